What follows belongs to an exercise in optimizing a design on an open flow for small area; a production flow would make more cautious choices.
At most, simulation tests tie the RTL to the original design; equivalence was not proved.
Order is by start time. A run may have started before the one above it ended, and the first run may already hold edits.
Some runs may be left out. An edit can pass the tests and still lose a function that they never use.
Function not checked in runs 7 and 10 to 12: the RTL went through the layout flow alone.
No driver is modelled on the clock port, so clocking that relies on it looks cheaper here than on a real chip.
Power and IR drop assume default switching activity.

[design/flow/design.v]
module me221_ckstep (
    input  wire [7:0] a,
    input  wire [7:0] b,
    input  wire [7:0] x,
    output wire [7:0] a_next,
    output wire [7:0] b_next
);
    wire [8:0] s = {1'b0, a} + {1'b0, x};
    wire [8:0] s_red = s - 9'd255;
    assign a_next = (s >= 9'd255) ? s_red[7:0] : s[7:0];
    wire [8:0] t = {1'b0, b} + {1'b0, a_next};
    wire [8:0] t_red = t - 9'd255;
    assign b_next = (t >= 9'd255) ? t_red[7:0] : t[7:0];
endmodule
module me221_cke (
    input  wire        clk,
    input  wire        rst,
    input  wire        clr,      
    input  wire        upd,      
    input  wire [7:0]  x,
    output wire [15:0] sum,      
    output wire [15:0] sum_next  
);
    reg  [7:0] a, b;
    wire [7:0] a_n, b_n;
    me221_ckstep u_step (.a(a), .b(b), .x(x), .a_next(a_n), .b_next(b_n));
    always @(posedge clk) begin
        if (rst || clr) begin
            a <= 8'h00;
            b <= 8'h00;
        end else if (upd) begin
            a <= a_n;
            b <= b_n;
        end
    end
    assign sum      = {b, a};
    assign sum_next = {b_n, a_n};
endmodule
module me221_rx (
    input  wire        clk,
    input  wire        rst,
    input  wire        arm,         
    input  wire        push,        
    input  wire [7:0]  x,
    input  wire [2:0]  rd_sel,      
    output reg  [15:0] rd_data,     
    output wire [15:0] push_resp    
);
    localparam [3:0] PH_MAGIC0 = 4'd0, PH_MAGIC1 = 4'd1, PH_LEN_LO = 4'd2,
                     PH_LEN_HI = 4'd3, PH_TYPE = 4'd4, PH_CLASS = 4'd5,
                     PH_CMD = 4'd6, PH_PAYLOAD = 4'd7, PH_CK_LO = 4'd8,
                     PH_CK_HI = 4'd9, PH_DONE = 4'd10, PH_ERROR = 4'd11;
    reg [3:0]  phase;
    reg [15:0] len;
    reg [7:0]  typ, cls, cmd;
    reg [15:0] ckw;
    reg [7:0]  a, b;
    reg [15:0] pcnt;
    reg        magerr, typerr, clserr, cmdunk, ckerr, ovr;
    reg [3:0]  phase_n;
    reg [15:0] len_n, ckw_n, pcnt_n;
    reg [7:0]  typ_n, cls_n, cmd_n, a_n, b_n;
    reg        magerr_n, typerr_n, clserr_n, cmdunk_n, ckerr_n, ovr_n;
    wire [7:0] sa, sb;
    me221_ckstep u_step (.a(a), .b(b), .x(x), .a_next(sa), .b_next(sb));
    wire known = ((cls == 8'h00) && (x == 8'h01 || x == 8'h02 || x == 8'h03)) ||
                 ((cls == 8'h04) && (x == 8'h00 || x == 8'h01));
    wire [15:0] pcnt_inc = pcnt + 16'd1;
    always @(*) begin
        phase_n = phase; len_n = len; typ_n = typ; cls_n = cls; cmd_n = cmd;
        ckw_n = ckw; a_n = a; b_n = b; pcnt_n = pcnt;
        magerr_n = magerr; typerr_n = typerr; clserr_n = clserr;
        cmdunk_n = cmdunk; ckerr_n = ckerr; ovr_n = ovr;
        case (phase)
            PH_MAGIC0: begin
                if (x == 8'h4D) phase_n = PH_MAGIC1;
                else begin magerr_n = 1'b1; phase_n = PH_ERROR; end
            end
            PH_MAGIC1: begin
                if (x == 8'h45) phase_n = PH_LEN_LO;
                else begin magerr_n = 1'b1; phase_n = PH_ERROR; end
            end
            PH_LEN_LO: begin len_n[7:0] = x;  phase_n = PH_LEN_HI; end
            PH_LEN_HI: begin len_n[15:8] = x; phase_n = PH_TYPE; end
            PH_TYPE: begin
                typ_n = x; a_n = sa; b_n = sb;
                if (x != 8'h00 && x != 8'h0F) typerr_n = 1'b1;
                phase_n = PH_CLASS;
            end
            PH_CLASS: begin
                cls_n = x; a_n = sa; b_n = sb;
                if (x > 8'h08) clserr_n = 1'b1;
                phase_n = PH_CMD;
            end
            PH_CMD: begin
                cmd_n = x; a_n = sa; b_n = sb;
                if (!known) cmdunk_n = 1'b1;
                phase_n = (len == 16'd0) ? PH_CK_LO : PH_PAYLOAD;
            end
            PH_PAYLOAD: begin
                a_n = sa; b_n = sb;
                pcnt_n = pcnt_inc;
                if (pcnt_inc == len) phase_n = PH_CK_LO;
            end
            PH_CK_LO: begin ckw_n[7:0] = x; phase_n = PH_CK_HI; end
            PH_CK_HI: begin
                ckw_n[15:8] = x;
                if ({x, ckw[7:0]} != {b, a}) ckerr_n = 1'b1;
                phase_n = PH_DONE;
            end
            default: begin  
                ovr_n = 1'b1;
            end
        endcase
    end
    always @(posedge clk) begin
        if (rst || arm) begin
            phase <= PH_MAGIC0;
            len <= 16'h0; typ <= 8'h0; cls <= 8'h0; cmd <= 8'h0;
            ckw <= 16'h0; a <= 8'h0; b <= 8'h0; pcnt <= 16'h0;
            magerr <= 1'b0; typerr <= 1'b0; clserr <= 1'b0;
            cmdunk <= 1'b0; ckerr <= 1'b0; ovr <= 1'b0;
        end else if (push) begin
            phase <= phase_n;
            len <= len_n; typ <= typ_n; cls <= cls_n; cmd <= cmd_n;
            ckw <= ckw_n; a <= a_n; b <= b_n; pcnt <= pcnt_n;
            magerr <= magerr_n; typerr <= typerr_n; clserr <= clserr_n;
            cmdunk <= cmdunk_n; ckerr <= ckerr_n; ovr <= ovr_n;
        end
    end
    wire err   = magerr | typerr | clserr | ckerr;
    wire err_n = magerr_n | typerr_n | clserr_n | ckerr_n;
    wire [15:0] status   = {4'h0, phase, err, ovr, ckerr, cmdunk, clserr,
                            typerr, magerr, phase == PH_DONE};
    wire [15:0] status_n = {4'h0, phase_n, err_n, ovr_n, ckerr_n, cmdunk_n,
                            clserr_n, typerr_n, magerr_n, phase_n == PH_DONE};
    assign push_resp = {phase, status_n[11:0]};
    always @(*) begin
        case (rd_sel)
            3'd0: rd_data = status;
            3'd1: rd_data = len;
            3'd2: rd_data = {8'h00, typ};
            3'd3: rd_data = {8'h00, cls};
            3'd4: rd_data = {8'h00, cmd};
            3'd5: rd_data = ckw;
            3'd6: rd_data = {b, a};
            default: rd_data = pcnt;
        endcase
    end
endmodule
module me221_tx (
    input  wire        clk,
    input  wire        rst,
    input  wire        clr,         
    input  wire        set,         
    input  wire [3:0]  set_sel,
    input  wire        go,          
    input  wire        step,        
    input  wire [7:0]  x,
    input  wire [2:0]  rd_sel,      
    output reg  [15:0] rd_data,     
    output wire [15:0] step_resp,   
    output wire        busy,
    output wire        codeok
);
    localparam [3:0] PH_MAGIC0 = 4'd0, PH_MAGIC1 = 4'd1, PH_LEN_LO = 4'd2,
                     PH_LEN_HI = 4'd3, PH_TYPE = 4'd4, PH_CLASS = 4'd5,
                     PH_CMD = 4'd6, PH_PAYLOAD = 4'd7, PH_CK_LO = 4'd8,
                     PH_CK_HI = 4'd9, PH_DONE = 4'd10, PH_IDLE = 4'd12;
    reg [3:0]  phase;
    reg [15:0] len;
    reg [7:0]  typ, cls, cmd;
    reg [7:0]  a, b;
    reg [15:0] pcnt;
    reg [3:0]  phase_n;
    reg [7:0]  byte_out;
    reg        upd_ck;
    reg [15:0] pcnt_n;
    wire [7:0] sa, sb;
    me221_ckstep u_step (.a(a), .b(b), .x(byte_out), .a_next(sa), .b_next(sb));
    wire [15:0] pcnt_inc = pcnt + 16'd1;
    assign busy   = (phase <= PH_CK_HI);
    assign codeok = (typ == 8'h00 || typ == 8'h0F) && (cls <= 8'h08);
    always @(*) begin
        phase_n  = phase;
        byte_out = 8'h00;
        upd_ck   = 1'b0;
        pcnt_n   = pcnt;
        case (phase)
            PH_MAGIC0:  begin byte_out = 8'h4D;     phase_n = PH_MAGIC1; end
            PH_MAGIC1:  begin byte_out = 8'h45;     phase_n = PH_LEN_LO; end
            PH_LEN_LO:  begin byte_out = len[7:0];  phase_n = PH_LEN_HI; end
            PH_LEN_HI:  begin byte_out = len[15:8]; phase_n = PH_TYPE; end
            PH_TYPE:    begin byte_out = typ; upd_ck = 1'b1; phase_n = PH_CLASS; end
            PH_CLASS:   begin byte_out = cls; upd_ck = 1'b1; phase_n = PH_CMD; end
            PH_CMD: begin
                byte_out = cmd; upd_ck = 1'b1;
                phase_n = (len == 16'd0) ? PH_CK_LO : PH_PAYLOAD;
            end
            PH_PAYLOAD: begin
                byte_out = x; upd_ck = 1'b1;
                pcnt_n = pcnt_inc;
                if (pcnt_inc == len) phase_n = PH_CK_LO;
            end
            PH_CK_LO:   begin byte_out = a; phase_n = PH_CK_HI; end
            PH_CK_HI:   begin byte_out = b; phase_n = PH_DONE; end
            default: ;
        endcase
    end
    always @(posedge clk) begin
        if (rst || clr) begin
            phase <= PH_IDLE;
            len <= 16'h0; typ <= 8'h0; cls <= 8'h0; cmd <= 8'h0;
            a <= 8'h0; b <= 8'h0; pcnt <= 16'h0;
        end else if (set) begin
            case (set_sel)
                4'd1: len[7:0]  <= x;
                4'd2: typ       <= x;
                4'd3: cls       <= x;
                4'd4: cmd       <= x;
                4'd9: len[15:8] <= x;
                default: ;
            endcase
        end else if (go) begin
            phase <= PH_MAGIC0;
            a <= 8'h0; b <= 8'h0; pcnt <= 16'h0;
        end else if (step) begin
            phase <= phase_n;
            pcnt  <= pcnt_n;
            if (upd_ck) begin
                a <= sa;
                b <= sb;
            end
        end
    end
    assign step_resp = {4'h0, phase, byte_out};
    wire [15:0] status = {4'h0, phase, 5'd0, codeok, busy, phase == PH_DONE};
    always @(*) begin
        case (rd_sel)
            3'd0: rd_data = status;
            3'd1: rd_data = len;
            3'd2: rd_data = {8'h00, typ};
            3'd3: rd_data = {8'h00, cls};
            3'd4: rd_data = {8'h00, cmd};
            3'd5: rd_data = {b, a};
            default: rd_data = pcnt;
        endcase
    end
endmodule
module me221_fe (
    input  wire        clk,
    input  wire        rst,          
    input  wire        cmd_valid,
    input  wire [15:0] cmd,
    output reg         resp_valid,
    output reg  [17:0] resp          
);
    localparam [1:0] ST_OK = 2'b00, ST_ILLEGAL = 2'b01, ST_REFUSED = 2'b10;
    localparam [3:0] OP_NOP = 4'h0, OP_CK_CLR = 4'h1, OP_CK_UPD = 4'h2,
                     OP_CK_RD = 4'h3, OP_RX_RST = 4'h4, OP_RX_PUSH = 4'h5,
                     OP_RX_RD = 4'h6, OP_TX_SET = 4'h7, OP_TX_GO = 4'h8,
                     OP_TX_STEP = 4'h9, OP_TX_RD = 4'hA, OP_TX_RST = 4'hB;
    wire [3:0] op   = cmd[15:12];
    wire [3:0] sel  = cmd[11:8];
    wire [7:0] data = cmd[7:0];
    wire sel_zero  = (sel == 4'h0);
    wire data_zero = (data == 8'h00);
    reg legal;
    always @(*) begin
        case (op)
            OP_NOP, OP_CK_CLR, OP_CK_RD, OP_RX_RST, OP_TX_GO, OP_TX_RST:
                legal = sel_zero && data_zero;
            OP_CK_UPD, OP_RX_PUSH, OP_TX_STEP:
                legal = sel_zero;
            OP_RX_RD:  legal = (sel < 4'd8) && data_zero;
            OP_TX_RD:  legal = (sel < 4'd7) && data_zero;
            OP_TX_SET: legal = (sel == 4'd1) || (sel == 4'd2) || (sel == 4'd3) ||
                               (sel == 4'd4) || (sel == 4'd9);
            default:   legal = 1'b0;
        endcase
    end
    wire do_cmd = cmd_valid && legal;
    wire [15:0] cke_sum, cke_sum_next;
    wire [15:0] rx_rd_data, rx_push_resp;
    wire [15:0] tx_rd_data, tx_step_resp;
    wire        tx_busy, tx_codeok;
    wire tx_set_ok  = !tx_busy;
    wire tx_go_ok   = !tx_busy && tx_codeok;
    wire tx_step_ok = tx_busy;
    me221_cke u_cke (
        .clk(clk), .rst(rst),
        .clr(do_cmd && op == OP_CK_CLR),
        .upd(do_cmd && op == OP_CK_UPD),
        .x(data),
        .sum(cke_sum), .sum_next(cke_sum_next)
    );
    me221_rx u_rx (
        .clk(clk), .rst(rst),
        .arm(do_cmd && op == OP_RX_RST),
        .push(do_cmd && op == OP_RX_PUSH),
        .x(data),
        .rd_sel(sel[2:0]), .rd_data(rx_rd_data),
        .push_resp(rx_push_resp)
    );
    me221_tx u_tx (
        .clk(clk), .rst(rst),
        .clr(do_cmd && op == OP_TX_RST),
        .set(do_cmd && op == OP_TX_SET && tx_set_ok),
        .set_sel(sel),
        .go(do_cmd && op == OP_TX_GO && tx_go_ok),
        .step(do_cmd && op == OP_TX_STEP && tx_step_ok),
        .x(data),
        .rd_sel(sel[2:0]), .rd_data(tx_rd_data),
        .step_resp(tx_step_resp),
        .busy(tx_busy), .codeok(tx_codeok)
    );
    reg [17:0] resp_n;
    always @(*) begin
        if (!legal) begin
            resp_n = {ST_ILLEGAL, 16'h0000};
        end else begin
            case (op)
                OP_CK_UPD:  resp_n = {ST_OK, cke_sum_next};
                OP_CK_RD:   resp_n = {ST_OK, cke_sum};
                OP_RX_PUSH: resp_n = {ST_OK, rx_push_resp};
                OP_RX_RD:   resp_n = {ST_OK, rx_rd_data};
                OP_TX_SET:  resp_n = tx_set_ok  ? {ST_OK, 16'h0000} : {ST_REFUSED, 16'h0000};
                OP_TX_GO:   resp_n = tx_go_ok   ? {ST_OK, 16'h0000} : {ST_REFUSED, 16'h0000};
                OP_TX_STEP: resp_n = tx_step_ok ? {ST_OK, tx_step_resp} : {ST_REFUSED, 16'h0000};
                OP_TX_RD:   resp_n = {ST_OK, tx_rd_data};
                default:    resp_n = {ST_OK, 16'h0000};
            endcase
        end
    end
    always @(posedge clk) begin
        if (rst) begin
            resp_valid <= 1'b0;
            resp       <= 18'h0;
        end else begin
            resp_valid <= cmd_valid;
            if (cmd_valid) resp <= resp_n;
        end
    end
endmodule
[design/flow/run.sh]
#!/bin/bash
# synth_recipe.tcl (not shown) runs the flow's synth.tcl, then flattens the netlist and writes it again
# the make line also repeats each setting of config.mk as NAME=value (left out here)
make -C /OpenROAD-flow-scripts/flow DESIGN_CONFIG=/design/flow/config.mk WORK_HOME=/design/flow/orfs CLKGATE_MAP_FILE= SYNTH_SCRIPT=/design/flow/synth_recipe.tcl finish
[design/flow/config.mk]
export PLATFORM = sky130hd
export DESIGN_NAME = me221_fe
export DESIGN_NICKNAME = me221_fe
export VERILOG_FILES = /design/flow/design.v
export SDC_FILE = /design/flow/constraint.sdc
export NUM_CORES = 4
export LEC_CHECK = 0
export CAP_MARGIN = 20
export CORE_MARGIN = 2
export CORE_UTILIZATION = 40
export SLEW_MARGIN = 20
[design/flow/constraint.sdc]
create_clock -name core_clock -period 8.0 [get_ports {clk}]
set_input_delay 1.6000 -clock core_clock [delete_from_list [all_inputs] [get_ports {clk}]]
set_output_delay 1.6000 -clock core_clock [all_outputs]
set_load 0.01 [all_outputs]
==> run notes, run 1 <==
- result of the run: no timing/DRC/antenna violations
- buffer levels on the longest clock path: 3
- clock root buffer: sky130_fd_sc_hd__clkbuf_16
- number of global-route vias before repair: 14600
- half-perimeter wire length after placement: 41300 um
- Design Area, Final: 17300 um^2
- DRC errors left: 0
- total leakage power: 6.32 nW
- RSZ-0062 raised after global routing: false
- synthesized instance count: 2007
- area of placed instances: 16400 um^2
- Max-slew headroom: 33.8%
- top layer reached by signal wires: met5
- Post-synth EDFFs: 0
- All-Layer GR Usage: 27.3%
- final standard cell utilization of the core: 44.8%
- power density normalized to cell area: 146 nW/um^2
- clock sink count: 209
- Final Instance Count excl. Fillers: 2512
- worst hold path class: flip-flop to flip-flop
- Finish-stage setup viols: 0
- starting DRC count in detailed routing: 1527
- width of the die: 202 um
- Initial Utilization: 40.5%
- Area Overhead vs Synth: 10.5%
- Worst EP required: 8.43 ns
- Ports: 38
- worst endpoint data arrival time: 7.67 ns
- Netlist Area Pre-Place: 15700 um^2
- routed length on met3: 4960 um
- Clk pin slew, worst setup/hold paths: 0.06 ns
- element type at the critical path end: flip-flop
- Peak Freq: 138 MHz
- remaining antenna violation count after routing: 0
- number of hold-repair buffers added at the cts stage: 0
- largest fanout on the critical path: 10
- number of nets produced by synthesis: 2088
- cell count after placement: 2465
- most frequently used flop master after synthesis: sky130_fd_sc_hd__dfxtp_1
- antenna diode instance count: 0
- Setup Skew: 0.0249 ns
- layout cell share with drive strength beyond 1: 7.22%
- shortest clock period the worst path allows after layout: 7.24 ns
- largest vdd supply drop: 150 uV
- measured slew at the worst slew-check pin: 0.993 ns
- max-slew violations: 0
- Post-CTS Setup Inserts: 0
- TritonCTS clock tree: built
- Die Height: 202 um
- Routed met2 length: 24400 um
- WL/cell: 22.6 um
- flip-flop and latch count after synthesis: 209
- average vias per placed instance: 6.29
- input/output buffers: 37
- clock buffer count from CTS: 26
- Maximum Capacitance Violations: 0
- total of cells resized after clock tree synthesis: 0
- global-route wire length before repair: 88000 um
- total number of vias: 15800
- Async S/R FF share, synth: 0%
- share of the yosys chip area belonging to registers: 26.7%
- net count of the finished layout: 2056
- number of different library cells in the post-synthesis netlist: 93
- count of TritonRoute iterations in the first routing pass: 6
- number of placement rows: 72
- post-route clock period utilization: 90.5%
- Core Box Area: 38600 um^2
- total die area: 40800 um^2
- Ys Warns: 4
- Routed WL: 56800 um
- final hold violation count: 0
- maximum number of pins on one net before global-route repair: 59
- routed metal-1 wirelength: 25100 um
- number of levels in the clock H-tree: 1
- Crit Path Category: input pin to flip-flop
- aggregate negative setup slack: 0 ns
- total global routing overflow: 0
- Avg Synthesized Cell Area: 7.81 um^2
- routability congestion estimate: 0.984
- number of antenna violations at the first check in global routing: 1
- insertion delay to the later sink of the worst-skew pair: 0.56 ns
- kind of start point of the critical path: input pin
==> per-stage QoR <==
step | hold slack, ns | total power (W) | setup WS (ns)
after CTS | 0.493 | 0.00254 | 0.879
final | 0.490 | 0.00253 | 0.761
after global routing | 0.522 | 0.00260 | 0.290
after detailed placement | 0.478 | 0.00127 | 0.290
after global placement | 0.468 | 0.00127 | 0.477
after floorplan | 0.449 | 0.00120 | 1.04
==> Yosys cell counts, types with 52 or more instances <==
library cell	instances	share of area, %
sky130_fd_sc_hd__dfxtp_1	209	27
sky130_fd_sc_hd__o21ai_0	104	3.3
sky130_fd_sc_hd__ha_1	56	4.5
sky130_fd_sc_hd__nor3_1	52	1.7
sky130_fd_sc_hd__nor2_1	250	6.0
sky130_fd_sc_hd__nand2_1	158	3.8
sky130_fd_sc_hd__xor2_1	63	3.5
sky130_fd_sc_hd__xnor2_1	65	3.6
sky130_fd_sc_hd__a21oi_1	147	4.7
sky130_fd_sc_hd__clkbuf_1	101	2.4
sky130_fd_sc_hd__nand3_1	61	1.9
sky130_fd_sc_hd__mux2i_1	121	7.7
==> flip-flops by register name, summed over array words and instances (netlist names), 8 cells and up <==
signal	cells
resp	18
u_cke.a	8
u_cke.b	8
u_rx.a	8
u_rx.b	8
u_rx.ckw	16
u_rx.cls	8
u_rx.cmd	8
u_rx.len	16
u_rx.pcnt	16
u_rx.typ	8
u_tx.a	8
u_tx.b	8
u_tx.cls	8
u_tx.cmd	8
u_tx.len	16
u_tx.pcnt	16
u_tx.typ	8
==> worst max-delay path, stage by stage <==
cell and delay (ns):
sky130_fd_sc_hd__clkdlybuf4s50_1 0.54, sky130_fd_sc_hd__mux2_2 0.33, sky130_fd_sc_hd__a22o_1 0.18, sky130_fd_sc_hd__a22oi_1 0.18
sky130_fd_sc_hd__o22ai_1 0.17, sky130_fd_sc_hd__inv_1 0.14, sky130_fd_sc_hd__fa_1 0.26, sky130_fd_sc_hd__nor2b_1 0.08
sky130_fd_sc_hd__o31a_1 0.28, sky130_fd_sc_hd__o31a_1 0.28, sky130_fd_sc_hd__o21ai_0 0.21, sky130_fd_sc_hd__nand2b_1 0.12
sky130_fd_sc_hd__a21oi_1 0.59, sky130_fd_sc_hd__xnor2_1 0.22, sky130_fd_sc_hd__ha_1 0.24, sky130_fd_sc_hd__inv_1 0.06
sky130_fd_sc_hd__fa_1 0.43, sky130_fd_sc_hd__nor2b_1 0.14, sky130_fd_sc_hd__o21a_1 0.13, sky130_fd_sc_hd__nor2_1 0.05
sky130_fd_sc_hd__xnor2_1 0.40, sky130_fd_sc_hd__nand4b_1 0.19, sky130_fd_sc_hd__o31ai_1 0.27, sky130_fd_sc_hd__buf_4 0.20
sky130_fd_sc_hd__nor2_1 0.05, sky130_fd_sc_hd__or3_1 0.33
==> power by group <==
| part | switching, W | internal (W) | leakage, nW |
|---|---|---|---|
| clock network | 0.000519 | 0.000757 | 0.440 |
| registers | 0.000000859 | 0.00104 | 1.68 |
| logic | 0.000152 | 0.0000624 | 4.19 |
| total | 0.000671 | 0.00186 | 6.32 |
==> final timing paths <==
path	startpoint	to	slack, ns	cells past startpoint
setup reg to reg	u_tx.phase[0]$_SDFFE_PP0P_	u_tx.b[4]$_SDFFE_PP0P_	0.96	25
hold reg to reg	resp[6]$_SDFFE_PP0P_	resp[6]$_SDFFE_PP0P_	0.49	2
hold / removal	resp[6]$_SDFFE_PP0P_	resp[6]$_SDFFE_PP0P_	0.49	2
setup / recovery	cmd[1]	u_tx.b[4]$_SDFFE_PP0P_	0.76	26
==> layer usage <==
layer,vias up,track usage (%)
li1,7304,-
met2,701,41.4
met5,-,0
met1,7632,38.2
met3,149,4.80
met4,2,10.7
==> final cells by class <==
type,instances,area (um^2)
timing repair buffer,79,671
multi-input combinational,1617,10700
tap,518,648
clock inverter,17,221
clock buffer,30,696
inverter,42,158
sequential,209,4180
fill,3894,21300
==> cells in the final DEF, fill, tap and decap left out, types with 31 or more instances in the layout <==
cell,netlist,final
sky130_fd_sc_hd__nor2_1,250,250
sky130_fd_sc_hd__dfxtp_1,209,209
sky130_fd_sc_hd__nand2_1,158,158
sky130_fd_sc_hd__a21oi_1,147,147
sky130_fd_sc_hd__mux2i_1,121,121
sky130_fd_sc_hd__o21ai_0,104,104
sky130_fd_sc_hd__xnor2_1,65,65
sky130_fd_sc_hd__xor2_1,63,63
sky130_fd_sc_hd__nand3_1,61,61
sky130_fd_sc_hd__ha_1,56,56
sky130_fd_sc_hd__nor3_1,52,51
sky130_fd_sc_hd__buf_4,3,42
sky130_fd_sc_hd__inv_1,41,41
sky130_fd_sc_hd__a211oi_1,41,41
sky130_fd_sc_hd__nor2b_1,36,36
sky130_fd_sc_hd__clkdlybuf4s50_1,0,34
sky130_fd_sc_hd__nor4_1,31,31
==> cell families after synthesis <==
kind of cell               count (synthesis)  synth area share [%]
muxes                                    137                  9.09
buffers and inverters                    181                  4.95
DFF                                      209                  26.7
adders and majority gates                 62                  5.24
xor gates and xnor gates                 129                  7.30
AOI/OAI and AO/OA                        531                  22.6
and+or+nand+nor                          758                  24.1
==> run 2, diff against run 1 <==
==> design/flow/design.v (replaced) <==
module me221_ckstep (
    input  wire [7:0] a,
    input  wire [7:0] b,
    input  wire [7:0] x,
    output wire [7:0] a_next,
    output wire [7:0] b_next
);
    wire [8:0] s = {1'b0, a} + {1'b0, x};
    assign a_next = s[7:0] + {7'd0, s[8] | (&s[7:0])};
    wire [8:0] t = {1'b0, b} + {1'b0, a_next};
    assign b_next = t[7:0] + {7'd0, t[8] | (&t[7:0])};
endmodule
module me221_cke (
    input  wire        clk,
    input  wire        clr,      
    input  wire        upd,      
    input  wire [7:0]  a_n,      
    input  wire [7:0]  b_n,
    output reg  [7:0]  a,
    output reg  [7:0]  b
);
    always @(posedge clk) begin
        if (clr) begin
            a <= 8'h00;
            b <= 8'h00;
        end else if (upd) begin
            a <= a_n;
            b <= b_n;
        end
    end
endmodule
module me221_rx (
    input  wire        clk,
    input  wire        clr,         
    input  wire        push,        
    input  wire [7:0]  x,
    input  wire [7:0]  sa,          
    input  wire [7:0]  sb,
    output reg  [3:0]  phase,
    output reg  [15:0] len,
    output reg  [7:0]  typ,
    output reg  [7:0]  cls,
    output reg  [7:0]  cmd,
    output reg  [15:0] ckw,
    output reg  [7:0]  a,
    output reg  [7:0]  b,
    output reg  [15:0] pcnt,
    output wire [7:0]  status_lo   
);
    localparam [3:0] PH_MAGIC0 = 4'd0, PH_MAGIC1 = 4'd1, PH_LEN_LO = 4'd2,
                     PH_LEN_HI = 4'd3, PH_TYPE = 4'd4, PH_CLASS = 4'd5,
                     PH_CMD = 4'd6, PH_PAYLOAD = 4'd7, PH_CK_LO = 4'd8,
                     PH_CK_HI = 4'd9, PH_DONE = 4'd10, PH_ERROR = 4'd11;
    reg ovr;
    wire [15:0] pcnt_inc = pcnt + 16'd1;
    always @(posedge clk) begin
        if (clr) begin
            phase <= PH_MAGIC0;
            len <= 16'h0; typ <= 8'h0; cls <= 8'h0; cmd <= 8'h0;
            ckw <= 16'h0; a <= 8'h0; b <= 8'h0; pcnt <= 16'h0;
            ovr <= 1'b0;
        end else if (push) begin
            case (phase)
                PH_MAGIC0: phase <= (x == 8'h4D) ? PH_MAGIC1 : PH_ERROR;
                PH_MAGIC1: phase <= (x == 8'h45) ? PH_LEN_LO : PH_ERROR;
                PH_LEN_LO: begin len[7:0]  <= x; phase <= PH_LEN_HI; end
                PH_LEN_HI: begin len[15:8] <= x; phase <= PH_TYPE; end
                PH_TYPE:   begin typ <= x; a <= sa; b <= sb; phase <= PH_CLASS; end
                PH_CLASS:  begin cls <= x; a <= sa; b <= sb; phase <= PH_CMD; end
                PH_CMD: begin
                    cmd <= x; a <= sa; b <= sb;
                    phase <= (len == 16'd0) ? PH_CK_LO : PH_PAYLOAD;
                end
                PH_PAYLOAD: begin
                    a <= sa; b <= sb; pcnt <= pcnt_inc;
                    if (pcnt_inc == len) phase <= PH_CK_LO;
                end
                PH_CK_LO: begin ckw[7:0]  <= x; phase <= PH_CK_HI; end
                PH_CK_HI: begin ckw[15:8] <= x; phase <= PH_DONE; end
                default:  ovr <= 1'b1;    
            endcase
        end
    end
    wire done   = (phase == PH_DONE);
    wire magerr = (phase == PH_ERROR);
    wire typerr = (typ != 8'h00) && (typ != 8'h0F);
    wire clserr = (cls > 8'h08);
    wire cmd_in = (phase == PH_PAYLOAD) || (phase == PH_CK_LO) ||
                  (phase == PH_CK_HI)   || done;
    wire known  = ((cls == 8'h00) && (cmd == 8'h01 || cmd == 8'h02 || cmd == 8'h03)) ||
                  ((cls == 8'h04) && (cmd == 8'h00 || cmd == 8'h01));
    wire cmdunk = cmd_in && !known;
    wire ckerr  = done && (ckw != {b, a});
    wire err    = magerr | typerr | clserr | ckerr;
    assign status_lo = {err, ovr, ckerr, cmdunk, clserr, typerr, magerr, done};
endmodule
module me221_tx (
    input  wire        clk,
    input  wire        clr,         
    input  wire        set,         
    input  wire [3:0]  set_sel,
    input  wire        go,          
    input  wire        step,        
    input  wire [7:0]  x,
    input  wire [7:0]  sa,          
    input  wire [7:0]  sb,
    output reg  [3:0]  phase,
    output reg  [15:0] len,
    output reg  [7:0]  typ,
    output reg  [7:0]  cls,
    output reg  [7:0]  cmd,
    output reg  [7:0]  a,
    output reg  [7:0]  b,
    output reg  [15:0] pcnt,
    output wire        busy,
    output wire        codeok
);
    localparam [3:0] PH_MAGIC0 = 4'd0, PH_PAYLOAD = 4'd7, PH_CK_LO = 4'd8,
                     PH_CMD = 4'd6, PH_DONE = 4'd10, PH_IDLE = 4'd12;
    wire [15:0] pcnt_inc = pcnt + 16'd1;
    assign busy   = (phase <= 4'd9);
    assign codeok = (typ == 8'h00 || typ == 8'h0F) && (cls <= 8'h08);
    wire fold = (phase[3:2] == 2'b01);    
    always @(posedge clk) begin
        if (clr) begin
            phase <= PH_IDLE;
            len <= 16'h0; typ <= 8'h0; cls <= 8'h0; cmd <= 8'h0;
            a <= 8'h0; b <= 8'h0; pcnt <= 16'h0;
        end else if (set) begin
            case (set_sel)
                4'd1: len[7:0]  <= x;
                4'd2: typ       <= x;
                4'd3: cls       <= x;
                4'd4: cmd       <= x;
                4'd9: len[15:8] <= x;
                default: ;
            endcase
        end else if (go) begin
            phase <= PH_MAGIC0;
            a <= 8'h0; b <= 8'h0; pcnt <= 16'h0;
        end else if (step) begin
            if (fold) begin
                a <= sa;
                b <= sb;
            end
            case (phase)
                PH_CMD: phase <= (len == 16'd0) ? PH_CK_LO : PH_PAYLOAD;
                PH_PAYLOAD: begin
                    pcnt <= pcnt_inc;
                    if (pcnt_inc == len) phase <= PH_CK_LO;
                end
                default: phase <= phase + 4'd1;
            endcase
        end
    end
endmodule
module me221_fe (
    input  wire        clk,
    input  wire        rst,          
    input  wire        cmd_valid,
    input  wire [15:0] cmd,
    output reg         resp_valid,
    output reg  [17:0] resp          
);
    localparam [3:0] OP_NOP = 4'h0, OP_CK_CLR = 4'h1, OP_CK_UPD = 4'h2,
                     OP_CK_RD = 4'h3, OP_RX_RST = 4'h4, OP_RX_PUSH = 4'h5,
                     OP_RX_RD = 4'h6, OP_TX_SET = 4'h7, OP_TX_GO = 4'h8,
                     OP_TX_STEP = 4'h9, OP_TX_RD = 4'hA, OP_TX_RST = 4'hB;
    localparam [4:0] S_ZERO = 5'd0,  S_CKE = 5'd1,
                     S_RXST = 5'd2,  S_RXPUSH = 5'd3, S_RXLEN = 5'd4,
                     S_RXTYP = 5'd5, S_RXCLS = 5'd6,  S_RXCMD = 5'd7,
                     S_RXCKW = 5'd8, S_RXBA = 5'd9,   S_RXPCNT = 5'd10,
                     S_TXST = 5'd11, S_TXLEN = 5'd12, S_TXTYP = 5'd13,
                     S_TXCLS = 5'd14, S_TXCMD = 5'd15, S_TXBA = 5'd16,
                     S_TXPCNT = 5'd17, S_TXSTEP = 5'd18,
                     S_ILLEGAL = 5'd30, S_REFUSED = 5'd31;
    wire [3:0] op   = cmd[15:12];
    wire [3:0] sel  = cmd[11:8];
    wire [7:0] data = cmd[7:0];
    wire sel_zero  = (sel == 4'h0);
    wire data_zero = (data == 8'h00);
    reg legal;
    always @(*) begin
        case (op)
            OP_NOP, OP_CK_CLR, OP_CK_RD, OP_RX_RST, OP_TX_GO, OP_TX_RST:
                legal = sel_zero && data_zero;
            OP_CK_UPD, OP_RX_PUSH, OP_TX_STEP:
                legal = sel_zero;
            OP_RX_RD:  legal = (sel < 4'd8) && data_zero;
            OP_TX_RD:  legal = (sel < 4'd7) && data_zero;
            OP_TX_SET: legal = (sel == 4'd1) || (sel == 4'd2) || (sel == 4'd3) ||
                               (sel == 4'd4) || (sel == 4'd9);
            default:   legal = 1'b0;
        endcase
    end
    wire do_cmd = cmd_valid && legal;
    wire [7:0]  ck_a, ck_b;
    wire [3:0]  rx_phase;
    wire [15:0] rx_len, rx_ckw, rx_pcnt;
    wire [7:0]  rx_typ, rx_cls, rx_cmd, rx_a, rx_b, rx_st;
    wire [3:0]  tx_phase;
    wire [15:0] tx_len, tx_pcnt;
    wire [7:0]  tx_typ, tx_cls, tx_cmd, tx_a, tx_b;
    wire        tx_busy, tx_codeok;
    wire refused = (op == OP_TX_SET  && tx_busy) ||
                   (op == OP_TX_GO   && (tx_busy || !tx_codeok)) ||
                   (op == OP_TX_STEP && !tx_busy);
    wire ok = do_cmd && !refused;
    wire [7:0] tx_fold_byte = (tx_phase[1:0] == 2'd0) ? tx_typ :
                              (tx_phase[1:0] == 2'd1) ? tx_cls :
                              (tx_phase[1:0] == 2'd2) ? tx_cmd : data;
    wire [7:0] st_a = op[3] ? tx_a : op[2] ? rx_a : ck_a;
    wire [7:0] st_b = op[3] ? tx_b : op[2] ? rx_b : ck_b;
    wire [7:0] st_x = op[3] ? tx_fold_byte : data;
    wire [7:0] sa, sb;
    me221_ckstep u_step (.a(st_a), .b(st_b), .x(st_x), .a_next(sa), .b_next(sb));
    me221_cke u_cke (
        .clk(clk), .clr(rst || (ok && op == OP_CK_CLR)),
        .upd(ok && op == OP_CK_UPD),
        .a_n(sa), .b_n(sb), .a(ck_a), .b(ck_b)
    );
    me221_rx u_rx (
        .clk(clk), .clr(rst || (ok && op == OP_RX_RST)),
        .push(ok && op == OP_RX_PUSH), .x(data), .sa(sa), .sb(sb),
        .phase(rx_phase), .len(rx_len), .typ(rx_typ), .cls(rx_cls),
        .cmd(rx_cmd), .ckw(rx_ckw), .a(rx_a), .b(rx_b), .pcnt(rx_pcnt),
        .status_lo(rx_st)
    );
    me221_tx u_tx (
        .clk(clk), .clr(rst || (ok && op == OP_TX_RST)),
        .set(ok && op == OP_TX_SET), .set_sel(sel),
        .go(ok && op == OP_TX_GO), .step(ok && op == OP_TX_STEP),
        .x(data), .sa(sa), .sb(sb),
        .phase(tx_phase), .len(tx_len), .typ(tx_typ), .cls(tx_cls),
        .cmd(tx_cmd), .a(tx_a), .b(tx_b), .pcnt(tx_pcnt),
        .busy(tx_busy), .codeok(tx_codeok)
    );
    reg [4:0] src_n;
    always @(*) begin
        if (!legal)       src_n = S_ILLEGAL;
        else if (refused) src_n = S_REFUSED;
        else begin
            case (op)
                OP_CK_UPD, OP_CK_RD: src_n = S_CKE;
                OP_RX_PUSH:          src_n = S_RXPUSH;
                OP_RX_RD:            src_n = S_RXST + {2'b00, sel[2:0]} +
                                             ((sel[2:0] != 3'd0) ? 5'd1 : 5'd0);
                OP_TX_STEP:          src_n = S_TXSTEP;
                OP_TX_RD:            src_n = S_TXST + {2'b00, sel[2:0]};
                default:             src_n = S_ZERO;
            endcase
        end
    end
    reg [4:0] src;
    reg [3:0] q;
    reg [7:0] x;
    always @(posedge clk) begin
        resp_valid <= cmd_valid && !rst;
        src <= src_n;
        q   <= op[3] ? tx_phase : rx_phase;
        x   <= data;
    end
    reg [7:0] tx_byte;
    always @(*) begin
        case (q)
            4'd0: tx_byte = 8'h4D;
            4'd1: tx_byte = 8'h45;
            4'd2: tx_byte = tx_len[7:0];
            4'd3: tx_byte = tx_len[15:8];
            4'd4: tx_byte = tx_typ;
            4'd5: tx_byte = tx_cls;
            4'd6: tx_byte = tx_cmd;
            4'd7: tx_byte = x;
            4'd8: tx_byte = tx_a;
            default: tx_byte = tx_b;
        endcase
    end
    wire tx_done = (tx_phase == 4'd10);
    always @(*) begin
        case (src)
            S_CKE:     resp = {2'b00, ck_b, ck_a};
            S_RXST:    resp = {2'b00, 4'h0, rx_phase, rx_st};
            S_RXPUSH:  resp = {2'b00, q, rx_phase, rx_st};
            S_RXLEN:   resp = {2'b00, rx_len};
            S_RXTYP:   resp = {2'b00, 8'h00, rx_typ};
            S_RXCLS:   resp = {2'b00, 8'h00, rx_cls};
            S_RXCMD:   resp = {2'b00, 8'h00, rx_cmd};
            S_RXCKW:   resp = {2'b00, rx_ckw};
            S_RXBA:    resp = {2'b00, rx_b, rx_a};
            S_RXPCNT:  resp = {2'b00, rx_pcnt};
            S_TXST:    resp = {2'b00, 4'h0, tx_phase, 5'd0, tx_codeok, tx_busy, tx_done};
            S_TXLEN:   resp = {2'b00, tx_len};
            S_TXTYP:   resp = {2'b00, 8'h00, tx_typ};
            S_TXCLS:   resp = {2'b00, 8'h00, tx_cls};
            S_TXCMD:   resp = {2'b00, 8'h00, tx_cmd};
            S_TXBA:    resp = {2'b00, tx_b, tx_a};
            S_TXPCNT:  resp = {2'b00, tx_pcnt};
            S_TXSTEP:  resp = {2'b00, 4'h0, q, tx_byte};
            S_ILLEGAL: resp = {2'b01, 16'h0000};
            S_REFUSED: resp = {2'b10, 16'h0000};
            default:   resp = 18'h0;
        endcase
    end
endmodule
--- a/design/flow/config.mk
+++ b/design/flow/config.mk
@@ -5,6 +5,7 @@
 export SDC_FILE = /design/flow/constraint.sdc
 export NUM_CORES = 4
 export LEC_CHECK = 0
+export ABC_AREA = 1
 export CAP_MARGIN = 20
 export CORE_MARGIN = 2
 export CORE_UTILIZATION = 40
==> run 2 against run 1 <==
- utilization grew 1.2 points
- still clean on timing, DRC and antenna
- cell count is 2.4% higher
- global-route usage is 7.0 points higher
- sequential power is essentially flat
- combinational power up about 20%
==> run notes, run 2 <==
- number of hold-repair buffers added at the cts stage: 0, unchanged
- largest vdd supply drop: 147 uV, was 150 uV
- buffer levels on the longest clock path: 3, unchanged
- starting DRC count in detailed routing: 1705, was 1527
- number of global-route vias before repair: 13400, was 14600
- kind of start point of the critical path: input pin, unchanged
- All-Layer GR Usage: 34.3%, was 27.3%
- worst endpoint data arrival time: 7.87 ns, was 7.67 ns
- leading cell type in the layout, fill and taps excluded: sky130_fd_sc_hd__nand2_1, was sky130_fd_sc_hd__nor2_1
- number of placement rows: 66, was 72
- CP Launch Point: cmd[15], was cmd[1]
- layout cell share with drive strength beyond 1: 5.82%, was 7.22%
- Design Area, Final: 14900 um^2, was 17300 um^2
- Initial Utilization: 40.5%, about the same
- Async S/R FF share, synth: 0%, unchanged
- remaining antenna violation count after routing: 0, unchanged
- largest cells by area after synthesis: sky130_fd_sc_hd__dfxtp_1 31%, sky130_fd_sc_hd__nand2_1 16%, sky130_fd_sc_hd__inv_1 7.2%, was sky130_fd_sc_hd__dfxtp_1 27%, sky130_fd_sc_hd__mux2i_1 7.7%, sky130_fd_sc_hd__nor2_1 6.0%
- Worst Hold Path EP: u_rx.ckw[10]$_SDFFE_PP0P_, was resp[6]$_SDFFE_PP0P_
- number of different library cells in the post-synthesis netlist: 58, was 93
- register-to-register setup slack: 0.79 ns, was 0.96 ns
- max-slew violations: 0, unchanged
- Post-synth EDFFs: 0, unchanged
- worst hold start: u_rx.ckw[10]$_SDFFE_PP0P_, was resp[6]$_SDFFE_PP0P_
- synthesized instance count: 2077, was 2007
- final standard cell utilization of the core: 46.0%, was 44.8%
- Finish-stage setup viols: 0, unchanged
- width of the die: 185 um, was 202 um
- Post-CTS Setup Inserts: 0, unchanged
- flip-flop and latch count after synthesis: 203, was 209
- Max-slew headroom: 26.1%, was 33.8%
- max incr delay on CP: 0.55 ns, was 0.59 ns
- total die area: 34300 um^2, was 40800 um^2
- clock buffer count from CTS: 26, unchanged
- measured slew at the worst slew-check pin: 1.11 ns, was 0.993 ns
- Avg Synthesized Cell Area: 6.33 um^2, was 7.81 um^2
- Worst EP required: 8.47 ns, was 8.43 ns
- dominant combinational cell family by area after synthesis: simple AND/OR/NAND/NOR gates, unchanged
- DRC errors left: 0, unchanged
- net count of the finished layout: 2165, was 2056
- Clk pin slew, worst setup/hold paths: 0.06 ns, about the same
- result of the run: no timing/DRC/antenna violations, unchanged
- simple-gate area share of the yosys netlist: 33.3%, was 24.1%
- power density normalized to cell area: 170 nW/um^2, was 146 nW/um^2
- number of nets produced by synthesis: 2133, was 2088
- Ports: 38, unchanged
- compound-gate portion of the synthesized area: 20.0%, was 22.6%
- routability congestion estimate: 1.00, was 0.984
- total number of vias: 14700, was 15800
- Worst Reg-to-Reg Cells: 39, was 25
- Crit Path Category: input pin to flip-flop, unchanged
- adder and majority gate portion of the synthesized area: 3.64%, was 5.24%
- final hold violation count: 0, unchanged
- Crit path top cell by count: sky130_fd_sc_hd__nand2_1
- Setup Skew: 0.0261 ns, was 0.0249 ns
- count of TritonRoute iterations in the first routing pass: 6, unchanged
- Area Overhead vs Synth: 13.6%, was 10.5%
- clock sink count: 203, was 209
- Slowest-stage cell, CP: sky130_fd_sc_hd__clkdlybuf4s50_1, was sky130_fd_sc_hd__a21oi_1
- maximum number of pins on one net before global-route repair: 47, was 59
- Core Box Area: 32500 um^2, was 38600 um^2
- Maximum Capacitance Violations: 0, unchanged
- total global routing overflow: 0, unchanged
- shortest clock period the worst path allows after layout: 7.40 ns, was 7.24 ns
- WL/cell: 23.0 um, was 22.6 um
- post-route clock period utilization: 92.5%, was 90.5%
- TritonCTS clock tree: built, unchanged
- reg2reg end: u_tx.b[7]$_SDFFE_PP0P_, was u_tx.b[4]$_SDFFE_PP0P_
- total leakage power: 5.96 nW, was 6.32 nW
- Peak Freq: 135 MHz, was 138 MHz
- clock root buffer: sky130_fd_sc_hd__clkbuf_16, unchanged
- cell taking the most area after synthesis: sky130_fd_sc_hd__dfxtp_1, unchanged
- mux cell area share after synthesis: 0%, was 9.09%
- most frequently used flop master after synthesis: sky130_fd_sc_hd__dfxtp_1, unchanged
- proportion of netlist area held by the largest area contributor: 30.9%, was 26.7%
- global-route wire length before repair: 86000 um, was 88000 um
- total of cells resized after clock tree synthesis: 0, unchanged
- input/output buffers: 37, unchanged
- Die Height: 185 um, was 202 um
- area of placed instances: 14000 um^2, was 16400 um^2
- Netlist Area Pre-Place: 13100 um^2, was 15700 um^2
- post-synthesis share of cell area spent on xor and xnor gates: 2.61%, was 7.30%
- number of cells traversed by the worst hold path: 2, unchanged
- element type at the critical path end: flip-flop, unchanged
- Ys Warns: 4, unchanged
- most frequent cells after synthesis: 565 x sky130_fd_sc_hd__nand2_1, 251 x sky130_fd_sc_hd__inv_1, 239 x sky130_fd_sc_hd__nor2_1, was 250 x sky130_fd_sc_hd__nor2_1, 209 x sky130_fd_sc_hd__dfxtp_1, 158 x sky130_fd_sc_hd__nand2_1
- half-perimeter wire length after placement: 46700 um, was 41300 um
- insertion delay to the later sink of the worst-skew pair: 0.56 ns, about the same
- aggregate negative setup slack: 0 ns, unchanged
- number of filler cells placed in the layout: 3462, was 3894
- average vias per placed instance: 5.71, was 6.29
- number of antenna violations at the first check in global routing: 1, unchanged
- largest fanout on the critical path: 6, was 10
- Routed WL: 59300 um, was 56800 um
- number of levels in the clock H-tree: 1, unchanged
- share of the yosys chip area belonging to registers: 30.9%, was 26.7%
- Critical R2R Launch: u_tx.phase[1]$_SDFFE_PP0P_, was u_tx.phase[0]$_SDFFE_PP0P_
- worst hold path class: flip-flop to flip-flop, unchanged
- post-layout total power: 0.00254 W, was 0.00253 W
- most frequent cells in the layout: 565 x sky130_fd_sc_hd__nand2_1, 251 x sky130_fd_sc_hd__inv_1, 239 x sky130_fd_sc_hd__nor2_1, 203 x sky130_fd_sc_hd__dfxtp_1, 186 x sky130_fd_sc_hd__a21oi_1, was 250 x sky130_fd_sc_hd__nor2_1, 209 x sky130_fd_sc_hd__dfxtp_1, 158 x sky130_fd_sc_hd__nand2_1, 147 x sky130_fd_sc_hd__a21oi_1, 121 x sky130_fd_sc_hd__mux2i_1
- most frequently used cell type in the post-synthesis netlist: sky130_fd_sc_hd__nand2_1, was sky130_fd_sc_hd__nor2_1
==> run 2: logic make-up (layout without fill, tap and decap cells) <==
family                   after synthesis  in the layout
AND/OR/NAND/NOR                     1036           1036
flip-flops                           203            203
AO/OA/AOI/OAI                        445            445
XOR/XNOR                              36             36
buffers and inverters                320            372
adder cells (fa/ha/maj)               37             37
other                                  0              1
==> run 2: worst max path at each step <==
| stage | endpoint | slack (ns) | cells past startpoint |
|---|---|---|---|
| 2_1_floorplan | u_tx.b[7]$_SDFFE_PP0P_ | 1.09 | 38 |
| 3_3_place_gp | u_tx.b[7]$_SDFFE_PP0P_ | 0.33 | 42 |
| 3_5_place_dp | u_tx.b[7]$_SDFFE_PP0P_ | 0.16 | 42 |
| 4_1_cts | u_tx.b[7]$_SDFFE_PP0P_ | 0.69 | 40 |
| 5_1_grt | u_tx.b[7]$_SDFFE_PP0P_ | -0.03 | 38 |
| 6_report | u_tx.b[7]$_SDFFE_PP0P_ | 0.60 | 38 |
==> run 2: layout make-up <==
class	instances	area (um^2)	share of cell area (%)
clock buffer	34	762	5.11
timing repair buffer	61	551	3.69
clock inverter	14	164	1.10
tap	442	553	3.71
multi-input combinational	1554	7840	52.5
sequential	203	4060	27.2
antenna	1	2.50	0.0168
inverter	263	987	6.61
==> run 2: through the flow <==
stage	hold slack (ns)	setup WS, ns	cells
2_1_floorplan	0.441	1.09	2077
3_3_place_gp	0.451	0.326	2523
3_5_place_dp	0.459	0.161	2523
4_1_cts	0.467	0.695	2571
5_1_grt	0.499	-0.0266	2571
6_report	0.463	0.597	2572
==> run 2: power breakdown <==
group | total (W) | switching [W] | leakage, nW | internal [W]
clock | 0.00126 | 0.000496 | 0.452 | 0.000767
combinational | 0.000257 | 0.000176 | 3.87 | 0.0000807
sequential | 0.00102 | 0.00000219 | 1.64 | 0.00101
total | 0.00254 | 0.000675 | 5.96 | 0.00186
==> run 2: layer usage <==
layer  global-route usage [%]  wire length, um  vias up
met1                     46.5            25600     6851
met3                     5.37             5010      136
met4                     12.9             2480        2
met2                     54.8            26200      712
li1                         -                -     6984
met5                        0               11        -
==> run 2: critical path: cells and delay by family <==
kind | cells | cell delay, ns
and+or+nand+nor | 20 | 2.59
AOI/OAI and AO/OA | 6 | 0.93
buffers and inverters | 4 | 0.81
adders and majority gates | 6 | 1.61
xor gates and xnor gates | 2 | 0.36
==> run 3, diff against run 2 <==
==> design/flow/design.v (replaced) <==
module me221_ckstep (
    input  wire [7:0] a,
    input  wire [7:0] b,
    input  wire [7:0] x,
    output wire [7:0] a_next,
    output wire [7:0] b_next
);
    me221_add255 u_a (.p(a), .q(x),      .r(a_next));
    me221_add255 u_b (.p(b), .q(a_next), .r(b_next));
endmodule
module me221_add255 (
    input  wire [7:0] p,
    input  wire [7:0] q,
    output wire [7:0] r
);
    wire [8:0] k;    
    wire [8:0] h;    
    wire [7:0] s = p ^ q ^ k[7:0];
    assign k[0] = 1'b0;
    genvar i;
    generate
        for (i = 0; i < 8; i = i + 1) begin : g_add
            assign k[i+1] = (p[i] & q[i]) | ((p[i] ^ q[i]) & k[i]);
            assign h[i+1] = h[i] & s[i];
        end
    endgenerate
    assign h[0] = k[8] | (&s);
    assign r = s ^ h[7:0];
endmodule
module me221_cke (
    input  wire        clk,
    input  wire        ld,       
    input  wire [15:0] d,
    output reg  [15:0] ba        
);
    always @(posedge clk)
        if (ld) ba <= d;
endmodule
module me221_rx (
    input  wire        clk,
    input  wire        clr,         
    input  wire        push,        
    input  wire [7:0]  xm,
    input  wire [15:0] sm,          
    output reg  [3:0]  phase,
    output reg  [15:0] len,
    output reg  [7:0]  typ,
    output reg  [7:0]  cls,
    output reg  [7:0]  cmd,
    output reg  [15:0] r,
    output reg  [15:0] ba,
    output wire [7:0]  status_lo   
);
    reg ovr;
    wire ph2  = (phase == 4'd2);
    wire ph3  = (phase == 4'd3);
    wire ph4  = (phase == 4'd4);
    wire ph5  = (phase == 4'd5);
    wire ph6  = (phase == 4'd6);
    wire ph7  = (phase == 4'd7);
    wire ph8  = (phase == 4'd8);
    wire ph9  = (phase == 4'd9);
    wire done = (phase == 4'd10);
    wire magerr = (phase == 4'd11);
    wire [16:0] ic;
    wire [15:0] pinc = r ^ ic[15:0];
    assign ic[0] = 1'b1;
    genvar i;
    generate
        for (i = 0; i < 16; i = i + 1) begin : g_inc
            assign ic[i+1] = ic[i] & r[i];
        end
    endgenerate
    wire last = (pinc == len);
    wire len0 = ~|len;
    reg [3:0] pn;
    always @(*) begin
        case (phase)
            4'd0: pn = (xm == 8'h4D) ? 4'd1 : 4'd11;
            4'd1: pn = (xm == 8'h45) ? 4'd2 : 4'd11;
            4'd6: pn = len0 ? 4'd8 : 4'd7;
            4'd7: pn = last ? 4'd8 : 4'd7;
            default: pn = phase + 4'd1;
        endcase
    end
    wire stop = phase[3] & (phase[1] | phase[2]);    
    wire fold = (phase[3:2] == 2'b01);               
    wire rinc = ph7 & !clr;
    always @(posedge clk) begin
        if (clr || (push && !stop))        phase     <= clr ? 4'd0 : pn;
        if (clr || (push && ph2))          len[7:0]  <= xm;
        if (clr || (push && ph3))          len[15:8] <= xm;
        if (clr || (push && ph4))          typ       <= xm;
        if (clr || (push && ph5))          cls       <= xm;
        if (clr || (push && ph6))          cmd       <= xm;
        if (clr || (push && (ph7 || ph8))) r[7:0]    <= rinc ? pinc[7:0]  : xm;
        if (clr || (push && (ph7 || ph9))) r[15:8]   <= rinc ? pinc[15:8] : xm;
        if (clr || (push && fold))         ba        <= sm;
        if (clr || (push && stop))         ovr       <= !clr;
    end
    wire typerr = (typ != 8'h00) && (typ != 8'h0F);
    wire clserr = (cls[7:4] != 4'h0) || (cls[3] && (cls[2:0] != 3'd0));
    wire cmd_in = ph7 | ph8 | ph9 | done;
    wire known  = ((cls == 8'h00) && (cmd == 8'h01 || cmd == 8'h02 || cmd == 8'h03)) ||
                  ((cls == 8'h04) && (cmd == 8'h00 || cmd == 8'h01));
    wire cmdunk = cmd_in && !known;
    wire ckerr  = done && (r != ba);
    wire err    = magerr | typerr | clserr | ckerr;
    assign status_lo = {err, ovr, ckerr, cmdunk, clserr, typerr, magerr, done};
endmodule
module me221_tx (
    input  wire        clk,
    input  wire        clr,         
    input  wire        set,         
    input  wire [3:0]  set_sel,
    input  wire        go,          
    input  wire        step,        
    input  wire [7:0]  xm,
    input  wire [15:0] sm,
    output reg  [3:0]  phase,
    output reg  [15:0] len,
    output reg  [7:0]  typ,
    output reg  [7:0]  cls,
    output reg  [7:0]  cmd,
    output reg  [15:0] ba,
    output reg  [15:0] pcnt,
    output wire        busy,
    output wire        codeok
);
    wire [16:0] ic;
    wire [15:0] pinc = pcnt ^ ic[15:0];
    assign ic[0] = 1'b1;
    genvar i;
    generate
        for (i = 0; i < 16; i = i + 1) begin : g_inc
            assign ic[i+1] = ic[i] & pcnt[i];
        end
    endgenerate
    wire last = (pinc == len);
    wire len0 = ~|len;
    assign busy   = ~phase[3] | (~phase[2] & ~phase[1]);
    assign codeok = ((typ == 8'h00) || (typ == 8'h0F)) &&
                    (cls[7:4] == 4'h0) && (!cls[3] || (cls[2:0] == 3'd0));
    wire fold = (phase[3:2] == 2'b01);    
    wire ph7  = (phase == 4'd7);
    reg [3:0] pn;
    always @(*) begin
        case (phase)
            4'd6: pn = len0 ? 4'd8 : 4'd7;
            4'd7: pn = last ? 4'd8 : 4'd7;
            default: pn = phase + 4'd1;
        endcase
    end
    wire zero = clr | go;
    always @(posedge clk) begin
        if (zero || step)                    phase     <= clr ? 4'd12 : go ? 4'd0 : pn;
        if (clr || (set && set_sel == 4'd1)) len[7:0]  <= xm;
        if (clr || (set && set_sel == 4'd9)) len[15:8] <= xm;
        if (clr || (set && set_sel == 4'd2)) typ       <= xm;
        if (clr || (set && set_sel == 4'd3)) cls       <= xm;
        if (clr || (set && set_sel == 4'd4)) cmd       <= xm;
        if (zero || (step && fold))          ba        <= sm;
        if (zero || (step && ph7))           pcnt      <= zero ? 16'h0 : pinc;
    end
endmodule
module me221_fe (
    input  wire        clk,
    input  wire        rst,          
    input  wire        cmd_valid,
    input  wire [15:0] cmd,
    output reg         resp_valid,
    output reg  [17:0] resp          
);
    localparam [3:0] OP_NOP = 4'h0, OP_CK_CLR = 4'h1, OP_CK_UPD = 4'h2,
                     OP_CK_RD = 4'h3, OP_RX_RST = 4'h4, OP_RX_PUSH = 4'h5,
                     OP_RX_RD = 4'h6, OP_TX_SET = 4'h7, OP_TX_GO = 4'h8,
                     OP_TX_STEP = 4'h9, OP_TX_RD = 4'hA, OP_TX_RST = 4'hB;
    localparam [4:0] S_ZERO = 5'd0,  S_CKE = 5'd1,
                     S_RXST = 5'd2,  S_RXPUSH = 5'd3, S_RXLEN = 5'd4,
                     S_RXTYP = 5'd5, S_RXCLS = 5'd6,  S_RXCMD = 5'd7,
                     S_RXR = 5'd8,   S_RXBA = 5'd9,   S_RXRLO = 5'd10,
                     S_TXST = 5'd11, S_TXLEN = 5'd12, S_TXTYP = 5'd13,
                     S_TXCLS = 5'd14, S_TXCMD = 5'd15, S_TXBA = 5'd16,
                     S_TXPCNT = 5'd17, S_TXSTEP = 5'd18,
                     S_ILLEGAL = 5'd30, S_REFUSED = 5'd31;
    wire [3:0] op   = cmd[15:12];
    wire [3:0] sel  = cmd[11:8];
    wire [7:0] data = cmd[7:0];
    wire sel_zero  = (sel == 4'h0);
    wire data_zero = (data == 8'h00);
    reg legal;
    always @(*) begin
        case (op)
            OP_NOP, OP_CK_CLR, OP_CK_RD, OP_RX_RST, OP_TX_GO, OP_TX_RST:
                legal = sel_zero && data_zero;
            OP_CK_UPD, OP_RX_PUSH, OP_TX_STEP:
                legal = sel_zero;
            OP_RX_RD:  legal = !sel[3] && data_zero;
            OP_TX_RD:  legal = !sel[3] && (sel[2:0] != 3'd7) && data_zero;
            OP_TX_SET: legal = (sel == 4'd1) || (sel == 4'd2) || (sel == 4'd3) ||
                               (sel == 4'd4) || (sel == 4'd9);
            default:   legal = 1'b0;
        endcase
    end
    wire do_cmd = cmd_valid && legal && !rst;
    wire [15:0] ck_ba;
    wire [3:0]  rx_phase;
    wire [15:0] rx_len, rx_r, rx_ba;
    wire [7:0]  rx_typ, rx_cls, rx_cmd, rx_st;
    wire [3:0]  tx_phase;
    wire [15:0] tx_len, tx_pcnt, tx_ba;
    wire [7:0]  tx_typ, tx_cls, tx_cmd;
    wire        tx_busy, tx_codeok;
    wire refused = (op == OP_TX_SET  && tx_busy) ||
                   (op == OP_TX_GO   && (tx_busy || !tx_codeok)) ||
                   (op == OP_TX_STEP && !tx_busy);
    wire ok = do_cmd && !refused;
    wire f_ck = !rst && op == OP_CK_UPD;
    wire f_rx = !rst && op == OP_RX_PUSH;
    wire f_tx = !rst && op == OP_TX_STEP;
    wire [7:0] tx_fold_byte = (tx_phase[1:0] == 2'd0) ? tx_typ :
                              (tx_phase[1:0] == 2'd1) ? tx_cls :
                              (tx_phase[1:0] == 2'd2) ? tx_cmd : data;
    wire [15:0] st_ba = ({16{f_tx}} & tx_ba) | ({16{f_rx}} & rx_ba) |
                        ({16{f_ck}} & ck_ba);
    wire [7:0]  st_x  = ({8{f_tx}} & tx_fold_byte) | ({8{f_rx | f_ck}} & data);
    wire [7:0] sa, sb;
    me221_ckstep u_step (.a(st_ba[7:0]), .b(st_ba[15:8]), .x(st_x),
                         .a_next(sa), .b_next(sb));
    wire [15:0] sm = {sb, sa};
    wire [7:0]  xm   = rst ? 8'h00 : data;
    wire ck_clr = ok && op == OP_CK_CLR;
    wire ck_upd = ok && op == OP_CK_UPD;
    me221_cke u_cke (.clk(clk), .ld(rst || ck_clr || ck_upd), .d(sm), .ba(ck_ba));
    me221_rx u_rx (
        .clk(clk), .clr(rst || (ok && op == OP_RX_RST)),
        .push(ok && op == OP_RX_PUSH), .xm(xm), .sm(sm),
        .phase(rx_phase), .len(rx_len), .typ(rx_typ), .cls(rx_cls),
        .cmd(rx_cmd), .r(rx_r), .ba(rx_ba),
        .status_lo(rx_st)
    );
    me221_tx u_tx (
        .clk(clk), .clr(rst || (ok && op == OP_TX_RST)),
        .set(ok && op == OP_TX_SET), .set_sel(sel),
        .go(ok && op == OP_TX_GO), .step(ok && op == OP_TX_STEP),
        .xm(xm), .sm(sm),
        .phase(tx_phase), .len(tx_len), .typ(tx_typ), .cls(tx_cls),
        .cmd(tx_cmd), .ba(tx_ba), .pcnt(tx_pcnt),
        .busy(tx_busy), .codeok(tx_codeok)
    );
    reg [4:0] src_n;
    always @(*) begin
        if (!legal)       src_n = S_ILLEGAL;
        else if (refused) src_n = S_REFUSED;
        else begin
            case (op)
                OP_CK_UPD, OP_CK_RD: src_n = S_CKE;
                OP_RX_PUSH:          src_n = S_RXPUSH;
                OP_RX_RD: begin
                    case (sel[2:0])
                        3'd0: src_n = S_RXST;
                        3'd1: src_n = S_RXLEN;
                        3'd2: src_n = S_RXTYP;
                        3'd3: src_n = S_RXCLS;
                        3'd4: src_n = S_RXCMD;
                        3'd5: src_n = (rx_phase[3] & rx_phase[1]) ? S_RXR :    
                                      (rx_phase == 4'd9) ? S_RXRLO : S_ZERO;
                        3'd6: src_n = S_RXBA;
                        default: src_n = rx_phase[3] ? S_RXLEN : S_RXR;       
                    endcase
                end
                OP_TX_STEP:          src_n = S_TXSTEP;
                OP_TX_RD:            src_n = {2'b00, sel[2:0]} + S_TXST;
                default:             src_n = S_ZERO;
            endcase
        end
    end
    reg [4:0] src;
    reg [3:0] q;
    reg [7:0] x;
    always @(posedge clk) begin
        resp_valid <= cmd_valid && !rst;
        src <= src_n;
        q   <= op[3] ? tx_phase : rx_phase;
        x   <= data;
    end
    wire c_ck    = (src == S_CKE);
    wire c_rxst  = (src == S_RXST);
    wire c_rxpsh = (src == S_RXPUSH);
    wire c_rxlen = (src == S_RXLEN);
    wire c_rxtyp = (src == S_RXTYP);
    wire c_rxcls = (src == S_RXCLS);
    wire c_rxcmd = (src == S_RXCMD);
    wire c_rxr   = (src == S_RXR);
    wire c_rxrlo = (src == S_RXRLO);
    wire c_rxba  = (src == S_RXBA);
    wire c_txst  = (src == S_TXST);
    wire c_txlen = (src == S_TXLEN);
    wire c_txtyp = (src == S_TXTYP);
    wire c_txcls = (src == S_TXCLS);
    wire c_txcmd = (src == S_TXCMD);
    wire c_txba  = (src == S_TXBA);
    wire c_txpc  = (src == S_TXPCNT);
    wire c_step  = (src == S_TXSTEP);
    wire t_m0  = c_step && q == 4'd0;
    wire t_m1  = c_step && q == 4'd1;
    wire t_llo = c_step && q == 4'd2;
    wire t_lhi = c_step && q == 4'd3;
    wire t_typ = c_step && q == 4'd4;
    wire t_cls = c_step && q == 4'd5;
    wire t_cmd = c_step && q == 4'd6;
    wire t_x   = c_step && q == 4'd7;
    wire t_a   = c_step && q == 4'd8;
    wire t_b   = c_step && q[3] && q[0];
    wire tx_done = (tx_phase == 4'd10);
    wire [7:0] m_const = {1'b0, t_m0 | t_m1, 1'b0, 1'b0, t_m0, t_m0 | t_m1, 1'b0, t_m0 | t_m1};
    wire [7:0] lo =
        ({8{c_ck}}              & ck_ba[7:0])  |
        ({8{c_rxst | c_rxpsh}}  & rx_st)       |
        ({8{c_rxlen}}           & rx_len[7:0]) |
        ({8{c_rxtyp}}           & rx_typ)      |
        ({8{c_rxcls}}           & rx_cls)      |
        ({8{c_rxcmd}}           & rx_cmd)      |
        ({8{c_rxr | c_rxrlo}}   & rx_r[7:0])   |
        ({8{c_rxba}}            & rx_ba[7:0])  |
        ({8{c_txst}}            & {5'd0, tx_codeok, tx_busy, tx_done}) |
        ({8{c_txlen | t_llo}}   & tx_len[7:0]) |
        ({8{c_txtyp | t_typ}}   & tx_typ)      |
        ({8{c_txcls | t_cls}}   & tx_cls)      |
        ({8{c_txcmd | t_cmd}}   & tx_cmd)      |
        ({8{c_txba | t_a}}      & tx_ba[7:0])  |
        ({8{c_txpc}}            & tx_pcnt[7:0])|
        ({8{t_lhi}}             & tx_len[15:8])|
        ({8{t_x}}               & x)           |
        ({8{t_b}}               & tx_ba[15:8]) |
        m_const;
    wire [7:0] hi =
        ({8{c_ck}}              & ck_ba[15:8])  |
        ({8{c_rxst | c_rxpsh}}  & {4'h0, rx_phase}) |
        ({8{c_rxpsh}}           & {q, 4'h0})    |
        ({8{c_rxlen}}           & rx_len[15:8]) |
        ({8{c_rxr}}             & rx_r[15:8])   |
        ({8{c_rxba}}            & rx_ba[15:8])  |
        ({8{c_txst}}            & {4'h0, tx_phase}) |
        ({8{c_txlen}}           & tx_len[15:8]) |
        ({8{c_txba}}            & tx_ba[15:8])  |
        ({8{c_txpc}}            & tx_pcnt[15:8])|
        ({8{c_step}}            & {4'h0, q});
    always @(*) resp = {src == S_REFUSED, src == S_ILLEGAL, hi, lo};
endmodule
==> run 3 against run 2 <==
- the layout now fails its checks (negative setup slack)
- global-route usage down 4.4 points
- sequential power up 21%
- wire length down 28%
- final area down 8.5%
- via count down 31%
- critical path depth down 2
- highest routed layer is now met4
==> run notes, run 3 <==
- most frequently used flop master after synthesis: sky130_fd_sc_hd__edfxtp_1, was sky130_fd_sc_hd__dfxtp_1
- final hold violation count: 0, unchanged
- Critical R2R Launch: u_tx.phase[0]$_SDFFCE_PP0P_, was u_tx.phase[1]$_SDFFE_PP0P_
- largest fanout on the critical path: 5, was 6
- largest cells by area after synthesis: sky130_fd_sc_hd__edfxtp_1 45%, sky130_fd_sc_hd__nand2_1 9.9%, sky130_fd_sc_hd__ha_1 6.4%, was sky130_fd_sc_hd__dfxtp_1 31%, sky130_fd_sc_hd__nand2_1 16%, sky130_fd_sc_hd__inv_1 7.2%
- most frequent cells in the layout: 296 x sky130_fd_sc_hd__nand2_1, 169 x sky130_fd_sc_hd__edfxtp_1, 152 x sky130_fd_sc_hd__inv_1, 132 x sky130_fd_sc_hd__nor2_1, 109 x sky130_fd_sc_hd__buf_4, was 565 x sky130_fd_sc_hd__nand2_1, 251 x sky130_fd_sc_hd__inv_1, 239 x sky130_fd_sc_hd__nor2_1, 203 x sky130_fd_sc_hd__dfxtp_1, 186 x sky130_fd_sc_hd__a21oi_1
- logic depth of the worst setup path including buffers: 36, was 38
- clock sink count: 187, was 203
- Worst Reg-to-Reg Cells: 35, was 39
- number of cells traversed by the worst hold path: 2, unchanged
- max incr delay on CP: 0.56 ns, was 0.55 ns
- gate family responsible for the most delay along the worst path: adder cells, was simple AND/OR/NAND/NOR gates
- measured slew at the worst slew-check pin: 1.08 ns, was 1.11 ns
- half-perimeter wire length after placement: 34100 um, was 46700 um
- Area Overhead vs Synth: 21.3%, was 13.6%
- Setup Skew: 0.0167 ns, was 0.0261 ns
- worst hold path class: flip-flop to flip-flop, unchanged
- number of antenna violations at the first check in global routing: 2, was 1
- All-Layer GR Usage: 29.9%, was 34.3%
- clock root buffer: sky130_fd_sc_hd__clkbuf_16, unchanged
- total global routing overflow: 0, unchanged
- setup slack after layout: -2.01 ns, was 0.597 ns
- Initial Utilization: 40.5%, about the same
- width of the die: 172 um, was 185 um
- input/output buffers: 37, unchanged
- Clk pin slew, worst setup/hold paths: 0.06 ns, about the same
- flip-flop and latch count after synthesis: 187, was 203
- Ports: 38, unchanged
- Post-synth EDFFs: 169, was 0
- share of the yosys chip area belonging to registers: 48.3%, was 30.9%
- Async S/R FF share, synth: 0%, unchanged
- DRC errors left: 0, unchanged
- Finish-stage setup viols: 24, was 0
- Core Box Area: 27800 um^2, was 32500 um^2
- worst hold start: u_tx.phase[3]$_SDFFCE_PP1P_, was u_rx.ckw[10]$_SDFFE_PP0P_
- most frequent cells after synthesis: 298 x sky130_fd_sc_hd__nand2_1, 169 x sky130_fd_sc_hd__edfxtp_1, 159 x sky130_fd_sc_hd__inv_1, was 565 x sky130_fd_sc_hd__nand2_1, 251 x sky130_fd_sc_hd__inv_1, 239 x sky130_fd_sc_hd__nor2_1
- Netlist Area Pre-Place: 11300 um^2, was 13100 um^2
- Crit Path Category: input pin to flip-flop, unchanged
- average vias per placed instance: 5.65, was 5.71
- DP Worst Slack: -2.87 ns, was 0.161 ns
- total die area: 29500 um^2, was 34300 um^2
- register-to-register setup slack: -1.33 ns, was 0.79 ns
- net count of the finished layout: 1499, was 2165
- power density normalized to cell area: 177 nW/um^2, was 170 nW/um^2
- aggregate negative setup slack: -38.87 ns, was 0 ns
- count of TritonRoute iterations in the first routing pass: 6, unchanged
- Avg Synthesized Cell Area: 8.91 um^2, was 6.33 um^2
- Slowest-stage cell, CP: sky130_fd_sc_hd__fa_1, was sky130_fd_sc_hd__clkdlybuf4s50_1
- Final Instance Count excl. Fillers: 1798, was 2572
- WL/cell: 23.8 um, was 23.0 um
- TritonCTS clock tree: built, unchanged
- element type at the critical path end: flip-flop, unchanged
- global-route wire length before repair: 62500 um, was 86000 um
- cell count after placement: 1749, was 2523
- number of nets produced by synthesis: 1354, was 2133
- routability congestion estimate: 0.990, was 1.00
- most frequently used cell type in the post-synthesis netlist: sky130_fd_sc_hd__nand2_1, unchanged
- shortest clock period the worst path allows after layout: 10.01 ns, was 7.40 ns
- number of global-route vias before repair: 9777, was 13400
- number of placement rows: 61, was 66
- number of different library cells in the post-synthesis netlist: 49, was 58
- result of the run: complete, but fails checks, was no timing/DRC/antenna violations
- clock buffer count from CTS: 17, was 26
- number of hold-repair buffers added at the cts stage: 0, unchanged
- kind of start point of the critical path: input pin, unchanged
- Peak Freq: 99.9 MHz, was 135 MHz
- Design Area, Final: 13700 um^2, was 14900 um^2
- area of placed instances: 12900 um^2, was 14000 um^2
- Max-slew headroom: 26.4%, was 26.1%
- Ys Warns: 4, unchanged
- final standard cell utilization of the core: 49.1%, was 46.0%
- post-route clock period utilization: 125%, was 92.5%
- remaining antenna violation count after routing: 0, unchanged
- starting DRC count in detailed routing: 1243, was 1705
- Die Height: 172 um, was 185 um
- Worst EP required: 8.19 ns, was 8.47 ns
- list of failed layout checks: negative setup slack
- CP Launch Point: cmd[13], was cmd[15]
- layout cell share with drive strength beyond 1: 15.6%, was 5.82%
- leading cell type in the layout, fill and taps excluded: sky130_fd_sc_hd__nand2_1, unchanged
- total number of vias: 10200, was 14700
- Maximum Capacitance Violations: 0, unchanged
- proportion of netlist area held by the largest area contributor: 45.1%, was 30.9%
- buffers and inverters on the worst path: 4, unchanged
- insertion delay to the later sink of the worst-skew pair: 0.45 ns, was 0.56 ns
- RSZ-0062 raised after global routing: true
- total leakage power: 5.75 nW, was 5.96 nW
- synthesized instance count: 1263, was 2077
- max-slew violations: 0, unchanged
- Routed WL: 42900 um, was 59300 um
- number of levels in the clock H-tree: 4, was 1
- Crit path top cell by count: sky130_fd_sc_hd__fa_2, was sky130_fd_sc_hd__nand2_1
- largest vdd supply drop: 131 uV, was 147 uV
- cell taking the most area after synthesis: sky130_fd_sc_hd__edfxtp_1, was sky130_fd_sc_hd__dfxtp_1
- maximum number of pins on one net before global-route repair: 23, was 47
- buffer levels on the longest clock path: 2, was 3
- worst endpoint data arrival time: 10.20 ns, was 7.87 ns
==> run 3: cell types whose count changed in the layout (fill, tap and decap cells not counted), sizes merged, moves of 70 or more <==
cell	before	now
inv	261	167
nand2	574	303
a21oi	188	43
nor2	257	144
dfxtp	203	18
o21ai	111	41
buf	24	116
edfxtp	0	169
==> run 3: logic make-up after synthesis <==
group | share of synthesized area [%]
AND/OR/NAND/NOR | 23.2
buffers and inverters | 6.53
flip-flops | 48.3
AO/OA/AOI/OAI | 9.50
adder cells (fa/ha/maj) | 8.94
XOR/XNOR | 3.58
==> run 3: power breakdown <==
part	total [W]	internal (W)	switching, W	leakage [nW]
combinational	0.000338	0.000132	0.000206	3.67
clock	0.000843	0.000456	0.000386	0.255
sequential	0.00123	0.00115	0.0000829	1.83
==> run 3: routing by layer <==
metal  share of wire [%]  GRT usage [%]
met2                  46           47.9
met1                  41           39.4
met4                 4.4           12.9
met3                 8.9           5.84
met5                   0              0
==> run 3: repair_timing <==
item                                    in CTS  in global routing
pin swaps                                    7                  3
gates resized for setup                     26                  8
hold endpoints to repair                     0                  0
setup buffers                               14                  4
endpoints found under the setup margin      24                 24
==> run 3: cell type report <==
cell class / count / area (um^2)
diodes: 1 / 2.50
clock buffers: 19 / 433
clock inverters: 11 / 124
fillers: 2685 / 14100
inverters: 168 / 633
multi-input cells: 885 / 5340
flip-flops and latches: 187 / 5440
well taps: 378 / 473
repair buffers: 149 / 1210
==> run 3: worst register-to-register path: cells and delay by family, from the launching register on <==
kind	cells	cell delay [ns]
AO/OA/AOI/OAI	5	0.81
adder cells (fa/ha/maj)	25	7.35
XOR/XNOR	1	0.14
buffers and inverters	4	0.39
flip-flops	1	0.38
==> run 3: path summary, 6_finish.rpt <==
path | end
worst min-delay path | q[3]$_DFF_P_
worst max register to register | u_rx.ba[15]$_DFFE_PP_
worst max-delay path | u_rx.ba[15]$_DFFE_PP_
worst min register to register | q[3]$_DFF_P_
==> run 3: metrics by stage <==
step	hold slack (ns)	power, W
after floorplan	0.470	0.00140
after global placement	0.507	0.00157
after detailed placement	0.536	0.00157
after CTS	0.550	0.00241
after global routing	0.580	0.00249
final	0.541	0.00241
==> run 4, diff against run 3 <==
--- a/design/flow/design.v
+++ b/design/flow/design.v
@@ -13,19 +13,24 @@
     input  wire [7:0] q,
     output wire [7:0] r
 );
-    wire [8:0] k;    
-    wire [8:0] h;    
-    wire [7:0] s = p ^ q ^ k[7:0];
-    assign k[0] = 1'b0;
-    genvar i;
-    generate
-        for (i = 0; i < 8; i = i + 1) begin : g_add
-            assign k[i+1] = (p[i] & q[i]) | ((p[i] ^ q[i]) & k[i]);
-            assign h[i+1] = h[i] & s[i];
-        end
-    endgenerate
-    assign h[0] = k[8] | (&s);
-    assign r = s ^ h[7:0];
+    wire [7:0] t = p ^ q;
+    wire [7:0] g = p & q;
+    wire glo = g[3] | (t[3] & g[2]) | (t[3] & t[2] & g[1]) | (t[3] & t[2] & t[1] & g[0]);
+    wire plo = &t[3:0];
+    wire ghi = g[7] | (t[7] & g[6]) | (t[7] & t[6] & g[5]) | (t[7] & t[6] & t[5] & g[4]);
+    wire phi = &t[7:4];
+    wire cc  = ghi | (phi & (glo | plo));
+    wire [8:0] c;
+    assign c[0] = cc;
+    assign c[1] = g[0] | (t[0] & c[0]);
+    assign c[2] = g[1] | (t[1] & c[1]);
+    assign c[3] = g[2] | (t[2] & c[2]);
+    assign c[4] = glo | (plo & cc);
+    assign c[5] = g[4] | (t[4] & c[4]);
+    assign c[6] = g[5] | (t[5] & c[5]);
+    assign c[7] = g[6] | (t[6] & c[6]);
+    assign c[8] = 1'b0;
+    assign r = t ^ c[7:0];
 endmodule
 module me221_cke (
     input  wire        clk,
==> run 4 against run 3 <==
- the run now finishes clean
- global-route usage down 1.1 points
- setup slack better by 2.4 ns
- total power down 0.23%
- hold slack better by 0.020 ns
- utilization down 1.4 points
- die area up 1.9%
- synthesized cell count up 4.8%
- synthesized area up 1.9%
- clock-buffer cell count down 2
- first-iteration DRC count down 2.2%
- critical endpoint is now u_cke.ba[10]$_DFFE_PP_
==> run notes, run 4 <==
- number of different library cells in the post-synthesis netlist: 49, unchanged
- DRC errors left: 0, unchanged
- All-Layer GR Usage: 28.7%, was 29.9%
- Async S/R FF share, synth: 0%, unchanged
- Peak Freq: 131 MHz, was 99.9 MHz
- number of filler cells placed in the layout: 2752, was 2685
- number of antenna violations at the first check in global routing: 0, was 2
- multi-input combinational cell area: 5250 um^2, was 5340 um^2
- Post-CTS Setup Inserts: 0, was 14
- post-synthesis share of cell area spent on xor and xnor gates: 3.21%, was 3.58%
- count of TritonRoute iterations in the first routing pass: 5, was 6
- share of the yosys chip area belonging to registers: 47.4%, was 48.3%
- input/output buffers: 37, unchanged
- largest fanout on the critical path: 11, was 5
- Avg Synthesized Cell Area: 8.67 um^2, was 8.91 um^2
- clock sink count: 187, unchanged
- number of cells traversed by the worst hold path: 2, unchanged
- average vias per placed instance: 5.58, was 5.65
- largest vdd supply drop: 151 uV, was 131 uV
- DP Worst Slack: -0.469 ns, was -2.87 ns
- most frequently used flop master after synthesis: sky130_fd_sc_hd__edfxtp_1, unchanged
- leading cell type in the layout, fill and taps excluded: sky130_fd_sc_hd__nand2_1, unchanged
- Netlist Area Pre-Place: 11500 um^2, was 11300 um^2
- max incr delay on CP: 0.57 ns, was 0.56 ns
- synthesized instance count: 1323, was 1263
- Reg area: 5440 um^2, unchanged
- shortest clock period the worst path allows after layout: 7.61 ns, was 10.01 ns
- TritonCTS clock tree: built, unchanged
- adder and majority gate portion of the synthesized area: 8.42%, was 8.94%
- most frequent cells after synthesis: 298 x sky130_fd_sc_hd__nand2_1, 197 x sky130_fd_sc_hd__inv_1, 169 x sky130_fd_sc_hd__edfxtp_1, was 298 x sky130_fd_sc_hd__nand2_1, 169 x sky130_fd_sc_hd__edfxtp_1, 159 x sky130_fd_sc_hd__inv_1
- compound-gate portion of the synthesized area: 10.3%, was 9.50%
- clock buffer count from CTS: 17, unchanged
- simple-gate area share of the yosys netlist: 23.2%, about the same
- result of the run: no timing/DRC/antenna violations, was complete, but fails checks
- Setup Skew: 0.0213 ns, was 0.0167 ns
- global-route wire length before repair: 62500 um, about the same
- layout cell share with drive strength beyond 1: 10.0%, was 15.6%
- Worst EP required: 8.30 ns, was 8.19 ns
- worst hold path class: flip-flop to flip-flop, unchanged
- total global routing overflow: 0, unchanged
- Finish-stage setup viols: 0, was 24
- RSZ-0062 raised after global routing: false, was true
- Core Box Area: 28000 um^2, was 27800 um^2
- Worst Reg-to-Reg Cells: 30, was 35
- width of the die: 173 um, was 172 um
- max-slew violations: 0, unchanged
- buffer levels on the longest clock path: 2, unchanged
- total number of vias: 10100, was 10200
- cell taking the most area after synthesis: sky130_fd_sc_hd__edfxtp_1, unchanged
- most frequently used cell type in the post-synthesis netlist: sky130_fd_sc_hd__nand2_1, unchanged
- measured slew at the worst slew-check pin: 0.979 ns, was 1.08 ns
- kind of start point of the critical path: input pin, unchanged
- number of global-route vias before repair: 9530, was 9777
- Crit path top cell by count: sky130_fd_sc_hd__fa_1, was sky130_fd_sc_hd__fa_2
- maximum number of pins on one net before global-route repair: 22, was 23
- Ports: 38, unchanged
- flip-flop and latch count after synthesis: 187, unchanged
- WL/cell: 23.9 um, was 23.8 um
- proportion of netlist area held by the largest area contributor: 44.2%, was 45.1%
- number of nets produced by synthesis: 1412, was 1354
- mux cell area share after synthesis: 0%, unchanged
- setup slack after layout: 0.393 ns, was -2.01 ns
- Crit Path Category: input pin to flip-flop, unchanged
- remaining antenna violation count after routing: 0, unchanged
- insertion delay to the later sink of the worst-skew pair: 0.45 ns, about the same
- routability congestion estimate: 1.03, was 0.990
- post-route clock period utilization: 95.1%, was 125%
- power density normalized to cell area: 180 nW/um^2, was 177 nW/um^2
- Slowest-stage cell, CP: sky130_fd_sc_hd__fa_1, unchanged
- Max-slew headroom: 34.6%, was 26.4%
- element type at the critical path end: flip-flop, unchanged
- Area Overhead vs Synth: 16.7%, was 21.3%
- starting DRC count in detailed routing: 1216, was 1243
- number of levels in the clock H-tree: 4, unchanged
- dominant combinational cell family by area after synthesis: simple AND/OR/NAND/NOR gates, unchanged
- total leakage power: 5.86 nW, was 5.75 nW
- most frequent cells in the layout: 298 x sky130_fd_sc_hd__nand2_1, 194 x sky130_fd_sc_hd__inv_1, 169 x sky130_fd_sc_hd__edfxtp_1, 149 x sky130_fd_sc_hd__nor2_1, 71 x sky130_fd_sc_hd__nand3_1, was 296 x sky130_fd_sc_hd__nand2_1, 169 x sky130_fd_sc_hd__edfxtp_1, 152 x sky130_fd_sc_hd__inv_1, 132 x sky130_fd_sc_hd__nor2_1, 109 x sky130_fd_sc_hd__buf_4
- Routed WL: 43300 um, was 42900 um
- Die Height: 173 um, was 172 um
- final hold violation count: 0, unchanged
- aggregate negative setup slack: 0 ns, was -38.87 ns
- Post-synth EDFFs: 169, unchanged
- total die area: 30000 um^2, was 29500 um^2
- Ys Warns: 4, unchanged
- half-perimeter wire length after placement: 34100 um, about the same
- net count of the finished layout: 1513, was 1499
- largest cells by area after synthesis: sky130_fd_sc_hd__edfxtp_1 44%, sky130_fd_sc_hd__nand2_1 9.8%, sky130_fd_sc_hd__inv_1 6.4%, was sky130_fd_sc_hd__edfxtp_1 45%, sky130_fd_sc_hd__nand2_1 9.9%, sky130_fd_sc_hd__ha_1 6.4%
- number of placement rows: 61, unchanged
- Initial Utilization: 41.0%, was 40.5%
- Clk pin slew, worst setup/hold paths: 0.08 ns, was 0.06 ns
- antenna diode instance count: 0, was 1
- Maximum Capacitance Violations: 0, unchanged
- worst endpoint data arrival time: 7.91 ns, was 10.20 ns
- clock root buffer: sky130_fd_sc_hd__clkbuf_16, unchanged
[run 4: area by class of cell]
type | count | area share, %
Sequential cell | 187 | 40.6
Inverter | 201 | 5.66
Tap cell | 378 | 3.53
Clock buffer | 17 | 3.18
Timing Repair Buffer | 103 | 6.56
Multi-Input combinational cell | 914 | 39.2
Clock inverter | 15 | 1.24
[run 4: final timing paths]
kind	from	end	slack, ns
max	cmd[15]	u_cke.ba[10]$_DFFE_PP_	0.39
min	u_tx.phase[3]$_SDFFCE_PP1P_	q[3]$_DFF_P_	0.56
min reg2reg	u_tx.phase[3]$_SDFFCE_PP1P_	q[3]$_DFF_P_	0.56
max reg2reg	u_tx.phase[0]$_SDFFCE_PP0P_	u_cke.ba[10]$_DFFE_PP_	0.86
[run 4: repair_timing]
action                                  CTS  global route
resized for setup                         1            21
endpoints found under the setup margin    3            18
hold buffers                              0             0
pin swaps                                 0             2
[run 4: where the power goes]
group          switching (W)  internal (W)  total [W]
clock network       0.000456      0.000422   0.000877
registers          0.0000759       0.00115    0.00123
logic               0.000204      0.000102   0.000306
[run 4: cells by family (layout without fill, tap and decap cells)]
group,count (synthesis),in the layout
simple gates,610,610
buf+inv,222,336
flops,187,187
compound gates,192,192
xor+xnor,42,42
fa+ha+maj,70,70
[run 4: worst max-delay path: cells and delay by family]
family,cells,cell delay [ns]
fa+ha+maj,8,3.32
simple gates,7,0.59
buf+inv,10,1.53
compound gates,5,0.88
[run 4: routing by layer]
layer  vias to the layer above  share of wire [%]  global-route usage [%]
li1                       4712                  -                       -
met3                        62                8.5                    3.84
met1                      4818                 42                    39.9
met4                         0                3.0                    9.50
met2                       538                 46                    46.4
met5                         -                  0                       0
[run 4: metrics by stage]
| stage | hold slack, ns | utilization (%) | instance area (um^2) | total power, W | std cells |
|---|---|---|---|---|---|
| global route | 0.615 | 47.8 | 13400 | 0.00248 | 1815 |
| detailed placement | 0.538 | 45.4 | 12700 | 0.00154 | 1783 |
| floorplan | 0.470 | - | 11500 | 0.00139 | 1323 |
| global placement | 0.551 | 45.4 | 12700 | 0.00154 | 1783 |
| finish | 0.561 | 47.8 | 13400 | 0.00241 | 1815 |
| CTS | 0.556 | 47.5 | 13300 | 0.00239 | 1815 |
==> run 5, diff against run 4 <==
==> design/flow/flow/run.sh (new file) <==
#!/bin/bash
# Own layout flow: the standard ORFS flow (standard.sh), except for
#  - synthesis: the same script (synth_recipe.tcl), but ABC maps with the
#    area-oriented script flow/abc_area.script instead of ORFS's;
#  - clock tree: smaller clock buffers, no dummy loads;
#  - port buffers: buf_1 cells.
# Each tool's output goes to the ORFS logs under orfs/logs and to flow.log.
set -euo pipefail
here=$(pwd)
cat > my_synth.tcl <<EOF
proc abc {args} {
  set i [lsearch -exact \$args -script]
  if {\$i >= 0} { lset args [expr {\$i + 1}] $here/flow/abc_area.script }
  yosys abc {*}\$args
}
source $here/synth_recipe.tcl
EOF
CTS="-sink_clustering_enable -repair_clock_nets -dont_use_dummy_load -buf_list sky130_fd_sc_hd__clkbuf_8 -sink_clustering_size 24 -sink_clustering_max_diameter 100"
BUFP="-buffer_cell sky130_fd_sc_hd__buf_1"
sed -e "s#SYNTH_SCRIPT=[^ ]*#SYNTH_SCRIPT=$here/my_synth.tcl#" \
    -e "s#\"\${@:-finish}\"#CTS_ARGS=\"$CTS\" BUFFER_PORTS_ARGS=\"$BUFP\" \"\${@:-finish}\"#" \
    standard.sh > my_standard.sh
bash my_standard.sh > flow.log 2>&1
==> design/flow/flow/abc_area.script (new file) <==
strash
ifraig
scorr
dc2
strash
&get -n
&dch -f
&nf -R 1000 -E 100 -p
&put
==> design/flow/standard.sh (new file) <==
#!/bin/bash
# synth_recipe.tcl (not shown) runs the flow's synth.tcl, then flattens the netlist and writes it again
# the make line also repeats each setting of config.mk as NAME=value (left out here)
make -C /OpenROAD-flow-scripts/flow DESIGN_CONFIG=/design/flow/config.mk WORK_HOME=/design/flow/orfs CLKGATE_MAP_FILE= SYNTH_SCRIPT=/design/flow/synth_recipe.tcl "${@:-finish}"
removed: design/flow/run.sh
==> run 5 against run 4 <==
- still clean on timing, DRC and antenna
- non-clock buffer count grew 15
- setup slack lost 0.044 ns
- fmax shrank 0.58%
- clock-buffer cell count is the same
- largest cell class unchanged
- highest routed layer unchanged
==> run notes, run 5 <==
- result of the run: no timing/DRC/antenna violations, unchanged
- Clk pin slew, worst setup/hold paths: 0.08 ns, about the same
- total number of vias: 8713, was 10100
- number of filler cells placed in the layout: 2372, was 2752
- shortest clock period the worst path allows after layout: 7.65 ns, was 7.61 ns
- most frequently used cell type in the post-synthesis netlist: sky130_fd_sc_hd__edfxtp_1, was sky130_fd_sc_hd__nand2_1
- power density normalized to cell area: 167 nW/um^2, was 180 nW/um^2
- Initial Utilization: 40.4%, was 41.0%
- buffer levels on the longest clock path: 2, unchanged
- Peak Freq: 131 MHz, about the same
- synthesized instance count: 893, was 1323
- max-slew violations: 0, unchanged
- DRC errors left: 0, unchanged
- number of antenna violations at the first check in global routing: 0, unchanged
- width of the die: 165 um, was 173 um
- number of different library cells in the post-synthesis netlist: 57, was 49
- Slowest-stage cell, CP: sky130_fd_sc_hd__fa_1, unchanged
- count of TritonRoute iterations in the first routing pass: 9, was 5
- largest fanout on the critical path: 6, was 11
- element type at the critical path end: flip-flop, unchanged
- average vias per placed instance: 6.39, was 5.58
- maximum number of pins on one net before global-route repair: 22, unchanged
- Core Box Area: 25800 um^2, was 28000 um^2
- number of hold-repair buffers added at the cts stage: 0, unchanged
- antenna diode instance count: 0, unchanged
- Area Overhead vs Synth: 14.8%, was 16.7%
- largest vdd supply drop: 78.5 uV, was 151 uV
- total leakage power: 4.38 nW, was 5.86 nW
- proportion of netlist area held by the largest area contributor: 48.8%, was 44.2%
- clock sink count: 187, unchanged
- Routed WL: 37800 um, was 43300 um
- most frequent cells after synthesis: 169 x sky130_fd_sc_hd__edfxtp_1, 88 x sky130_fd_sc_hd__nand2_1, 58 x sky130_fd_sc_hd__ha_1, was 298 x sky130_fd_sc_hd__nand2_1, 197 x sky130_fd_sc_hd__inv_1, 169 x sky130_fd_sc_hd__edfxtp_1
- cell taking the most area after synthesis: sky130_fd_sc_hd__edfxtp_1, unchanged
- half-perimeter wire length after placement: 29500 um, was 34100 um
- Netlist Area Pre-Place: 10400 um^2, was 11500 um^2
- Async S/R FF share, synth: 0%, unchanged
- Avg Synthesized Cell Area: 11.6 um^2, was 8.67 um^2
- area of placed instances: 11600 um^2, was 12700 um^2
- Max-slew headroom: 27.6%, was 34.6%
- insertion delay to the later sink of the worst-skew pair: 0.47 ns, was 0.45 ns
- largest cells by area after synthesis: sky130_fd_sc_hd__edfxtp_1 49%, sky130_fd_sc_hd__ha_1 7.0%, sky130_fd_sc_hd__a222oi_1 4.4%, was sky130_fd_sc_hd__edfxtp_1 44%, sky130_fd_sc_hd__nand2_1 9.8%, sky130_fd_sc_hd__inv_1 6.4%
- Setup Skew: 0.0349 ns, was 0.0213 ns
- Crit Path Category: input pin to flip-flop, unchanged
- most frequent cells in the layout: 169 x sky130_fd_sc_hd__edfxtp_1, 84 x sky130_fd_sc_hd__nand2_1, 81 x sky130_fd_sc_hd__buf_4, 56 x sky130_fd_sc_hd__ha_1, 51 x sky130_fd_sc_hd__clkinv_1, was 298 x sky130_fd_sc_hd__nand2_1, 194 x sky130_fd_sc_hd__inv_1, 169 x sky130_fd_sc_hd__edfxtp_1, 149 x sky130_fd_sc_hd__nor2_1, 71 x sky130_fd_sc_hd__nand3_1
- clock root buffer: sky130_fd_sc_hd__clkbuf_8, was sky130_fd_sc_hd__clkbuf_16
- worst endpoint data arrival time: 7.99 ns, was 7.91 ns
- TritonCTS clock tree: built, unchanged
- Worst EP required: 8.33 ns, was 8.30 ns
- net count of the finished layout: 1119, was 1513
- starting DRC count in detailed routing: 1457, was 1216
- clock buffer count from CTS: 17, unchanged
- number of levels in the clock H-tree: 4, unchanged
- share of the yosys chip area belonging to registers: 52.2%, was 47.4%
- number of nets produced by synthesis: 982, was 1412
- most frequently used flop master after synthesis: sky130_fd_sc_hd__edfxtp_1, unchanged
- final hold violation count: 0, unchanged
- Ports: 38, unchanged
- number of cells traversed by the worst hold path: 1, was 2
- number of global-route vias before repair: 8317, was 9530
- Post-synth EDFFs: 169, unchanged
- total die area: 27300 um^2, was 30000 um^2
- routability congestion estimate: 1.02, was 1.03
- measured slew at the worst slew-check pin: 1.08 ns, was 0.979 ns
- worst hold path class: flip-flop to flip-flop, unchanged
- Ys Warns: 4, unchanged
- global-route wire length before repair: 54700 um, was 62500 um
- Maximum Capacitance Violations: 0, unchanged
- Worst Reg-to-Reg Cells: 33, was 30
- kind of start point of the critical path: input pin, unchanged
- Finish-stage setup viols: 0, unchanged
- total global routing overflow: 0, unchanged
- Die Height: 165 um, was 173 um
- WL/cell: 27.7 um, was 23.9 um
- post-route clock period utilization: 95.6%, was 95.1%
- layout cell share with drive strength beyond 1: 12.9%, was 10.0%
- input/output buffers: 37, unchanged
- minimum hold slack: 0.711 ns, was 0.561 ns
- number of placement rows: 59, was 61
- remaining antenna violation count after routing: 0, unchanged
- All-Layer GR Usage: 28.3%, was 28.7%
- max incr delay on CP: 0.54 ns, was 0.57 ns
- flip-flop and latch count after synthesis: 187, unchanged
- Design Area, Final: 11900 um^2, was 13400 um^2
- leading cell type in the layout, fill and taps excluded: sky130_fd_sc_hd__edfxtp_1, was sky130_fd_sc_hd__nand2_1
- post-layout total power: 0.00200 W, was 0.00241 W
run 5: cell count changes after synthesis, sizes merged, moves of 26 or more:
cell and delta:
a222oi +46, clkinv +55, inv -201, nand2 -213, nand3 -48, nand4 -26, nor2 -128, nor2b +34
run 5: path summary, 6_finish.rpt:
kind | slack [ns] | from | end
max reg2reg | 0.90 | u_tx.phase[0]$_SDFFCE_PP0P_ | u_rx.ba[10]$_DFFE_PP_
min | 0.71 | u_tx.pcnt[0]$_SDFFCE_PP0P_ | u_tx.pcnt[0]$_SDFFCE_PP0P_
max | 0.35 | cmd[14] | u_rx.ba[10]$_DFFE_PP_
min reg2reg | 0.71 | u_tx.pcnt[0]$_SDFFCE_PP0P_ | u_tx.pcnt[0]$_SDFFCE_PP0P_
run 5: final cells by class:
cell class,instances,area [um^2],share of cell area (%)
well taps,335,419,3.51
flip-flops and latches,187,5440,45.5
multi-input cells,651,4900,41.0
inverters,55,208,1.74
repair buffers,118,748,6.27
clock buffers,17,234,1.96
run 5: per-layer routing:
layer  up-vias  GRT usage, %  part of all wire (%)
met5         -             0                     0
met4         0          14.7                   5.8
met3       122          7.07                    11
met2       583          43.2                    44
met1      4193          37.5                    39
li1       3815             -                     -
run 5: report_power, final:
| part | internal [W] | switching, W | total (W) |
|---|---|---|---|
| clock network | 0.000188 | 0.000304 | 0.000492 |
| registers | 0.00115 | 0.000103 | 0.00125 |
| logic | 0.0000978 | 0.000153 | 0.000251 |
| total | 0.00144 | 0.000560 | 0.00200 |
run 5: cells by family after synthesis:
kind of cell | count (synthesis) | synth area share (%)
compound gates | 228 | 16.6
fa+ha+maj | 70 | 9.29
mux | 11 | 1.08
flops | 187 | 52.2
simple gates | 289 | 14.3
buf+inv | 55 | 1.98
xor+xnor | 53 | 4.46
run 5: critical path, delay by kind of cell:
kind | cells | cell delay [ns]
and+or+nand+nor | 10 | 1.07
AOI/OAI and AO/OA | 11 | 1.80
adders and majority gates | 8 | 3.08
buffers and inverters | 5 | 0.45
run 5: timing repair:
action / 4_1_cts / 5_1_grt
setup buffers: 0 / 2
endpoints found under the setup margin: 6 / 18
gates resized for setup: 1 / 20
pin swaps: 0 / 12
run 5: stage by stage:
step	util [%]	worst slack (ns)	instances	setup TNS [ns]
floorplan	-	0.0154	893	0
global placement	45.1	-0.346	1344	-3.56
detailed placement	45.1	-0.521	1344	-6.39
CTS	46.0	0.0275	1361	0
global route	46.4	-0.0902	1363	-0.514
finish	46.4	0.349	1363	0
==> run 6, diff against run 5 <==
==> design/flow/run.sh (new file) <==
#!/bin/bash
# synth_recipe.tcl (not shown) runs the flow's synth.tcl, then flattens the netlist and writes it again
# the make line also repeats each setting of config.mk as NAME=value (left out here)
make -C /OpenROAD-flow-scripts/flow DESIGN_CONFIG=/design/flow/config.mk WORK_HOME=/design/flow/orfs CLKGATE_MAP_FILE= SYNTH_SCRIPT=/design/flow/synth_recipe.tcl finish
--- a/design/flow/config.mk
+++ b/design/flow/config.mk
@@ -8,5 +8,9 @@
 export ABC_AREA = 1
 export CAP_MARGIN = 20
 export CORE_MARGIN = 2
-export CORE_UTILIZATION = 40
+export CORE_UTILIZATION = 60
+export CTS_BUF_LIST = sky130_fd_sc_hd__clkbuf_8
+export CTS_CLUSTER_DIAMETER = 100
+export CTS_CLUSTER_SIZE = 24
+export GPL_TIMING_DRIVEN = 0
 export SLEW_MARGIN = 20
removed: design/flow/flow/run.sh
removed: design/flow/flow/abc_area.script
removed: design/flow/standard.sh
==> run 6 against run 5 <==
- cell count increased by 20%
- die area decreased by 26%
- clock-buffer cell count unchanged
- critical endpoint is now u_rx.ba[14]$_DFFE_PP_
- global-route usage increased by 12 points
==> run notes, run 6 <==
- Initial Utilization: 61.3%, was 40.4%
- number of antenna violations at the first check in global routing: 0, unchanged
- buffer levels on the longest clock path: 2, unchanged
- Core Box Area: 18700 um^2, was 25800 um^2
- minimum hold slack: 0.559 ns, was 0.711 ns
- Worst EP required: 8.23 ns, was 8.33 ns
- final hold violation count: 0, unchanged
- flip-flop and latch count after synthesis: 187, unchanged
- most frequent cells after synthesis: 298 x sky130_fd_sc_hd__nand2_1, 197 x sky130_fd_sc_hd__inv_1, 169 x sky130_fd_sc_hd__edfxtp_1, was 169 x sky130_fd_sc_hd__edfxtp_1, 88 x sky130_fd_sc_hd__nand2_1, 58 x sky130_fd_sc_hd__ha_1
- Final Instance Count excl. Fillers: 1633, was 1363
- WL/cell: 24.6 um, was 27.7 um
- register-to-register setup slack: 0.63 ns, was 0.90 ns
- post-layout total power: 0.00217 W, was 0.00200 W
- endpoint of the most critical setup path: u_rx.ba[14]$_DFFE_PP_, was u_rx.ba[10]$_DFFE_PP_
- final standard cell utilization of the core: 68.6%, was 46.4%
- Crit Path Category: input pin to flip-flop, unchanged
- reg2reg end: u_rx.ba[14]$_DFFE_PP_, was u_rx.ba[10]$_DFFE_PP_
- number of placement rows: 50, was 59
- Design Area, Final: 12800 um^2, was 11900 um^2
- cell count after placement: 1596, was 1344
- Routed WL: 40200 um, was 37800 um
- net count of the finished layout: 1475, was 1119
- total global routing overflow: 0, unchanged
- count of TritonRoute iterations in the first routing pass: 8, was 9
- Setup Skew: 0.0131 ns, was 0.0349 ns
- kind of start point of the critical path: input pin, unchanged
- max-slew violations: 0, unchanged
- most frequently used cell type in the post-synthesis netlist: sky130_fd_sc_hd__nand2_1, was sky130_fd_sc_hd__edfxtp_1
- routability congestion estimate: 1.08, was 1.02
- largest fanout on the critical path: 10, was 6
- Ports: 38, unchanged
- number of levels in the clock H-tree: 4, unchanged
- Ys Warns: 4, unchanged
- Worst Reg-to-Reg Cells: 30, was 33
- RSZ-0062 raised after global routing: false
- max incr delay on CP: 0.56 ns, was 0.54 ns
- Peak Freq: 131 MHz, about the same
- leading cell type in the layout, fill and taps excluded: sky130_fd_sc_hd__nand2_1, was sky130_fd_sc_hd__edfxtp_1
- Async S/R FF share, synth: 0%, unchanged
- Slowest-stage cell, CP: sky130_fd_sc_hd__fa_2, was sky130_fd_sc_hd__fa_1
- Netlist Area Pre-Place: 11500 um^2, was 10400 um^2
- Die Height: 142 um, was 165 um
- insertion delay to the later sink of the worst-skew pair: 0.49 ns, was 0.47 ns
- clock sink count: 187, unchanged
- global-route wire length before repair: 58800 um, was 54700 um
- input/output buffers: 37, unchanged
- measured slew at the worst slew-check pin: 0.945 ns, was 1.08 ns
- half-perimeter wire length after placement: 31500 um, was 29500 um
- DRC errors left: 0, unchanged
- most frequently used flop master after synthesis: sky130_fd_sc_hd__edfxtp_1, unchanged
- proportion of netlist area held by the largest area contributor: 44.2%, was 48.8%
- most frequent cells in the layout: 297 x sky130_fd_sc_hd__nand2_1, 192 x sky130_fd_sc_hd__inv_1, 169 x sky130_fd_sc_hd__edfxtp_1, 139 x sky130_fd_sc_hd__nor2_1, 71 x sky130_fd_sc_hd__nand3_1, was 169 x sky130_fd_sc_hd__edfxtp_1, 84 x sky130_fd_sc_hd__nand2_1, 81 x sky130_fd_sc_hd__buf_4, 56 x sky130_fd_sc_hd__ha_1, 51 x sky130_fd_sc_hd__clkinv_1
- total leakage power: 5.58 nW, was 4.38 nW
- number of different library cells in the post-synthesis netlist: 49, was 57
- Max-slew headroom: 36.9%, was 27.6%
- width of the die: 142 um, was 165 um
- Area Overhead vs Synth: 11.8%, was 14.8%
- power density normalized to cell area: 169 nW/um^2, was 167 nW/um^2
- cell taking the most area after synthesis: sky130_fd_sc_hd__edfxtp_1, unchanged
- worst endpoint data arrival time: 7.88 ns, was 7.99 ns
- synthesized instance count: 1323, was 893
- area of placed instances: 12200 um^2, was 11600 um^2
- total number of vias: 10400, was 8713
- CP Launch Point: rst, was cmd[14]
- worst hold path class: flip-flop to flip-flop, unchanged
- Critical R2R Launch: u_tx.phase[0]$_SDFFCE_PP0P_, unchanged
- buffers and inverters on the worst path: 8, was 5
- Maximum Capacitance Violations: 0, unchanged
- logic depth of the worst setup path including buffers: 29, was 34
- TritonCTS clock tree: built, unchanged
- layout cell share with drive strength beyond 1: 8.58%, was 12.9%
- clock buffer count from CTS: 17, unchanged
- share of the yosys chip area belonging to registers: 47.4%, was 52.2%
- Finish-stage setup viols: 0, unchanged
- total die area: 20200 um^2, was 27300 um^2
- element type at the critical path end: flip-flop, unchanged
- clock root buffer: sky130_fd_sc_hd__clkbuf_8, unchanged
- Avg Synthesized Cell Area: 8.67 um^2, was 11.6 um^2
- Clk pin slew, worst setup/hold paths: 0.10 ns, was 0.08 ns
- number of global-route vias before repair: 9799, was 8317
- result of the run: no timing/DRC/antenna violations, unchanged
- starting DRC count in detailed routing: 1464, was 1457
- All-Layer GR Usage: 40.5%, was 28.3%
- largest cells by area after synthesis: sky130_fd_sc_hd__edfxtp_1 44%, sky130_fd_sc_hd__nand2_1 9.8%, sky130_fd_sc_hd__inv_1 6.4%, was sky130_fd_sc_hd__edfxtp_1 49%, sky130_fd_sc_hd__ha_1 7.0%, sky130_fd_sc_hd__a222oi_1 4.4%
- post-route clock period utilization: 95.6%, about the same
- Post-synth EDFFs: 169, unchanged
- number of hold-repair buffers added at the cts stage: 0, unchanged
- remaining antenna violation count after routing: 0, unchanged
- largest vdd supply drop: 157 uV, was 78.5 uV
- average vias per placed instance: 6.38, was 6.39
- shortest clock period the worst path allows after layout: 7.65 ns, about the same
- maximum number of pins on one net before global-route repair: 18, was 22
- gate family responsible for the most delay along the worst path: adder cells, unchanged
- number of nets produced by synthesis: 1412, was 982
- antenna diode instance count: 0, unchanged
[run 6: cell count changes in the layout (fill, tap and decap cells not counted), moves of 45 or more]
cell,delta
sky130_fd_sc_hd__inv_1,+192
sky130_fd_sc_hd__nor2_1,+112
sky130_fd_sc_hd__a222oi_1,-46
sky130_fd_sc_hd__clkinv_1,-50
sky130_fd_sc_hd__nand2_1,+213
sky130_fd_sc_hd__buf_4,-75
sky130_fd_sc_hd__nand3_1,+45
[run 6: how the worst min path moves through the flow]
| stage | endpoint | cells after the start | slack [ns] | startpoint |
|---|---|---|---|---|
| finish | q[3]$_DFF_P_ | 2 | 0.56 | u_tx.phase[3]$_SDFFCE_PP1P_ |
| global route | q[3]$_DFF_P_ | 2 | 0.59 | u_tx.phase[3]$_SDFFCE_PP1P_ |
| CTS | q[3]$_DFF_P_ | 2 | 0.56 | u_tx.phase[3]$_SDFFCE_PP1P_ |
| detailed placement | q[3]$_DFF_P_ | 2 | 0.54 | u_tx.phase[3]$_SDFFCE_PP1P_ |
| global placement | q[3]$_DFF_P_ | 2 | 0.54 | u_tx.phase[3]$_SDFFCE_PP1P_ |
| floorplan | q[3]$_DFF_P_ | 2 | 0.47 | u_tx.phase[3]$_SDFFCE_PP1P_ |
[run 6: final cells by class]
| cell class | instances | area, um^2 |
|---|---|---|
| fillers | 1529 | 5880 |
| flip-flops and latches | 187 | 5440 |
| multi-input cells | 914 | 5380 |
| inverters | 201 | 757 |
| repair buffers | 44 | 444 |
| well taps | 234 | 293 |
| clock buffers | 17 | 234 |
| clock inverters | 15 | 161 |
| plain buffers | 21 | 124 |
[run 6: worst register-to-register path, delay by kind of cell (launching register included)]
| kind | cells | cell delay [ns] |
|---|---|---|
| AO/OA/AOI/OAI | 8 | 0.99 |
| adder cells (fa/ha/maj) | 9 | 3.69 |
| buffers and inverters | 6 | 1.06 |
| flip-flops | 1 | 0.62 |
| AND/OR/NAND/NOR | 7 | 0.77 |
[run 6: cell families after synthesis]
group                      count (synthesis)  share of synthesized area [%]
and+or+nand+nor                          610                           23.2
buffers and inverters                    222                           7.49
AOI/OAI and AO/OA                        192                           10.3
DFF                                      187                           47.4
adders and majority gates                 70                           8.42
xor gates and xnor gates                  42                           3.21
[run 6: per-layer routing]
metal	wire [um]	GRT usage, %
met5	0	0
met4	2230	19.0
met3	5300	11.7
met2	17600	61.5
met1	15100	54.0
[run 6: stage by stage]
stage | setup TNS [ns] | worst slack [ns]
floorplan | 0 | 0.416
CTS | 0 | 0.00466
global route | 0 | 0.0597
global placement | -21.19 | -1.24
finish | 0 | 0.350
detailed placement | -27.69 | -1.51
[run 6: timing repair]
| action | in CTS | in global routing |
|---|---|---|
| pin swaps | 1 | 8 |
| endpoints found under the hold margin | 0 | 0 |
| setup buffers | 2 | 3 |
| setup endpoints to repair | 24 | 18 |
| resized for setup | 28 | 32 |
[run 6: report_power, final]
group | switching [W] | internal, W | total (W)
logic | 0.000205 | 0.0000959 | 0.000301
registers | 0.0000713 | 0.00115 | 0.00122
clock network | 0.000365 | 0.000282 | 0.000647
==> run 7, diff against run 6 <==
--- a/design/flow/design.v
+++ b/design/flow/design.v
@@ -5,8 +5,10 @@
     output wire [7:0] a_next,
     output wire [7:0] b_next
 );
-    me221_add255 u_a (.p(a), .q(x),      .r(a_next));
-    me221_add255 u_b (.p(b), .q(a_next), .r(b_next));
+    wire [7:0] cs = a ^ b ^ x;
+    wire [7:0] cc = (a & b) | (a & x) | (b & x);
+    me221_add255 u_a (.p(a),  .q(x),              .r(a_next));
+    me221_add255 u_b (.p(cs), .q({cc[6:0], cc[7]}), .r(b_next));
 endmodule
 module me221_add255 (
     input  wire [7:0] p,
==> design/flow/flow/run.sh (new file) <==
#!/bin/bash
# Own layout flow: the standard ORFS flow (standard.sh), except for
#  - synthesis: the same script (synth_recipe.tcl), but ABC maps with the
#    area-oriented script flow/abc_area.script instead of ORFS's;
#  - clock tree: smaller clock buffers, no dummy loads;
#  - port buffers: buf_1 cells.
# Each tool's output goes to the ORFS logs under orfs/logs and to flow.log.
set -euo pipefail
here=$(pwd)
cat > my_synth.tcl <<EOF
proc abc {args} {
  set i [lsearch -exact \$args -script]
  if {\$i >= 0} { lset args [expr {\$i + 1}] $here/flow/abc_area.script }
  yosys abc {*}\$args
}
source $here/synth_recipe.tcl
EOF
CTS="-sink_clustering_enable -repair_clock_nets -dont_use_dummy_load -buf_list sky130_fd_sc_hd__clkbuf_8 -sink_clustering_size 24 -sink_clustering_max_diameter 100"
BUFP="-buffer_cell sky130_fd_sc_hd__buf_1"
sed -e "s#SYNTH_SCRIPT=[^ ]*#SYNTH_SCRIPT=$here/my_synth.tcl#" \
    -e "s#\"\${@:-finish}\"#CTS_ARGS=\"$CTS\" BUFFER_PORTS_ARGS=\"$BUFP\" \"\${@:-finish}\"#" \
    standard.sh > my_standard.sh
bash my_standard.sh > flow.log 2>&1
==> design/flow/flow/abc_area.script (new file) <==
strash
ifraig
scorr
dc2
strash
&get -n
&dch -f
&nf -R 1000 -E 100 -p
&put
==> design/flow/standard.sh (new file) <==
#!/bin/bash
# synth_recipe.tcl (not shown) runs the flow's synth.tcl, then flattens the netlist and writes it again
# the make line also repeats each setting of config.mk as NAME=value (left out here)
make -C /OpenROAD-flow-scripts/flow DESIGN_CONFIG=/design/flow/config.mk WORK_HOME=/design/flow/orfs CLKGATE_MAP_FILE= SYNTH_SCRIPT=/design/flow/synth_recipe.tcl "${@:-finish}"
--- a/design/flow/config.mk
+++ b/design/flow/config.mk
@@ -8,9 +8,6 @@
 export ABC_AREA = 1
 export CAP_MARGIN = 20
 export CORE_MARGIN = 2
-export CORE_UTILIZATION = 60
-export CTS_BUF_LIST = sky130_fd_sc_hd__clkbuf_8
-export CTS_CLUSTER_DIAMETER = 100
-export CTS_CLUSTER_SIZE = 24
+export CORE_UTILIZATION = 55
 export GPL_TIMING_DRIVEN = 0
 export SLEW_MARGIN = 20
removed: design/flow/run.sh
==> run 7 against run 6 <==
- global-route usage fell by 2.8 points
- wire length fell by 6.7%
- critical path type unchanged
- die area rose by 0.13%
- final area fell by 11%
- combinational power fell by 25%
- first-iteration DRC count rose by 11%
- largest cell class unchanged
- setup slack improved by 0.33 ns
- clock-buffer cell count did not move
==> run notes, run 7 <==
- total of cells resized after clock tree synthesis: 0, was 28
- Setup Skew: 0.0328 ns, was 0.0131 ns
- number of antenna violations at the first check in global routing: 0, unchanged
- Crit path top cell by count: sky130_fd_sc_hd__fa_1
- buffers and inverters on the worst path: 2, was 8
- average vias per placed instance: 7.29, was 6.38
- Finish-stage setup viols: 0, unchanged
- cell taking the most area after synthesis: sky130_fd_sc_hd__edfxtp_1, unchanged
- minimum hold slack: 0.704 ns, was 0.559 ns
- TritonCTS clock tree: built, unchanged
- flip-flop and latch count after synthesis: 187, unchanged
- DRC errors left: 0, unchanged
- layout cell share with drive strength beyond 1: 4.93%, was 8.58%
- power density normalized to cell area: 173 nW/um^2, was 169 nW/um^2
- buffer levels on the longest clock path: 2, unchanged
- global-route wire length before repair: 54400 um, was 58800 um
- Core Box Area: 18800 um^2, was 18700 um^2
- Area Overhead vs Synth: 7.89%, was 11.8%
- WL/cell: 31.0 um, was 24.6 um
- result of the run: no timing/DRC/antenna violations, unchanged
- worst hold start: u_tx.pcnt[0]$_SDFFCE_PP0P_, was u_tx.phase[3]$_SDFFCE_PP1P_
- Die Height: 142 um, about the same
- final hold violation count: 0, unchanged
- count of TritonRoute iterations in the first routing pass: 12, was 8
- Async S/R FF share, synth: 0%, unchanged
- Worst EP required: 8.23 ns, about the same
- number of hold-repair buffers added at the cts stage: 0, unchanged
- Post-synth EDFFs: 169, unchanged
- leading cell type in the layout, fill and taps excluded: sky130_fd_sc_hd__edfxtp_1, was sky130_fd_sc_hd__nand2_1
- number of different library cells in the post-synthesis netlist: 51, was 49
- clock buffer count from CTS: 17, unchanged
- Post-CTS Setup Inserts: 0, was 2
- width of the die: 142 um, about the same
- element type at the critical path end: flip-flop, unchanged
- most frequently used flop master after synthesis: sky130_fd_sc_hd__edfxtp_1, unchanged
- largest cells by area after synthesis: sky130_fd_sc_hd__edfxtp_1 48%, sky130_fd_sc_hd__ha_1 6.9%, sky130_fd_sc_hd__a222oi_1 4.6%, was sky130_fd_sc_hd__edfxtp_1 44%, sky130_fd_sc_hd__nand2_1 9.8%, sky130_fd_sc_hd__inv_1 6.4%
- Critical R2R Launch: u_tx.phase[0]$_SDFFCE_PP0P_, unchanged
- Ports: 38, unchanged
- insertion delay to the later sink of the worst-skew pair: 0.48 ns, was 0.49 ns
- largest fanout on the critical path: 17, was 10
- total die area: 20300 um^2, was 20200 um^2
- number of global-route vias before repair: 8471, was 9799
- reg2reg end: u_rx.ba[15]$_DFFE_PP_, was u_rx.ba[14]$_DFFE_PP_
- share of the yosys chip area belonging to registers: 51.6%, was 47.4%
- most frequent cells in the layout: 169 x sky130_fd_sc_hd__edfxtp_1, 116 x sky130_fd_sc_hd__nand2_1, 58 x sky130_fd_sc_hd__ha_1, 56 x sky130_fd_sc_hd__clkinv_1, 48 x sky130_fd_sc_hd__a222oi_1, was 297 x sky130_fd_sc_hd__nand2_1, 192 x sky130_fd_sc_hd__inv_1, 169 x sky130_fd_sc_hd__edfxtp_1, 139 x sky130_fd_sc_hd__nor2_1, 71 x sky130_fd_sc_hd__nand3_1
- max-slew violations: 0, unchanged
- maximum number of pins on one net before global-route repair: 19, was 18
- gate family responsible for the most delay along the worst path: simple AND/OR/NAND/NOR gates, was adder cells
- net count of the finished layout: 1073, was 1475
- CP Launch Point: cmd[12], was rst
- starting DRC count in detailed routing: 1624, was 1464
- Netlist Area Pre-Place: 10500 um^2, was 11500 um^2
- aggregate negative setup slack: 0 ns, unchanged
- Ys Warns: 4, unchanged
- register-to-register setup slack: 2.04 ns, was 0.63 ns
- All-Layer GR Usage: 37.7%, was 40.5%
- Maximum Capacitance Violations: 0, unchanged
- Clk pin slew, worst setup/hold paths: 0.08 ns, was 0.10 ns
- remaining antenna violation count after routing: 0, unchanged
- Slowest-stage cell, CP: sky130_fd_sc_hd__nor2_2, was sky130_fd_sc_hd__fa_2
- Worst Hold Path EP: u_tx.pcnt[0]$_SDFFCE_PP0P_, was q[3]$_DFF_P_
- number of cells traversed by the worst hold path: 1, was 2
- RSZ-0062 raised after global routing: false, unchanged
- final standard cell utilization of the core: 60.5%, was 68.6%
- number of nets produced by synthesis: 1008, was 1412
- number of placement rows: 50, unchanged
- Crit Path Category: input pin to flip-flop, unchanged
- measured slew at the worst slew-check pin: 1.11 ns, was 0.945 ns
- setup slack after layout: 0.680 ns, was 0.350 ns
- total global routing overflow: 0, unchanged
- kind of start point of the critical path: input pin, unchanged
- number of filler cells placed in the layout: 1560, was 1529
- most frequently used cell type in the post-synthesis netlist: sky130_fd_sc_hd__edfxtp_1, was sky130_fd_sc_hd__nand2_1
- CP Cell Sequence: buf_1 > nor2b_1 > nand2_1 > nor2_2 > or2_0 > a32o_1 > fa_1 > ha_1 > a21o_1 > a221oi_1 > nand2_1 > a21oi_1 > nor2b_1 > o21ai_0 > nand2b_1 > a21o_1 > nand2b_1 > nand2_1 > fa_1 > fa_1 > clkinv_1 > fa_1 > xor2_1
- Routed WL: 37500 um, was 40200 um
- Max-slew headroom: 25.4%, was 36.9%
- most frequent cells after synthesis: 169 x sky130_fd_sc_hd__edfxtp_1, 116 x sky130_fd_sc_hd__nand2_1, 58 x sky130_fd_sc_hd__ha_1, was 298 x sky130_fd_sc_hd__nand2_1, 197 x sky130_fd_sc_hd__inv_1, 169 x sky130_fd_sc_hd__edfxtp_1
- clock root buffer: sky130_fd_sc_hd__clkbuf_8, unchanged
- input/output buffers: 37, unchanged
- total leakage power: 4.05 nW, was 5.58 nW
- number of levels in the clock H-tree: 4, unchanged
- Worst Reg-to-Reg Cells: 22, was 30
- worst endpoint data arrival time: 7.55 ns, was 7.88 ns
- max incr delay on CP: 0.63 ns, was 0.56 ns
- Peak Freq: 137 MHz, was 131 MHz
- shortest clock period the worst path allows after layout: 7.32 ns, was 7.65 ns
- total number of vias: 8808, was 10400
- post-route clock period utilization: 91.5%, was 95.6%
- DP Worst Slack: 0.335 ns, was -1.51 ns
- clock sink count: 187, unchanged
- largest vdd supply drop: 111 uV, was 157 uV
- synthesized instance count: 911, was 1323
- Avg Synthesized Cell Area: 11.6 um^2, was 8.67 um^2
- half-perimeter wire length after placement: 29300 um, was 31500 um
- worst hold path class: flip-flop to flip-flop, unchanged
- routability congestion estimate: 1.05, was 1.08
- proportion of netlist area held by the largest area contributor: 48.2%, was 44.2%
- Initial Utilization: 56.1%, was 61.3%
[run 7: power by group]
part	switching (W)	internal, W	leakage, nW
registers	0.0000996	0.00115	1.81
logic	0.000149	0.0000782	2.12
clock network	0.000301	0.000188	0.122
total	0.000549	0.00142	4.05
[run 7: through the flow]
step,power [W],instance area (um^2),cells
2_1_floorplan,0.00136,10500,911
3_5_place_dp,0.00148,11100,1191
5_1_grt,0.00202,11400,1208
6_report,0.00197,11400,1209
4_1_cts,0.00195,11300,1208
3_3_place_gp,0.00147,11000,1182
[run 7: worst max-delay path by stage]
stage | end | slack [ns] | depth (start not counted)
6_report | u_rx.ba[15]$_DFFE_PP_ | 0.68 | 23
5_1_grt | u_rx.ba[15]$_DFFE_PP_ | 0.31 | 23
4_1_cts | u_rx.ba[15]$_DFFE_PP_ | 0.78 | 23
3_5_place_dp | u_rx.ba[15]$_DFFE_PP_ | 0.34 | 23
3_3_place_gp | u_rx.ba[15]$_DFFE_PP_ | -0.45 | 23
2_1_floorplan | u_cke.ba[15]$_DFFE_PP_ | 1.31 | 22
[run 7: final cells by class]
type                    instances  area [um^2]  area share (%)
multi-input cells             668         4970            43.8
diodes                          1         2.50          0.0220
clock buffers                  17          234            2.06
flip-flops and latches        187         5440            47.8
well taps                     234          293            2.58
repair buffers                 46          210            1.85
inverters                      56          210            1.85
[run 7: cells by family (layout without fill, tap and decap cells)]
| family | Yosys count | count (layout) | synth area share, % |
|---|---|---|---|
| buf+inv | 56 | 119 | 2.00 |
| simple gates | 311 | 311 | 14.7 |
| xor+xnor | 54 | 54 | 4.49 |
| fa+ha+maj | 78 | 78 | 10.7 |
| mux | 11 | 11 | 1.07 |
| flops | 187 | 187 | 51.6 |
| other cells | 0 | 1 | 0 |
| compound gates | 214 | 214 | 15.5 |
[run 7: per-layer routing]
layer  routed length, um  vias to the layer above  global-route usage [%]
li1                    -                     3703                       -
met1               14200                     4269                    51.3
met2               16500                      714                    58.3
met3                4750                      122                    8.14
met4                1990                        0                    17.6
met5                   0                        -                       0
==> run 8, diff against run 7 <==
--- a/design/flow/design.v
+++ b/design/flow/design.v
@@ -92,7 +92,15 @@
     end
     wire stop = phase[3] & (phase[1] | phase[2]);    
     wire fold = (phase[3:2] == 2'b01);               
-    wire rinc = ph7 & !clr;
+    wire r_inc  = push && ph7 && !clr;
+    wire r_xlo  = clr || (push && ph8);
+    wire r_xhi  = clr || (push && ph9);
+    wire r_hlo  = !(r_inc || r_xlo);
+    wire r_hhi  = !(r_inc || r_xhi);
+    always @(posedge clk) begin
+        r[7:0]  <= ({8{r_hlo}} & r[7:0])  | ({8{r_inc}} & pinc[7:0])  | ({8{r_xlo}} & xm);
+        r[15:8] <= ({8{r_hhi}} & r[15:8]) | ({8{r_inc}} & pinc[15:8]) | ({8{r_xhi}} & xm);
+    end
     always @(posedge clk) begin
         if (clr || (push && !stop))        phase     <= clr ? 4'd0 : pn;
         if (clr || (push && ph2))          len[7:0]  <= xm;
@@ -100,8 +108,6 @@
         if (clr || (push && ph4))          typ       <= xm;
         if (clr || (push && ph5))          cls       <= xm;
         if (clr || (push && ph6))          cmd       <= xm;
-        if (clr || (push && (ph7 || ph8))) r[7:0]    <= rinc ? pinc[7:0]  : xm;
-        if (clr || (push && (ph7 || ph9))) r[15:8]   <= rinc ? pinc[15:8] : xm;
         if (clr || (push && fold))         ba        <= sm;
         if (clr || (push && stop))         ovr       <= !clr;
     end
@@ -159,6 +165,10 @@
         endcase
     end
     wire zero = clr | go;
+    wire p_inc  = step && ph7 && !zero;
+    wire p_hold = !(zero || (step && ph7));
+    always @(posedge clk)
+        pcnt <= ({16{p_hold}} & pcnt) | ({16{p_inc}} & pinc);
     always @(posedge clk) begin
         if (zero || step)                    phase     <= clr ? 4'd12 : go ? 4'd0 : pn;
         if (clr || (set && set_sel == 4'd1)) len[7:0]  <= xm;
@@ -167,7 +177,6 @@
         if (clr || (set && set_sel == 4'd3)) cls       <= xm;
         if (clr || (set && set_sel == 4'd4)) cmd       <= xm;
         if (zero || (step && fold))          ba        <= sm;
-        if (zero || (step && ph7))           pcnt      <= zero ? 16'h0 : pinc;
     end
 endmodule
 module me221_fe (
==> design/flow/run.sh (new file) <==
#!/bin/bash
# synth_recipe.tcl (not shown) runs the flow's synth.tcl, then flattens the netlist and writes it again
# the make line also repeats each setting of config.mk as NAME=value (left out here)
make -C /OpenROAD-flow-scripts/flow DESIGN_CONFIG=/design/flow/config.mk WORK_HOME=/design/flow/orfs CLKGATE_MAP_FILE= SYNTH_SCRIPT=/design/flow/synth_recipe.tcl finish
--- a/design/flow/config.mk
+++ b/design/flow/config.mk
@@ -8,6 +8,9 @@
 export ABC_AREA = 1
 export CAP_MARGIN = 20
 export CORE_MARGIN = 2
-export CORE_UTILIZATION = 55
+export CORE_UTILIZATION = 60
+export CTS_BUF_LIST = sky130_fd_sc_hd__clkbuf_8
+export CTS_CLUSTER_DIAMETER = 100
+export CTS_CLUSTER_SIZE = 24
 export GPL_TIMING_DRIVEN = 0
 export SLEW_MARGIN = 20
removed: design/flow/flow/run.sh
removed: design/flow/flow/abc_area.script
removed: design/flow/standard.sh
==> run 8 against run 7 <==
- still clean
- utilization grew 6.7 points
- clock power grew 26%
- clock-buffer cell count is the same
- die area shrank 0.49%
- critical path type unchanged
- largest cell class is now multi-input combinational cells
- largest power group unchanged
- highest routed layer unchanged
==> run notes, run 8 <==
- flip-flop and latch count after synthesis: 187, unchanged
- average vias per placed instance: 6.51, was 7.29
- most frequent cells in the layout: 267 x sky130_fd_sc_hd__nand2_1, 182 x sky130_fd_sc_hd__inv_1, 137 x sky130_fd_sc_hd__edfxtp_1, 100 x sky130_fd_sc_hd__nand3_1, 90 x sky130_fd_sc_hd__nor2_1, was 169 x sky130_fd_sc_hd__edfxtp_1, 116 x sky130_fd_sc_hd__nand2_1, 58 x sky130_fd_sc_hd__ha_1, 56 x sky130_fd_sc_hd__clkinv_1, 48 x sky130_fd_sc_hd__a222oi_1
- count of TritonRoute iterations in the first routing pass: 8, was 12
- global-route wire length before repair: 60200 um, was 54400 um
- remaining antenna violation count after routing: 0, unchanged
- half-perimeter wire length after placement: 32300 um, was 29300 um
- routability congestion estimate: 1.07, was 1.05
- shortest clock period the worst path allows after layout: 7.72 ns, was 7.32 ns
- number of global-route vias before repair: 9893, was 8471
- Maximum Capacitance Violations: 0, unchanged
- largest vdd supply drop: 159 uV, was 111 uV
- All-Layer GR Usage: 41.3%, was 37.7%
- Ys Warns: 4, unchanged
- largest fanout on the critical path: 10, was 17
- cell taking the most area after synthesis: sky130_fd_sc_hd__edfxtp_1, unchanged
- total number of vias: 10500, was 8808
- measured slew at the worst slew-check pin: 1.18 ns, was 1.11 ns
- TritonCTS clock tree: built, unchanged
- Initial Utilization: 61.1%, was 56.1%
- Routed WL: 40600 um, was 37500 um
- total of cells resized after clock tree synthesis: 0, unchanged
- total global routing overflow: 0, unchanged
- WL/cell: 25.1 um, was 31.0 um
- max-slew violations: 0, unchanged
- buffers and inverters on the worst path: 6, was 2
- final hold violation count: 0, unchanged
- most frequently used cell type in the post-synthesis netlist: sky130_fd_sc_hd__nand2_1, was sky130_fd_sc_hd__edfxtp_1
- number of different library cells in the post-synthesis netlist: 48, was 51
- number of nets produced by synthesis: 1406, was 1008
- Post-synth EDFFs: 137, was 169
- Crit Path Category: input pin to flip-flop, unchanged
- CP Cell Sequence: clkdlybuf4s50_1 > inv_1 > nor2_2 > nand2_2 > nor2_1 > inv_1 > clkbuf_1 > a21oi_1 > o21ai_0 > o21ai_0 > fa_1 > ha_1 > nand3_1 > and3_1 > inv_1 > o2111ai_1 > nand3_1 > a21oi_1 > fa_1 > fa_1 > inv_1 > fa_1, was buf_1 > nor2b_1 > nand2_1 > nor2_2 > or2_0 > a32o_1 > fa_1 > ha_1 > a21o_1 > a221oi_1 > nand2_1 > a21oi_1 > nor2b_1 > o21ai_0 > nand2b_1 > a21o_1 > nand2b_1 > nand2_1 > fa_1 > fa_1 > clkinv_1 > fa_1 > xor2_1
- post-layout total power: 0.00209 W, was 0.00197 W
- Finish-stage setup viols: 0, unchanged
- maximum number of pins on one net before global-route repair: 20, was 19
- worst hold path class: flip-flop to flip-flop, unchanged
- max incr delay on CP: 0.78 ns, was 0.63 ns
- power density normalized to cell area: 166 nW/um^2, was 173 nW/um^2
- proportion of netlist area held by the largest area contributor: 36.0%, was 48.2%
- insertion delay to the later sink of the worst-skew pair: 0.49 ns, was 0.48 ns
- kind of start point of the critical path: input pin, unchanged
- Post-CTS Setup Inserts: 0, unchanged
- Die Height: 142 um, about the same
- aggregate negative setup slack: 0 ns, unchanged
- Peak Freq: 130 MHz, was 137 MHz
- worst endpoint data arrival time: 7.94 ns, was 7.55 ns
- clock root buffer: sky130_fd_sc_hd__clkbuf_8, unchanged
- Ports: 38, unchanged
- result of the run: no timing/DRC/antenna violations, unchanged
- Area Overhead vs Synth: 9.99%, was 7.89%
- layout cell share with drive strength beyond 1: 6.29%, was 4.93%
- RSZ-0062 raised after global routing: false, unchanged
- clock buffer count from CTS: 17, unchanged
- Async S/R FF share, synth: 0%, unchanged
- total leakage power: 5.47 nW, was 4.05 nW
- Worst EP required: 8.22 ns, was 8.23 ns
- most frequent cells after synthesis: 267 x sky130_fd_sc_hd__nand2_1, 181 x sky130_fd_sc_hd__inv_1, 137 x sky130_fd_sc_hd__edfxtp_1, was 169 x sky130_fd_sc_hd__edfxtp_1, 116 x sky130_fd_sc_hd__nand2_1, 58 x sky130_fd_sc_hd__ha_1
- starting DRC count in detailed routing: 1576, was 1624
- Core Box Area: 18700 um^2, was 18800 um^2
- most frequently used flop master after synthesis: sky130_fd_sc_hd__edfxtp_1, unchanged
- largest cells by area after synthesis: sky130_fd_sc_hd__edfxtp_1 36%, sky130_fd_sc_hd__nand2_1 8.8%, sky130_fd_sc_hd__dfxtp_1 8.8%, was sky130_fd_sc_hd__edfxtp_1 48%, sky130_fd_sc_hd__ha_1 6.9%, sky130_fd_sc_hd__a222oi_1 4.6%
- final standard cell utilization of the core: 67.2%, was 60.5%
- net count of the finished layout: 1468, was 1073
- element type at the critical path end: flip-flop, unchanged
- width of the die: 142 um, about the same
- Netlist Area Pre-Place: 11400 um^2, was 10500 um^2
- DRC errors left: 0, unchanged
- Slowest-stage cell, CP: sky130_fd_sc_hd__nor2_1, was sky130_fd_sc_hd__nor2_2
- share of the yosys chip area belonging to registers: 44.8%, was 51.6%
- number of placement rows: 50, unchanged
- buffer levels on the longest clock path: 2, unchanged
- input/output buffers: 37, unchanged
- Avg Synthesized Cell Area: 8.73 um^2, was 11.6 um^2
- synthesized instance count: 1309, was 911
- clock sink count: 187, unchanged
- post-route clock period utilization: 96.5%, was 91.5%
- Max-slew headroom: 20.5%, was 25.4%
- Setup Skew: 0.0232 ns, was 0.0328 ns
- number of hold-repair buffers added at the cts stage: 0, unchanged
- number of antenna violations at the first check in global routing: 0, unchanged
- leading cell type in the layout, fill and taps excluded: sky130_fd_sc_hd__nand2_1, was sky130_fd_sc_hd__edfxtp_1
- Clk pin slew, worst setup/hold paths: 0.11 ns, was 0.08 ns
- number of levels in the clock H-tree: 4, unchanged
- gate family responsible for the most delay along the worst path: adder cells, was simple AND/OR/NAND/NOR gates
- total die area: 20200 um^2, was 20300 um^2
run 8: worst register-to-register path, cell delays in order, from the launching register on:
cell	delay [ns]
sky130_fd_sc_hd__edfxtp_1	0.49
sky130_fd_sc_hd__inv_1	0.14
sky130_fd_sc_hd__ha_1	0.32
sky130_fd_sc_hd__inv_1	0.24
sky130_fd_sc_hd__clkbuf_1	0.45
sky130_fd_sc_hd__nand2_1	0.10
sky130_fd_sc_hd__o21ai_0	0.08
sky130_fd_sc_hd__o21ai_0	0.09
sky130_fd_sc_hd__o21ai_0	0.14
sky130_fd_sc_hd__o21ai_0	0.40
sky130_fd_sc_hd__fa_1	0.57
sky130_fd_sc_hd__ha_1	0.39
sky130_fd_sc_hd__nand3_1	0.10
sky130_fd_sc_hd__and3_1	0.19
sky130_fd_sc_hd__inv_1	0.07
sky130_fd_sc_hd__o2111ai_1	0.11
sky130_fd_sc_hd__nand3_1	0.14
sky130_fd_sc_hd__a21oi_1	0.13
sky130_fd_sc_hd__fa_1	0.48
sky130_fd_sc_hd__fa_1	0.43
sky130_fd_sc_hd__inv_1	0.09
sky130_fd_sc_hd__fa_1	0.45
run 8: routing by layer:
metal  routed length (um)  up-vias  GRT usage (%)
li1                     -     4676              -
met1                15800     4901           57.3
met2                16800      797           59.2
met3                 5460      172           11.2
met4                 2580        0           21.8
met5                    0        -              0
run 8: metrics by stage:
step,instances,instance area [um^2],worst slack [ns],hold WS [ns]
global route,1618,12600,0.171,0.519
floorplan,1309,11400,1.94,0.459
detailed placement,1586,12200,-0.130,0.482
global placement,1580,12100,0.00440,0.476
finish,1619,12600,0.280,0.499
CTS,1618,12600,0.365,0.494
run 8: path summary, 6_finish.rpt:
path / from / endpoint / slack [ns] / cells past startpoint
max: cmd[15] / u_rx.ba[14]$_DFFE_PP_ / 0.28 / 22
min: u_tx.pcnt[10]$_DFF_P_ / u_tx.pcnt[10]$_DFF_P_ / 0.50 / 2
max reg2reg: u_tx.phase[0]$_SDFFCE_PP0P_ / u_rx.ba[14]$_DFFE_PP_ / 2.13 / 21
min reg2reg: u_tx.pcnt[10]$_DFF_P_ / u_tx.pcnt[10]$_DFF_P_ / 0.50 / 2
run 8: kinds of logic after synthesis:
family	count (synthesis)	share of synthesized area (%)
XOR/XNOR	47	3.60
AO/OA/AOI/OAI	231	12.7
flip-flops	187	44.8
adder cells (fa/ha/maj)	78	9.85
buffers and inverters	206	6.96
AND/OR/NAND/NOR	560	22.2
run 8: cell type report:
class,instances,area (um^2)
clock buffers,17,234
repair buffers,43,430
clock inverters,15,146
well taps,234,293
flip-flops and latches,187,5110
plain buffers,22,105
inverters,184,691
fillers,1589,6140
multi-input cells,916,5550
diodes,1,2.50
run 8: where the power goes:
part | leakage (nW) | switching (W) | internal (W)
Combinational | 3.51 | 0.000195 | 0.0000868
Clock | 0.196 | 0.000384 | 0.000231
Sequential | 1.76 | 0.0000708 | 0.00112
Total | 5.47 | 0.000650 | 0.00144
==> run 9, diff against run 8 <==
==> design/flow/flow/run.sh (new file) <==
#!/bin/bash
# Own layout flow: the standard ORFS flow (standard.sh), except for
#  - synthesis: the same script (synth_recipe.tcl), but ABC maps with the
#    area-oriented script flow/abc_area.script instead of ORFS's;
#  - clock tree: smaller clock buffers, no dummy loads;
#  - port buffers: buf_1 cells.
# Each tool's output goes to the ORFS logs under orfs/logs and to flow.log.
set -euo pipefail
here=$(pwd)
cat > my_synth.tcl <<EOF
proc abc {args} {
  set i [lsearch -exact \$args -script]
  if {\$i >= 0} { lset args [expr {\$i + 1}] $here/flow/abc_area.script }
  yosys abc {*}\$args
}
source $here/synth_recipe.tcl
EOF
CTS="-sink_clustering_enable -repair_clock_nets -dont_use_dummy_load -buf_list sky130_fd_sc_hd__clkbuf_8 -sink_clustering_size 24 -sink_clustering_max_diameter 100"
BUFP="-buffer_cell sky130_fd_sc_hd__buf_1"
sed -e "s#SYNTH_SCRIPT=[^ ]*#SYNTH_SCRIPT=$here/my_synth.tcl#" \
    -e "s#\"\${@:-finish}\"#CTS_ARGS=\"$CTS\" BUFFER_PORTS_ARGS=\"$BUFP\" \"\${@:-finish}\"#" \
    standard.sh > my_standard.sh
bash my_standard.sh > flow.log 2>&1
==> design/flow/flow/abc_area.script (new file) <==
strash
ifraig
scorr
dc2
strash
&get -n
&dch -f
&nf -R 1000 -E 100 -p
&put
==> design/flow/standard.sh (new file) <==
#!/bin/bash
# synth_recipe.tcl (not shown) runs the flow's synth.tcl, then flattens the netlist and writes it again
# the make line also repeats each setting of config.mk as NAME=value (left out here)
make -C /OpenROAD-flow-scripts/flow DESIGN_CONFIG=/design/flow/config.mk WORK_HOME=/design/flow/orfs CLKGATE_MAP_FILE= SYNTH_SCRIPT=/design/flow/synth_recipe.tcl "${@:-finish}"
--- a/design/flow/config.mk
+++ b/design/flow/config.mk
@@ -8,9 +8,6 @@
 export ABC_AREA = 1
 export CAP_MARGIN = 20
 export CORE_MARGIN = 2
-export CORE_UTILIZATION = 60
-export CTS_BUF_LIST = sky130_fd_sc_hd__clkbuf_8
-export CTS_CLUSTER_DIAMETER = 100
-export CTS_CLUSTER_SIZE = 24
+export CORE_UTILIZATION = 55
 export GPL_TIMING_DRIVEN = 0
 export SLEW_MARGIN = 20
removed: design/flow/run.sh
==> run 9 against run 8 <==
- still clean
- die area is 1.1% lower
- cell count is 26% lower
- via count fell by 17%
- clock skew up 0.0095 ns
- fmax up 5.9%
- highest routed layer unchanged
==> run notes, run 9 <==
- Post-CTS Setup Inserts: 0, unchanged
- largest cells by area after synthesis: sky130_fd_sc_hd__edfxtp_1 40%, sky130_fd_sc_hd__dfxtp_1 9.7%, sky130_fd_sc_hd__ha_1 7.0%, was sky130_fd_sc_hd__edfxtp_1 36%, sky130_fd_sc_hd__nand2_1 8.8%, sky130_fd_sc_hd__dfxtp_1 8.8%
- total leakage power: 4.10 nW, was 5.47 nW
- post-route clock period utilization: 91.1%, was 96.5%
- WL/cell: 30.4 um, was 25.1 um
- final hold violation count: 0, unchanged
- Max-slew headroom: 18.2%, was 20.5%
- share of the yosys chip area belonging to registers: 49.4%, was 44.8%
- kind of start point of the critical path: input pin, unchanged
- remaining antenna violation count after routing: 0, unchanged
- Netlist Area Pre-Place: 10400 um^2, was 11400 um^2
- combinational cell fraction of total power: 11.0%, was 13.5%
- synthesized instance count: 908, was 1309
- Ys Warns: 4, unchanged
- Sw Ratio: 27.8%, was 31.2%
- number of different library cells in the post-synthesis netlist: 55, was 48
- most frequent cells after synthesis: 137 x sky130_fd_sc_hd__edfxtp_1, 82 x sky130_fd_sc_hd__nand2_1, 68 x sky130_fd_sc_hd__clkinv_1, was 267 x sky130_fd_sc_hd__nand2_1, 181 x sky130_fd_sc_hd__inv_1, 137 x sky130_fd_sc_hd__edfxtp_1
- total number of vias: 8720, was 10500
- element type at the critical path end: flip-flop, unchanged
- shortest clock period the worst path allows after layout: 7.29 ns, was 7.72 ns
- post-layout total power: 0.00191 W, was 0.00209 W
- switching power summed over all nets: 0.000533 W, was 0.000650 W
- Internal Pwr Total: 0.00138 W, was 0.00144 W
- cell taking the most area after synthesis: sky130_fd_sc_hd__edfxtp_1, unchanged
- power density normalized to cell area: 171 nW/um^2, was 166 nW/um^2
- Maximum Capacitance Violations: 0, unchanged
- number of antenna violations at the first check in global routing: 0, unchanged
- number of global-route vias before repair: 8330, was 9893
- Reg area: 5110 um^2, unchanged
- global-route wire length before repair: 54100 um, was 60200 um
- result of the run: no timing/DRC/antenna violations, unchanged
- most frequently used flop master after synthesis: sky130_fd_sc_hd__edfxtp_1, unchanged
- Finish-stage setup viols: 0, unchanged
- Crit Path Category: input pin to flip-flop, unchanged
- DRC errors left: 0, unchanged
- Routed WL: 36600 um, was 40600 um
- most frequently used cell type in the post-synthesis netlist: sky130_fd_sc_hd__edfxtp_1, was sky130_fd_sc_hd__nand2_1
- half-perimeter wire length after placement: 29100 um, was 32300 um
- minimum hold slack: 0.531 ns, was 0.499 ns
- worst endpoint data arrival time: 7.53 ns, was 7.94 ns
- clock root buffer: sky130_fd_sc_hd__clkbuf_8, unchanged
- Core Box Area: 18600 um^2, was 18700 um^2
- maximum number of pins on one net before global-route repair: 18, was 20
- buffer levels on the longest clock path: 2, unchanged
- routability congestion estimate: 1.05, was 1.07
- largest vdd supply drop: 97.4 uV, was 159 uV
- number of levels in the clock H-tree: 4, unchanged
- met2 demand-to-capacity share in global routing: 56.9%, was 59.2%
- largest fanout on the critical path: 17, was 10
- number of hold-repair buffers added at the cts stage: 0, unchanged
- net count of the finished layout: 1071, was 1468
- proportion of netlist area held by the largest area contributor: 39.7%, was 36.0%
- total global routing overflow: 0, unchanged
- count of TritonRoute iterations in the first routing pass: 11, was 8
- Sequential Power Share: 63.4%, was 57.0%
- clock buffer count from CTS: 17, unchanged
- Initial Utilization: 55.8%, was 61.1%
- TritonCTS clock tree: built, unchanged
- multi-input combinational cell area: 5080 um^2, was 5550 um^2
- insertion delay to the later sink of the worst-skew pair: 0.47 ns, was 0.49 ns
- Clock Power Share: 25.6%, was 29.5%
- number of filler cells placed in the layout: 1517, was 1589
- busiest metal layer after global routing: met2, unchanged
- width of the die: 141 um, was 142 um
- area of placed instances: 10900 um^2, was 12200 um^2
- total of cells resized after clock tree synthesis: 0, unchanged
- Ports: 38, unchanged
- M1 GR Usage: 52.3%, was 57.3%
- leading cell type in the layout, fill and taps excluded: sky130_fd_sc_hd__edfxtp_1, was sky130_fd_sc_hd__nand2_1
- number of placement rows: 50, unchanged
- number of nets produced by synthesis: 1005, was 1406
- max-slew violations: 0, unchanged
- antenna diode instance count: 0, was 1
- met3 track demand over resource: 8.12%, was 11.2%
- Clk pin slew, worst setup/hold paths: 0.10 ns, was 0.11 ns
- starting DRC count in detailed routing: 1773, was 1576
- measured slew at the worst slew-check pin: 1.22 ns, was 1.18 ns
- clock sink count: 187, unchanged
- Peak Freq: 137 MHz, was 130 MHz
- Setup Skew: 0.0327 ns, was 0.0232 ns
- Die Height: 141 um, was 142 um
- input/output buffers: 37, unchanged
- Async S/R FF share, synth: 0%, unchanged
- average vias per placed instance: 7.23, was 6.51
- Design Area, Final: 11200 um^2, was 12600 um^2
- flip-flop and latch count after synthesis: 187, unchanged
- All-Layer GR Usage: 37.7%, was 41.3%
- Worst EP required: 8.24 ns, was 8.22 ns
- Avg Synthesized Cell Area: 11.4 um^2, was 8.73 um^2
- Post-synth EDFFs: 137, unchanged
- layout cell share with drive strength beyond 1: 4.63%, was 6.29%
- total die area: 19900 um^2, was 20200 um^2
- Area Overhead vs Synth: 7.96%, was 9.99%
- RSZ-0062 raised after global routing: false, unchanged
- worst hold path class: flip-flop to flip-flop, unchanged
- most frequent cells in the layout: 137 x sky130_fd_sc_hd__edfxtp_1, 82 x sky130_fd_sc_hd__nand2_1, 68 x sky130_fd_sc_hd__clkinv_1, 58 x sky130_fd_sc_hd__ha_1, 53 x sky130_fd_sc_hd__a222oi_1, was 267 x sky130_fd_sc_hd__nand2_1, 182 x sky130_fd_sc_hd__inv_1, 137 x sky130_fd_sc_hd__edfxtp_1, 100 x sky130_fd_sc_hd__nand3_1, 90 x sky130_fd_sc_hd__nor2_1
[run 9: power by group through the flow]
stage / clock network, W / logic (W) / registers (W)
2_1_floorplan: 0 / 0.000140 / 0.00118
3_3_place_gp: 0 / 0.000197 / 0.00123
3_5_place_dp: 0 / 0.000206 / 0.00123
4_1_cts: 0.000490 / 0.000207 / 0.00121
5_1_grt: 0.000522 / 0.000230 / 0.00122
6_report: 0.000489 / 0.000211 / 0.00121
[run 9: metal layers]
layer	share of wire [%]	wire length [um]
met5	0	0
met1	39	14300
met2	44	16200
met4	4.8	1770
met3	12	4360
[run 9: cell type report]
type	instances	share of cell area (%)
multi-input cells	653	45.4
flip-flops and latches	187	45.7
clock buffers	17	2.09
well taps	234	2.62
repair buffers	47	1.87
inverters	68	2.28
[run 9: logic make-up after synthesis]
group,share of synthesized area (%)
AO/OA/AOI/OAI,18.6
AND/OR/NAND/NOR,13.1
XOR/XNOR,4.40
multiplexers,1.21
flip-flops,49.4
adder cells (fa/ha/maj),10.9
buffers and inverters,2.46
[run 9: stage by stage]
step	instances	setup slack, ns	setup TNS [ns]	util [%]
detailed placement	1189	0.246	0	58.9
floorplan	908	1.31	0	-
finish	1206	0.708	0	60.2
global placement	1179	-0.409	-4.02	58.1
global route	1206	0.119	0	60.2
CTS	1206	0.700	0	60.2
[run 9: worst paths after layout]
check	from	endpoint	slack (ns)	cells past startpoint
setup / recovery	cmd[12]	u_rx.ba[15]$_DFFE_PP_	0.71	23
hold / removal	u_tx.pcnt[4]$_DFF_P_	u_tx.pcnt[4]$_DFF_P_	0.53	1
setup reg to reg	u_tx.phase[0]$_SDFFCE_PP0P_	u_rx.ba[15]$_DFFE_PP_	2.22	22
hold reg to reg	u_tx.pcnt[4]$_DFF_P_	u_tx.pcnt[4]$_DFF_P_	0.53	1
[run 9: worst max-delay path, cell delays in order]
cell,delay (ns)
sky130_fd_sc_hd__buf_1,0.25
sky130_fd_sc_hd__nor2b_1,0.32
sky130_fd_sc_hd__nand2_1,0.20
sky130_fd_sc_hd__nor2_2,0.66
sky130_fd_sc_hd__or2_0,0.55
sky130_fd_sc_hd__a32o_1,0.37
sky130_fd_sc_hd__fa_1,0.51
sky130_fd_sc_hd__ha_1,0.31
sky130_fd_sc_hd__a21o_1,0.16
sky130_fd_sc_hd__a221oi_1,0.35
sky130_fd_sc_hd__nand2_1,0.12
sky130_fd_sc_hd__a21oi_1,0.16
sky130_fd_sc_hd__nor2b_1,0.06
sky130_fd_sc_hd__o21ai_0,0.15
sky130_fd_sc_hd__nand2b_1,0.09
sky130_fd_sc_hd__a21o_1,0.21
sky130_fd_sc_hd__nand2b_1,0.14
sky130_fd_sc_hd__nand2_1,0.11
sky130_fd_sc_hd__fa_1,0.20
sky130_fd_sc_hd__fa_1,0.19
sky130_fd_sc_hd__clkinv_1,0.09
sky130_fd_sc_hd__fa_1,0.43
sky130_fd_sc_hd__xor2_1,0.32
==> run 10, diff against run 9 <==
--- a/design/flow/design.v
+++ b/design/flow/design.v
@@ -49,7 +49,7 @@
     input  wire        push,        
     input  wire [7:0]  xm,
     input  wire [15:0] sm,          
-    output reg  [3:0]  phase,
+    output wire [3:0]  phase,
     output reg  [15:0] len,
     output reg  [7:0]  typ,
     output reg  [7:0]  cls,
@@ -58,7 +58,9 @@
     output reg  [15:0] ba,
     output wire [7:0]  status_lo   
 );
-    reg ovr;
+    reg [3:0] st;
+    wire ovr = st[3] & st[2];
+    assign phase = {st[3], st[2] & ~st[3], st[1] | ovr, st[0]};
     wire ph2  = (phase == 4'd2);
     wire ph3  = (phase == 4'd3);
     wire ph4  = (phase == 4'd4);
@@ -90,7 +92,7 @@
             default: pn = phase + 4'd1;
         endcase
     end
-    wire stop = phase[3] & (phase[1] | phase[2]);    
+    wire stop = phase[3] & phase[1];                 
     wire fold = (phase[3:2] == 2'b01);               
     wire r_inc  = push && ph7 && !clr;
     wire r_xlo  = clr || (push && ph8);
@@ -102,14 +104,14 @@
         r[15:8] <= ({8{r_hhi}} & r[15:8]) | ({8{r_inc}} & pinc[15:8]) | ({8{r_xhi}} & xm);
     end
     always @(posedge clk) begin
-        if (clr || (push && !stop))        phase     <= clr ? 4'd0 : pn;
+        if (clr || push)                   st        <= clr ? 4'd0 :
+                                                        stop ? {2'b11, 1'b0, st[0]} : pn;
         if (clr || (push && ph2))          len[7:0]  <= xm;
         if (clr || (push && ph3))          len[15:8] <= xm;
         if (clr || (push && ph4))          typ       <= xm;
         if (clr || (push && ph5))          cls       <= xm;
         if (clr || (push && ph6))          cmd       <= xm;
         if (clr || (push && fold))         ba        <= sm;
-        if (clr || (push && stop))         ovr       <= !clr;
     end
     wire typerr = (typ != 8'h00) && (typ != 8'h0F);
     wire clserr = (cls[7:4] != 4'h0) || (cls[3] && (cls[2:0] != 3'd0));
@@ -192,13 +194,14 @@
                      OP_RX_RD = 4'h6, OP_TX_SET = 4'h7, OP_TX_GO = 4'h8,
                      OP_TX_STEP = 4'h9, OP_TX_RD = 4'hA, OP_TX_RST = 4'hB;
     localparam [4:0] S_ZERO = 5'd0,  S_CKE = 5'd1,
-                     S_RXST = 5'd2,  S_RXPUSH = 5'd3, S_RXLEN = 5'd4,
-                     S_RXTYP = 5'd5, S_RXCLS = 5'd6,  S_RXCMD = 5'd7,
-                     S_RXR = 5'd8,   S_RXBA = 5'd9,   S_RXRLO = 5'd10,
-                     S_TXST = 5'd11, S_TXLEN = 5'd12, S_TXTYP = 5'd13,
-                     S_TXCLS = 5'd14, S_TXCMD = 5'd15, S_TXBA = 5'd16,
-                     S_TXPCNT = 5'd17, S_TXSTEP = 5'd18,
-                     S_ILLEGAL = 5'd30, S_REFUSED = 5'd31;
+                     S_RXPUSH = 5'd2, S_TXSTEP = 5'd3, S_RXRLO = 5'd4,
+                     S_ILLEGAL = 5'd5, S_REFUSED = 5'd6, S_TXPAY = 5'd7,
+                     S_RXST = 5'd8,  S_RXLEN = 5'd9,  S_RXTYP = 5'd10,
+                     S_RXCLS = 5'd11, S_RXCMD = 5'd12, S_RXR = 5'd13,
+                     S_RXBA = 5'd14,
+                     S_TXST = 5'd16, S_TXLEN = 5'd17, S_TXTYP = 5'd18,
+                     S_TXCLS = 5'd19, S_TXCMD = 5'd20, S_TXBA = 5'd21,
+                     S_TXPCNT = 5'd22;
     wire [3:0] op   = cmd[15:12];
     wire [3:0] sel  = cmd[11:8];
     wire [7:0] data = cmd[7:0];
@@ -274,31 +277,26 @@
                 OP_RX_PUSH:          src_n = S_RXPUSH;
                 OP_RX_RD: begin
                     case (sel[2:0])
-                        3'd0: src_n = S_RXST;
-                        3'd1: src_n = S_RXLEN;
-                        3'd2: src_n = S_RXTYP;
-                        3'd3: src_n = S_RXCLS;
-                        3'd4: src_n = S_RXCMD;
                         3'd5: src_n = (rx_phase[3] & rx_phase[1]) ? S_RXR :    
                                       (rx_phase == 4'd9) ? S_RXRLO : S_ZERO;
-                        3'd6: src_n = S_RXBA;
-                        default: src_n = rx_phase[3] ? S_RXLEN : S_RXR;       
+                        3'd7: src_n = rx_phase[3] ? S_RXLEN : S_RXR;          
+                        default: src_n = {2'b01, sel[2:0]};
                     endcase
                 end
-                OP_TX_STEP:          src_n = S_TXSTEP;
-                OP_TX_RD:            src_n = {2'b00, sel[2:0]} + S_TXST;
+                OP_TX_STEP:          src_n = (tx_phase == 4'd7) ? S_TXPAY : S_TXSTEP;
+                OP_TX_RD:            src_n = {2'b10, sel[2:0]};
                 default:             src_n = S_ZERO;
             endcase
         end
     end
     reg [4:0] src;
-    reg [3:0] q;
     reg [7:0] x;
+    wire [3:0] q = x[3:0];
     always @(posedge clk) begin
         resp_valid <= cmd_valid && !rst;
         src <= src_n;
-        q   <= op[3] ? tx_phase : rx_phase;
-        x   <= data;
+        x[7:4] <= data[7:4];
+        x[3:0] <= (src_n == S_TXPAY) ? data[3:0] : op[3] ? tx_phase : rx_phase;
     end
     wire c_ck    = (src == S_CKE);
     wire c_rxst  = (src == S_RXST);
@@ -325,7 +323,7 @@
     wire t_typ = c_step && q == 4'd4;
     wire t_cls = c_step && q == 4'd5;
     wire t_cmd = c_step && q == 4'd6;
-    wire t_x   = c_step && q == 4'd7;
+    wire t_x   = (src == S_TXPAY);
     wire t_a   = c_step && q == 4'd8;
     wire t_b   = c_step && q[3] && q[0];
     wire tx_done = (tx_phase == 4'd10);
@@ -361,6 +359,7 @@
         ({8{c_txlen}}           & tx_len[15:8]) |
         ({8{c_txba}}            & tx_ba[15:8])  |
         ({8{c_txpc}}            & tx_pcnt[15:8])|
-        ({8{c_step}}            & {4'h0, q});
+        ({8{c_step}}            & {4'h0, q}) |
+        ({8{t_x}}               & 8'h07);
     always @(*) resp = {src == S_REFUSED, src == S_ILLEGAL, hi, lo};
 endmodule
==> design/flow/flow/run.sh (replaced) <==
#!/bin/bash
# Own layout flow: the standard ORFS flow (standard.sh), except for
#  - synthesis: the same script (synth_recipe.tcl), but ABC maps with the
#    area-oriented script flow/abc_area.script instead of ORFS's;
#  - clock tree: the clock_tree_synthesis options in flow/cts.args
#    (smaller buffers, no dummy loads);
#  - port buffers: buf_1 cells.
# Each tool's output goes to the ORFS logs under orfs/logs and to flow.log.
set -euo pipefail
here=$(pwd)
cat > my_synth.tcl <<EOF
proc abc {args} {
  set i [lsearch -exact \$args -script]
  if {\$i >= 0} { lset args [expr {\$i + 1}] $here/flow/abc_area.script }
  yosys abc {*}\$args
}
source $here/synth_recipe.tcl
EOF
CTS="$(tr '\n' ' ' < flow/cts.args)"
BUFP="-buffer_cell sky130_fd_sc_hd__buf_1"
sed -e "s#SYNTH_SCRIPT=[^ ]*#SYNTH_SCRIPT=$here/my_synth.tcl#" \
    -e "s#\"\${@:-finish}\"#CTS_ARGS=\"$CTS\" BUFFER_PORTS_ARGS=\"$BUFP\" \"\${@:-finish}\"#" \
    standard.sh > my_standard.sh
bash my_standard.sh > flow.log 2>&1
==> design/flow/flow/cts.args (new file) <==
-sink_clustering_enable -repair_clock_nets -dont_use_dummy_load -buf_list sky130_fd_sc_hd__clkbuf_16 -sink_clustering_size 50 -sink_clustering_max_diameter 250
==> run 10 against run 9 <==
- still clean on timing, DRC and antenna
- utilization increased by 1.7 points
- setup slack got worse by 0.13 ns
- fmax decreased by 1.8%
- cell count decreased by 0.17%
- synthesized cell count increased by 0.55%
- via count increased by 4.8%
- non-clock buffer count decreased by 3
- register-to-register slack got worse by 0.07 ns
- combinational power increased by 11%
- wire length increased by 7.9%
- critical path depth increased by 1
- clock-buffer cell count unchanged
- critical endpoint is now u_cke.ba[15]$_DFFE_PP_
==> run notes, run 10 <==
- result of the run: no timing/DRC/antenna violations, unchanged
- most frequently used cell type in the post-synthesis netlist: sky130_fd_sc_hd__edfxtp_1, unchanged
- synthesized instance count: 913, was 908
- maximum number of pins on one net before global-route repair: 22, was 18
- Ys Warns: 4, unchanged
- setup slack after layout: 0.574 ns, was 0.708 ns
- multi-input combinational cell area: 5050 um^2, was 5080 um^2
- leading cell type in the layout, fill and taps excluded: sky130_fd_sc_hd__edfxtp_1, unchanged
- Crit Path Category: input pin to flip-flop, unchanged
- Max-slew headroom: 21.1%, was 18.2%
- Internal Pwr Total: 0.00154 W, was 0.00138 W
- number of filler cells placed in the layout: 1456, was 1517
- Ports: 38, unchanged
- worst hold path class: flip-flop to flip-flop, unchanged
- Final Instance Count excl. Fillers: 1204, was 1206
- number of antenna violations at the first check in global routing: 3, was 0
- shortest clock period the worst path allows after layout: 7.43 ns, was 7.29 ns
- Setup Skew: 0.0287 ns, was 0.0327 ns
- kind of start point of the critical path: input pin, unchanged
- element type at the critical path end: flip-flop, unchanged
- RSZ-0062 raised after global routing: false, unchanged
- cell count after placement: 1185, was 1189
- clock sink count: 182, was 187
- Die Height: 140 um, was 141 um
- max-slew violations: 0, unchanged
- Clock Power Share: 32.6%, was 25.6%
- input/output buffers: 37, unchanged
- WL/cell: 32.8 um, was 30.4 um
- flip-flop and latch count after synthesis: 182, was 187
- Crit path top cell by count: sky130_fd_sc_hd__fa_1, unchanged
- global-route wire length before repair: 57900 um, was 54100 um
- remaining antenna violation count after routing: 0, unchanged
- total leakage power: 4.11 nW, was 4.10 nW
- All-Layer GR Usage: 40.9%, was 37.7%
- Post-CTS Setup Inserts: 0, unchanged
- Maximum Capacitance Violations: 0, unchanged
- combinational cell fraction of total power: 11.1%, was 11.0%
- count of TritonRoute iterations in the first routing pass: 7, was 11
- Peak Freq: 135 MHz, was 137 MHz
- width of the die: 140 um, was 141 um
- Initial Utilization: 56.5%, was 55.8%
- Avg Synthesized Cell Area: 11.2 um^2, was 11.4 um^2
- DRC errors left: 0, unchanged
- aggregate negative setup slack: 0 ns, unchanged
- average vias per placed instance: 7.59, was 7.23
- share of the yosys chip area belonging to registers: 49.0%, was 49.4%
- proportion of netlist area held by the largest area contributor: 40.0%, was 39.7%
- largest vdd supply drop: 151 uV, was 97.4 uV
- Routed WL: 39500 um, was 36600 um
- half-perimeter wire length after placement: 30100 um, was 29100 um
- worst endpoint data arrival time: 7.60 ns, was 7.53 ns
- Finish-stage setup viols: 0, unchanged
- largest fanout on the critical path: 17, unchanged
- largest cells by area after synthesis: sky130_fd_sc_hd__edfxtp_1 40%, sky130_fd_sc_hd__dfxtp_1 9.0%, sky130_fd_sc_hd__ha_1 6.4%, was sky130_fd_sc_hd__edfxtp_1 40%, sky130_fd_sc_hd__dfxtp_1 9.7%, sky130_fd_sc_hd__ha_1 7.0%
- cell taking the most area after synthesis: sky130_fd_sc_hd__edfxtp_1, unchanged
- Netlist Area Pre-Place: 10200 um^2, was 10400 um^2
- total of cells resized after clock tree synthesis: 0, unchanged
- routability congestion estimate: 1.07, was 1.05
- Sequential Power Share: 56.4%, was 63.4%
- insertion delay to the later sink of the worst-skew pair: 0.45 ns, was 0.47 ns
- number of different library cells in the post-synthesis netlist: 54, was 55
- TritonCTS clock tree: built, unchanged
- Sw Ratio: 27.4%, was 27.8%
- number of hold-repair buffers added at the cts stage: 0, unchanged
- Slowest-stage cell, CP: sky130_fd_sc_hd__nor2b_1, was sky130_fd_sc_hd__nor2_2
- final standard cell utilization of the core: 61.9%, was 60.2%
- most frequently used flop master after synthesis: sky130_fd_sc_hd__edfxtp_1, unchanged
- clock buffer count from CTS: 17, unchanged
- Async S/R FF share, synth: 0%, unchanged
- Core Box Area: 18100 um^2, was 18600 um^2
- CP Cell Sequence: buf_1 > nor2b_1 > nand2_1 > nor2_4 > or2_0 > a32o_1 > fa_1 > ha_1 > a21oi_1 > nor2_1 > a211oi_1 > o21ai_0 > a21oi_1 > nor2b_1 > o21ai_0 > nand2b_1 > a21o_1 > nand2b_1 > nand2_1 > fa_1 > fa_1 > clkinv_1 > fa_1 > xor2_1, was buf_1 > nor2b_1 > nand2_1 > nor2_2 > or2_0 > a32o_1 > fa_1 > ha_1 > a21o_1 > a221oi_1 > nand2_1 > a21oi_1 > nor2b_1 > o21ai_0 > nand2b_1 > a21o_1 > nand2b_1 > nand2_1 > fa_1 > fa_1 > clkinv_1 > fa_1 > xor2_1
- most frequent cells in the layout: 136 x sky130_fd_sc_hd__edfxtp_1, 83 x sky130_fd_sc_hd__nand2_1, 59 x sky130_fd_sc_hd__clkinv_1, 54 x sky130_fd_sc_hd__nor2_1, 52 x sky130_fd_sc_hd__ha_1, was 137 x sky130_fd_sc_hd__edfxtp_1, 82 x sky130_fd_sc_hd__nand2_1, 68 x sky130_fd_sc_hd__clkinv_1, 58 x sky130_fd_sc_hd__ha_1, 53 x sky130_fd_sc_hd__a222oi_1
- Reg area: 5000 um^2, was 5110 um^2
- max incr delay on CP: 0.53 ns, was 0.66 ns
- number of nets produced by synthesis: 1004, was 1005
- number of placement rows: 49, was 50
- post-route clock period utilization: 92.8%, was 91.1%
- layout cell share with drive strength beyond 1: 3.90%, was 4.63%
- switching power summed over all nets: 0.000583 W, was 0.000533 W
- net count of the finished layout: 1067, was 1071
- number of global-route vias before repair: 8737, was 8330
- final hold violation count: 0, unchanged
- power density normalized to cell area: 190 nW/um^2, was 171 nW/um^2
- most frequent cells after synthesis: 136 x sky130_fd_sc_hd__edfxtp_1, 83 x sky130_fd_sc_hd__nand2_1, 61 x sky130_fd_sc_hd__nor2_1, was 137 x sky130_fd_sc_hd__edfxtp_1, 82 x sky130_fd_sc_hd__nand2_1, 68 x sky130_fd_sc_hd__clkinv_1
- Clk pin slew, worst setup/hold paths: 0.06 ns, was 0.10 ns
- Worst EP required: 8.17 ns, was 8.24 ns
- Area Overhead vs Synth: 9.58%, was 7.96%
- Post-synth EDFFs: 136, was 137
- DP Worst Slack: 0.0379 ns, was 0.246 ns
- starting DRC count in detailed routing: 1658, was 1773
- total global routing overflow: 0, unchanged
- measured slew at the worst slew-check pin: 1.17 ns, was 1.22 ns
- total number of vias: 9135, was 8720
- total die area: 19700 um^2, was 19900 um^2
## run 10: changes by cell type after synthesis, moves of 7 or more
cell,change
sky130_fd_sc_hd__nor2b_1,+7
sky130_fd_sc_hd__nor2_1,+20
sky130_fd_sc_hd__clkinv_1,-9
sky130_fd_sc_hd__a22o_1,+7
sky130_fd_sc_hd__a222oi_1,-13
sky130_fd_sc_hd__a221oi_1,+11
## run 10: path summary, 6_finish.rpt
| kind | start | endpoint | slack, ns | depth (start not counted) |
|---|---|---|---|---|
| worst max register to register | u_tx.phase[0]$_SDFFCE_PP0P_ | u_cke.ba[15]$_DFFE_PP_ | 2.15 | 23 |
| worst min register to register | u_tx.pcnt[15]$_DFF_P_ | u_tx.pcnt[15]$_DFF_P_ | 0.52 | 2 |
| worst min-delay path | u_tx.pcnt[15]$_DFF_P_ | u_tx.pcnt[15]$_DFF_P_ | 0.52 | 2 |
| worst max-delay path | cmd[15] | u_cke.ba[15]$_DFFE_PP_ | 0.57 | 24 |
## run 10: through the flow
step	instance area [um^2]	hold WS [ns]	total power, W
after global placement	10600	0.501	0.00142
final	11200	0.517	0.00213
after global routing	11200	0.548	0.00217
after floorplan	10200	0.461	0.00130
after CTS	11200	0.521	0.00210
after detailed placement	10700	0.513	0.00143
## run 10: area by class of cell
class	count	area share (%)
flip-flops and latches	182	44.7
clock buffers	17	3.80
well taps	229	2.56
multi-input cells	672	45.1
repair buffers	44	1.79
diodes	1	0.0224
inverters	59	1.98
## run 10: logic make-up (layout without fill, tap and decap cells)
logic type	count (synthesis)	count (layout)	synth area share, %
multiplexers	12	12	1.19
buffers and inverters	59	120	2.17
other	0	1	0
AND/OR/NAND/NOR	291	291	14.0
AO/OA/AOI/OAI	247	247	19.0
adder cells (fa/ha/maj)	72	72	10.3
XOR/XNOR	50	50	4.29
flip-flops	182	182	49.0
## run 10: power groups by stage
stage | Sequential [W] | Combinational [W] | Clock (W)
2_1_floorplan | 0.00115 | 0.000150 | 0
3_5_place_dp | 0.00121 | 0.000226 | 0
3_3_place_gp | 0.00121 | 0.000216 | 0
5_1_grt | 0.00120 | 0.000253 | 0.000724
4_1_cts | 0.00119 | 0.000227 | 0.000689
6_report | 0.00120 | 0.000235 | 0.000692
## run 10: critical path, delay by kind of cell
| kind | cells | cell delay (ns) |
|---|---|---|
| xor gates and xnor gates | 1 | 0.18 |
| AOI/OAI and AO/OA | 7 | 1.51 |
| and+or+nand+nor | 9 | 2.28 |
| buffers and inverters | 2 | 0.36 |
| adders and majority gates | 5 | 1.64 |
## run 10: per-layer routing
metal  global-route usage (%)  vias up  share of wire, %  wire [um]
met5                        0        -                 0          0
met4                     23.0        0               7.1       2820
met3                     11.9      205                14       5660
met2                     60.1      821                43      16900
met1                     54.6     4366                36      14200
li1                         -     3743                 -          -
==> run 11, diff against run 10 <==
==> design/flow/flow/abc_area.script (replaced) <==
strash
ifraig
scorr
dc2
strash
&get -n
&deepsyn -T 60
&dch -f
&nf -R 1000 -E 100 -p
&put
==> design/flow/flow/cts.args (replaced) <==
-sink_clustering_enable -repair_clock_nets -dont_use_dummy_load -buf_list sky130_fd_sc_hd__clkbuf_8 -sink_clustering_size 24 -sink_clustering_max_diameter 100
==> run 11 against run 10 <==
- die area fell by 1.7%
- non-clock buffer count rose by 2
- flip-flop and latch count did not move
- synthesized area fell by 1.8%
- largest power group unchanged
- setup slack got worse by 0.26 ns
- synthesized cell count fell by 1.5%
- first-iteration DRC count fell by 1.8%
- register-to-register slack got worse by 0.20 ns
- critical endpoint is now u_tx.ba[15]$_DFFE_PP_
==> run notes, run 11 <==
- kind of start point of the critical path: input pin, unchanged
- Peak Freq: 130 MHz, was 135 MHz
- largest cells by area after synthesis: sky130_fd_sc_hd__edfxtp_1 41%, sky130_fd_sc_hd__dfxtp_1 9.2%, sky130_fd_sc_hd__ha_1 6.5%, was sky130_fd_sc_hd__edfxtp_1 40%, sky130_fd_sc_hd__dfxtp_1 9.0%, sky130_fd_sc_hd__ha_1 6.4%
- number of placement rows: 49, unchanged
- number of hold-repair buffers added at the cts stage: 0, unchanged
- cell count after placement: 1173, was 1185
- half-perimeter wire length after placement: 28900 um, was 30100 um
- measured slew at the worst slew-check pin: 1.15 ns, was 1.17 ns
- Post-synth EDFFs: 136, unchanged
- power density normalized to cell area: 180 nW/um^2, was 190 nW/um^2
- adder and majority gate portion of the synthesized area: 10.5%, was 10.3%
- most frequently used cell type in the post-synthesis netlist: sky130_fd_sc_hd__edfxtp_1, unchanged
- Slowest-stage cell, CP: sky130_fd_sc_hd__nor4bb_4, was sky130_fd_sc_hd__nor2b_1
- total global routing overflow: 0, unchanged
- insertion delay to the later sink of the worst-skew pair: 0.49 ns, was 0.45 ns
- element type at the critical path end: flip-flop, unchanged
- clock buffer count from CTS: 17, unchanged
- Final Instance Count excl. Fillers: 1191, was 1204
- post-synthesis share of cell area spent on xor and xnor gates: 2.18%, was 4.29%
- leading cell type in the layout, fill and taps excluded: sky130_fd_sc_hd__edfxtp_1, unchanged
- shortest clock period the worst path allows after layout: 7.69 ns, was 7.43 ns
- cell taking the most area after synthesis: sky130_fd_sc_hd__edfxtp_1, unchanged
- number of different library cells in the post-synthesis netlist: 57, was 54
- Routed WL: 36700 um, was 39500 um
- total leakage power: 3.96 nW, was 4.11 nW
- share of the yosys chip area belonging to registers: 49.9%, was 49.0%
- Core Box Area: 17900 um^2, was 18100 um^2
- routability congestion estimate: 1.06, was 1.07
- proportion of netlist area held by the largest area contributor: 40.7%, was 40.0%
- dominant combinational cell family by area after synthesis: compound AO/OA/AOI/OAI gates, unchanged
- Setup Skew: 0.0326 ns, was 0.0287 ns
- compound-gate portion of the synthesized area: 20.2%, was 19.0%
- number of antenna violations at the first check in global routing: 1, was 3
- most frequent cells in the layout: 136 x sky130_fd_sc_hd__edfxtp_1, 96 x sky130_fd_sc_hd__nand2_1, 87 x sky130_fd_sc_hd__clkinv_1, 64 x sky130_fd_sc_hd__a222oi_1, 52 x sky130_fd_sc_hd__ha_1, was 136 x sky130_fd_sc_hd__edfxtp_1, 83 x sky130_fd_sc_hd__nand2_1, 59 x sky130_fd_sc_hd__clkinv_1, 54 x sky130_fd_sc_hd__nor2_1, 52 x sky130_fd_sc_hd__ha_1
- Max-slew headroom: 23.1%, was 21.1%
- Ports: 38, unchanged
- simple-gate area share of the yosys netlist: 13.8%, was 14.0%
- buffers and inverters on the worst path: 2, unchanged
- input/output buffers: 37, unchanged
- max-slew violations: 0, unchanged
- number of filler cells placed in the layout: 1491, was 1456
- Maximum Capacitance Violations: 0, unchanged
- Die Height: 139 um, was 140 um
- Async S/R FF share, synth: 0%, unchanged
- antenna diode instance count: 0, was 1
- Crit path top cell by count: sky130_fd_sc_hd__fa_1, unchanged
- total number of vias: 8853, was 9135
- Area Overhead vs Synth: 8.46%, was 9.58%
- number of global-route vias before repair: 8479, was 8737
- remaining antenna violation count after routing: 0, unchanged
- Worst EP required: 8.22 ns, was 8.17 ns
- CP Cell Sequence: buf_1 > nor2b_2 > nand2_1 > nor3_4 > nor4bb_4 > a222oi_1 > nand2_1 > fa_1 > ha_1 > a21oi_1 > nand2_1 > a21o_1 > a41o_1 > a21oi_1 > nor2b_1 > o21ai_0 > nand2b_1 > a21o_1 > o21ai_0 > fa_1 > fa_1 > clkinv_1 > fa_1 > xor2_1, was buf_1 > nor2b_1 > nand2_1 > nor2_4 > or2_0 > a32o_1 > fa_1 > ha_1 > a21oi_1 > nor2_1 > a211oi_1 > o21ai_0 > a21oi_1 > nor2b_1 > o21ai_0 > nand2b_1 > a21o_1 > nand2b_1 > nand2_1 > fa_1 > fa_1 > clkinv_1 > fa_1 > xor2_1
- TritonCTS clock tree: built, unchanged
- Post-CTS Setup Inserts: 0, unchanged
- global-route wire length before repair: 54000 um, was 57900 um
- most frequent cells after synthesis: 136 x sky130_fd_sc_hd__edfxtp_1, 96 x sky130_fd_sc_hd__nand2_1, 87 x sky130_fd_sc_hd__clkinv_1, was 136 x sky130_fd_sc_hd__edfxtp_1, 83 x sky130_fd_sc_hd__nand2_1, 61 x sky130_fd_sc_hd__nor2_1
- RSZ-0062 raised after global routing: false, unchanged
- Crit Path Category: input pin to flip-flop, unchanged
- width of the die: 139 um, was 140 um
- flip-flop and latch count after synthesis: 182, unchanged
- average vias per placed instance: 7.43, was 7.59
- layout cell share with drive strength beyond 1: 5.30%, was 3.90%
- result of the run: no timing/DRC/antenna violations, unchanged
- worst endpoint data arrival time: 7.91 ns, was 7.60 ns
- starting DRC count in detailed routing: 1628, was 1658
- Avg Synthesized Cell Area: 11.2 um^2, about the same
- clock sink count: 182, unchanged
- largest vdd supply drop: 107 uV, was 151 uV
- Initial Utilization: 56.0%, was 56.5%
- number of nets produced by synthesis: 990, was 1004
- Clk pin slew, worst setup/hold paths: 0.08 ns, was 0.06 ns
- total die area: 19300 um^2, was 19700 um^2
- max incr delay on CP: 0.60 ns, was 0.53 ns
- maximum number of pins on one net before global-route repair: 23, was 22
- post-route clock period utilization: 96.1%, was 92.8%
- mux cell area share after synthesis: 0.212%, was 1.19%
- DRC errors left: 0, unchanged
- post-layout total power: 0.00196 W, was 0.00213 W
- count of TritonRoute iterations in the first routing pass: 12, was 7
- All-Layer GR Usage: 38.1%, was 40.9%
- most frequently used flop master after synthesis: sky130_fd_sc_hd__edfxtp_1, unchanged
- net count of the finished layout: 1055, was 1067
- synthesized instance count: 899, was 913
- Finish-stage setup viols: 0, unchanged
- gate family responsible for the most delay along the worst path: simple AND/OR/NAND/NOR gates, unchanged
- WL/cell: 30.8 um, was 32.8 um
- final hold violation count: 0, unchanged
- Ys Warns: 4, unchanged
- largest fanout on the critical path: 14, was 17
- Netlist Area Pre-Place: 10000 um^2, was 10200 um^2
- worst hold path class: flip-flop to flip-flop, unchanged
-- run 11: cell families after synthesis --
logic type               Yosys count
flip-flops                       182
AND/OR/NAND/NOR                  275
buffers and inverters             87
adder cells (fa/ha/maj)           72
AO/OA/AOI/OAI                    256
multiplexers                       2
XOR/XNOR                          25
-- run 11: worst paths after layout --
path	slack (ns)	from	cells after the start	endpoint
worst min-delay path	0.53	u_tx.pcnt[1]$_DFF_P_	1	u_tx.pcnt[1]$_DFF_P_
worst max-delay path	0.31	cmd[12]	24	u_tx.ba[15]$_DFFE_PP_
worst min register to register	0.53	u_tx.pcnt[1]$_DFF_P_	1	u_tx.pcnt[1]$_DFF_P_
worst max register to register	1.95	u_tx.phase[1]$_SDFFCE_PP0P_	22	u_tx.ba[15]$_DFFE_PP_
-- run 11: area by class of cell --
type / count / area, um^2 / area share, %
tap: 229 / 287 / 2.63
multi-input combinational: 630 / 4810 / 44.3
clock buffer: 17 / 234 / 2.15
inverter: 87 / 327 / 3.00
timing repair buffer: 46 / 209 / 1.92
sequential: 182 / 5000 / 46.0
-- run 11: what timing repair did --
action,in CTS,in global routing
endpoints found under the setup margin,12,9
hold endpoints to repair,0,0
resized for setup,2,2
-- run 11: per-stage QoR --
step / hold slack [ns] / setup TNS (ns) / setup slack (ns) / cell area (um^2) / util [%]
detailed placement: 0.508 / -9.74 / -0.852 / 10600 / 59.2
finish: 0.528 / 0 / 0.309 / 10900 / 60.7
global route: 0.571 / 0 / 0.0224 / 10900 / 60.7
global placement: 0.494 / -52.50 / -1.80 / 10500 / 58.4
floorplan: 0.469 / 0 / 0.437 / 10000 / -
CTS: 0.526 / 0 / 0.170 / 10900 / 60.6
-- run 11: routing by layer --
layer	GRT usage (%)	up-vias	share of wire (%)
met5	0	-	0.035
met4	18.1	2	5.5
met3	10.2	138	14
met2	55.7	712	42
met1	53.0	4259	38
li1	-	3742	-
-- run 11: power breakdown --
| group | internal, W | switching (W) | total [W] |
|---|---|---|---|
| clock network | 0.000188 | 0.000295 | 0.000483 |
| registers | 0.00110 | 0.000115 | 0.00122 |
| logic | 0.0000856 | 0.000173 | 0.000259 |
==> run 12, diff against run 11 <==
--- a/design/flow/design.v
+++ b/design/flow/design.v
@@ -5,10 +5,8 @@
     output wire [7:0] a_next,
     output wire [7:0] b_next
 );
-    wire [7:0] cs = a ^ b ^ x;
-    wire [7:0] cc = (a & b) | (a & x) | (b & x);
-    me221_add255 u_a (.p(a),  .q(x),              .r(a_next));
-    me221_add255 u_b (.p(cs), .q({cc[6:0], cc[7]}), .r(b_next));
+    me221_add255 u_a (.p(a), .q(x),      .r(a_next));
+    me221_add255 u_b (.p(b), .q(a_next), .r(b_next));
 endmodule
 module me221_add255 (
     input  wire [7:0] p,
@@ -36,19 +34,20 @@
 endmodule
 module me221_cke (
     input  wire        clk,
-    input  wire        ld,       
+    input  wire        clr,      
+    input  wire        upd,      
     input  wire [15:0] d,
     output reg  [15:0] ba        
 );
     always @(posedge clk)
-        if (ld) ba <= d;
+        ba <= ({16{!(clr || upd)}} & ba) | ({16{upd}} & d);
 endmodule
 module me221_rx (
     input  wire        clk,
     input  wire        clr,         
     input  wire        push,        
-    input  wire [7:0]  xm,
-    input  wire [15:0] sm,          
+    input  wire [7:0]  x,
+    input  wire [15:0] s,           
     output wire [3:0]  phase,
     output reg  [15:0] len,
     output reg  [7:0]  typ,
@@ -85,8 +84,8 @@
     reg [3:0] pn;
     always @(*) begin
         case (phase)
-            4'd0: pn = (xm == 8'h4D) ? 4'd1 : 4'd11;
-            4'd1: pn = (xm == 8'h45) ? 4'd2 : 4'd11;
+            4'd0: pn = (x == 8'h4D) ? 4'd1 : 4'd11;
+            4'd1: pn = (x == 8'h45) ? 4'd2 : 4'd11;
             4'd6: pn = len0 ? 4'd8 : 4'd7;
             4'd7: pn = last ? 4'd8 : 4'd7;
             default: pn = phase + 4'd1;
@@ -94,24 +93,28 @@
     end
     wire stop = phase[3] & phase[1];                 
     wire fold = (phase[3:2] == 2'b01);               
-    wire r_inc  = push && ph7 && !clr;
-    wire r_xlo  = clr || (push && ph8);
-    wire r_xhi  = clr || (push && ph9);
-    wire r_hlo  = !(r_inc || r_xlo);
-    wire r_hhi  = !(r_inc || r_xhi);
+    wire l_llo = push && ph2;
+    wire l_lhi = push && ph3;
+    wire l_typ = push && ph4;
+    wire l_cls = push && ph5;
+    wire l_cmd = push && ph6;
+    wire l_ba  = push && fold;
+    wire r_inc = push && ph7;
+    wire r_xlo = push && ph8;
+    wire r_xhi = push && ph9;
+    wire [3:0] st_n = stop ? {2'b11, 1'b0, st[0]} : pn;
     always @(posedge clk) begin
-        r[7:0]  <= ({8{r_hlo}} & r[7:0])  | ({8{r_inc}} & pinc[7:0])  | ({8{r_xlo}} & xm);
-        r[15:8] <= ({8{r_hhi}} & r[15:8]) | ({8{r_inc}} & pinc[15:8]) | ({8{r_xhi}} & xm);
-    end
-    always @(posedge clk) begin
-        if (clr || push)                   st        <= clr ? 4'd0 :
-                                                        stop ? {2'b11, 1'b0, st[0]} : pn;
-        if (clr || (push && ph2))          len[7:0]  <= xm;
-        if (clr || (push && ph3))          len[15:8] <= xm;
-        if (clr || (push && ph4))          typ       <= xm;
-        if (clr || (push && ph5))          cls       <= xm;
-        if (clr || (push && ph6))          cmd       <= xm;
-        if (clr || (push && fold))         ba        <= sm;
+        st        <= ({4{!(clr || push)}} & st)         | ({4{push}} & st_n);
+        len[7:0]  <= ({8{!(clr || l_llo)}} & len[7:0])  | ({8{l_llo}} & x);
+        len[15:8] <= ({8{!(clr || l_lhi)}} & len[15:8]) | ({8{l_lhi}} & x);
+        typ       <= ({8{!(clr || l_typ)}} & typ)       | ({8{l_typ}} & x);
+        cls       <= ({8{!(clr || l_cls)}} & cls)       | ({8{l_cls}} & x);
+        cmd       <= ({8{!(clr || l_cmd)}} & cmd)       | ({8{l_cmd}} & x);
+        ba        <= ({16{!(clr || l_ba)}} & ba)        | ({16{l_ba}} & s);
+        r[7:0]    <= ({8{!(clr || r_inc || r_xlo)}} & r[7:0])  |
+                     ({8{r_inc}} & pinc[7:0])  | ({8{r_xlo}} & x);
+        r[15:8]   <= ({8{!(clr || r_inc || r_xhi)}} & r[15:8]) |
+                     ({8{r_inc}} & pinc[15:8]) | ({8{r_xhi}} & x);
     end
     wire typerr = (typ != 8'h00) && (typ != 8'h0F);
     wire clserr = (cls[7:4] != 4'h0) || (cls[3] && (cls[2:0] != 3'd0));
@@ -130,8 +133,8 @@
     input  wire [3:0]  set_sel,
     input  wire        go,          
     input  wire        step,        
-    input  wire [7:0]  xm,
-    input  wire [15:0] sm,
+    input  wire [7:0]  x,
+    input  wire [15:0] s,
     output reg  [3:0]  phase,
     output reg  [15:0] len,
     output reg  [7:0]  typ,
@@ -166,19 +169,23 @@
             default: pn = phase + 4'd1;
         endcase
     end
-    wire zero = clr | go;
-    wire p_inc  = step && ph7 && !zero;
-    wire p_hold = !(zero || (step && ph7));
-    always @(posedge clk)
-        pcnt <= ({16{p_hold}} & pcnt) | ({16{p_inc}} & pinc);
+    wire zero  = clr | go;
+    wire l_llo = set && set_sel == 4'd1;
+    wire l_lhi = set && set_sel == 4'd9;
+    wire l_typ = set && set_sel == 4'd2;
+    wire l_cls = set && set_sel == 4'd3;
+    wire l_cmd = set && set_sel == 4'd4;
+    wire l_ba  = step && fold;
+    wire p_inc = step && ph7;
     always @(posedge clk) begin
-        if (zero || step)                    phase     <= clr ? 4'd12 : go ? 4'd0 : pn;
-        if (clr || (set && set_sel == 4'd1)) len[7:0]  <= xm;
-        if (clr || (set && set_sel == 4'd9)) len[15:8] <= xm;
-        if (clr || (set && set_sel == 4'd2)) typ       <= xm;
-        if (clr || (set && set_sel == 4'd3)) cls       <= xm;
-        if (clr || (set && set_sel == 4'd4)) cmd       <= xm;
-        if (zero || (step && fold))          ba        <= sm;
+        phase     <= ({4{!(zero || step)}} & phase) | ({4{step}} & pn) | {clr, clr, 2'b00};
+        len[7:0]  <= ({8{!(clr || l_llo)}} & len[7:0])  | ({8{l_llo}} & x);
+        len[15:8] <= ({8{!(clr || l_lhi)}} & len[15:8]) | ({8{l_lhi}} & x);
+        typ       <= ({8{!(clr || l_typ)}} & typ)       | ({8{l_typ}} & x);
+        cls       <= ({8{!(clr || l_cls)}} & cls)       | ({8{l_cls}} & x);
+        cmd       <= ({8{!(clr || l_cmd)}} & cmd)       | ({8{l_cmd}} & x);
+        ba        <= ({16{!(zero || l_ba)}} & ba)       | ({16{l_ba}} & s);
+        pcnt      <= ({16{!(zero || p_inc)}} & pcnt)    | ({16{p_inc}} & pinc);
     end
 endmodule
 module me221_fe (
@@ -234,26 +241,21 @@
                    (op == OP_TX_GO   && (tx_busy || !tx_codeok)) ||
                    (op == OP_TX_STEP && !tx_busy);
     wire ok = do_cmd && !refused;
-    wire f_ck = !rst && op == OP_CK_UPD;
-    wire f_rx = !rst && op == OP_RX_PUSH;
-    wire f_tx = !rst && op == OP_TX_STEP;
     wire [7:0] tx_fold_byte = (tx_phase[1:0] == 2'd0) ? tx_typ :
                               (tx_phase[1:0] == 2'd1) ? tx_cls :
                               (tx_phase[1:0] == 2'd2) ? tx_cmd : data;
-    wire [15:0] st_ba = ({16{f_tx}} & tx_ba) | ({16{f_rx}} & rx_ba) |
-                        ({16{f_ck}} & ck_ba);
-    wire [7:0]  st_x  = ({8{f_tx}} & tx_fold_byte) | ({8{f_rx | f_ck}} & data);
+    wire [15:0] st_ba = op[3] ? tx_ba : op[2] ? rx_ba : ck_ba;
+    wire [7:0]  st_x  = op[3] ? tx_fold_byte : data;
     wire [7:0] sa, sb;
     me221_ckstep u_step (.a(st_ba[7:0]), .b(st_ba[15:8]), .x(st_x),
                          .a_next(sa), .b_next(sb));
-    wire [15:0] sm = {sb, sa};
-    wire [7:0]  xm   = rst ? 8'h00 : data;
+    wire [15:0] s = {sb, sa};
     wire ck_clr = ok && op == OP_CK_CLR;
     wire ck_upd = ok && op == OP_CK_UPD;
-    me221_cke u_cke (.clk(clk), .ld(rst || ck_clr || ck_upd), .d(sm), .ba(ck_ba));
+    me221_cke u_cke (.clk(clk), .clr(rst || ck_clr), .upd(ck_upd), .d(s), .ba(ck_ba));
     me221_rx u_rx (
         .clk(clk), .clr(rst || (ok && op == OP_RX_RST)),
-        .push(ok && op == OP_RX_PUSH), .xm(xm), .sm(sm),
+        .push(ok && op == OP_RX_PUSH), .x(data), .s(s),
         .phase(rx_phase), .len(rx_len), .typ(rx_typ), .cls(rx_cls),
         .cmd(rx_cmd), .r(rx_r), .ba(rx_ba),
         .status_lo(rx_st)
@@ -262,7 +264,7 @@
         .clk(clk), .clr(rst || (ok && op == OP_TX_RST)),
         .set(ok && op == OP_TX_SET), .set_sel(sel),
         .go(ok && op == OP_TX_GO), .step(ok && op == OP_TX_STEP),
-        .xm(xm), .sm(sm),
+        .x(data), .s(s),
         .phase(tx_phase), .len(tx_len), .typ(tx_typ), .cls(tx_cls),
         .cmd(tx_cmd), .ba(tx_ba), .pcnt(tx_pcnt),
         .busy(tx_busy), .codeok(tx_codeok)
==> run 12 against run 11 <==
- still clean on timing, DRC and antenna
- hold slack lost 0.033 ns
- sequential power shrank 25%
- first-iteration DRC count decreased by 5.8%
- synthesized area down 3.2%
- register-to-register slack got worse by 1.4 ns
- combinational power shrank 29%
- via count up 15%
- critical path depth increased by 14
- non-clock buffer count rose by 10
- clock power about the same
- highest routed layer is now met4
==> run notes, run 12 <==
- result of the run: no timing/DRC/antenna violations, unchanged
- total die area: 18700 um^2, was 19300 um^2
- post-layout total power: 0.00159 W, was 0.00196 W
- kind of start point of the critical path: input pin, unchanged
- TritonCTS clock tree: built, unchanged
- clock sink count: 182, unchanged
- Reg area: 3640 um^2, was 5000 um^2
- final hold violation count: 0, unchanged
- aggregate negative setup slack: 0 ns, unchanged
- width of the die: 137 um, was 139 um
- Avg Synthesized Cell Area: 8.96 um^2, was 11.2 um^2
- remaining antenna violation count after routing: 0, unchanged
- Ys Warns: 4, unchanged
- area of placed instances: 10300 um^2, was 10600 um^2
- flip-flop and latch count after synthesis: 182, unchanged
- Peak Freq: 128 MHz, was 130 MHz
- Area Overhead vs Synth: 11.5%, was 8.46%
- layout cell share with drive strength beyond 1: 7.70%, was 5.30%
- Final Instance Count excl. Fillers: 1381, was 1191
- number of nets produced by synthesis: 1166, was 990
- number of different library cells in the post-synthesis netlist: 54, was 57
- number of placement rows: 48, was 49
- average vias per placed instance: 7.38, was 7.43
- share of the yosys chip area belonging to registers: 37.5%, was 49.9%
- Setup Skew: 0.0278 ns, was 0.0326 ns
- starting DRC count in detailed routing: 1534, was 1628
- shortest clock period the worst path allows after layout: 7.79 ns, was 7.69 ns
- Finish-stage setup viols: 0, unchanged
- half-perimeter wire length after placement: 28900 um, about the same
- maximum number of pins on one net before global-route repair: 22, was 23
- Post-synth EDFFs: 0, was 136
- most frequently used flop master after synthesis: sky130_fd_sc_hd__dfxtp_1, was sky130_fd_sc_hd__edfxtp_1
- proportion of netlist area held by the largest area contributor: 37.5%, was 40.7%
- Worst EP required: 8.38 ns, was 8.22 ns
- Design Area, Final: 10800 um^2, was 10900 um^2
- max incr delay on CP: 0.46 ns, was 0.60 ns
- largest vdd supply drop: 116 uV, was 107 uV
- power density normalized to cell area: 146 nW/um^2, was 180 nW/um^2
- net count of the finished layout: 1241, was 1055
- All-Layer GR Usage: 42.5%, was 38.1%
- minimum hold slack: 0.494 ns, was 0.528 ns
- clock buffer count from CTS: 17, unchanged
- Core Box Area: 17300 um^2, was 17900 um^2
- number of filler cells placed in the layout: 1580, was 1491
- cell count after placement: 1351, was 1173
- Netlist Area Pre-Place: 9710 um^2, was 10000 um^2
- gate family responsible for the most delay along the worst path: adder cells, was simple AND/OR/NAND/NOR gates
- WL/cell: 28.4 um, was 30.8 um
- Crit Path Category: input pin to flip-flop, unchanged
- DRC errors left: 0, unchanged
- most frequent cells in the layout: 182 x sky130_fd_sc_hd__dfxtp_1, 121 x sky130_fd_sc_hd__a22o_1, 118 x sky130_fd_sc_hd__nand2_1, 74 x sky130_fd_sc_hd__clkinv_1, 69 x sky130_fd_sc_hd__o21ai_0, was 136 x sky130_fd_sc_hd__edfxtp_1, 96 x sky130_fd_sc_hd__nand2_1, 87 x sky130_fd_sc_hd__clkinv_1, 64 x sky130_fd_sc_hd__a222oi_1, 52 x sky130_fd_sc_hd__ha_1
- Ports: 38, unchanged
- number of global-route vias before repair: 9302, was 8479
- max-slew violations: 0, unchanged
- total global routing overflow: 0, unchanged
- count of TritonRoute iterations in the first routing pass: 19, was 12
- input/output buffers: 37, unchanged
- worst endpoint data arrival time: 8.17 ns, was 7.91 ns
- total leakage power: 4.16 nW, was 3.96 nW
- number of hold-repair buffers added at the cts stage: 0, unchanged
- Crit path top cell by count: sky130_fd_sc_hd__a21oi_2, was sky130_fd_sc_hd__fa_1
- Async S/R FF share, synth: 0%, unchanged
- most frequently used cell type in the post-synthesis netlist: sky130_fd_sc_hd__dfxtp_1, was sky130_fd_sc_hd__edfxtp_1
- Clk pin slew, worst setup/hold paths: 0.08 ns, about the same
- measured slew at the worst slew-check pin: 1.24 ns, was 1.15 ns
- Die Height: 137 um, was 139 um
- Routed WL: 39200 um, was 36700 um
- insertion delay to the later sink of the worst-skew pair: 0.47 ns, was 0.49 ns
- Slowest-stage cell, CP: sky130_fd_sc_hd__fa_2, was sky130_fd_sc_hd__nor4bb_4
- global-route wire length before repair: 58200 um, was 54000 um
- Initial Utilization: 56.1%, was 56.0%
- Maximum Capacitance Violations: 0, unchanged
- total number of vias: 10200, was 8853
- element type at the critical path end: flip-flop, unchanged
- post-route clock period utilization: 97.4%, was 96.1%
- cell taking the most area after synthesis: sky130_fd_sc_hd__dfxtp_1, was sky130_fd_sc_hd__edfxtp_1
- largest fanout on the critical path: 11, was 14
- buffers and inverters on the worst path: 8, was 2
- worst hold path class: flip-flop to flip-flop, unchanged
- synthesized instance count: 1083, was 899
- leading cell type in the layout, fill and taps excluded: sky130_fd_sc_hd__dfxtp_1, was sky130_fd_sc_hd__edfxtp_1
- multi-input combinational cell area: 6000 um^2, was 4810 um^2
- number of antenna violations at the first check in global routing: 0, was 1
- Max-slew headroom: 17.4%, was 23.1%
- most frequent cells after synthesis: 182 x sky130_fd_sc_hd__dfxtp_1, 121 x sky130_fd_sc_hd__a22o_1, 118 x sky130_fd_sc_hd__nand2_1, was 136 x sky130_fd_sc_hd__edfxtp_1, 96 x sky130_fd_sc_hd__nand2_1, 87 x sky130_fd_sc_hd__clkinv_1
- antenna diode instance count: 0, unchanged
- largest cells by area after synthesis: sky130_fd_sc_hd__dfxtp_1 38%, sky130_fd_sc_hd__a22o_1 11%, sky130_fd_sc_hd__ha_1 6.7%, was sky130_fd_sc_hd__edfxtp_1 41%, sky130_fd_sc_hd__dfxtp_1 9.2%, sky130_fd_sc_hd__ha_1 6.5%
- routability congestion estimate: 0.993, was 1.06
## run 12: cell families after synthesis
logic type                 share of synthesized area [%]
buffers and inverters                               3.05
AOI/OAI and AO/OA                                   31.3
and+or+nand+nor                                     16.6
adders and majority gates                           9.18
DFF                                                 37.5
muxes                                              0.116
xor gates and xnor gates                            2.26
## run 12: final timing paths
path                                            start                   end  slack [ns]  cells after the start
worst min-delay path             u_cke.ba[13]$_DFF_P_  u_cke.ba[13]$_DFF_P_        0.49                      2
worst max-delay path                          cmd[15]   u_tx.ba[10]$_DFF_P_        0.21                     38
worst max register to register  u_tx.phase[0]$_DFF_P_   u_tx.ba[10]$_DFF_P_        0.60                     38
worst min register to register   u_cke.ba[13]$_DFF_P_  u_cke.ba[13]$_DFF_P_        0.49                      2
## run 12: cell type report
| cell class | instances | share of cell area, % |
|---|---|---|
| timing repair buffer | 56 | 3.36 |
| clock buffer | 17 | 2.16 |
| inverter | 79 | 2.75 |
| tap | 225 | 2.60 |
| multi-input combinational | 822 | 55.5 |
| sequential | 182 | 33.7 |
## run 12: power by group
part	switching (W)	leakage (nW)	total, W	internal (W)
Sequential	0.00000655	1.47	0.000915	0.000909
Clock	0.000298	0.122	0.000486	0.000188
Combinational	0.000122	2.57	0.000183	0.0000612
## run 12: tightest hold or removal path: stages (launching register included)
cell and delay [ns]:
sky130_fd_sc_hd__dfxtp_1 0.33, sky130_fd_sc_hd__nand2_1 0.05, sky130_fd_sc_hd__o21ai_0 0.06
## run 12: stage by stage
stage / util [%] / setup WS (ns)
after floorplan: - / 0.0562
after global placement: 58.6 / -2.40
after detailed placement: 59.3 / -1.46
after CTS: 61.7 / 0.0124
after global routing: 62.6 / -0.0971
final: 62.6 / 0.208
## run 12: timing repair
item                                    CTS  global route
gates resized for setup                  26            24
endpoints found under the setup margin   24            18
cloned                                    2             0
pin swaps                                 9            18
setup buffers                             4             7
## run 12: layer usage
| metal | vias to the layer above | wire [um] | track usage, % |
|---|---|---|---|
| met3 | 194 | 4780 | 11.8 |
| met4 | 0 | 2630 | 21.9 |
| met5 | - | 0 | 0 |
| li1 | 4394 | - | - |
| met1 | 4842 | 15000 | 55.5 |
| met2 | 760 | 16800 | 64.3 |
==> run 13, diff against run 12 <==
--- a/design/flow/design.v
+++ b/design/flow/design.v
@@ -5,8 +5,10 @@
     output wire [7:0] a_next,
     output wire [7:0] b_next
 );
-    me221_add255 u_a (.p(a), .q(x),      .r(a_next));
-    me221_add255 u_b (.p(b), .q(a_next), .r(b_next));
+    wire [7:0] cs = a ^ b ^ x;
+    wire [7:0] cc = (a & b) | (a & x) | (b & x);
+    me221_add255 u_a (.p(a),  .q(x),              .r(a_next));
+    me221_add255 u_b (.p(cs), .q({cc[6:0], cc[7]}), .r(b_next));
 endmodule
 module me221_add255 (
     input  wire [7:0] p,
==> run 13 against run 12 <==
- register-to-register slack improved by 1.1 ns
- clock power is 2% lower
- fmax is 9.3% higher
- via count decreased by 2.7%
- still clean
- critical path type unchanged
==> run notes, run 13 <==
- starting DRC count in detailed routing: 1461, was 1534
- kind of start point of the critical path: input pin, unchanged
- most frequent cells after synthesis: 182 x sky130_fd_sc_hd__dfxtp_1, 129 x sky130_fd_sc_hd__a22o_1, 109 x sky130_fd_sc_hd__nand2_1, was 182 x sky130_fd_sc_hd__dfxtp_1, 121 x sky130_fd_sc_hd__a22o_1, 118 x sky130_fd_sc_hd__nand2_1
- global-route wire length before repair: 57400 um, was 58200 um
- Reg area: 3640 um^2, unchanged
- routability congestion estimate: 0.991, was 0.993
- post-route clock period utilization: 89.1%, was 97.4%
- leading cell type in the layout, fill and taps excluded: sky130_fd_sc_hd__dfxtp_1, unchanged
- count of TritonRoute iterations in the first routing pass: 9, was 19
- Worst EP required: 8.34 ns, was 8.38 ns
- largest fanout on the critical path: 39, was 11
- maximum number of pins on one net before global-route repair: 40, was 22
- worst endpoint data arrival time: 7.46 ns, was 8.17 ns
- remaining antenna violation count after routing: 0, unchanged
- flip-flop and latch count after synthesis: 182, unchanged
- half-perimeter wire length after placement: 28800 um, was 28900 um
- WL/cell: 27.8 um, was 28.4 um
- result of the run: no timing/DRC/antenna violations, unchanged
- total global routing overflow: 0, unchanged
- element type at the critical path end: flip-flop, unchanged
- width of the die: 138 um, was 137 um
- Post-CTS Setup Inserts: 0, was 4
- Async S/R FF share, synth: 0%, unchanged
- clock buffer count from CTS: 17, unchanged
- Finish-stage setup viols: 0, unchanged
- Avg Synthesized Cell Area: 9.07 um^2, was 8.96 um^2
- multi-input combinational cell area: 5970 um^2, was 6000 um^2
- share of the yosys chip area belonging to registers: 36.9%, was 37.5%
- average vias per placed instance: 7.19, was 7.38
- net count of the finished layout: 1242, was 1241
- All-Layer GR Usage: 39.6%, was 42.5%
- insertion delay to the later sink of the worst-skew pair: 0.49 ns, was 0.47 ns
- Crit Path Category: input pin to flip-flop, unchanged
- CP Launch Point: cmd[15], unchanged
- most frequent cells in the layout: 182 x sky130_fd_sc_hd__dfxtp_1, 129 x sky130_fd_sc_hd__a22o_1, 109 x sky130_fd_sc_hd__nand2_1, 86 x sky130_fd_sc_hd__clkinv_1, 66 x sky130_fd_sc_hd__nor2_1, was 182 x sky130_fd_sc_hd__dfxtp_1, 121 x sky130_fd_sc_hd__a22o_1, 118 x sky130_fd_sc_hd__nand2_1, 74 x sky130_fd_sc_hd__clkinv_1, 69 x sky130_fd_sc_hd__o21ai_0
- Post-synth EDFFs: 0, unchanged
- power density normalized to cell area: 148 nW/um^2, was 146 nW/um^2
- shortest clock period the worst path allows after layout: 7.13 ns, was 7.79 ns
- Initial Utilization: 55.6%, was 56.1%
- Setup Skew: 0.0462 ns, was 0.0278 ns
- Core Box Area: 17800 um^2, was 17300 um^2
- Peak Freq: 140 MHz, was 128 MHz
- total number of vias: 9912, was 10200
- proportion of netlist area held by the largest area contributor: 36.9%, was 37.5%
- largest cells by area after synthesis: sky130_fd_sc_hd__dfxtp_1 37%, sky130_fd_sc_hd__a22o_1 11%, sky130_fd_sc_hd__ha_1 6.6%, was sky130_fd_sc_hd__dfxtp_1 38%, sky130_fd_sc_hd__a22o_1 11%, sky130_fd_sc_hd__ha_1 6.7%
- register-to-register setup slack: 1.66 ns, was 0.60 ns
- reg2reg end: u_tx.ba[7]$_DFF_P_, was u_tx.ba[10]$_DFF_P_
- Max-slew headroom: 19.5%, was 17.4%
- most frequently used flop master after synthesis: sky130_fd_sc_hd__dfxtp_1, unchanged
- measured slew at the worst slew-check pin: 1.21 ns, was 1.24 ns
- total leakage power: 4.09 nW, was 4.16 nW
- total of cells resized after clock tree synthesis: 0, was 26
- number of different library cells in the post-synthesis netlist: 55, was 54
- number of global-route vias before repair: 9161, was 9302
- number of hold-repair buffers added at the cts stage: 0, unchanged
- final hold violation count: 0, unchanged
- Netlist Area Pre-Place: 9890 um^2, was 9710 um^2
- Final Instance Count excl. Fillers: 1378, was 1381
- total die area: 19100 um^2, was 18700 um^2
- input/output buffers: 37, unchanged
- cell count after placement: 1359, was 1351
- number of filler cells placed in the layout: 1653, was 1580
- cell taking the most area after synthesis: sky130_fd_sc_hd__dfxtp_1, unchanged
- Routed WL: 38300 um, was 39200 um
- max-slew violations: 0, unchanged
- endpoint of the most critical setup path: u_tx.ba[7]$_DFF_P_, was u_tx.ba[10]$_DFF_P_
- number of placement rows: 49, was 48
- Die Height: 138 um, was 137 um
- synthesized instance count: 1090, was 1083
- layout cell share with drive strength beyond 1: 3.31%, was 7.70%
- clock sink count: 182, unchanged
- Clk pin slew, worst setup/hold paths: 0.08 ns, about the same
- Maximum Capacitance Violations: 0, unchanged
- Worst Reg-to-Reg Cells: 23, was 38
- number of nets produced by synthesis: 1181, was 1166
- worst hold path class: flip-flop to flip-flop, unchanged
- Ys Warns: 4, unchanged
- DRC errors left: 0, unchanged
- aggregate negative setup slack: 0 ns, unchanged
- Critical R2R Launch: u_tx.phase[0]$_DFF_P_, unchanged
- RSZ-0062 raised after global routing: false
- Ports: 38, unchanged
- most frequently used cell type in the post-synthesis netlist: sky130_fd_sc_hd__dfxtp_1, unchanged
- number of antenna violations at the first check in global routing: 0, unchanged
- TritonCTS clock tree: built, unchanged
- Area Overhead vs Synth: 7.73%, was 11.5%
- antenna diode instance count: 0, unchanged
- largest vdd supply drop: 121 uV, was 116 uV
run 13: cells by family after synthesis:
family / share of synthesized area (%)
AO/OA/AOI/OAI: 30.2
XOR/XNOR: 2.21
adder cells (fa/ha/maj): 10.6
buffers and inverters: 3.27
flip-flops: 36.9
multiplexers: 0.215
AND/OR/NAND/NOR: 16.6
run 13: metrics by stage:
stage	worst slack (ns)	hold WS, ns	cell area (um^2)	util, %	total power [W]
finish	0.872	0.482	10700	59.9	0.00158
global route	0.458	0.517	10700	59.9	0.00164
CTS	0.963	0.479	10600	59.6	0.00157
detailed placement	0.491	0.466	10400	58.3	0.00112
global placement	-0.226	0.460	10300	58.0	0.00111
floorplan	1.82	0.437	9890	-	0.00104
run 13: worst min path at each step:
stage	from	cells after the start	slack, ns	to
2_1_floorplan	u_tx.ba[0]$_DFF_P_	2	0.44	u_tx.ba[0]$_DFF_P_
3_3_place_gp	u_tx.ba[0]$_DFF_P_	2	0.46	u_tx.ba[0]$_DFF_P_
3_5_place_dp	u_tx.ba[0]$_DFF_P_	2	0.47	u_tx.ba[0]$_DFF_P_
4_1_cts	u_rx.st[1]$_DFF_P_	2	0.48	u_rx.st[1]$_DFF_P_
5_1_grt	u_rx.st[1]$_DFF_P_	2	0.52	u_rx.st[1]$_DFF_P_
6_report	u_rx.st[1]$_DFF_P_	2	0.48	u_rx.st[1]$_DFF_P_
run 13: report_power, final:
group	internal (W)	leakage (nW)	switching [W]	total, W
clock	0.000188	0.122	0.000288	0.000476
combinational	0.0000603	2.50	0.000128	0.000188
sequential	0.000908	1.47	0.00000339	0.000911
run 13: layout make-up:
cell class / count / share of cell area, %
multi-input combinational: 822 / 56.0
clock buffer: 17 / 2.20
sequential: 182 / 34.2
timing repair buffer: 42 / 1.86
tap: 229 / 2.69
inverter: 86 / 3.03
run 13: per-layer routing:
metal,track usage [%],part of all wire (%)
met1,54.1,40
met2,59.2,43
met3,8.73,12
met4,20.3,5.5
met5,0,0
run 13: worst max-delay path, cell delays in order:
cell,delay [ns]
sky130_fd_sc_hd__buf_2,0.59
sky130_fd_sc_hd__nor2b_1,0.28
sky130_fd_sc_hd__nand2_1,0.09
sky130_fd_sc_hd__nor2_1,0.33
sky130_fd_sc_hd__nor3_1,0.22
sky130_fd_sc_hd__a211oi_1,0.71
sky130_fd_sc_hd__ha_1,0.40
sky130_fd_sc_hd__nand2_1,0.08
sky130_fd_sc_hd__nor2_1,0.04
sky130_fd_sc_hd__a211oi_1,0.25
sky130_fd_sc_hd__nand2_1,0.09
sky130_fd_sc_hd__a21oi_1,0.16
sky130_fd_sc_hd__nor2b_1,0.06
sky130_fd_sc_hd__o21ai_0,0.14
sky130_fd_sc_hd__nand2b_1,0.07
sky130_fd_sc_hd__a21oi_1,0.28
sky130_fd_sc_hd__o21ai_0,0.18
sky130_fd_sc_hd__fa_1,0.49
sky130_fd_sc_hd__fa_1,0.46
sky130_fd_sc_hd__fa_1,0.45
sky130_fd_sc_hd__xnor2_1,0.33
sky130_fd_sc_hd__o21ai_0,0.15
==> run 14, diff against run 13 <==
==> design/flow/flow/abc_area.script (replaced) <==
strash
ifraig
scorr
dc2
strash
&get -n
&deepsyn -T 60
&dch -f
&nf -R 1000 -E 100 -p
&put
strash
&get -n
&dch -f
&nf -R 1000 -E 100 -p
&put
--- a/design/flow/config.mk
+++ b/design/flow/config.mk
@@ -6,8 +6,8 @@
 export NUM_CORES = 4
 export LEC_CHECK = 0
 export ABC_AREA = 1
-export CAP_MARGIN = 20
+export CAP_MARGIN = 5
 export CORE_MARGIN = 2
 export CORE_UTILIZATION = 55
 export GPL_TIMING_DRIVEN = 0
-export SLEW_MARGIN = 20
+export SLEW_MARGIN = 5
==> run 14 against run 13 <==
- the layout now fails its checks (max-capacitance violations, max-slew violations)
- non-clock buffer count shrank 3
- flip-flop and latch count did not move
- clock power up 1%
- wire length grew 3.0%
- register-to-register slack worse by 0.22 ns
- synthesized area shrank 0.14%
- combinational power increased by 6%
- largest cell class unchanged
- clock-buffer cell count did not move
- setup slack worse by 0.40 ns
- critical endpoint unchanged
- total power rose by 1.1%
==> run notes, run 14 <==
- element type at the critical path end: flip-flop, unchanged
- number of global-route vias before repair: 9045, was 9161
- routed length on met3: 4890 um, was 4490 um
- clock buffer count from CTS: 17, unchanged
- Netlist Area Pre-Place: 9870 um^2, was 9890 um^2
- area of placed instances: 10300 um^2, was 10400 um^2
- largest cells by area after synthesis: sky130_fd_sc_hd__dfxtp_1 37%, sky130_fd_sc_hd__a22o_1 10%, sky130_fd_sc_hd__ha_1 6.6%, was sky130_fd_sc_hd__dfxtp_1 37%, sky130_fd_sc_hd__a22o_1 11%, sky130_fd_sc_hd__ha_1 6.6%
- total global routing overflow: 0, unchanged
- buffers and inverters on the worst path: 2, was 1
- Setup Skew: 0.0364 ns, was 0.0462 ns
- total leakage power: 4.10 nW, was 4.09 nW
- worst hold start: u_rx.st[1]$_DFF_P_, unchanged
- max incr delay on CP: 1.04 ns, was 0.71 ns
- Crit Path Category: input pin to flip-flop, unchanged
- leading cell type in the layout, fill and taps excluded: sky130_fd_sc_hd__dfxtp_1, unchanged
- synthesized instance count: 1087, was 1090
- Design Area, Final: 10600 um^2, was 10700 um^2
- starting DRC count in detailed routing: 1687, was 1461
- remaining antenna violation count after routing: 0, unchanged
- number of hold-repair buffers added at the cts stage: 0, unchanged
- total of cells resized after clock tree synthesis: 0, unchanged
- post-route clock period utilization: 94.1%, was 89.1%
- Post-CTS Setup Inserts: 0, unchanged
- insertion delay to the later sink of the worst-skew pair: 0.48 ns, was 0.49 ns
- number of nets produced by synthesis: 1178, was 1181
- worst hold path class: flip-flop to flip-flop, unchanged
- gate family responsible for the most delay along the worst path: compound AO/OA/AOI/OAI gates, unchanged
- Slowest-stage cell, CP: sky130_fd_sc_hd__buf_1, was sky130_fd_sc_hd__a211oi_1
- Max-slew headroom: -0.250%, was 19.5%
- final standard cell utilization of the core: 60.7%, was 59.9%
- Initial Utilization: 56.7%, was 55.6%
- Ys Warns: 4, unchanged
- Die Height: 138 um, about the same
- total die area: 19000 um^2, was 19100 um^2
- Async S/R FF share, synth: 0%, unchanged
- CP Cell Sequence: buf_1 > clkinv_1 > a211oi_1 > ha_1 > nand2_1 > nor2_1 > a211oi_1 > nand2_1 > a21oi_1 > nor2b_1 > o21ai_0 > nand2b_1 > a21oi_1 > o21ai_0 > fa_1 > fa_1 > fa_1 > xnor2_1 > o21ai_0, was buf_2 > nor2b_1 > nand2_1 > nor2_1 > nor3_1 > a211oi_1 > ha_1 > nand2_1 > nor2_1 > a211oi_1 > nand2_1 > a21oi_1 > nor2b_1 > o21ai_0 > nand2b_1 > a21oi_1 > o21ai_0 > fa_1 > fa_1 > fa_1 > xnor2_1 > o21ai_0
- WL/cell: 28.8 um, was 27.8 um
- input/output buffers: 37, unchanged
- RSZ-0062 raised after global routing: false, unchanged
- share of the yosys chip area belonging to registers: 36.9%, about the same
- Routed WL: 39400 um, was 38300 um
- DP Worst Slack: 0.294 ns, was 0.491 ns
- Ports: 38, unchanged
- flip-flop and latch count after synthesis: 182, unchanged
- top layer reached by signal wires: met4, unchanged
- measured slew at the worst slew-check pin: 1.50 ns, was 1.21 ns
- Finish-stage setup viols: 0, unchanged
- worst endpoint data arrival time: 7.83 ns, was 7.46 ns
- All-Layer GR Usage: 42.6%, was 39.6%
- Routed met2 length: 16400 um, was 16500 um
- most frequent cells in the layout: 182 x sky130_fd_sc_hd__dfxtp_1, 118 x sky130_fd_sc_hd__a22o_1, 116 x sky130_fd_sc_hd__nand2_1, 83 x sky130_fd_sc_hd__clkinv_1, 64 x sky130_fd_sc_hd__nor2_1, was 182 x sky130_fd_sc_hd__dfxtp_1, 129 x sky130_fd_sc_hd__a22o_1, 109 x sky130_fd_sc_hd__nand2_1, 86 x sky130_fd_sc_hd__clkinv_1, 66 x sky130_fd_sc_hd__nor2_1
- Critical R2R Launch: u_tx.phase[0]$_DFF_P_, unchanged
- count of TritonRoute iterations in the first routing pass: 10, was 9
- list of failed layout checks: max-capacitance violations, max-slew violations
- net count of the finished layout: 1236, was 1242
- kind of start point of the critical path: input pin, unchanged
- power density normalized to cell area: 151 nW/um^2, was 148 nW/um^2
- routability congestion estimate: 1.03, was 0.991
- proportion of netlist area held by the largest area contributor: 36.9%, about the same
- max-slew violations: 16, was 0
- half-perimeter wire length after placement: 29500 um, was 28800 um
- number of placement rows: 48, was 49
- Clk pin slew, worst setup/hold paths: 0.07 ns, was 0.08 ns
- final hold violation count: 0, unchanged
- largest fanout on the critical path: 15, was 39
- cell taking the most area after synthesis: sky130_fd_sc_hd__dfxtp_1, unchanged
- most frequently used cell type in the post-synthesis netlist: sky130_fd_sc_hd__dfxtp_1, unchanged
- post-layout total power: 0.00159 W, was 0.00158 W
- most frequently used flop master after synthesis: sky130_fd_sc_hd__dfxtp_1, unchanged
- maximum number of pins on one net before global-route repair: 43, was 40
- Worst EP required: 8.31 ns, was 8.34 ns
- Peak Freq: 133 MHz, was 140 MHz
- clock sink count: 182, unchanged
- width of the die: 138 um, about the same
- setup slack after layout: 0.471 ns, was 0.872 ns
- Area Overhead vs Synth: 7.01%, was 7.73%
- Core Box Area: 17400 um^2, was 17800 um^2
- result of the run: complete, but fails checks, was no timing/DRC/antenna violations
- number of antenna violations at the first check in global routing: 0, unchanged
- largest vdd supply drop: 154 uV, was 121 uV
- layout cell share with drive strength beyond 1: 2.19%, was 3.31%
- routed metal-1 wirelength: 15900 um, was 15200 um
- CP Launch Point: cmd[3], was cmd[15]
- most frequent cells after synthesis: 182 x sky130_fd_sc_hd__dfxtp_1, 118 x sky130_fd_sc_hd__a22o_1, 116 x sky130_fd_sc_hd__nand2_1, was 182 x sky130_fd_sc_hd__dfxtp_1, 129 x sky130_fd_sc_hd__a22o_1, 109 x sky130_fd_sc_hd__nand2_1
- Maximum Capacitance Violations: 1, was 0
- average vias per placed instance: 7.33, was 7.19
- number of different library cells in the post-synthesis netlist: 53, was 55
- TritonCTS clock tree: built, unchanged
- aggregate negative setup slack: 0 ns, unchanged
- global-route wire length before repair: 58500 um, was 57400 um
- total number of vias: 10000, was 9912
- Post-synth EDFFs: 0, unchanged
- shortest clock period the worst path allows after layout: 7.53 ns, was 7.13 ns
- DRC errors left: 0, unchanged
- antenna diode instance count: 0, unchanged
- Avg Synthesized Cell Area: 9.08 um^2, was 9.07 um^2
## run 14: logic make-up after synthesis
| logic type | share of synthesized area (%) |
|---|---|
| multiplexers | 0.317 |
| buffers and inverters | 3.16 |
| XOR/XNOR | 2.40 |
| AO/OA/AOI/OAI | 29.7 |
| adder cells (fa/ha/maj) | 10.6 |
| AND/OR/NAND/NOR | 16.8 |
| flip-flops | 36.9 |
## run 14: layout make-up
class | count | area, um^2
Tap cell | 225 | 282
Sequential cell | 182 | 3640
Inverter | 83 | 312
Timing Repair Buffer | 39 | 161
Multi-Input combinational cell | 822 | 5930
Fill cell | 1588 | 6850
Clock buffer | 17 | 234
## run 14: worst reg2reg max path, cell delays in order (launching register included)
cell,delay [ns]
sky130_fd_sc_hd__dfxtp_1,0.55
sky130_fd_sc_hd__clkinv_1,0.20
sky130_fd_sc_hd__ha_1,0.36
sky130_fd_sc_hd__nor2b_1,0.22
sky130_fd_sc_hd__nand2_1,0.09
sky130_fd_sc_hd__or2_0,0.31
sky130_fd_sc_hd__and3_1,0.30
sky130_fd_sc_hd__a211oi_1,0.62
sky130_fd_sc_hd__ha_1,0.40
sky130_fd_sc_hd__nand2_1,0.08
sky130_fd_sc_hd__nor2_1,0.04
sky130_fd_sc_hd__a211oi_1,0.30
sky130_fd_sc_hd__nand2_1,0.09
sky130_fd_sc_hd__a21oi_1,0.16
sky130_fd_sc_hd__nor2b_1,0.05
sky130_fd_sc_hd__o21ai_0,0.15
sky130_fd_sc_hd__nand2b_1,0.08
sky130_fd_sc_hd__a21oi_1,0.25
sky130_fd_sc_hd__o21ai_0,0.16
sky130_fd_sc_hd__fa_1,0.49
sky130_fd_sc_hd__fa_1,0.47
sky130_fd_sc_hd__fa_1,0.45
sky130_fd_sc_hd__xnor2_1,0.41
sky130_fd_sc_hd__o21ai_0,0.17
## run 14: path summary, 6_finish.rpt
kind	depth (start not counted)	slack (ns)	to
setup / recovery	19	0.47	u_tx.ba[7]$_DFF_P_
hold / removal	2	0.48	u_rx.st[1]$_DFF_P_
setup reg to reg	23	1.44	u_tx.ba[7]$_DFF_P_
hold reg to reg	2	0.48	u_rx.st[1]$_DFF_P_
## run 14: report_power, final
group / internal, W / switching [W]
clock network: 0.000188 / 0.000294
logic: 0.0000608 / 0.000139
registers: 0.000908 / 0.00000321
total: 0.00116 / 0.000435
## run 14: per-layer routing
layer,track usage [%],vias to the layer above
li1,-,4370
met1,58.8,4784
met2,61.4,724
met3,10.1,146
met4,22.6,0
met5,0,-
## run 14: per-stage QoR
| step | hold WS [ns] | instances |
|---|---|---|
| 2_1_floorplan | 0.439 | 1087 |
| 3_3_place_gp | 0.471 | 1349 |
| 3_5_place_dp | 0.476 | 1351 |
| 4_1_cts | 0.487 | 1368 |
| 5_1_grt | 0.512 | 1368 |
| 6_report | 0.484 | 1368 |
==> run 15, diff against run 14 <==
--- a/design/flow/design.v
+++ b/design/flow/design.v
@@ -243,11 +243,12 @@
                    (op == OP_TX_GO   && (tx_busy || !tx_codeok)) ||
                    (op == OP_TX_STEP && !tx_busy);
     wire ok = do_cmd && !refused;
-    wire [7:0] tx_fold_byte = (tx_phase[1:0] == 2'd0) ? tx_typ :
-                              (tx_phase[1:0] == 2'd1) ? tx_cls :
-                              (tx_phase[1:0] == 2'd2) ? tx_cmd : data;
+    wire t0 = op[3] && tx_phase[1:0] == 2'd0;
+    wire t1 = op[3] && tx_phase[1:0] == 2'd1;
+    wire t2 = op[3] && tx_phase[1:0] == 2'd2;
     wire [15:0] st_ba = op[3] ? tx_ba : op[2] ? rx_ba : ck_ba;
-    wire [7:0]  st_x  = op[3] ? tx_fold_byte : data;
+    wire [7:0]  st_x  = ({8{t0}} & tx_typ) | ({8{t1}} & tx_cls) | ({8{t2}} & tx_cmd) |
+                        ({8{!(t0 || t1 || t2)}} & data);
     wire [7:0] sa, sb;
     me221_ckstep u_step (.a(st_ba[7:0]), .b(st_ba[15:8]), .x(st_x),
                          .a_next(sa), .b_next(sb));
==> design/flow/flow/abc_area.script (replaced) <==
strash
ifraig
scorr
dc2
strash
&get -n
&dch -f
&nf -R 1000 -E 100 -p
&put
strash
&get -n
&dch -f
&nf -R 1000 -E 100 -p
&put
--- a/design/flow/config.mk
+++ b/design/flow/config.mk
@@ -6,8 +6,8 @@
 export NUM_CORES = 4
 export LEC_CHECK = 0
 export ABC_AREA = 1
-export CAP_MARGIN = 5
+export CAP_MARGIN = 20
 export CORE_MARGIN = 2
 export CORE_UTILIZATION = 55
 export GPL_TIMING_DRIVEN = 0
-export SLEW_MARGIN = 5
+export SLEW_MARGIN = 20
==> run 15 against run 14 <==
- the run now finishes clean
- register-to-register slack lost 0.22 ns
- final area is 0.18% lower
- non-clock buffer count up 3
- hold slack better by 0.026 ns
- die area fell by 0.88%
- largest cell class unchanged
- largest power group unchanged
==> run notes, run 15 <==
- result of the run: no timing/DRC/antenna violations, was complete, but fails checks
- CP Launch Point: cmd[15], was cmd[3]
- setup slack after layout: 0.879 ns, was 0.471 ns
- max incr delay on CP: 0.75 ns, was 1.04 ns
- clock sink count: 182, unchanged
- DP Worst Slack: 0.476 ns, was 0.294 ns
- cell taking the most area after synthesis: sky130_fd_sc_hd__dfxtp_1, unchanged
- Worst Reg-to-Reg Cells: 27, was 23
- worst hold path class: flip-flop to flip-flop, unchanged
- total global routing overflow: 0, unchanged
- number of placement rows: 48, unchanged
- worst endpoint data arrival time: 7.52 ns, was 7.83 ns
- Die Height: 137 um, was 138 um
- most frequent cells in the layout: 182 x sky130_fd_sc_hd__dfxtp_1, 130 x sky130_fd_sc_hd__a22o_1, 118 x sky130_fd_sc_hd__nand2_1, 66 x sky130_fd_sc_hd__a222oi_1, 63 x sky130_fd_sc_hd__clkinv_1, was 182 x sky130_fd_sc_hd__dfxtp_1, 118 x sky130_fd_sc_hd__a22o_1, 116 x sky130_fd_sc_hd__nand2_1, 83 x sky130_fd_sc_hd__clkinv_1, 64 x sky130_fd_sc_hd__nor2_1
- routability congestion estimate: 1.04, was 1.03
- Ports: 38, unchanged
- reg2reg end: u_tx.ba[14]$_DFF_P_, was u_tx.ba[7]$_DFF_P_
- average vias per placed instance: 7.25, was 7.33
- insertion delay to the later sink of the worst-skew pair: 0.49 ns, was 0.48 ns
- Peak Freq: 140 MHz, was 133 MHz
- Area Overhead vs Synth: 7.79%, was 7.01%
- Critical R2R Launch: u_tx.phase[0]$_DFF_P_, unchanged
- logic depth of the worst setup path including buffers: 26, was 19
- Netlist Area Pre-Place: 9780 um^2, was 9870 um^2
- most frequently used cell type in the post-synthesis netlist: sky130_fd_sc_hd__dfxtp_1, unchanged
- shortest clock period the worst path allows after layout: 7.12 ns, was 7.53 ns
- maximum number of pins on one net before global-route repair: 31, was 43
- number of nets produced by synthesis: 1133, was 1178
- Initial Utilization: 56.4%, was 56.7%
- total of cells resized after clock tree synthesis: 0, unchanged
- share of the yosys chip area belonging to registers: 37.2%, was 36.9%
- number of cells traversed by the worst hold path: 2, unchanged
- RSZ-0062 raised after global routing: false, unchanged
- number of hold-repair buffers added at the cts stage: 0, unchanged
- remaining antenna violation count after routing: 0, unchanged
- post-route clock period utilization: 89.0%, was 94.1%
- Ys Warns: 4, unchanged
- number of antenna violations at the first check in global routing: 0, unchanged
- count of TritonRoute iterations in the first routing pass: 12, was 10
- number of global-route vias before repair: 8697, was 9045
- Maximum Capacitance Violations: 0, was 1
- global-route wire length before repair: 54500 um, was 58500 um
- half-perimeter wire length after placement: 27600 um, was 29500 um
- final hold violation count: 0, unchanged
- Avg Synthesized Cell Area: 9.39 um^2, was 9.08 um^2
- Slowest-stage cell, CP: sky130_fd_sc_hd__nor3_1, was sky130_fd_sc_hd__buf_1
- clock buffer count from CTS: 17, unchanged
- All-Layer GR Usage: 40.0%, was 42.6%
- most frequent cells after synthesis: 182 x sky130_fd_sc_hd__dfxtp_1, 130 x sky130_fd_sc_hd__a22o_1, 118 x sky130_fd_sc_hd__nand2_1, was 182 x sky130_fd_sc_hd__dfxtp_1, 118 x sky130_fd_sc_hd__a22o_1, 116 x sky130_fd_sc_hd__nand2_1
- gate family responsible for the most delay along the worst path: adder cells, was compound AO/OA/AOI/OAI gates
- power density normalized to cell area: 142 nW/um^2, was 151 nW/um^2
- number of different library cells in the post-synthesis netlist: 54, was 53
- total leakage power: 4.23 nW, was 4.10 nW
- Crit Path Category: input pin to flip-flop, unchanged
- Core Box Area: 17400 um^2, about the same
- net count of the finished layout: 1194, was 1236
- Finish-stage setup viols: 0, unchanged
- synthesized instance count: 1042, was 1087
- total number of vias: 9622, was 10000
- buffers and inverters on the worst path: 5, was 2
- total die area: 18900 um^2, was 19000 um^2
- Post-synth EDFFs: 0, unchanged
- starting DRC count in detailed routing: 1956, was 1687
- Routed WL: 37200 um, was 39400 um
- Setup Skew: 0.0348 ns, was 0.0364 ns
- Async S/R FF share, synth: 0%, unchanged
- element type at the critical path end: flip-flop, unchanged
- endpoint of the most critical setup path: u_tx.ba[14]$_DFF_P_, was u_tx.ba[7]$_DFF_P_
- proportion of netlist area held by the largest area contributor: 37.2%, was 36.9%
- Worst EP required: 8.40 ns, was 8.31 ns
- flip-flop and latch count after synthesis: 182, unchanged
- Clk pin slew, worst setup/hold paths: 0.08 ns, was 0.07 ns
- largest vdd supply drop: 105 uV, was 154 uV
- aggregate negative setup slack: 0 ns, unchanged
- measured slew at the worst slew-check pin: 1.06 ns, was 1.50 ns
- Max-slew headroom: 29.0%, was -0.250%
- largest fanout on the critical path: 30, was 15
- width of the die: 137 um, was 138 um
- input/output buffers: 37, unchanged
- most frequently used flop master after synthesis: sky130_fd_sc_hd__dfxtp_1, unchanged
- WL/cell: 28.0 um, was 28.8 um
- layout cell share with drive strength beyond 1: 3.81%, was 2.19%
- TritonCTS clock tree: built, unchanged
- register-to-register setup slack: 1.22 ns, was 1.44 ns
- kind of start point of the critical path: input pin, unchanged
- Post-CTS Setup Inserts: 0, unchanged
- largest cells by area after synthesis: sky130_fd_sc_hd__dfxtp_1 37%, sky130_fd_sc_hd__a22o_1 12%, sky130_fd_sc_hd__a222oi_1 6.8%, was sky130_fd_sc_hd__dfxtp_1 37%, sky130_fd_sc_hd__a22o_1 10%, sky130_fd_sc_hd__ha_1 6.6%
- leading cell type in the layout, fill and taps excluded: sky130_fd_sc_hd__dfxtp_1, unchanged
- DRC errors left: 0, unchanged
- max-slew violations: 0, was 16
-- run 15: cell count changes after synthesis, moves of 6 or more --
cell / previous run / this run
sky130_fd_sc_hd__xor2_1: 16 / 30
sky130_fd_sc_hd__nor2b_1: 10 / 18
sky130_fd_sc_hd__a211oi_1: 12 / 6
sky130_fd_sc_hd__o22ai_1: 21 / 4
sky130_fd_sc_hd__o21ai_0: 58 / 49
sky130_fd_sc_hd__a22oi_1: 16 / 10
sky130_fd_sc_hd__nand2b_1: 22 / 7
sky130_fd_sc_hd__nand4_1: 23 / 17
sky130_fd_sc_hd__a222oi_1: 48 / 66
sky130_fd_sc_hd__a22o_1: 118 / 130
sky130_fd_sc_hd__clkinv_1: 83 / 63
sky130_fd_sc_hd__o221ai_1: 14 / 0
sky130_fd_sc_hd__xnor2_1: 11 / 23
-- run 15: cell families after synthesis --
| family | Yosys count | share of synthesized area (%) |
|---|---|---|
| AOI/OAI and AO/OA | 347 | 28.8 |
| and+or+nand+nor | 319 | 15.4 |
| DFF | 182 | 37.2 |
| adders and majority gates | 72 | 10.7 |
| buffers and inverters | 63 | 2.42 |
| xor gates and xnor gates | 53 | 4.74 |
| muxes | 6 | 0.652 |
-- run 15: through the flow --
stage / hold WS [ns] / utilization [%] / power [W] / cell area [um^2] / instances
global route: 0.525 / 60.7 / 0.00153 / 10500 / 1326
finish: 0.509 / 60.8 / 0.00150 / 10500 / 1327
CTS: 0.505 / 60.6 / 0.00149 / 10500 / 1325
global placement: 0.490 / 58.8 / 0.00103 / 10200 / 1304
floorplan: 0.445 / - / 0.000979 / 9780 / 1042
detailed placement: 0.492 / 59.3 / 0.00103 / 10300 / 1308
-- run 15: worst register-to-register path, delay by kind of cell (launching register included) --
family	cells	cell delay, ns
compound gates	7	1.38
fa+ha+maj	6	2.25
flops	1	0.56
buf+inv	5	0.63
simple gates	9	1.86
-- run 15: how the worst min path moves through the flow --
stage | slack, ns | endpoint | start
floorplan | 0.45 | u_tx.ba[3]$_DFF_P_ | u_tx.ba[3]$_DFF_P_
global placement | 0.49 | u_tx.ba[3]$_DFF_P_ | u_tx.ba[3]$_DFF_P_
detailed placement | 0.49 | u_tx.pcnt[8]$_DFF_P_ | u_tx.pcnt[8]$_DFF_P_
CTS | 0.51 | u_tx.ba[3]$_DFF_P_ | u_tx.ba[3]$_DFF_P_
global route | 0.53 | u_cke.ba[14]$_DFF_P_ | u_cke.ba[14]$_DFF_P_
finish | 0.51 | u_cke.ba[14]$_DFF_P_ | u_cke.ba[14]$_DFF_P_
-- run 15: metal layers --
metal  track usage [%]  part of all wire, %  vias to the layer above
met5                 0                    0                        -
met1              53.8                   40                     4579
met2              60.7                   43                      675
met3              8.02                   11                      146
met4              20.6                  5.7                        0
li1                  -                    -                     4222
-- run 15: report_power, final --
| part | total (W) | internal (W) | switching, W |
|---|---|---|---|
| registers | 0.000915 | 0.000908 | 0.00000661 |
| clock network | 0.000487 | 0.000188 | 0.000299 |
| logic | 0.0000971 | 0.0000234 | 0.0000737 |
| total | 0.00150 | 0.00112 | 0.000380 |
-- run 15: cell type report --
cell class | instances | area [um^2]
inverters | 63 | 236
repair buffers | 42 | 203
well taps | 225 | 282
multi-input cells | 797 | 5940
diodes | 1 | 2.50
clock buffers | 17 | 234
flip-flops and latches | 182 | 3640
fillers | 1586 | 6810
==> run 16, diff against run 15 <==
--- a/design/flow/config.mk
+++ b/design/flow/config.mk
@@ -8,6 +8,6 @@
 export ABC_AREA = 1
 export CAP_MARGIN = 20
 export CORE_MARGIN = 2
-export CORE_UTILIZATION = 55
+export CORE_UTILIZATION = 60
 export GPL_TIMING_DRIVEN = 0
 export SLEW_MARGIN = 20
==> run 16 against run 15 <==
- clock power is 1% lower
- non-clock buffer count is 2 lower
- flip-flop and latch count stayed put
- die area is 8.1% lower
==> run notes, run 16 <==
- result of the run: no timing/DRC/antenna violations, unchanged
- Post-synth EDFFs: 0, unchanged
- Async S/R FF share, synth: 0%, unchanged
- starting DRC count in detailed routing: 1680, was 1956
- Max-slew headroom: 24.7%, was 29.0%
- Finish-stage setup viols: 0, unchanged
- Crit Path Category: input pin to flip-flop, unchanged
- Post-CTS Setup Inserts: 0, unchanged
- routed length on met3: 4880 um, was 4210 um
- clock sink count: 182, unchanged
- total of cells resized after clock tree synthesis: 0, unchanged
- Ports: 38, unchanged
- layout cell share with drive strength beyond 1: 3.73%, was 3.81%
- Final Instance Count excl. Fillers: 1315, was 1327
- most frequently used cell type in the post-synthesis netlist: sky130_fd_sc_hd__dfxtp_1, unchanged
- element type at the critical path end: flip-flop, unchanged
- Die Height: 132 um, was 137 um
- Design Area, Final: 10500 um^2, about the same
- cell count after placement: 1297, was 1308
- DRC errors left: 0, unchanged
- Maximum Capacitance Violations: 0, unchanged
- Avg Synthesized Cell Area: 9.39 um^2, unchanged
- multi-input combinational cell area: 5950 um^2, was 5940 um^2
- TritonCTS clock tree: built, unchanged
- number of antenna violations at the first check in global routing: 0, unchanged
- insertion delay to the later sink of the worst-skew pair: 0.50 ns, was 0.49 ns
- final standard cell utilization of the core: 66.2%, was 60.8%
- total die area: 17300 um^2, was 18900 um^2
- width of the die: 132 um, was 137 um
- Setup Skew: 0.0473 ns, was 0.0348 ns
- number of different library cells in the post-synthesis netlist: 54, unchanged
- Routed met2 length: 15100 um, was 16100 um
- proportion of netlist area held by the largest area contributor: 37.2%, unchanged
- Initial Utilization: 61.6%, was 56.4%
- number of filler cells placed in the layout: 1408, was 1586
- clock buffer count from CTS: 17, unchanged
- number of placement rows: 46, was 48
- routability congestion estimate: 1.10, was 1.04
- largest fanout on the critical path: 30, unchanged
- Area Overhead vs Synth: 7.44%, was 7.79%
- DP Worst Slack: 0.598 ns, was 0.476 ns
- All-Layer GR Usage: 41.4%, was 40.0%
- Routed WL: 35900 um, was 37200 um
- most frequently used flop master after synthesis: sky130_fd_sc_hd__dfxtp_1, unchanged
- top layer reached by signal wires: met4, unchanged
- total number of vias: 9643, was 9622
- flip-flop and latch count after synthesis: 182, unchanged
- global-route wire length before repair: 54200 um, was 54500 um
- Core Box Area: 15900 um^2, was 17400 um^2
- routed metal-1 wirelength: 13500 um, was 14800 um
- leading cell type in the layout, fill and taps excluded: sky130_fd_sc_hd__dfxtp_1, unchanged
- total leakage power: 4.22 nW, was 4.23 nW
- worst hold path class: flip-flop to flip-flop, unchanged
- cell taking the most area after synthesis: sky130_fd_sc_hd__dfxtp_1, unchanged
- power density normalized to cell area: 142 nW/um^2, about the same
- antenna diode instance count: 0, was 1
- net count of the finished layout: 1192, was 1194
- Clk pin slew, worst setup/hold paths: 0.08 ns, about the same
- max-slew violations: 0, unchanged
- most frequent cells in the layout: 182 x sky130_fd_sc_hd__dfxtp_1, 130 x sky130_fd_sc_hd__a22o_1, 118 x sky130_fd_sc_hd__nand2_1, 66 x sky130_fd_sc_hd__a222oi_1, 63 x sky130_fd_sc_hd__clkinv_1, unchanged
- half-perimeter wire length after placement: 26700 um, was 27600 um
- final hold violation count: 0, unchanged
- Netlist Area Pre-Place: 9780 um^2, unchanged
- synthesized instance count: 1042, unchanged
- minimum hold slack: 0.512 ns, was 0.509 ns
- worst endpoint data arrival time: 7.38 ns, was 7.52 ns
- Peak Freq: 143 MHz, was 140 MHz
- count of TritonRoute iterations in the first routing pass: 10, was 12
- post-route clock period utilization: 87.4%, was 89.0%
- total global routing overflow: 0, unchanged
- remaining antenna violation count after routing: 0, unchanged
- measured slew at the worst slew-check pin: 1.13 ns, was 1.06 ns
- area of placed instances: 10300 um^2, about the same
- largest vdd supply drop: 117 uV, was 105 uV
- Reg area: 3640 um^2, unchanged
- number of global-route vias before repair: 9079, was 8697
- setup slack after layout: 1.01 ns, was 0.879 ns
- Ys Warns: 4, unchanged
- average vias per placed instance: 7.33, was 7.25
- Worst EP required: 8.39 ns, was 8.40 ns
- WL/cell: 27.3 um, was 28.0 um
- maximum number of pins on one net before global-route repair: 31, unchanged
- kind of start point of the critical path: input pin, unchanged
- number of nets produced by synthesis: 1133, unchanged
- RSZ-0062 raised after global routing: false, unchanged
- largest cells by area after synthesis: sky130_fd_sc_hd__dfxtp_1 37%, sky130_fd_sc_hd__a22o_1 12%, sky130_fd_sc_hd__a222oi_1 6.8%, unchanged
- share of the yosys chip area belonging to registers: 37.2%, unchanged
- most frequent cells after synthesis: 182 x sky130_fd_sc_hd__dfxtp_1, 130 x sky130_fd_sc_hd__a22o_1, 118 x sky130_fd_sc_hd__nand2_1, unchanged
- shortest clock period the worst path allows after layout: 6.99 ns, was 7.12 ns
- input/output buffers: 37, unchanged
- number of hold-repair buffers added at the cts stage: 0, unchanged
==> run 16: cell counts after synthesis <==
No cell type changed its count.
==> run 16: layout make-up <==
type	instances	area share (%)
flip-flops and latches	182	34.7
well taps	216	2.57
repair buffers	40	1.71
inverters	63	2.25
multi-input cells	797	56.6
clock buffers	17	2.23
==> run 16: layer usage <==
layer | vias to the layer above | track usage [%]
li1 | 4215 | -
met1 | 4512 | 54.1
met2 | 736 | 62.2
met3 | 180 | 11.8
met4 | 0 | 21.9
met5 | - | 0
==> run 16: cells by family after synthesis <==
logic type                 Yosys count  synth area share [%]
AOI/OAI and AO/OA                  347                  28.8
and+or+nand+nor                    319                  15.4
DFF                                182                  37.2
muxes                                6                 0.652
buffers and inverters               63                  2.42
adders and majority gates           72                  10.7
xor gates and xnor gates            53                  4.74
==> run 16: critical path, cell delays in order <==
cell,delay (ns)
sky130_fd_sc_hd__buf_2,0.30
sky130_fd_sc_hd__and2_0,0.41
sky130_fd_sc_hd__nor3_1,0.77
sky130_fd_sc_hd__nand2_1,0.13
sky130_fd_sc_hd__nand4_1,0.23
sky130_fd_sc_hd__clkinv_1,0.14
sky130_fd_sc_hd__fa_1,0.59
sky130_fd_sc_hd__clkinv_1,0.08
sky130_fd_sc_hd__ha_1,0.29
sky130_fd_sc_hd__a21oi_1,0.13
sky130_fd_sc_hd__nor2_1,0.05
sky130_fd_sc_hd__a211oi_1,0.21
sky130_fd_sc_hd__o21ai_0,0.17
sky130_fd_sc_hd__a21oi_1,0.18
sky130_fd_sc_hd__nor2b_1,0.06
sky130_fd_sc_hd__o21ai_0,0.14
sky130_fd_sc_hd__nand2b_1,0.07
sky130_fd_sc_hd__a21oi_1,0.28
sky130_fd_sc_hd__nand2_1,0.09
sky130_fd_sc_hd__nand2_1,0.10
sky130_fd_sc_hd__fa_1,0.17
sky130_fd_sc_hd__clkinv_1,0.08
sky130_fd_sc_hd__fa_1,0.42
sky130_fd_sc_hd__clkinv_1,0.08
sky130_fd_sc_hd__fa_1,0.43
sky130_fd_sc_hd__o21ai_0,0.17
==> run 16: stage by stage <==
stage          power [W]  setup TNS, ns
4_1_cts          0.00148              0
3_5_place_dp     0.00103              0
2_1_floorplan   0.000979              0
3_3_place_gp     0.00102         -0.175
5_1_grt          0.00153              0
6_report         0.00149              0
==> run 16: worst paths after layout <==
path / end / startpoint / cells after the start / slack (ns)
hold / removal: u_cke.ba[7]$_DFF_P_ / u_cke.ba[7]$_DFF_P_ / 2 / 0.51
setup / recovery: u_cke.ba[14]$_DFF_P_ / cmd[15] / 26 / 1.01
hold reg to reg: u_cke.ba[7]$_DFF_P_ / u_cke.ba[7]$_DFF_P_ / 2 / 0.51
setup reg to reg: u_cke.ba[14]$_DFF_P_ / u_tx.phase[0]$_DFF_P_ / 27 / 1.31
==> run 16: power by group <==
part | internal, W | leakage, nW | total [W] | switching, W
combinational | 0.0000226 | 2.63 | 0.0000953 | 0.0000726
clock | 0.000188 | 0.122 | 0.000481 | 0.000293
sequential | 0.000909 | 1.47 | 0.000915 | 0.00000634

[afterwards: timing with drivers on the ports]
Ports are ideal in the flow. The routed layouts listed here were re-timed in OpenROAD.
Step 1: set_driving_cell puts a clkbuf_16 on clk and a buf_2 on each other input, an assumption about the parent block.
Step 2 adds t to the input delays and takes it off the output delays; t is the mean of the earliest and latest rising clock arrival at the registers after step 1. Input paths then give back, and output paths get back, about the clock's delay inside the block.
a / b / c = ideal / step 1 / step 2; a / b = the first two.
| run | t, ns | setup WS [ns] | worst setup path after step 2 | slew violations | pins driven straight from the clock port |
|---|---|---|---|---|---|
| run 1 | 0.603 | 0.761 / 0.792 / 0.189 | input to register | 0 / 0 | 1 |
| run 2 | 0.598 | 0.597 / 0.627 / 0.029 | input to register | 0 / 0 | 1 |
| run 3 | 0.493 | -2.008 / -1.990 / -2.484 | input to register | 0 / 0 | 1 |
| run 4 | 0.494 | 0.393 / 0.421 / -0.073 | input to register | 0 / 0 | 1 |
| run 5 | 0.502 | 0.349 / 0.374 / -0.128 | input to register | 0 / 0 | 1 |
| run 6 | 0.524 | 0.350 / 0.370 / -0.153 | input to register | 0 / 0 | 1 |
| run 7 | 0.512 | 0.680 / 0.686 / 0.174 | input to register | 0 / 0 | 1 |
| run 8 | 0.524 | 0.280 / 0.303 / -0.221 | input to register | 0 / 0 | 1 |
| run 9 | 0.497 | 0.708 / 0.728 / 0.231 | input to register | 0 / 0 | 1 |
| run 10 | 0.486 | 0.574 / 0.603 / 0.117 | input to register | 0 / 0 | 1 |
| run 11 | 0.516 | 0.309 / 0.329 / -0.187 | input to register | 0 / 0 | 1 |
| run 12 | 0.497 | 0.208 / 0.228 / -0.269 | input to register | 0 / 0 | 1 |
| run 13 | 0.507 | 0.872 / 0.890 / 0.383 | input to register | 0 / 0 | 1 |
| run 14 | 0.504 | 0.471 / 0.480 / -0.024 | input to register | 16 / 17 | 1 |
| run 15 | 0.516 | 0.879 / 0.906 / 0.389 | input to register | 0 / 0 | 1 |
| run 16 | 0.516 | 1.006 / 1.031 / 0.516 | input to register | 0 / 0 | 1 |
With drivers on, slew violations rise in run 14. The setup slack of run 1, which loses most, moves by +0.031 ns with the drivers and by -0.572 ns with both steps.
